This design comes from an exercise in tuning for small area, a short achievable clock period and few clock cycles per item on the open sky130 flow, not from production work.
The RTL was checked by simulation tests, not by an equivalence proof against the original design.
Runs are listed by start time; runs that overlapped did not see each other's results, and the first one shown may already differ from the original design.
The series may have gaps, and a smaller design here may also do less where the tests do not look.

### design/flow/run.sh
#!/bin/bash
# synth_recipe.tcl (not shown) runs the flow's synth.tcl, then flattens the netlist and writes it again
# the make line also repeats each setting of config.mk as NAME=value (left out here)
make -C /OpenROAD-flow-scripts/flow DESIGN_CONFIG=/design/flow/config.mk WORK_HOME=/design/flow/orfs CLKGATE_MAP_FILE= SYNTH_SCRIPT=/design/flow/synth_recipe.tcl finish
### design/flow/config.mk
export PLATFORM = sky130hd
export DESIGN_NAME = ncq_lutgen
export DESIGN_NICKNAME = ncq_lutgen
export VERILOG_FILES = /design/flow/design.v
export SDC_FILE = /design/flow/constraint.sdc
export NUM_CORES = 4
export LEC_CHECK = 0
export CAP_MARGIN = 20
export CORE_MARGIN = 2
export CORE_UTILIZATION = 40
export PLACE_DENSITY = 0.6
export SLEW_MARGIN = 20
### design/flow/constraint.sdc
create_clock -name core_clock -period 18.0 [get_ports {clk}]
set_input_delay 3.6000 -clock core_clock [delete_from_list [all_inputs] [get_ports {clk}]]
set_output_delay 3.6000 -clock core_clock [all_outputs]
set_load 0.01 [all_outputs]
### design/flow/design.v
module ncq_lutgen #(
    parameter PAL_DEPTH = 64
) (
    input  wire        clk,
    input  wire        rst,           
    input  wire        pal_we,
    input  wire [5:0]  pal_waddr,
    input  wire [31:0] pal_wdata,     
    input  wire [6:0]  pal_n,         
    input  wire        req_valid,
    output wire        req_ready,
    input  wire [14:0] req_bucket,    
    output wire        resp_valid,
    input  wire        resp_ready,
    output wire [7:0]  resp_index
);
    localparam NU   = 16;             
    localparam NG   = 4;              
    localparam CAP  = 6;              
    reg [23:0] pal_rgb [0:PAL_DEPTH-1];
    reg        pal0_transp;
    always @(posedge clk) begin
        if (pal_we) begin
            pal_rgb[pal_waddr] <= pal_wdata[31:8];
            if (pal_waddr == 6'd0)
                pal0_transp <= ~pal_wdata[7];
        end
    end
    reg        busy;
    reg [1:0]  grp;
    reg [14:0] kq;
    reg [6:0]  n_q;
    reg        ready_q;
    reg [3:0]  outst;             
    wire [6:0] nm1 = n_q - 7'd1;
    wire [1:0] last_grp_c = nm1[5:4];
    wire       issue_last = busy && (grp == last_grp_c);
    wire hs_req  = req_valid && ready_q;
    wire hs_resp = resp_valid && resp_ready;
    wire [3:0] outst_nx = outst + {3'd0, hs_req} - {3'd0, hs_resp};
    wire busy_nx = hs_req || (busy && !issue_last);
    wire [1:0] grp_nx = hs_req ? 2'd0 : grp + 2'd1;
    wire free_nx = !busy_nx || (grp_nx == last_grp_c);
    always @(posedge clk) begin
        n_q <= pal_n;
        if (rst) begin
            busy    <= 1'b0;
            grp     <= 2'd0;
            outst   <= 4'd0;
            ready_q <= 1'b0;
        end else begin
            busy    <= busy_nx;
            grp     <= grp_nx;
            outst   <= outst_nx;
            ready_q <= free_nx && (outst_nx < CAP);
        end
        if (hs_req)
            kq <= req_bucket;
    end
    assign req_ready = ready_q;
    wire [7:0] cr = {kq[14:10], kq[14:12]};
    wire [7:0] cg = {kq[9:5],   kq[9:7]};
    wire [7:0] cb = {kq[4:0],   kq[4:2]};
    function [15:0] sq8;
        input [7:0] a;
        integer i, j;
        reg [15:0] s;
        begin
            s = 0;
            for (i = 0; i < 8; i = i + 1) begin
                s = s + ({15'd0, a[i]} << (2*i));
                for (j = i + 1; j < 8; j = j + 1)
                    s = s + ({15'd0, a[i] & a[j]} << (i + j + 1));
            end
            sq8 = s;
        end
    endfunction
    reg [15:0] a_r2 [0:NU-1];
    reg [15:0] a_g2 [0:NU-1];
    reg [15:0] a_b2 [0:NU-1];
    reg [8:0]  a_rm [0:NU-1];
    reg [NU-1:0] a_ok;            
    reg        a_pin;
    reg [5:0]  a_pidx;
    reg        a_v, a_first, a_last;
    reg [1:0]  a_grp;
    wire [NU-1:0] pin_hit;
    genvar u;
    generate
        for (u = 0; u < NU; u = u + 1) begin : g_a
            wire [23:0] ent = pal_rgb[{grp, u[3:0]}];
            wire [7:0]  pr  = ent[23:16];
            wire [7:0]  pg  = ent[15:8];
            wire [7:0]  pb  = ent[7:0];
            wire [8:0]  sr  = {1'b0, pr} - {1'b0, cr};
            wire [8:0]  sg  = {1'b0, pg} - {1'b0, cg};
            wire [8:0]  sb  = {1'b0, pb} - {1'b0, cb};
            wire [7:0]  ar  = sr[8] ? -sr[7:0] : sr[7:0];
            wire [7:0]  ag  = sg[8] ? -sg[7:0] : sg[7:0];
            wire [7:0]  ab  = sb[8] ? -sb[7:0] : sb[7:0];
            wire [6:0]  idx = {1'b0, grp, u[3:0]};
            wire        in_n = idx < n_q;
            assign pin_hit[u] = in_n && ({pr[7:3], pg[7:3], pb[7:3]} == kq) &&
                                ((grp != 2'd0) || (u != 0) || !pal0_transp);
            always @(posedge clk) begin
                a_r2[u] <= sq8(ar);
                a_g2[u] <= sq8(ag);
                a_b2[u] <= sq8(ab);
                a_rm[u] <= {1'b0, pr} + {1'b0, cr};
                a_ok[u] <= in_n && ((grp != 2'd0) || (u != 0));
            end
        end
    endgenerate
    reg        pin_any;
    reg [3:0]  pin_loc;
    integer    q;
    always @(*) begin
        pin_any = 1'b0;
        pin_loc = 4'd0;
        for (q = 0; q < NU; q = q + 1)
            if (pin_hit[q]) begin
                pin_any = 1'b1;
                pin_loc = q[3:0];
            end
    end
    always @(posedge clk) begin
        a_v     <= busy && !rst;
        a_first <= (grp == 2'd0);
        a_last  <= (grp == last_grp_c);
        a_grp   <= grp;
        a_pin   <= pin_any;
        a_pidx  <= {grp, pin_loc};
    end
    reg [19:0] b_d [0:NU-1];
    reg        b_pin;
    reg [5:0]  b_pidx;
    reg        b_v, b_first, b_last;
    reg [1:0]  b_grp;
    generate
        for (u = 0; u < NU; u = u + 1) begin : g_b
            wire [15:0] r2 = a_r2[u];
            wire [15:0] b2 = a_b2[u];
            wire [8:0]  rm = a_rm[u];
            wire [26:0] tr = {r2, 10'd0} + rm * r2;
            wire [26:0] tb = {b2, 10'd0} + {b2, 9'd0} - (rm + 9'd2) * b2;
            wire [19:0] d  = tr[26:9] + {a_g2[u], 2'b00} + tb[26:9];
            always @(posedge clk)
                b_d[u] <= a_ok[u] ? d : 20'hFFFFF;
        end
    endgenerate
    always @(posedge clk) begin
        b_v     <= a_v && !rst;
        b_first <= a_first;
        b_last  <= a_last;
        b_grp   <= a_grp;
        b_pin   <= a_pin;
        b_pidx  <= a_pidx;
    end
    reg [19:0] t1d [0:7];  reg [3:0] t1i [0:7];
    reg [19:0] t2d [0:3];  reg [3:0] t2i [0:3];
    reg [19:0] t3d [0:1];  reg [3:0] t3i [0:1];
    reg [19:0] t4d;        reg [3:0] t4i;
    integer m;
    always @(*) begin
        for (m = 0; m < 8; m = m + 1) begin
            if (b_d[2*m+1] < b_d[2*m]) begin t1d[m] = b_d[2*m+1]; t1i[m] = 2*m+1; end
            else                       begin t1d[m] = b_d[2*m];   t1i[m] = 2*m;   end
        end
        for (m = 0; m < 4; m = m + 1) begin
            if (t1d[2*m+1] < t1d[2*m]) begin t2d[m] = t1d[2*m+1]; t2i[m] = t1i[2*m+1]; end
            else                       begin t2d[m] = t1d[2*m];   t2i[m] = t1i[2*m];   end
        end
        for (m = 0; m < 2; m = m + 1) begin
            if (t2d[2*m+1] < t2d[2*m]) begin t3d[m] = t2d[2*m+1]; t3i[m] = t2i[2*m+1]; end
            else                       begin t3d[m] = t2d[2*m];   t3i[m] = t2i[2*m];   end
        end
        if (t3d[1] < t3d[0]) begin t4d = t3d[1]; t4i = t3i[1]; end
        else                 begin t4d = t3d[0]; t4i = t3i[0]; end
    end
    reg [19:0] c_d;
    reg [5:0]  c_i;
    reg        c_pin;
    reg [5:0]  c_pidx;
    reg        c_v, c_first, c_last;
    always @(posedge clk) begin
        c_v     <= b_v && !rst;
        c_first <= b_first;
        c_last  <= b_last;
        c_pin   <= b_pin;
        c_pidx  <= b_pidx;
        c_d     <= t4d;
        c_i     <= {b_grp, t4i};
    end
    reg [19:0] acc_d;
    reg [5:0]  acc_i;
    reg        acc_pin;
    reg [5:0]  acc_pidx;
    wire        take_new = c_first || (c_d < acc_d);
    wire [19:0] nd   = take_new ? c_d : acc_d;
    wire [5:0]  ni   = take_new ? c_i : acc_i;
    wire        npin = c_pin || (!c_first && acc_pin);
    wire [5:0]  npi  = c_pin ? c_pidx : acc_pidx;
    always @(posedge clk) begin
        if (c_v) begin
            acc_d    <= nd;
            acc_i    <= ni;
            acc_pin  <= npin;
            acc_pidx <= npi;
        end
    end
    wire       push   = c_v && c_last && !rst;
    wire [5:0] result = npin ? npi : ni;
    reg [5:0] q_idx [0:CAP-1];
    reg [2:0] q_cnt;
    reg       q_valid;
    wire       pop = q_valid && resp_ready;
    wire [2:0] q_cnt_nx = q_cnt + {2'd0, push} - {2'd0, pop};
    integer f;
    always @(posedge clk) begin
        for (f = 0; f < CAP; f = f + 1) begin
            if (pop) begin
                if (push && f == q_cnt - 1)
                    q_idx[f] <= result;
                else if (f < CAP - 1)
                    q_idx[f] <= q_idx[f + 1];
            end else if (push && f == q_cnt) begin
                q_idx[f] <= result;
            end
        end
        if (rst) begin
            q_cnt   <= 3'd0;
            q_valid <= 1'b0;
        end else begin
            q_cnt   <= q_cnt_nx;
            q_valid <= (q_cnt_nx != 3'd0);
        end
    end
    assign resp_valid = q_valid;
    assign resp_index = {2'b00, q_idx[0]};
endmodule
==> results of run 1 <==
==> metal layers <==
metal	track usage [%]	vias to the layer above	share of wire, %
met5	0	-	0.014
met4	8.072	18	4.1
met3	2.715	1210	5.9
met2	34.60	5797	47
met1	27.84	119300	43
li1	-	110500	-
==> synth_stat cells, drive strengths merged (33+ instances only) <==
master,n
a21o,431
nor3,245
xnor2,1329
edfxtp,1621
or3,33
o21ai,359
clkbuf,764
a211oi,64
a21oi,1265
inv,7236
mux4,384
nor4,49
nor2b,232
fa,4626
o41ai,59
mux2,120
xor2,671
dfxtp,1257
o21bai,514
buf,118
mux2i,127
o21a,222
nor2,2066
nand4,85
and2,1730
and3,131
nand2,3579
nand3,236
or2,79
a31oi,100
nand2b,417
o31ai,41
ha,4585
==> registers in the layout, summed over array words and instances, names as in the netlist, 6 cells and up <==
signal    flops
acc_i         6
pal_rgb    1536
kq           15
acc_d        20
a_ok         16
a_g2        240
q_idx        36
a_r2        225
a_b2        240
acc_pidx      6
c_d          20
b_d         320
n_q           7
a_rm        143
==> cell type report <==
type | instances | area, um2 | share of cell area [%]
multi-input cells | 24110 | 241900 | 64.89
flip-flops and latches | 2878 | 73850 | 19.81
inverters | 7237 | 27180 | 7.294
well taps | 11490 | 14380 | 3.857
clock buffers | 419 | 9151 | 2.455
repair buffers | 450 | 3551 | 0.9527
clock inverters | 212 | 2574 | 0.6905
diodes | 67 | 167.7 | 0.04498
==> worst max path at each step <==
stage	depth (start not counted)	end	slack [ps]	start
after floorplan	51	c_i[2]	9010	b_d[2][10]
after global placement	49	c_i[2]	6030	b_d[2][2]
after detailed placement	47	c_i[2]	6150	b_d[12][14]
after CTS	47	c_i[2]	6070	b_d[12][15]
after global routing	49	c_i[2]	5040	b_d[2][2]
final	48	c_i[2]	6150	b_d[12][15]
==> cell families after synthesis <==
kind of cell / after synthesis
DFF: 2878
muxes: 631
other: 1
and+or+nand+nor: 8927
buffers and inverters: 8119
adders and majority gates: 9212
AOI/OAI and AO/OA: 3342
xor gates and xnor gates: 2000
==> through the flow <==
step	hold WS, ps	setup slack (ps)	instance area, um2	util, %
final	319.7	6150	372700	43.25
after global routing	324.4	5044	372600	43.23
after CTS	319.5	6067	372500	43.22
after detailed placement	312.1	6149	360800	41.86
after global placement	311.2	6032	360800	41.86
after floorplan	309.6	9015	345900	-
==> flow_metrics.tcl, run 1 <==
set metrics [dict create \
    slowest_stage "a2111oi_0" \
    ys_warn_count 13 \
    synth-seq-cells 2878 \
    crit_path_frequent_cell "a21oi_1" \
    clk_latency_ps 1060 \
    core_area_mm2 0.8619 \
    yosysTopAreaCellShare_pct 26.77 \
    grt_overflow 0 \
    setup_viol 0 \
    fmax_ghz 0.08439 \
    die_area_mm2 0.8722 \
    finalHoldViolCount 0 \
    floorplan.initialDensity_pct 40.13 \
    cp-start-kind "flip-flop" \
    synth_ff_type "edfxtp_1" \
    critical_path_required_ps 18900 \
    cp_num_buf_inv 5 \
    netlist_instances 35110 \
    grt_start_max_net_pins 78 \
    yosysTopAreaCell "fa_1" \
    root_buffer "clkbuf_16" \
    slew_headroom_pct 22.64 \
    port_buffers 65 \
    path_delay_family "compound AO/OA/AOI/OAI gates" \
    synth-async-reset-ratio_pct 0 \
    syn_area_per_cell_um2 9.851 \
    yosysUniqueCellTypes 95 \
    hold_path_class "reg -> reg" \
    cts_tree "built" \
    netlist_area_mm2 0.3459 \
    min_period_ps 11850 \
    final_cell_mix "inv_1 (7,221), fa_1 (4,626), ha_1 (4,585), nand2_1 (3,578), nor2_1 (2,005)" \
    grt_pass1_vias 249500 \
    crit_path_end_kind "flip-flop" \
    tns_ps 0 \
    nFillCells 82580 \
    status "no timing/DRC/antenna violations" \
    final.period_utilization_pct 65.83 \
    ant_nets 0 \
    placedCellCount 46170 \
    hold_depth 0 \
    cts.sinks 2878 \
    drtIter0Drc 15000 \
    fin_skew_ps 117.5 \
    die_w_um 933.9 \
    slew_viol_final 0 \
    route.detailed.drc 0 \
    grtUsageTotal_pct 20.86 \
    viasPerCell 5.053 \
    drive_gt1_share_pct 4.778 \
    cts_setup_buffers 0 \
    r2r_setup_slack_ps 6150 \
    area_growth_pct 7.755 \
    cts_max_level 5 \
    hpwl_um 720600 \
    min_to "c_first" \
    rr_worst_depth 48 \
    synth_area_leaders "fa_1 (27%), ha_1 (17%), edfxtp_1 (14%)" \
    clk_pin_slew_worst_paths_ps 60 \
    instances_no_fill 46870 \
    clk_path_buf_depth 4 \
    std_cell_rows 341 \
    grt_pass1_wl_um 1428000 \
    synth_fa_ha_area_share_pct 43.36 \
    regToRegEndpoint "c_i[2]" \
    synth_seq_area_share_pct 21.35 \
    crit_path_max_incr_delay_ps 820 \
    synth_compound_area_share_pct 6.226 \
    nets 44300 \
    gp_congestion 0.9224 \
    synth_xor_area_share_pct 5.064 \
    layout_commonest_cell "inv_1" \
    dieHeight_um 933.9 \
    synth-edff-count 1621 \
    cap_violations 0 \
    worstReg2RegStart "b_d[12][15]" \
    vias 236800 \
    ctsHoldBuffers 0 \
    setup.worst_path.class "reg -> reg" \
    cts_resized 0 \
    cts_buffers 340 \
    synth_comb_area_leader "adder cells" \
    synthSimpleGateAreaFrac_pct 11.91 \
    worstPathMaxFanout 26 \
    crit_arrival_ps 12750 \
    dr.pass1.iters 6 \
    worst_slew_pin_slew_ps 1150 \
    hold_start "b_first" \
    wl_um 906600 \
    rsz0062_at_grt "false" \
    synthMuxAreaShare_pct 3.261 \
    avgRoutedWirePerCell_um 19.34 \
    ios 75 \
    antenna_found_initial 93 \
]
Testbench counts, summed over its fixed seeds: cycles 41,620, items 12,000.
Power of run 1 is not shown: default switching activity piles up to over one toggle a cycle in this logic, so the estimate is an artifact.
==> run 2: too many edits to list; what changed since run 1 <==
design/flow/design.v: 240 -> 4741 lines; modules unchanged: 0
  ncq_lutgen: edited, 240 -> 270 lines
  ncq_dist_a: new, 1641 lines, not shown
  ncq_dist_b: new, 2138 lines, shown in part
  ncq_add20: new, 364 lines
  ncq_lt20: new, 328 lines
==> module ncq_lutgen as of run 2 <==
module ncq_lutgen #(
    parameter PAL_DEPTH = 64
) (
    input  wire        clk,
    input  wire        rst,           
    input  wire        pal_we,
    input  wire [5:0]  pal_waddr,
    input  wire [31:0] pal_wdata,     
    input  wire [6:0]  pal_n,         
    input  wire        req_valid,
    output wire        req_ready,
    input  wire [14:0] req_bucket,    
    output wire        resp_valid,
    input  wire        resp_ready,
    output wire [7:0]  resp_index
);
    localparam NU  = 32;              
    localparam CAP = 8;               
    reg        w_we;
    reg [5:0]  w_addr;
    reg [24:0] w_data;                
    reg [23:0] pal_rgb [0:PAL_DEPTH-1];
    reg        pal0_transp;
    always @(posedge clk) begin
        w_we   <= pal_we && !rst;
        w_addr <= pal_waddr;
        w_data <= {pal_wdata[31:8], pal_wdata[7]};
        if (w_we) begin
            pal_rgb[w_addr] <= w_data[24:1];
            if (w_addr == 6'd0)
                pal0_transp <= ~w_data[0];
        end
    end
    reg        busy;
    reg        grp;
    reg [14:0] kq;
    reg [6:0]  n_q;
    reg        ready_q;
    reg [3:0]  outst;                 
    wire       resp_v;
    wire       lastg    = (n_q > 7'd32);      
    wire       lastg_in = (pal_n > 7'd32);
    wire       issue_last = busy && (grp == lastg);
    wire hs_req  = req_valid && ready_q && !rst;
    wire hs_resp = resp_v && resp_ready && !rst;
    wire [3:0] outst_nx = outst + {3'd0, hs_req} - {3'd0, hs_resp};
    wire       busy_nx  = hs_req || (busy && !issue_last);
    wire       grp_nx   = hs_req ? 1'b0 : !grp;
    wire       free_nx  = !busy_nx || (grp_nx == lastg_in);
    always @(posedge clk) begin
        n_q <= pal_n;
        if (rst) begin
            busy    <= 1'b0;
            grp     <= 1'b0;
            outst   <= 4'd0;
            ready_q <= 1'b0;
        end else begin
            busy    <= busy_nx;
            grp     <= grp_nx;
            outst   <= outst_nx;
            ready_q <= free_nx && (outst_nx < CAP);
        end
        if (hs_req)
            kq <= req_bucket;
    end
    assign req_ready = ready_q;
    wire [7:0] cr = {kq[14:10], kq[14:12]};
    wire [7:0] cg = {kq[9:5],   kq[9:7]};
    wire [7:0] cb = {kq[4:0],   kq[4:2]};
    reg [15:0] s1_r2 [0:NU-1];
    reg [15:0] s1_g2 [0:NU-1];
    reg [15:0] s1_b2 [0:NU-1];
    reg [8:0]  s1_rm [0:NU-1];
    reg [NU-1:0] s1_ok;               
    reg        s1_v, s1_first, s1_last, s1_grp, s1_pin;
    reg [4:0]  s1_ploc;
    wire [NU-1:0] pin_hit;
    genvar u;
    generate
        for (u = 0; u < NU; u = u + 1) begin : g_s1
            wire [23:0] ent = grp ? pal_rgb[NU + u] : pal_rgb[u];
            wire [15:0] r2, g2, b2;
            wire [8:0]  rm;
            ncq_dist_a da (
                .pr(ent[23:16]), .pg(ent[15:8]), .pb(ent[7:0]),
                .cr(cr), .cg(cg), .cb(cb),
                .r2(r2), .g2(g2), .b2(b2), .rm(rm));
            wire [6:0] idx  = {1'b0, grp, u[4:0]};
            wire       in_n = idx < n_q;
            assign pin_hit[u] = in_n && ({ent[23:19], ent[15:11], ent[7:3]} == kq) &&
                                (grp || (u != 0) || !pal0_transp);
            always @(posedge clk) begin
                s1_r2[u] <= r2;
                s1_g2[u] <= g2;
                s1_b2[u] <= b2;
                s1_rm[u] <= rm;
                s1_ok[u] <= in_n && (grp || (u != 0));
            end
        end
    endgenerate
    reg        pin_any;
    reg [4:0]  pin_loc;
    integer    q;
    always @(*) begin
        pin_any = 1'b0;
        pin_loc = 5'd0;
        for (q = 0; q < NU; q = q + 1)
            if (pin_hit[q]) begin
                pin_any = 1'b1;
                pin_loc = q[4:0];
            end
    end
    always @(posedge clk) begin
        s1_v     <= busy && !rst;
        s1_first <= !grp;
        s1_last  <= (grp == lastg);
        s1_grp   <= grp;
        s1_pin   <= pin_any;
        s1_ploc  <= pin_loc;
    end
    reg [19:0] s2_ds [0:NU-1];
    reg [19:0] s2_dc [0:NU-1];
    reg [NU-1:0] s2_ok;
    reg        s2_v, s2_first, s2_last, s2_grp, s2_pin;
    reg [4:0]  s2_ploc;
    generate
        for (u = 0; u < NU; u = u + 1) begin : g_s2
            wire [19:0] ds, dc;
            ncq_dist_b db (
                .r2(s1_r2[u]), .g2(s1_g2[u]), .b2(s1_b2[u]), .rm(s1_rm[u]),
                .ds(ds), .dc(dc));
            always @(posedge clk) begin
                s2_ds[u] <= ds;
                s2_dc[u] <= dc;
            end
        end
    endgenerate
    always @(posedge clk) begin
        s2_ok    <= s1_ok;
        s2_v     <= s1_v && !rst;
        s2_first <= s1_first;
        s2_last  <= s1_last;
        s2_grp   <= s1_grp;
        s2_pin   <= s1_pin;
        s2_ploc  <= s1_ploc;
    end
    wire [19:0] d3 [0:NU-1];
    generate
        for (u = 0; u < NU; u = u + 1) begin : g_s3
            wire [19:0] s;
            ncq_add20 ad (.a(s2_ds[u]), .b(s2_dc[u]), .s(s));
            assign d3[u] = s | {20{!s2_ok[u]}};
        end
    endgenerate
    wire [19:0] l1d [0:15];  wire [4:0] l1i [0:15];
    wire [19:0] l2d [0:7];   wire [4:0] l2i [0:7];
    generate
        for (u = 0; u < 16; u = u + 1) begin : g_l1
            wire lt;
            ncq_lt20 c (.a(d3[2*u+1]), .b(d3[2*u]), .lt(lt));
            assign l1d[u] = lt ? d3[2*u+1] : d3[2*u];
            assign l1i[u] = lt ? 2*u+1 : 2*u;
        end
        for (u = 0; u < 8; u = u + 1) begin : g_l2
            wire lt;
            ncq_lt20 c (.a(l1d[2*u+1]), .b(l1d[2*u]), .lt(lt));
            assign l2d[u] = lt ? l1d[2*u+1] : l1d[2*u];
            assign l2i[u] = lt ? l1i[2*u+1] : l1i[2*u];
        end
    endgenerate
    reg [19:0] s3_d [0:7];
    reg [4:0]  s3_i [0:7];
    reg        s3_v, s3_first, s3_last, s3_grp, s3_pin;
    reg [4:0]  s3_ploc;
    integer    f;
    always @(posedge clk) begin
        for (f = 0; f < 8; f = f + 1) begin
            s3_d[f] <= l2d[f];
            s3_i[f] <= l2i[f];
        end
        s3_v     <= s2_v && !rst;
        s3_first <= s2_first;
        s3_last  <= s2_last;
        s3_grp   <= s2_grp;
        s3_pin   <= s2_pin;
        s3_ploc  <= s2_ploc;
    end
    wire [19:0] l3d [0:3];   wire [4:0] l3i [0:3];
    wire [19:0] l4d [0:1];   wire [4:0] l4i [0:1];
    wire [19:0] l5d;         wire [4:0] l5i;
    generate
        for (u = 0; u < 4; u = u + 1) begin : g_l3
            wire lt;
            ncq_lt20 c (.a(s3_d[2*u+1]), .b(s3_d[2*u]), .lt(lt));
            assign l3d[u] = lt ? s3_d[2*u+1] : s3_d[2*u];
            assign l3i[u] = lt ? s3_i[2*u+1] : s3_i[2*u];
        end
        for (u = 0; u < 2; u = u + 1) begin : g_l4
            wire lt;
            ncq_lt20 c (.a(l3d[2*u+1]), .b(l3d[2*u]), .lt(lt));
            assign l4d[u] = lt ? l3d[2*u+1] : l3d[2*u];
            assign l4i[u] = lt ? l3i[2*u+1] : l3i[2*u];
        end
    endgenerate
    wire lt5;
    ncq_lt20 c5 (.a(l4d[1]), .b(l4d[0]), .lt(lt5));
    assign l5d = lt5 ? l4d[1] : l4d[0];
    assign l5i = lt5 ? l4i[1] : l4i[0];
    reg [19:0] s4_d;
    reg [5:0]  s4_i;
    reg        s4_v, s4_first, s4_last, s4_pin;
    reg [5:0]  s4_pidx;
    always @(posedge clk) begin
        s4_d     <= l5d;
        s4_i     <= {s3_grp, l5i};
        s4_v     <= s3_v && !rst;
        s4_first <= s3_first;
        s4_last  <= s3_last;
        s4_pin   <= s3_pin;
        s4_pidx  <= {s3_grp, s3_ploc};
    end
    reg [19:0] acc_d;
    reg [5:0]  acc_i;
    reg        acc_pin;
    reg [5:0]  acc_pidx;
    wire        lt_acc;
    ncq_lt20 ca (.a(s4_d), .b(acc_d), .lt(lt_acc));
    wire        take_new = s4_first || lt_acc;
    wire [19:0] nd   = take_new ? s4_d : acc_d;
    wire [5:0]  ni   = take_new ? s4_i : acc_i;
    wire        npin = s4_pin || (!s4_first && acc_pin);
    wire [5:0]  npi  = s4_pin ? s4_pidx : acc_pidx;
    always @(posedge clk) begin
        if (s4_v) begin
            acc_d    <= nd;
            acc_i    <= ni;
            acc_pin  <= npin;
            acc_pidx <= npi;
        end
    end
    wire       push   = s4_v && s4_last && !rst;
    wire [5:0] result = npin ? npi : ni;
    reg [5:0] q_idx [0:CAP-1];
    reg [3:0] q_cnt;
    reg       q_valid;
    wire       pop = q_valid && resp_ready;
    wire [3:0] q_cnt_nx = q_cnt + {3'd0, push} - {3'd0, pop};
    always @(posedge clk) begin
        for (f = 0; f < CAP; f = f + 1) begin
            if (pop) begin
                if (push && f == q_cnt - 1)
                    q_idx[f] <= result;
                else if (f < CAP - 1)
                    q_idx[f] <= q_idx[f + 1];
            end else if (push && f == q_cnt) begin
                q_idx[f] <= result;
            end
        end
        if (rst) begin
            q_cnt   <= 4'd0;
            q_valid <= 1'b0;
        end else begin
            q_cnt   <= q_cnt_nx;
            q_valid <= (q_cnt_nx != 4'd0);
        end
    end
    assign resp_v     = q_valid;
    assign resp_valid = q_valid;
    assign resp_index = {2'b00, q_idx[0]};
endmodule
==> module ncq_dist_b as of run 2, first 78 of 2138 lines <==
module ncq_dist_b (
    input  wire [15:0] r2, g2, b2,
    input  wire [8:0]  rm,
    output wire [19:0] ds, dc
);
    wire t1;
    assign t1 = rm[0] & r2[0];
    wire t2;
    assign t2 = ~rm[0] & b2[0];
    wire t3;
    assign t3 = rm[0] & r2[1];
    wire t4;
    assign t4 = ~rm[0] & b2[1];
    wire t5;
    assign t5 = rm[0] & r2[2];
    wire t6;
    assign t6 = ~rm[0] & b2[2];
    wire t7;
    assign t7 = rm[0] & r2[3];
    wire t8;
    assign t8 = ~rm[0] & b2[3];
    wire t9;
    assign t9 = rm[0] & r2[4];
    wire t10;
    assign t10 = ~rm[0] & b2[4];
    wire t11;
    assign t11 = rm[0] & r2[5];
    wire t12;
    assign t12 = ~rm[0] & b2[5];
    wire t13;
    assign t13 = rm[0] & r2[6];
    wire t14;
    assign t14 = ~rm[0] & b2[6];
    wire t15;
    assign t15 = rm[0] & r2[7];
    wire t16;
    assign t16 = ~rm[0] & b2[7];
    wire t17;
    assign t17 = rm[0] & r2[8];
    wire t18;
    assign t18 = ~rm[0] & b2[8];
    wire t19;
    assign t19 = rm[0] & r2[9];
    wire t20;
    assign t20 = ~rm[0] & b2[9];
    wire t21;
    assign t21 = rm[0] & r2[10];
    wire t22;
    assign t22 = ~rm[0] & b2[10];
    wire t23;
    assign t23 = rm[0] & r2[11];
    wire t24;
    assign t24 = ~rm[0] & b2[11];
    wire t25;
    assign t25 = rm[0] & r2[12];
    wire t26;
    assign t26 = ~rm[0] & b2[12];
    wire t27;
    assign t27 = rm[0] & r2[13];
    wire t28;
    assign t28 = ~rm[0] & b2[13];
    wire t29;
    assign t29 = rm[0] & r2[14];
    wire t30;
    assign t30 = ~rm[0] & b2[14];
    wire t31;
    assign t31 = rm[0] & r2[15];
    wire t32;
    assign t32 = ~rm[0] & b2[15];
    wire t33;
    assign t33 = rm[1] & r2[0];
    wire t34;
    assign t34 = ~rm[1] & b2[0];
    wire t35;
    assign t35 = rm[1] & r2[1];
    wire t36;
    assign t36 = ~rm[1] & b2[1];
    wire t37;
==> module ncq_add20 as of run 2 <==
module ncq_add20 (
    input  wire [19:0] a, b,
    output wire [19:0] s
);
    wire t1;
    assign t1 = a[0] & b[0];
    wire t2;
    assign t2 = a[1] & b[1];
    wire t3;
    assign t3 = a[2] & b[2];
    wire t4;
    assign t4 = a[3] & b[3];
    wire t5;
    assign t5 = a[4] & b[4];
    wire t6;
    assign t6 = a[5] & b[5];
    wire t7;
    assign t7 = a[6] & b[6];
    wire t8;
    assign t8 = a[7] & b[7];
    wire t9;
    assign t9 = a[8] & b[8];
    wire t10;
    assign t10 = a[9] & b[9];
    wire t11;
    assign t11 = a[10] & b[10];
    wire t12;
    assign t12 = a[11] & b[11];
    wire t13;
    assign t13 = a[12] & b[12];
    wire t14;
    assign t14 = a[13] & b[13];
    wire t15;
    assign t15 = a[14] & b[14];
    wire t16;
    assign t16 = a[15] & b[15];
    wire t17;
    assign t17 = a[16] & b[16];
    wire t18;
    assign t18 = a[17] & b[17];
    wire t19;
    assign t19 = a[18] & b[18];
    wire t20;
    assign t20 = a[19] & b[19];
    wire t21;
    assign t21 = a[0] ^ b[0];
    wire t22;
    assign t22 = a[1] ^ b[1];
    wire t23;
    assign t23 = a[2] ^ b[2];
    wire t24;
    assign t24 = a[3] ^ b[3];
    wire t25;
    assign t25 = a[4] ^ b[4];
    wire t26;
    assign t26 = a[5] ^ b[5];
    wire t27;
    assign t27 = a[6] ^ b[6];
    wire t28;
    assign t28 = a[7] ^ b[7];
    wire t29;
    assign t29 = a[8] ^ b[8];
    wire t30;
    assign t30 = a[9] ^ b[9];
    wire t31;
    assign t31 = a[10] ^ b[10];
    wire t32;
    assign t32 = a[11] ^ b[11];
    wire t33;
    assign t33 = a[12] ^ b[12];
    wire t34;
    assign t34 = a[13] ^ b[13];
    wire t35;
    assign t35 = a[14] ^ b[14];
    wire t36;
    assign t36 = a[15] ^ b[15];
    wire t37;
    assign t37 = a[16] ^ b[16];
    wire t38;
    assign t38 = a[17] ^ b[17];
    wire t39;
    assign t39 = a[18] ^ b[18];
    wire t40;
    assign t40 = a[19] ^ b[19];
    wire t41;
    assign t41 = t22 & t1;
    wire t42;
    assign t42 = t2 | t41;
    wire t43;
    assign t43 = t22 & t21;
    wire t44;
    assign t44 = t24 & t3;
    wire t45;
    assign t45 = t4 | t44;
    wire t46;
    assign t46 = t24 & t23;
    wire t47;
    assign t47 = t26 & t5;
    wire t48;
    assign t48 = t6 | t47;
    wire t49;
    assign t49 = t26 & t25;
    wire t50;
    assign t50 = t28 & t7;
    wire t51;
    assign t51 = t8 | t50;
    wire t52;
    assign t52 = t28 & t27;
    wire t53;
    assign t53 = t30 & t9;
    wire t54;
    assign t54 = t10 | t53;
    wire t55;
    assign t55 = t30 & t29;
    wire t56;
    assign t56 = t32 & t11;
    wire t57;
    assign t57 = t12 | t56;
    wire t58;
    assign t58 = t32 & t31;
    wire t59;
    assign t59 = t34 & t13;
    wire t60;
    assign t60 = t14 | t59;
    wire t61;
    assign t61 = t34 & t33;
    wire t62;
    assign t62 = t36 & t15;
    wire t63;
    assign t63 = t16 | t62;
    wire t64;
    assign t64 = t36 & t35;
    wire t65;
    assign t65 = t38 & t17;
    wire t66;
    assign t66 = t18 | t65;
    wire t67;
    assign t67 = t38 & t37;
    wire t68;
    assign t68 = t40 & t19;
    wire t69;
    assign t69 = t20 | t68;
    wire t70;
    assign t70 = t40 & t39;
    wire t71;
    assign t71 = t23 & t42;
    wire t72;
    assign t72 = t3 | t71;
    wire t73;
    assign t73 = t23 & t43;
    wire t74;
    assign t74 = t46 & t42;
    wire t75;
    assign t75 = t45 | t74;
    wire t76;
    assign t76 = t46 & t43;
    wire t77;
    assign t77 = t27 & t48;
    wire t78;
    assign t78 = t7 | t77;
    wire t79;
    assign t79 = t27 & t49;
    wire t80;
    assign t80 = t52 & t48;
    wire t81;
    assign t81 = t51 | t80;
    wire t82;
    assign t82 = t52 & t49;
    wire t83;
    assign t83 = t31 & t54;
    wire t84;
    assign t84 = t11 | t83;
    wire t85;
    assign t85 = t31 & t55;
    wire t86;
    assign t86 = t58 & t54;
    wire t87;
    assign t87 = t57 | t86;
    wire t88;
    assign t88 = t58 & t55;
    wire t89;
    assign t89 = t35 & t60;
    wire t90;
    assign t90 = t15 | t89;
    wire t91;
    assign t91 = t35 & t61;
    wire t92;
    assign t92 = t64 & t60;
    wire t93;
    assign t93 = t63 | t92;
    wire t94;
    assign t94 = t64 & t61;
    wire t95;
    assign t95 = t39 & t66;
    wire t96;
    assign t96 = t19 | t95;
    wire t97;
    assign t97 = t39 & t67;
    wire t98;
    assign t98 = t70 & t66;
    wire t99;
    assign t99 = t69 | t98;
    wire t100;
    assign t100 = t70 & t67;
    wire t101;
    assign t101 = t25 & t75;
    wire t102;
    assign t102 = t5 | t101;
    wire t103;
    assign t103 = t25 & t76;
    wire t104;
    assign t104 = t49 & t75;
    wire t105;
    assign t105 = t48 | t104;
    wire t106;
    assign t106 = t49 & t76;
    wire t107;
    assign t107 = t79 & t75;
    wire t108;
    assign t108 = t78 | t107;
    wire t109;
    assign t109 = t79 & t76;
    wire t110;
    assign t110 = t82 & t75;
    wire t111;
    assign t111 = t81 | t110;
    wire t112;
    assign t112 = t82 & t76;
    wire t113;
    assign t113 = t33 & t87;
    wire t114;
    assign t114 = t13 | t113;
    wire t115;
    assign t115 = t33 & t88;
    wire t116;
    assign t116 = t61 & t87;
    wire t117;
    assign t117 = t60 | t116;
    wire t118;
    assign t118 = t61 & t88;
    wire t119;
    assign t119 = t91 & t87;
    wire t120;
    assign t120 = t90 | t119;
    wire t121;
    assign t121 = t91 & t88;
    wire t122;
    assign t122 = t94 & t87;
    wire t123;
    assign t123 = t93 | t122;
    wire t124;
    assign t124 = t94 & t88;
    wire t125;
    assign t125 = t29 & t111;
    wire t126;
    assign t126 = t9 | t125;
    wire t127;
    assign t127 = t29 & t112;
    wire t128;
    assign t128 = t55 & t111;
    wire t129;
    assign t129 = t54 | t128;
    wire t130;
    assign t130 = t55 & t112;
    wire t131;
    assign t131 = t85 & t111;
    wire t132;
    assign t132 = t84 | t131;
    wire t133;
    assign t133 = t85 & t112;
    wire t134;
    assign t134 = t88 & t111;
    wire t135;
    assign t135 = t87 | t134;
    wire t136;
    assign t136 = t88 & t112;
    wire t137;
    assign t137 = t115 & t111;
    wire t138;
    assign t138 = t114 | t137;
    wire t139;
    assign t139 = t115 & t112;
    wire t140;
    assign t140 = t118 & t111;
    wire t141;
    assign t141 = t117 | t140;
    wire t142;
    assign t142 = t118 & t112;
    wire t143;
    assign t143 = t121 & t111;
    wire t144;
    assign t144 = t120 | t143;
    wire t145;
    assign t145 = t121 & t112;
    wire t146;
    assign t146 = t124 & t111;
    wire t147;
    assign t147 = t123 | t146;
    wire t148;
    assign t148 = t124 & t112;
    wire t149;
    assign t149 = t37 & t147;
    wire t150;
    assign t150 = t17 | t149;
    wire t151;
    assign t151 = t37 & t148;
    wire t152;
    assign t152 = t67 & t147;
    wire t153;
    assign t153 = t66 | t152;
    wire t154;
    assign t154 = t67 & t148;
    wire t155;
    assign t155 = t97 & t147;
    wire t156;
    assign t156 = t96 | t155;
    wire t157;
    assign t157 = t97 & t148;
    wire t158;
    assign t158 = t100 & t147;
    wire t159;
    assign t159 = t99 | t158;
    wire t160;
    assign t160 = t100 & t148;
    wire t161;
    assign t161 = t22 ^ t1;
    wire t162;
    assign t162 = t23 ^ t42;
    wire t163;
    assign t163 = t24 ^ t72;
    wire t164;
    assign t164 = t25 ^ t75;
    wire t165;
    assign t165 = t26 ^ t102;
    wire t166;
    assign t166 = t27 ^ t105;
    wire t167;
    assign t167 = t28 ^ t108;
    wire t168;
    assign t168 = t29 ^ t111;
    wire t169;
    assign t169 = t30 ^ t126;
    wire t170;
    assign t170 = t31 ^ t129;
    wire t171;
    assign t171 = t32 ^ t132;
    wire t172;
    assign t172 = t33 ^ t135;
    wire t173;
    assign t173 = t34 ^ t138;
    wire t174;
    assign t174 = t35 ^ t141;
    wire t175;
    assign t175 = t36 ^ t144;
    wire t176;
    assign t176 = t37 ^ t147;
    wire t177;
    assign t177 = t38 ^ t150;
    wire t178;
    assign t178 = t39 ^ t153;
    wire t179;
    assign t179 = t40 ^ t156;
    assign s = {t179, t178, t177, t176, t175, t174, t173, t172, t171, t170, t169, t168, t167, t166, t165, t164, t163, t162, t161, t21};
endmodule
==> module ncq_lt20 as of run 2 <==
module ncq_lt20 (
    input  wire [19:0] a, b,
    output wire        lt
);
    wire t1;
    assign t1 = a[0] & ~b[0];
    wire t2;
    assign t2 = a[1] & ~b[1];
    wire t3;
    assign t3 = a[2] & ~b[2];
    wire t4;
    assign t4 = a[3] & ~b[3];
    wire t5;
    assign t5 = a[4] & ~b[4];
    wire t6;
    assign t6 = a[5] & ~b[5];
    wire t7;
    assign t7 = a[6] & ~b[6];
    wire t8;
    assign t8 = a[7] & ~b[7];
    wire t9;
    assign t9 = a[8] & ~b[8];
    wire t10;
    assign t10 = a[9] & ~b[9];
    wire t11;
    assign t11 = a[10] & ~b[10];
    wire t12;
    assign t12 = a[11] & ~b[11];
    wire t13;
    assign t13 = a[12] & ~b[12];
    wire t14;
    assign t14 = a[13] & ~b[13];
    wire t15;
    assign t15 = a[14] & ~b[14];
    wire t16;
    assign t16 = a[15] & ~b[15];
    wire t17;
    assign t17 = a[16] & ~b[16];
    wire t18;
    assign t18 = a[17] & ~b[17];
    wire t19;
    assign t19 = a[18] & ~b[18];
    wire t20;
    assign t20 = a[19] & ~b[19];
    wire t21;
    assign t21 = ~(a[0] ^ b[0]);
    wire t22;
    assign t22 = ~(a[1] ^ b[1]);
    wire t23;
    assign t23 = ~(a[2] ^ b[2]);
    wire t24;
    assign t24 = ~(a[3] ^ b[3]);
    wire t25;
    assign t25 = ~(a[4] ^ b[4]);
    wire t26;
    assign t26 = ~(a[5] ^ b[5]);
    wire t27;
    assign t27 = ~(a[6] ^ b[6]);
    wire t28;
    assign t28 = ~(a[7] ^ b[7]);
    wire t29;
    assign t29 = ~(a[8] ^ b[8]);
    wire t30;
    assign t30 = ~(a[9] ^ b[9]);
    wire t31;
    assign t31 = ~(a[10] ^ b[10]);
    wire t32;
    assign t32 = ~(a[11] ^ b[11]);
    wire t33;
    assign t33 = ~(a[12] ^ b[12]);
    wire t34;
    assign t34 = ~(a[13] ^ b[13]);
    wire t35;
    assign t35 = ~(a[14] ^ b[14]);
    wire t36;
    assign t36 = ~(a[15] ^ b[15]);
    wire t37;
    assign t37 = ~(a[16] ^ b[16]);
    wire t38;
    assign t38 = ~(a[17] ^ b[17]);
    wire t39;
    assign t39 = ~(a[18] ^ b[18]);
    wire t40;
    assign t40 = ~(a[19] ^ b[19]);
    wire t41;
    assign t41 = t1 | t21;
    wire t42;
    assign t42 = t22 & t41;
    wire t43;
    assign t43 = t2 | t42;
    wire t44;
    assign t44 = t22 & t21;
    wire t45;
    assign t45 = t24 & t3;
    wire t46;
    assign t46 = t4 | t45;
    wire t47;
    assign t47 = t24 & t23;
    wire t48;
    assign t48 = t26 & t5;
    wire t49;
    assign t49 = t6 | t48;
    wire t50;
    assign t50 = t26 & t25;
    wire t51;
    assign t51 = t28 & t7;
    wire t52;
    assign t52 = t8 | t51;
    wire t53;
    assign t53 = t28 & t27;
    wire t54;
    assign t54 = t30 & t9;
    wire t55;
    assign t55 = t10 | t54;
    wire t56;
    assign t56 = t30 & t29;
    wire t57;
    assign t57 = t32 & t11;
    wire t58;
    assign t58 = t12 | t57;
    wire t59;
    assign t59 = t32 & t31;
    wire t60;
    assign t60 = t34 & t13;
    wire t61;
    assign t61 = t14 | t60;
    wire t62;
    assign t62 = t34 & t33;
    wire t63;
    assign t63 = t36 & t15;
    wire t64;
    assign t64 = t16 | t63;
    wire t65;
    assign t65 = t36 & t35;
    wire t66;
    assign t66 = t38 & t17;
    wire t67;
    assign t67 = t18 | t66;
    wire t68;
    assign t68 = t38 & t37;
    wire t69;
    assign t69 = t40 & t19;
    wire t70;
    assign t70 = t20 | t69;
    wire t71;
    assign t71 = t40 & t39;
    wire t72;
    assign t72 = t23 & t43;
    wire t73;
    assign t73 = t3 | t72;
    wire t74;
    assign t74 = t23 & t44;
    wire t75;
    assign t75 = t47 & t43;
    wire t76;
    assign t76 = t46 | t75;
    wire t77;
    assign t77 = t47 & t44;
    wire t78;
    assign t78 = t27 & t49;
    wire t79;
    assign t79 = t7 | t78;
    wire t80;
    assign t80 = t27 & t50;
    wire t81;
    assign t81 = t53 & t49;
    wire t82;
    assign t82 = t52 | t81;
    wire t83;
    assign t83 = t53 & t50;
    wire t84;
    assign t84 = t31 & t55;
    wire t85;
    assign t85 = t11 | t84;
    wire t86;
    assign t86 = t31 & t56;
    wire t87;
    assign t87 = t59 & t55;
    wire t88;
    assign t88 = t58 | t87;
    wire t89;
    assign t89 = t59 & t56;
    wire t90;
    assign t90 = t35 & t61;
    wire t91;
    assign t91 = t15 | t90;
    wire t92;
    assign t92 = t35 & t62;
    wire t93;
    assign t93 = t65 & t61;
    wire t94;
    assign t94 = t64 | t93;
    wire t95;
    assign t95 = t65 & t62;
    wire t96;
    assign t96 = t39 & t67;
    wire t97;
    assign t97 = t19 | t96;
    wire t98;
    assign t98 = t39 & t68;
    wire t99;
    assign t99 = t71 & t67;
    wire t100;
    assign t100 = t70 | t99;
    wire t101;
    assign t101 = t71 & t68;
    wire t102;
    assign t102 = t25 & t76;
    wire t103;
    assign t103 = t5 | t102;
    wire t104;
    assign t104 = t25 & t77;
    wire t105;
    assign t105 = t50 & t76;
    wire t106;
    assign t106 = t49 | t105;
    wire t107;
    assign t107 = t50 & t77;
    wire t108;
    assign t108 = t80 & t76;
    wire t109;
    assign t109 = t79 | t108;
    wire t110;
    assign t110 = t80 & t77;
    wire t111;
    assign t111 = t83 & t76;
    wire t112;
    assign t112 = t82 | t111;
    wire t113;
    assign t113 = t83 & t77;
    wire t114;
    assign t114 = t33 & t88;
    wire t115;
    assign t115 = t13 | t114;
    wire t116;
    assign t116 = t33 & t89;
    wire t117;
    assign t117 = t62 & t88;
    wire t118;
    assign t118 = t61 | t117;
    wire t119;
    assign t119 = t62 & t89;
    wire t120;
    assign t120 = t92 & t88;
    wire t121;
    assign t121 = t91 | t120;
    wire t122;
    assign t122 = t92 & t89;
    wire t123;
    assign t123 = t95 & t88;
    wire t124;
    assign t124 = t94 | t123;
    wire t125;
    assign t125 = t95 & t89;
    wire t126;
    assign t126 = t29 & t112;
    wire t127;
    assign t127 = t9 | t126;
    wire t128;
    assign t128 = t29 & t113;
    wire t129;
    assign t129 = t56 & t112;
    wire t130;
    assign t130 = t55 | t129;
    wire t131;
    assign t131 = t56 & t113;
    wire t132;
    assign t132 = t86 & t112;
    wire t133;
    assign t133 = t85 | t132;
    wire t134;
    assign t134 = t86 & t113;
    wire t135;
    assign t135 = t89 & t112;
    wire t136;
    assign t136 = t88 | t135;
    wire t137;
    assign t137 = t89 & t113;
    wire t138;
    assign t138 = t116 & t112;
    wire t139;
    assign t139 = t115 | t138;
    wire t140;
    assign t140 = t116 & t113;
    wire t141;
    assign t141 = t119 & t112;
    wire t142;
    assign t142 = t118 | t141;
    wire t143;
    assign t143 = t119 & t113;
    wire t144;
    assign t144 = t122 & t112;
    wire t145;
    assign t145 = t121 | t144;
    wire t146;
    assign t146 = t122 & t113;
    wire t147;
    assign t147 = t125 & t112;
    wire t148;
    assign t148 = t124 | t147;
    wire t149;
    assign t149 = t125 & t113;
    wire t150;
    assign t150 = t37 & t148;
    wire t151;
    assign t151 = t17 | t150;
    wire t152;
    assign t152 = t37 & t149;
    wire t153;
    assign t153 = t68 & t148;
    wire t154;
    assign t154 = t67 | t153;
    wire t155;
    assign t155 = t68 & t149;
    wire t156;
    assign t156 = t98 & t148;
    wire t157;
    assign t157 = t97 | t156;
    wire t158;
    assign t158 = t98 & t149;
    wire t159;
    assign t159 = t101 & t148;
    wire t160;
    assign t160 = t100 | t159;
    wire t161;
    assign t161 = t101 & t149;
    assign lt = ~t160;
endmodule
==> run 2 against run 1 <==
Against the previous run: still clean; via count increased by 58%; routed wire length rose by 72%; non-clock buffer count up 197.
==> flow_metrics.tcl, run 2 <==
set metrics [dict create \
    cp-start-kind "flip-flop" \
    port_buffers 65 \
    yosysMostFrequentCell "inv_1" \
    postPlaceCellArea_mm2 0.5909 \
    regMostFlops "pal_rgb" \
    grtUsageTotal_pct 21.98 \
    cts.sinks 4933 \
    viasPerCell 4.928 \
    avgRoutedWirePerCell_um 20.46 \
    reg_top3 "pal_rgb x1536, s2_dc x640, s2_ds x608" \
    instances_no_fill 76020 \
    synth_area_leaders "fa_1 (33%), ha_1 (12%), dfxtp_1 (12%)" \
    fin_skew_ps 112.1 \
    drive_gt1_share_pct 5.260 \
    rsz0062_at_grt "false" \
    antenna_found_initial 143 \
    worst_slew_pin_slew_ps 1214 \
    grt_pass1_vias 394300 \
    crit_path_frequent_cell "a21o_1" \
    ant_nets 0 \
    clk_latency_ps 1220 \
    synth_common_cells "inv_1 (11,800), fa_1 (9,378), ha_1 (5,480)" \
    tns_ps 0 \
    ys_warn_count 19 \
    cts_buffers 619 \
    cts_tree "built" \
    drtIter0Drc 25890 \
    ctsHoldBuffers 0 \
    nets 71440 \
    std_cell_rows 437 \
    worstPathMaxFanout 24 \
    clk_pin_slew_worst_paths_ps 70 \
    netlist_area_mm2 0.5666 \
    yosysTopAreaCell "fa_1" \
    core_area_mm2 1.414 \
    cap_violations 0 \
    route.detailed.drc 0 \
    dr.pass1.iters 6 \
    layout_commonest_cell "inv_1" \
    cts_resized 0 \
    area_growth_pct 8.117 \
    cts_setup_buffers 0 \
    largest_register_ffs 1536 \
    root_buffer "clkbuf_16" \
    ios 75 \
    grt_pass1_wl_um 2402000 \
    floorplan.initialDensity_pct 40.07 \
    slowest_stage "o21bai_1" \
    die_area_mm2 1.426 \
    crit_path_end_kind "flip-flop" \
    synth-seq-cells 4933 \
    final.period_utilization_pct 54.28 \
    vias 374600 \
    hold_path_class "reg -> reg" \
    status "no timing/DRC/antenna violations" \
    synth_ff_type "dfxtp_1" \
    synth_seq_area_share_pct 20.31 \
    min_period_ps 9771 \
    placedCellCount 74770 \
    finalHoldViolCount 0 \
    crit_arrival_ps 10730 \
    yosysTopAreaCellShare_pct 33.13 \
    fmax_ghz 0.1023 \
    yosysUniqueCellTypes 85 \
    slew_headroom_pct 16.78 \
    netlist_instances 56640 \
    cts_max_level 6 \
    r2r_setup_slack_ps 8230 \
    syn_area_per_cell_um2 10.00 \
    hpwl_um 1189000 \
    nFillCells 136400 \
    clk_path_buf_depth 5 \
    slew_viol_final 0 \
    dieHeight_um 1194 \
    synth-edff-count 1633 \
    crit_path_max_incr_delay_ps 960 \
    grt_start_max_net_pins 91 \
    final_area_mm2 0.6126 \
    setup_viol 0 \
    die_w_um 1194 \
    gp_congestion 0.8932 \
    wl_um 1555000 \
    final_cell_mix "inv_1 (11,780), fa_1 (9,378), ha_1 (5,480), nand2_1 (4,084), dfxtp_1 (3,269)" \
    synth-async-reset-ratio_pct 0 \
    critical_path_required_ps 18960 \
    grt_overflow 0 \
    setup.worst_path.class "reg -> reg" \
]
## run 2: critical path, delay by kind of cell (launching register included)
| kind | cells | cell delay [ps] |
|---|---|---|
| fa+ha+maj | 4 | 1240 |
| buf+inv | 5 | 1260 |
| flops | 1 | 300 |
| mux | 1 | 840 |
| compound gates | 18 | 5510 |
| simple gates | 4 | 360 |
## run 2: metal layers
metal	wire length (um)	vias to the layer above	track usage (%)
met3	116200	2062	4.092
met5	148	-	0
li1	-	173400	-
met1	672600	189100	29.89
met2	697300	9978	34.93
met4	68990	22	8.359
## run 2: path summary, 6_finish.rpt
| check | from | cells past startpoint | end |
|---|---|---|---|
| worst max-delay path | s2_dc[14][0] | 32 | s3_d[3][10] |
| worst min-delay path | s1_ok[2] | 0 | s2_ok[2] |
| worst min register to register | s1_ok[2] | 0 | s2_ok[2] |
| worst max register to register | s2_dc[14][0] | 32 | s3_d[3][10] |
## run 2: cell type report
type / count / area (um2) / area share (%)
well taps: 18880 / 23620 / 3.855
diodes: 111 / 277.8 / 0.04534
inverters: 11830 / 44530 / 7.268
multi-input cells: 38480 / 402400 / 65.68
repair buffers: 647 / 5190 / 0.8472
clock buffers: 828 / 17500 / 2.856
flip-flops and latches: 4933 / 115200 / 18.80
clock inverters: 313 / 3920 / 0.6399
## run 2: kinds of logic after synthesis
logic type	synth area share (%)
compound gates	4.645
xor+xnor	4.268
fa+ha+maj	45.23
buf+inv	8.913
flops	20.31
mux	4.155
other cells	0.001325
simple gates	12.47
## run 2: stage by stage
stage / hold WS, ps / util (%) / setup WS, ps
after floorplan: 309.6 / - / 6756
final: 323.3 / 43.33 / 8229
after CTS: 325.8 / 43.31 / 8347
after global placement: 310.0 / 41.78 / 8359
after global routing: 327.0 / 43.31 / 7526
after detailed placement: 312.1 / 41.79 / 8386
Testbench counts for the RTL of run 2, summed over its fixed seeds: cycles 22,144, items 12,000.
Power of run 2 is left out for the same reason.
==> run 3: changes to the inputs <==
--- a/design/flow/design.v
+++ b/design/flow/design.v
@@ -33,7 +33,6 @@
     end
     reg        busy;
     reg        grp;
-    reg [14:0] kq;
     reg [6:0]  n_q;
     reg        ready_q;
     reg [3:0]  outst;                 
@@ -60,13 +59,34 @@
             outst   <= outst_nx;
             ready_q <= free_nx && (outst_nx < CAP);
         end
-        if (hs_req)
-            kq <= req_bucket;
     end
     assign req_ready = ready_q;
-    wire [7:0] cr = {kq[14:10], kq[14:12]};
-    wire [7:0] cg = {kq[9:5],   kq[9:7]};
-    wire [7:0] cb = {kq[4:0],   kq[4:2]};
+    localparam NKC = 8;
+    reg [NU-1:0] grp_u;
+    reg [14:0]   kq_c [0:NKC-1];
+    integer      e;
+    function [14:0] kmask;
+        input integer c;
+        begin
+            case (c)
+                0: kmask = 15'h0000;
+                1: kmask = 15'h7FFF;
+                2: kmask = 15'h5555;
+                3: kmask = 15'h2AAA;
+                4: kmask = 15'h3333;
+                5: kmask = 15'h4CCC;
+                6: kmask = 15'h0F0F;
+                default: kmask = 15'h70F0;
+            endcase
+        end
+    endfunction
+    always @(posedge clk) begin
+        for (e = 0; e < NU; e = e + 1)
+            grp_u[e] <= rst ? 1'b0 : (hs_req ? 1'b0 : !grp_u[e]);
+        if (hs_req)
+            for (e = 0; e < NKC; e = e + 1)
+                kq_c[e] <= req_bucket ^ kmask(e);
+    end
     reg [15:0] s1_r2 [0:NU-1];
     reg [15:0] s1_g2 [0:NU-1];
     reg [15:0] s1_b2 [0:NU-1];
@@ -78,23 +98,28 @@
     genvar u;
     generate
         for (u = 0; u < NU; u = u + 1) begin : g_s1
-            wire [23:0] ent = grp ? pal_rgb[NU + u] : pal_rgb[u];
+            wire        gu  = grp_u[u];
+            wire [14:0] kk  = kq_c[u / (NU / NKC)] ^ kmask(u / (NU / NKC));
+            wire [7:0]  cr  = {kk[14:10], kk[14:12]};
+            wire [7:0]  cg  = {kk[9:5],   kk[9:7]};
+            wire [7:0]  cb  = {kk[4:0],   kk[4:2]};
+            wire [23:0] ent = gu ? pal_rgb[NU + u] : pal_rgb[u];
             wire [15:0] r2, g2, b2;
             wire [8:0]  rm;
             ncq_dist_a da (
                 .pr(ent[23:16]), .pg(ent[15:8]), .pb(ent[7:0]),
                 .cr(cr), .cg(cg), .cb(cb),
                 .r2(r2), .g2(g2), .b2(b2), .rm(rm));
-            wire [6:0] idx  = {1'b0, grp, u[4:0]};
+            wire [6:0] idx  = {1'b0, gu, u[4:0]};
             wire       in_n = idx < n_q;
-            assign pin_hit[u] = in_n && ({ent[23:19], ent[15:11], ent[7:3]} == kq) &&
-                                (grp || (u != 0) || !pal0_transp);
+            assign pin_hit[u] = in_n && ({ent[23:19], ent[15:11], ent[7:3]} == kk) &&
+                                (gu || (u != 0) || !pal0_transp);
             always @(posedge clk) begin
                 s1_r2[u] <= r2;
                 s1_g2[u] <= g2;
                 s1_b2[u] <= b2;
                 s1_rm[u] <= rm;
-                s1_ok[u] <= in_n && (grp || (u != 0));
+                s1_ok[u] <= in_n && (gu || (u != 0));
             end
         end
     endgenerate
@@ -152,20 +177,13 @@
             assign d3[u] = s | {20{!s2_ok[u]}};
         end
     endgenerate
-    wire [19:0] l1d [0:15];  wire [4:0] l1i [0:15];
-    wire [19:0] l2d [0:7];   wire [4:0] l2i [0:7];
+    wire [19:0] l1d [0:7];   wire [4:0] l1i [0:7];
     generate
-        for (u = 0; u < 16; u = u + 1) begin : g_l1
-            wire lt;
-            ncq_lt20 c (.a(d3[2*u+1]), .b(d3[2*u]), .lt(lt));
-            assign l1d[u] = lt ? d3[2*u+1] : d3[2*u];
-            assign l1i[u] = lt ? 2*u+1 : 2*u;
-        end
-        for (u = 0; u < 8; u = u + 1) begin : g_l2
-            wire lt;
-            ncq_lt20 c (.a(l1d[2*u+1]), .b(l1d[2*u]), .lt(lt));
-            assign l2d[u] = lt ? l1d[2*u+1] : l1d[2*u];
-            assign l2i[u] = lt ? l1i[2*u+1] : l1i[2*u];
+        for (u = 0; u < 8; u = u + 1) begin : g_l1
+            wire [1:0] w;
+            ncq_min4 m (.a0(d3[4*u]), .a1(d3[4*u+1]), .a2(d3[4*u+2]), .a3(d3[4*u+3]),
+                        .d(l1d[u]), .w(w));
+            assign l1i[u] = {u[2:0], w};
         end
     endgenerate
     reg [19:0] s3_d [0:7];
@@ -175,8 +193,8 @@
     integer    f;
     always @(posedge clk) begin
         for (f = 0; f < 8; f = f + 1) begin
-            s3_d[f] <= l2d[f];
-            s3_i[f] <= l2i[f];
+            s3_d[f] <= l1d[f];
+            s3_i[f] <= l1i[f];
         end
         s3_v     <= s2_v && !rst;
         s3_first <= s2_first;
@@ -185,34 +203,27 @@
         s3_pin   <= s2_pin;
         s3_ploc  <= s2_ploc;
     end
-    wire [19:0] l3d [0:3];   wire [4:0] l3i [0:3];
-    wire [19:0] l4d [0:1];   wire [4:0] l4i [0:1];
-    wire [19:0] l5d;         wire [4:0] l5i;
+    wire [19:0] l2d [0:1];   wire [4:0] l2i [0:1];
     generate
-        for (u = 0; u < 4; u = u + 1) begin : g_l3
-            wire lt;
-            ncq_lt20 c (.a(s3_d[2*u+1]), .b(s3_d[2*u]), .lt(lt));
-            assign l3d[u] = lt ? s3_d[2*u+1] : s3_d[2*u];
-            assign l3i[u] = lt ? s3_i[2*u+1] : s3_i[2*u];
-        end
-        for (u = 0; u < 2; u = u + 1) begin : g_l4
-            wire lt;
-            ncq_lt20 c (.a(l3d[2*u+1]), .b(l3d[2*u]), .lt(lt));
-            assign l4d[u] = lt ? l3d[2*u+1] : l3d[2*u];
-            assign l4i[u] = lt ? l3i[2*u+1] : l3i[2*u];
+        for (u = 0; u < 2; u = u + 1) begin : g_l2
+            wire [1:0] w;
+            ncq_min4 m (.a0(s3_d[4*u]), .a1(s3_d[4*u+1]), .a2(s3_d[4*u+2]), .a3(s3_d[4*u+3]),
+                        .d(l2d[u]), .w(w));
+            assign l2i[u] = w[1] ? (w[0] ? s3_i[4*u+3] : s3_i[4*u+2])
+                                 : (w[0] ? s3_i[4*u+1] : s3_i[4*u]);
         end
     endgenerate
-    wire lt5;
-    ncq_lt20 c5 (.a(l4d[1]), .b(l4d[0]), .lt(lt5));
-    assign l5d = lt5 ? l4d[1] : l4d[0];
-    assign l5i = lt5 ? l4i[1] : l4i[0];
+    wire lt3;
+    ncq_lt20 c3 (.a(l2d[1]), .b(l2d[0]), .lt(lt3));
+    wire [19:0] l3d = lt3 ? l2d[1] : l2d[0];
+    wire [4:0]  l3i = lt3 ? l2i[1] : l2i[0];
     reg [19:0] s4_d;
     reg [5:0]  s4_i;
     reg        s4_v, s4_first, s4_last, s4_pin;
     reg [5:0]  s4_pidx;
     always @(posedge clk) begin
-        s4_d     <= l5d;
-        s4_i     <= {s3_grp, l5i};
+        s4_d     <= l3d;
+        s4_i     <= {s3_grp, l3i};
         s4_v     <= s3_v && !rst;
         s4_first <= s3_first;
         s4_last  <= s3_last;
@@ -268,6 +279,25 @@
     assign resp_valid = q_valid;
     assign resp_index = {2'b00, q_idx[0]};
 endmodule
+module ncq_min4 (
+    input  wire [19:0] a0, a1, a2, a3,
+    output wire [19:0] d,
+    output wire [1:0]  w
+);
+    wire l01, l02, l03, l12, l13, l23;       
+    ncq_lt20 c01 (.a(a1), .b(a0), .lt(l01));
+    ncq_lt20 c02 (.a(a2), .b(a0), .lt(l02));
+    ncq_lt20 c03 (.a(a3), .b(a0), .lt(l03));
+    ncq_lt20 c12 (.a(a2), .b(a1), .lt(l12));
+    ncq_lt20 c13 (.a(a3), .b(a1), .lt(l13));
+    ncq_lt20 c23 (.a(a3), .b(a2), .lt(l23));
+    wire w0 = !l01 && !l02 && !l03;
+    wire w1 =  l01 && !l12 && !l13;
+    wire w2 =  l02 &&  l12 && !l23;
+    wire w3 =  l03 &&  l13 &&  l23;
+    assign d = ({20{w0}} & a0) | ({20{w1}} & a1) | ({20{w2}} & a2) | ({20{w3}} & a3);
+    assign w = {w2 | w3, w1 | w3};
+endmodule
 module ncq_dist_a (
     input  wire [7:0]  pr, pg, pb,
     input  wire [7:0]  cr, cg, cb,
==> run 3 against run 2 <==
Against the previous run: clock skew decreased by 21 ps; area after synthesis up 2.6%; register-to-register slack better by 2100 ps; still clean; highest routed layer unchanged.
==> flow_metrics.tcl, run 3 <==
set metrics [dict create \
    final.period_utilization_pct 42.88 \
    hold_path_class "reg -> reg" \
    ctsHoldBuffers 0 \
    cts_tree "built" \
    clk_path_buf_depth 5 \
    setup_viol 0 \
    grt_overflow 0 \
    rsz0062_at_grt "false" \
    ys_warn_count 21 \
    worst_slew_pin_slew_ps 1273 \
    wl_um 1715000 \
    synth_ff_type "dfxtp_1" \
    route.detailed.drc 0 \
    cts_resized 0 \
    layout_setup_ws_ps 10280 \
    cts_setup_buffers 0 \
    cap_violations 0 \
    drive_gt1_share_pct 5.468 \
    grt_start_max_net_pins 57 \
    layout_commonest_cell "inv_1" \
    grtUsageTotal_pct 23.44 \
    die_w_um 1209 \
    crit_arrival_ps 8840 \
    synth_area_leaders "fa_1 (32%), ha_1 (13%), dfxtp_1 (11%)" \
    cts.sinks 4980 \
    dp_slack_ps 10290 \
    netlist_area_mm2 0.5812 \
    synth_seq_area_share_pct 19.99 \
    grt_pass1_vias 410100 \
    ios 75 \
    floorplan.initialDensity_pct 40.12 \
    slew_viol_final 0 \
    die_area_mm2 1.463 \
    nFillCells 139500 \
    final_area_mm2 0.6288 \
    synth-async-reset-ratio_pct 0 \
    cts_max_level 6 \
    std_cell_rows 442 \
    dieHeight_um 1209 \
    yosysUniqueCellTypes 89 \
    root_buffer "clkbuf_16" \
    critical_path_required_ps 19120 \
    crit_path_end_kind "flip-flop" \
    avgRoutedWirePerCell_um 21.86 \
    yosysTopAreaCell "fa_1" \
    status "no timing/DRC/antenna violations" \
    vias 396600 \
    synth_common_cells "inv_1 (12,000), fa_1 (9,378), ha_1 (6,067)" \
    antenna_found_initial 207 \
    worstPathMaxFanout 10 \
    netlist_instances 58390 \
    area_growth_pct 8.196 \
    synth-edff-count 1648 \
    syn_area_per_cell_um2 9.953 \
    synth-seq-cells 4980 \
    slew_headroom_pct 15.12 \
    min_period_ps 7717 \
    yosysTopAreaCellShare_pct 32.30 \
    cts_buffers 622 \
    cp-start-kind "flip-flop" \
    clk_latency_ps 1220 \
    tns_ps 0 \
    core_area_mm2 1.448 \
    fin_skew_ps 90.94 \
    viasPerCell 5.055 \
    finalHoldViolCount 0 \
    largest_register_ffs 1536 \
    port_buffers 65 \
    grt_pass1_wl_um 2593000 \
    clk_pin_slew_worst_paths_ps 60 \
    nets 73780 \
    fmax_ghz 0.1296 \
    reg_top3 "pal_rgb x1536, s2_dc x640, s2_ds x608" \
    postPlaceCellArea_mm2 0.6061 \
    instances_no_fill 78460 \
    ant_nets 0 \
    placedCellCount 76960 \
    setup.worst_path.class "reg -> reg" \
    dr.pass1.iters 10 \
    final_cell_mix "inv_1 (11,970), fa_1 (9,378), ha_1 (6,067), nand2_1 (3,878), nor2_1 (3,416)" \
    drtIter0Drc 31420 \
    hpwl_um 1322000 \
    regMostFlops "pal_rgb" \
    yosysMostFrequentCell "inv_1" \
    gp_congestion 0.9320 \
]
[run 3: cell types whose count changed after synthesis, sizes merged, moves of 135 or more]
| cell | previous run | this run |
|---|---|---|
| inv | 11799 | 12000 |
| nor2b | 2135 | 1996 |
| ha | 5480 | 6067 |
| nand2 | 4088 | 3882 |
| nor2 | 2979 | 3484 |
| o21a | 445 | 290 |
| and2 | 2738 | 2234 |
| o21bai | 80 | 216 |
| mux2i | 1039 | 904 |
| or2 | 24 | 247 |
| nand2b | 973 | 1160 |
[run 3: area by class of cell]
cell class / count / area [um2] / share of cell area, %
sequential: 4980 / 116300 / 18.50
clock buffer: 811 / 17440 / 2.773
timing repair buffer: 737 / 5778 / 0.9189
multi-input combinational: 39890 / 414600 / 65.94
clock inverter: 336 / 4292 / 0.6825
inverter: 12040 / 45310 / 7.207
tap: 19310 / 24170 / 3.843
antenna: 357 / 893.4 / 0.1421
[run 3: worst max-delay path, stage by stage (launching register included)]
cell,delay (ps)
edfxtp_1,590
buf_4,350
inv_6,370
buf_4,700
ha_1,270
inv_1,60
fa_1,430
a21o_1,170
a21o_1,200
a21o_1,180
a21oi_1,240
inv_1,80
a21oi_1,670
xor2_1,300
nor2_1,170
ha_1,150
inv_1,50
fa_1,530
inv_1,50
fa_1,480
ha_1,340
a21oi_1,220
nor2b_1,100
o21a_1,200
o21a_1,210
o41ai_1,310
xor2_1,160
[run 3: per-layer routing]
metal	routed length, um	GRT usage [%]
met1	713500	30.98
met3	140200	4.925
met5	366	0
met2	776900	37.30
met4	84030	10.09
[run 3: final timing paths]
path	startpoint	to	slack (ps)	depth (start not counted)
setup / recovery	kq_c[6][2]	s1_b2[11][15]	10280	26
hold / removal	s1_grp	s2_grp	310	0
setup reg to reg	kq_c[6][2]	s1_b2[11][15]	10280	26
hold reg to reg	s1_grp	s2_grp	310	0
[run 3: cells by family (layout without fill, tap and decap cells)]
| kind of cell | Yosys count | count (layout) | synth area share, % |
|---|---|---|---|
| simple gates | 14550 | 14550 | 12.28 |
| xor+xnor | 2894 | 2894 | 4.361 |
| fa+ha+maj | 15450 | 15450 | 45.37 |
| flops | 4980 | 4980 | 19.99 |
| other cells | 2 | 583 | 0.001292 |
| mux | 1983 | 1983 | 3.648 |
| buf+inv | 13750 | 13930 | 8.881 |
| compound gates | 4791 | 4791 | 5.470 |
[run 3: through the flow]
step / hold WS [ps] / utilization, %
floorplan: 309.6 / -
global placement: 310.0 / 41.85
detailed placement: 312.1 / 41.85
CTS: 292.4 / 43.35
global route: 298.2 / 43.39
finish: 307.7 / 43.41
Testbench counts for the RTL of run 3, summed over its fixed seeds: cycles 22,144, items 12,000.
Power of run 3 is left out for the same reason.
==> run 4: changes to the inputs <==
--- a/design/flow/design.v
+++ b/design/flow/design.v
@@ -34,13 +34,14 @@
     reg        busy;
     reg        grp;
     reg [6:0]  n_q;
-    reg        ready_q;
+    reg        ready_q;               
+    reg        ready_n;               
     reg [3:0]  outst;                 
     wire       resp_v;
     wire       lastg    = (n_q > 7'd32);      
     wire       lastg_in = (pal_n > 7'd32);
     wire       issue_last = busy && (grp == lastg);
-    wire hs_req  = req_valid && ready_q && !rst;
+    wire hs_req  = req_valid && !ready_n && !rst;
     wire hs_resp = resp_v && resp_ready && !rst;
     wire [3:0] outst_nx = outst + {3'd0, hs_req} - {3'd0, hs_resp};
     wire       busy_nx  = hs_req || (busy && !issue_last);
@@ -53,31 +54,24 @@
             grp     <= 1'b0;
             outst   <= 4'd0;
             ready_q <= 1'b0;
+            ready_n <= 1'b1;
         end else begin
             busy    <= busy_nx;
             grp     <= grp_nx;
             outst   <= outst_nx;
             ready_q <= free_nx && (outst_nx < CAP);
+            ready_n <= !(free_nx && (outst_nx < CAP));
         end
     end
     assign req_ready = ready_q;
-    localparam NKC = 8;
+    localparam NKC = 16;
     reg [NU-1:0] grp_u;
     reg [14:0]   kq_c [0:NKC-1];
     integer      e;
     function [14:0] kmask;
         input integer c;
         begin
-            case (c)
-                0: kmask = 15'h0000;
-                1: kmask = 15'h7FFF;
-                2: kmask = 15'h5555;
-                3: kmask = 15'h2AAA;
-                4: kmask = 15'h3333;
-                5: kmask = 15'h4CCC;
-                6: kmask = 15'h0F0F;
-                default: kmask = 15'h70F0;
-            endcase
+            kmask = c * 15'h0893;
         end
     endfunction
     always @(posedge clk) begin
@@ -87,39 +81,64 @@
             for (e = 0; e < NKC; e = e + 1)
                 kq_c[e] <= req_bucket ^ kmask(e);
     end
-    reg [15:0] s1_r2 [0:NU-1];
-    reg [15:0] s1_g2 [0:NU-1];
-    reg [15:0] s1_b2 [0:NU-1];
-    reg [8:0]  s1_rm [0:NU-1];
-    reg [NU-1:0] s1_ok;               
-    reg        s1_v, s1_first, s1_last, s1_grp, s1_pin;
-    reg [4:0]  s1_ploc;
-    wire [NU-1:0] pin_hit;
+    reg [8:0]  s0_sr [0:NU-1];
+    reg [8:0]  s0_sg [0:NU-1];
+    reg [8:0]  s0_sb [0:NU-1];
+    reg [8:0]  s0_rm [0:NU-1];
+    reg [NU-1:0] s0_ok;               
+    reg [NU-1:0] s0_hit;              
+    reg        s0_v, s0_first, s0_last, s0_grp;
     genvar u;
     generate
-        for (u = 0; u < NU; u = u + 1) begin : g_s1
+        for (u = 0; u < NU; u = u + 1) begin : g_s0
             wire        gu  = grp_u[u];
             wire [14:0] kk  = kq_c[u / (NU / NKC)] ^ kmask(u / (NU / NKC));
             wire [7:0]  cr  = {kk[14:10], kk[14:12]};
             wire [7:0]  cg  = {kk[9:5],   kk[9:7]};
             wire [7:0]  cb  = {kk[4:0],   kk[4:2]};
             wire [23:0] ent = gu ? pal_rgb[NU + u] : pal_rgb[u];
-            wire [15:0] r2, g2, b2;
-            wire [8:0]  rm;
-            ncq_dist_a da (
+            wire [8:0]  sr, sg, sb, rm;
+            ncq_dist_a1 da (
                 .pr(ent[23:16]), .pg(ent[15:8]), .pb(ent[7:0]),
                 .cr(cr), .cg(cg), .cb(cb),
-                .r2(r2), .g2(g2), .b2(b2), .rm(rm));
+                .sr(sr), .sg(sg), .sb(sb), .rm(rm));
             wire [6:0] idx  = {1'b0, gu, u[4:0]};
             wire       in_n = idx < n_q;
-            assign pin_hit[u] = in_n && ({ent[23:19], ent[15:11], ent[7:3]} == kk) &&
-                                (gu || (u != 0) || !pal0_transp);
+            always @(posedge clk) begin
+                s0_sr[u]  <= sr;
+                s0_sg[u]  <= sg;
+                s0_sb[u]  <= sb;
+                s0_rm[u]  <= rm;
+                s0_ok[u]  <= in_n && (gu || (u != 0));
+                s0_hit[u] <= in_n && ({ent[23:19], ent[15:11], ent[7:3]} == kk) &&
+                             (gu || (u != 0) || !pal0_transp);
+            end
+        end
+    endgenerate
+    always @(posedge clk) begin
+        s0_v     <= busy && !rst;
+        s0_first <= !grp;
+        s0_last  <= (grp == lastg);
+        s0_grp   <= grp;
+    end
+    reg [15:0] s1_r2 [0:NU-1];
+    reg [15:0] s1_g2 [0:NU-1];
+    reg [15:0] s1_b2 [0:NU-1];
+    reg [8:0]  s1_rm [0:NU-1];
+    reg [NU-1:0] s1_ok;
+    reg        s1_v, s1_first, s1_last, s1_grp, s1_pin;
+    reg [4:0]  s1_ploc;
+    generate
+        for (u = 0; u < NU; u = u + 1) begin : g_s1
+            wire [15:0] r2, g2, b2;
+            ncq_dist_a2 da (
+                .sr(s0_sr[u]), .sg(s0_sg[u]), .sb(s0_sb[u]),
+                .r2(r2), .g2(g2), .b2(b2));
             always @(posedge clk) begin
                 s1_r2[u] <= r2;
                 s1_g2[u] <= g2;
                 s1_b2[u] <= b2;
-                s1_rm[u] <= rm;
-                s1_ok[u] <= in_n && (gu || (u != 0));
+                s1_rm[u] <= s0_rm[u];
             end
         end
     endgenerate
@@ -130,16 +149,17 @@
         pin_any = 1'b0;
         pin_loc = 5'd0;
         for (q = 0; q < NU; q = q + 1)
-            if (pin_hit[q]) begin
+            if (s0_hit[q]) begin
                 pin_any = 1'b1;
                 pin_loc = q[4:0];
             end
     end
     always @(posedge clk) begin
-        s1_v     <= busy && !rst;
-        s1_first <= !grp;
-        s1_last  <= (grp == lastg);
-        s1_grp   <= grp;
+        s1_ok    <= s0_ok;
+        s1_v     <= s0_v && !rst;
+        s1_first <= s0_first;
+        s1_last  <= s0_last;
+        s1_grp   <= s0_grp;
         s1_pin   <= pin_any;
         s1_ploc  <= pin_loc;
     end
@@ -253,8 +273,9 @@
     wire [5:0] result = npin ? npi : ni;
     reg [5:0] q_idx [0:CAP-1];
     reg [3:0] q_cnt;
-    reg       q_valid;
-    wire       pop = q_valid && resp_ready;
+    reg       q_valid;                
+    reg       q_empty;                
+    wire       pop = !q_empty && resp_ready;
     wire [3:0] q_cnt_nx = q_cnt + {3'd0, push} - {3'd0, pop};
     always @(posedge clk) begin
         for (f = 0; f < CAP; f = f + 1) begin
@@ -270,12 +291,14 @@
         if (rst) begin
             q_cnt   <= 4'd0;
             q_valid <= 1'b0;
+            q_empty <= 1'b1;
         end else begin
             q_cnt   <= q_cnt_nx;
             q_valid <= (q_cnt_nx != 4'd0);
+            q_empty <= (q_cnt_nx == 4'd0);
         end
     end
-    assign resp_v     = q_valid;
+    assign resp_v     = !q_empty;
     assign resp_valid = q_valid;
     assign resp_index = {2'b00, q_idx[0]};
 endmodule
@@ -298,10 +321,10 @@
     assign d = ({20{w0}} & a0) | ({20{w1}} & a1) | ({20{w2}} & a2) | ({20{w3}} & a3);
     assign w = {w2 | w3, w1 | w3};
 endmodule
-module ncq_dist_a (
+module ncq_dist_a1 (
     input  wire [7:0]  pr, pg, pb,
     input  wire [7:0]  cr, cg, cb,
-    output wire [15:0] r2, g2, b2,
+    output wire [8:0]  sr, sg, sb,
     output wire [8:0]  rm
 );
     wire t1;
@@ -428,1516 +451,1524 @@
     assign t61 = t16 ^ t49;
     wire t62;
     assign t62 = ~t52;
+    assign sr = {t62, t61, t60, t59, t58, t57, t56, t55, t54};
     wire t63;
-    assign t63 = t54 & t55;
+    assign t63 = pg[0] & ~cg[0];
     wire t64;
-    assign t64 = t54 & t56;
+    assign t64 = pg[1] & ~cg[1];
     wire t65;
-    assign t65 = t54 & t57;
+    assign t65 = pg[2] & ~cg[2];
     wire t66;
-    assign t66 = t54 & t58;
+    assign t66 = pg[3] & ~cg[3];
     wire t67;
-    assign t67 = t54 & t59;
+    assign t67 = pg[4] & ~cg[4];
     wire t68;
-    assign t68 = t54 & t60;
+    assign t68 = pg[5] & ~cg[5];
     wire t69;
-    assign t69 = t54 & t61;
+    assign t69 = pg[6] & ~cg[6];
     wire t70;
-    assign t70 = t55 & t56;
+    assign t70 = pg[7] & ~cg[7];
     wire t71;
-    assign t71 = t55 & t57;
+    assign t71 = pg[0] ^ ~cg[0];
     wire t72;
-    assign t72 = t55 & t58;
+    assign t72 = pg[1] ^ ~cg[1];
     wire t73;
-    assign t73 = t55 & t59;
+    assign t73 = pg[2] ^ ~cg[2];
     wire t74;
-    assign t74 = t55 & t60;
+    assign t74 = pg[3] ^ ~cg[3];
     wire t75;
-    assign t75 = t55 & t61;
+    assign t75 = pg[4] ^ ~cg[4];
     wire t76;
-    assign t76 = t56 & t57;
+    assign t76 = pg[5] ^ ~cg[5];
     wire t77;
-    assign t77 = t56 & t58;
+    assign t77 = pg[6] ^ ~cg[6];
     wire t78;
-    assign t78 = t56 & t59;
+    assign t78 = pg[7] ^ ~cg[7];
     wire t79;
-    assign t79 = t56 & t60;
+    assign t79 = t63 | t71;
     wire t80;
-    assign t80 = t56 & t61;
+    assign t80 = t72 & t79;
     wire t81;
-    assign t81 = t57 & t58;
+    assign t81 = t64 | t80;
     wire t82;
-    assign t82 = t57 & t59;
+    assign t82 = t72 & t71;
     wire t83;
-    assign t83 = t57 & t60;
+    assign t83 = t74 & t65;
     wire t84;
-    assign t84 = t57 & t61;
+    assign t84 = t66 | t83;
     wire t85;
-    assign t85 = t58 & t59;
+    assign t85 = t74 & t73;
     wire t86;
-    assign t86 = t58 & t60;
+    assign t86 = t76 & t67;
     wire t87;
-    assign t87 = t58 & t61;
+    assign t87 = t68 | t86;
     wire t88;
-    assign t88 = t59 & t60;
+    assign t88 = t76 & t75;
     wire t89;
-    assign t89 = t59 & t61;
+    assign t89 = t78 & t69;
     wire t90;
-    assign t90 = t60 & t61;
+    assign t90 = t70 | t89;
     wire t91;
-    assign t91 = ~(t62 & t54);
+    assign t91 = t78 & t77;
     wire t92;
-    assign t92 = ~(t62 & t55);
+    assign t92 = t73 & t81;
     wire t93;
-    assign t93 = ~(t62 & t56);
+    assign t93 = t65 | t92;
     wire t94;
-    assign t94 = ~(t62 & t57);
+    assign t94 = t73 & t82;
     wire t95;
-    assign t95 = ~(t62 & t58);
+    assign t95 = t85 & t81;
     wire t96;
-    assign t96 = ~(t62 & t59);
+    assign t96 = t84 | t95;
     wire t97;
-    assign t97 = ~(t62 & t60);
-    wire s98;
-    assign s98 = t58 ^ t69;
-    wire c99;
-    assign c99 = t58 & t69;
-    wire s100;
-    assign s100 = ~(t75 ^ t79);
-    wire c101;
-    assign c101 = t75 | t79;
-    wire s102;
-    wire c103;
-    assign s102 = t59 ^ t80 ^ t83;
-    assign c103 = (t59 & t80) | (t59 & t83) | (t80 & t83);
-    wire s104;
-    assign s104 = t57 ^ t67;
-    wire c105;
-    assign c105 = t57 & t67;
-    wire s106;
-    assign s106 = t68 ^ t73;
-    wire c107;
-    assign c107 = t68 & t73;
-    wire s108;
-    wire c109;
-    assign s108 = t74 ^ t78 ^ t81;
-    assign c109 = (t74 & t78) | (t74 & t81) | (t78 & t81);
-    wire s110;
-    wire c111;
-    assign s110 = t82 ^ t91 ^ c99;
-    assign c111 = (t82 & t91) | (t82 & c99) | (t91 & c99);
-    wire s112;
-    wire c113;
-    assign s112 = t85 ^ t92 ^ c101;
-    assign c113 = (t85 & t92) | (t85 & c101) | (t92 & c101);
-    wire s114;
-    wire c115;
-    assign s114 = t84 ^ t86 ^ t93;
-    assign c115 = (t84 & t86) | (t84 & t93) | (t86 & t93);
-    wire s116;
-    wire c117;
-    assign s116 = t60 ^ t87 ^ t88;
-    assign c117 = (t60 & t87) | (t60 & t88) | (t87 & t88);
-    wire s118;
-    assign s118 = t56 ^ t65;
-    wire c119;
-    assign c119 = t56 & t65;
-    wire s120;
-    assign s120 = t66 ^ t71;
-    wire c121;
-    assign c121 = t66 & t71;
-    wire s122;
-    wire c123;
-    assign s122 = t72 ^ t76 ^ s104;
-    assign c123 = (t72 & t76) | (t72 & s104) | (t76 & s104);
-    wire s124;
-    wire c125;
-    assign s124 = t77 ^ c105 ^ s106;
-    assign c125 = (t77 & c105) | (t77 & s106) | (c105 & s106);
-    wire s126;
-    wire c127;
-    assign s126 = c107 ^ s98 ^ s108;
-    assign c127 = (c107 & s98) | (c107 & s108) | (s98 & s108);
-    wire s128;
-    wire c129;
-    assign s128 = c109 ^ s100 ^ s110;
-    assign c129 = (c109 & s100) | (c109 & s110) | (s100 & s110);
-    wire s130;
-    wire c131;
-    assign s130 = s102 ^ c111 ^ s112;
-    assign c131 = (s102 & c111) | (s102 & s112) | (c111 & s112);
-    wire s132;
-    wire c133;
-    assign s132 = s114 ^ c103 ^ c113;
-    assign c133 = (s114 & c103) | (s114 & c113) | (c103 & c113);
-    wire s134;
-    wire c135;
-    assign s134 = t94 ^ c115 ^ s116;
-    assign c135 = (t94 & c115) | (t94 & s116) | (c115 & s116);
-    wire s136;
-    wire c137;
-    assign s136 = t89 ^ t95 ^ c117;
-    assign c137 = (t89 & t95) | (t89 & c117) | (t95 & c117);
-    wire s138;
-    wire c139;
-    assign s138 = t61 ^ t90 ^ t96;
-    assign c139 = (t61 & t90) | (t61 & t96) | (t90 & t96);
+    assign t97 = t85 & t82;
+    wire t98;
+    assign t98 = t77 & t87;
+    wire t99;
+    assign t99 = t69 | t98;
+    wire t100;
+    assign t100 = t77 & t88;
+    wire t101;
+    assign t101 = t91 & t87;
+    wire t102;
+    assign t102 = t90 | t101;
+    wire t103;
+    assign t103 = t91 & t88;
+    wire t104;
+    assign t104 = t75 & t96;
+    wire t105;
+    assign t105 = t67 | t104;
+    wire t106;
+    assign t106 = t75 & t97;
+    wire t107;
+    assign t107 = t88 & t96;
+    wire t108;
+    assign t108 = t87 | t107;
+    wire t109;
+    assign t109 = t88 & t97;
+    wire t110;
+    assign t110 = t100 & t96;
+    wire t111;
+    assign t111 = t99 | t110;
+    wire t112;
+    assign t112 = t100 & t97;
+    wire t113;
+    assign t113 = t103 & t96;
+    wire t114;
+    assign t114 = t102 | t113;
+    wire t115;
+    assign t115 = t103 & t97;
+    wire t116;
+    assign t116 = ~t71;
+    wire t117;
+    assign t117 = t72 ^ t79;
+    wire t118;
+    assign t118 = t73 ^ t81;
+    wire t119;
+    assign t119 = t74 ^ t93;
+    wire t120;
+    assign t120 = t75 ^ t96;
+    wire t121;
+    assign t121 = t76 ^ t105;
+    wire t122;
+    assign t122 = t77 ^ t108;
+    wire t123;
+    assign t123 = t78 ^ t111;
+    wire t124;
+    assign t124 = ~t114;
+    assign sg = {t124, t123, t122, t121, t120, t119, t118, t117, t116};
+    wire t125;
+    assign t125 = pb[0] & ~cb[0];
+    wire t126;
+    assign t126 = pb[1] & ~cb[1];
+    wire t127;
+    assign t127 = pb[2] & ~cb[2];
+    wire t128;
+    assign t128 = pb[3] & ~cb[3];
+    wire t129;
+    assign t129 = pb[4] & ~cb[4];
+    wire t130;
+    assign t130 = pb[5] & ~cb[5];
+    wire t131;
+    assign t131 = pb[6] & ~cb[6];
+    wire t132;
+    assign t132 = pb[7] & ~cb[7];
+    wire t133;
+    assign t133 = pb[0] ^ ~cb[0];
+    wire t134;
+    assign t134 = pb[1] ^ ~cb[1];
+    wire t135;
+    assign t135 = pb[2] ^ ~cb[2];
+    wire t136;
+    assign t136 = pb[3] ^ ~cb[3];
+    wire t137;
+    assign t137 = pb[4] ^ ~cb[4];
+    wire t138;
+    assign t138 = pb[5] ^ ~cb[5];
+    wire t139;
+    assign t139 = pb[6] ^ ~cb[6];
     wire t140;
-    assign t140 = t55 & t63;
+    assign t140 = pb[7] ^ ~cb[7];
     wire t141;
-    assign t141 = t70 & s118;
+    assign t141 = t125 | t133;
     wire t142;
-    assign t142 = c119 & s120;
+    assign t142 = t134 & t141;
     wire t143;
-    assign t143 = c121 & s122;
+    assign t143 = t126 | t142;
     wire t144;
-    assign t144 = c123 & s124;
+    assign t144 = t134 & t133;
     wire t145;
-    assign t145 = c125 & s126;
+    assign t145 = t136 & t127;
     wire t146;
-    assign t146 = c127 & s128;
+    assign t146 = t128 | t145;
     wire t147;
-    assign t147 = c129 & s130;
+    assign t147 = t136 & t135;
     wire t148;
-    assign t148 = c131 & s132;
+    assign t148 = t138 & t129;
     wire t149;
-    assign t149 = s134 & c133;
+    assign t149 = t130 | t148;
     wire t150;
-    assign t150 = c135 & s136;
+    assign t150 = t138 & t137;
     wire t151;
-    assign t151 = s138 & c137;
+    assign t151 = t140 & t131;
     wire t152;
-    assign t152 = t97 & c139;
+    assign t152 = t132 | t151;
     wire t153;
-    assign t153 = t55 ^ t63;
+    assign t153 = t140 & t139;
     wire t154;
-    assign t154 = t70 ^ s118;
+    assign t154 = t135 & t143;
     wire t155;
-    assign t155 = c119 ^ s120;
+    assign t155 = t127 | t154;
     wire t156;
-    assign t156 = c121 ^ s122;
+    assign t156 = t135 & t144;
     wire t157;
-    assign t157 = c123 ^ s124;
+    assign t157 = t147 & t143;
     wire t158;
-    assign t158 = c125 ^ s126;
+    assign t158 = t146 | t157;
     wire t159;
-    assign t159 = c127 ^ s128;
+    assign t159 = t147 & t144;
     wire t160;
-    assign t160 = c129 ^ s130;
+    assign t160 = t139 & t149;
     wire t161;
-    assign t161 = c131 ^ s132;
+    assign t161 = t131 | t160;
     wire t162;
-    assign t162 = s134 ^ c133;
+    assign t162 = t139 & t150;
     wire t163;
-    assign t163 = c135 ^ s136;
+    assign t163 = t153 & t149;
     wire t164;
-    assign t164 = s138 ^ c137;
+    assign t164 = t152 | t163;
     wire t165;
-    assign t165 = t97 ^ c139;
+    assign t165 = t153 & t150;
     wire t166;
-    assign t166 = t64 & t140;
+    assign t166 = t137 & t158;
     wire t167;
-    assign t167 = t64 & t153;
+    assign t167 = t129 | t166;
     wire t168;
-    assign t168 = t155 & t141;
+    assign t168 = t137 & t159;
     wire t169;
-    assign t169 = t142 | t168;
+    assign t169 = t150 & t158;
     wire t170;
-    assign t170 = t155 & t154;
+    assign t170 = t149 | t169;
     wire t171;
-    assign t171 = t157 & t143;
+    assign t171 = t150 & t159;
     wire t172;
-    assign t172 = t144 | t171;
+    assign t172 = t162 & t158;
     wire t173;
-    assign t173 = t157 & t156;
+    assign t173 = t161 | t172;
     wire t174;
-    assign t174 = t159 & t145;
+    assign t174 = t162 & t159;
     wire t175;
-    assign t175 = t146 | t174;
+    assign t175 = t165 & t158;
     wire t176;
-    assign t176 = t159 & t158;
+    assign t176 = t164 | t175;
     wire t177;
-    assign t177 = t161 & t147;
+    assign t177 = t165 & t159;
     wire t178;
-    assign t178 = t148 | t177;
+    assign t178 = ~t133;
     wire t179;
-    assign t179 = t161 & t160;
+    assign t179 = t134 ^ t141;
     wire t180;
-    assign t180 = t163 & t149;
+    assign t180 = t135 ^ t143;
     wire t181;
-    assign t181 = t150 | t180;
+    assign t181 = t136 ^ t155;
     wire t182;
-    assign t182 = t163 & t162;
+    assign t182 = t137 ^ t158;
     wire t183;
-    assign t183 = t165 & t151;
+    assign t183 = t138 ^ t167;
     wire t184;
-    assign t184 = t152 | t183;
+    assign t184 = t139 ^ t170;
     wire t185;
-    assign t185 = t165 & t164;
+    assign t185 = t140 ^ t173;
     wire t186;
-    assign t186 = t156 & t169;
+    assign t186 = ~t176;
+    assign sb = {t186, t185, t184, t183, t182, t181, t180, t179, t178};
     wire t187;
-    assign t187 = t143 | t186;
+    assign t187 = pr[0] & cr[0];
     wire t188;
-    assign t188 = t156 & t170;
+    assign t188 = pr[1] & cr[1];
     wire t189;
-    assign t189 = t173 & t169;
+    assign t189 = pr[2] & cr[2];
     wire t190;
-    assign t190 = t172 | t189;
+    assign t190 = pr[3] & cr[3];
     wire t191;
-    assign t191 = t173 & t170;
+    assign t191 = pr[4] & cr[4];
     wire t192;
-    assign t192 = t160 & t175;
+    assign t192 = pr[5] & cr[5];
     wire t193;
-    assign t193 = t147 | t192;
+    assign t193 = pr[6] & cr[6];
     wire t194;
-    assign t194 = t160 & t176;
+    assign t194 = pr[7] & cr[7];
     wire t195;
-    assign t195 = t179 & t175;
+    assign t195 = pr[0] ^ cr[0];
     wire t196;
-    assign t196 = t178 | t195;
+    assign t196 = pr[1] ^ cr[1];
     wire t197;
-    assign t197 = t179 & t176;
+    assign t197 = pr[2] ^ cr[2];
     wire t198;
-    assign t198 = t164 & t181;
+    assign t198 = pr[3] ^ cr[3];
     wire t199;
-    assign t199 = t151 | t198;
+    assign t199 = pr[4] ^ cr[4];
     wire t200;
-    assign t200 = t164 & t182;
+    assign t200 = pr[5] ^ cr[5];
     wire t201;
-    assign t201 = t185 & t181;
+    assign t201 = pr[6] ^ cr[6];
     wire t202;
-    assign t202 = t184 | t201;
+    assign t202 = pr[7] ^ cr[7];
     wire t203;
-    assign t203 = t185 & t182;
+    assign t203 = t196 & t187;
     wire t204;
-    assign t204 = t154 & t166;
+    assign t204 = t188 | t203;
     wire t205;
-    assign t205 = t141 | t204;
+    assign t205 = t196 & t195;
     wire t206;
-    assign t206 = t170 & t166;
+    assign t206 = t198 & t189;
     wire t207;
-    assign t207 = t169 | t206;
+    assign t207 = t190 | t206;
     wire t208;
-    assign t208 = t188 & t166;
+    assign t208 = t198 & t197;
     wire t209;
-    assign t209 = t187 | t208;
+    assign t209 = t200 & t191;
     wire t210;
-    assign t210 = t191 & t166;
+    assign t210 = t192 | t209;
     wire t211;
-    assign t211 = t190 | t210;
+    assign t211 = t200 & t199;
     wire t212;
-    assign t212 = t162 & t196;
+    assign t212 = t202 & t193;
     wire t213;
-    assign t213 = t149 | t212;
+    assign t213 = t194 | t212;
     wire t214;
-    assign t214 = t162 & t197;
+    assign t214 = t202 & t201;
     wire t215;
-    assign t215 = t182 & t196;
+    assign t215 = t197 & t204;
     wire t216;
-    assign t216 = t181 | t215;
+    assign t216 = t189 | t215;
     wire t217;
-    assign t217 = t182 & t197;
+    assign t217 = t197 & t205;
     wire t218;
-    assign t218 = t200 & t196;
+    assign t218 = t208 & t204;
     wire t219;
-    assign t219 = t199 | t218;
+    assign t219 = t207 | t218;
     wire t220;
-    assign t220 = t200 & t197;
+    assign t220 = t208 & t205;
     wire t221;
-    assign t221 = t203 & t196;
+    assign t221 = t201 & t210;
     wire t222;
-    assign t222 = t202 | t221;
+    assign t222 = t193 | t221;
     wire t223;
-    assign t223 = t203 & t197;
+    assign t223 = t201 & t211;
     wire t224;
-    assign t224 = t158 & t211;
+    assign t224 = t214 & t210;
     wire t225;
-    assign t225 = t145 | t224;
+    assign t225 = t213 | t224;
     wire t226;
-    assign t226 = t176 & t211;
+    assign t226 = t214 & t211;
     wire t227;
-    assign t227 = t175 | t226;
+    assign t227 = t199 & t219;
     wire t228;
-    assign t228 = t194 & t211;
+    assign t228 = t191 | t227;
     wire t229;
-    assign t229 = t193 | t228;
+    assign t229 = t199 & t220;
     wire t230;
-    assign t230 = t197 & t211;
+    assign t230 = t211 & t219;
     wire t231;
-    assign t231 = t196 | t230;
+    assign t231 = t210 | t230;
     wire t232;
-    assign t232 = t214 & t211;
+    assign t232 = t211 & t220;
     wire t233;
-    assign t233 = t213 | t232;
+    assign t233 = t223 & t219;
     wire t234;
-    assign t234 = t217 & t211;
+    assign t234 = t222 | t233;
     wire t235;
-    assign t235 = t216 | t234;
+    assign t235 = t223 & t220;
     wire t236;
-    assign t236 = t220 & t211;
+    assign t236 = t226 & t219;
     wire t237;
-    assign t237 = t219 | t236;
+    assign t237 = t225 | t236;
     wire t238;
-    assign t238 = t223 & t211;
+    assign t238 = t226 & t220;
     wire t239;
-    assign t239 = t222 | t238;
+    assign t239 = t196 ^ t187;
     wire t240;
-    assign t240 = t64 ^ t140;
+    assign t240 = t197 ^ t204;
     wire t241;
-    assign t241 = t154 ^ t166;
+    assign t241 = t198 ^ t216;
     wire t242;
-    assign t242 = t155 ^ t205;
+    assign t242 = t199 ^ t219;
     wire t243;
-    assign t243 = t156 ^ t207;
+    assign t243 = t200 ^ t228;
     wire t244;
-    assign t244 = t157 ^ t209;
+    assign t244 = t201 ^ t231;
     wire t245;
-    assign t245 = t158 ^ t211;
-    wire t246;
-    assign t246 = t159 ^ t225;
-    wire t247;
-    assign t247 = t160 ^ t227;
-    wire t248;
-    assign t248 = t161 ^ t229;
-    wire t249;
-    assign t249 = t162 ^ t231;
-    wire t250;
-    assign t250 = t163 ^ t233;
-    wire t251;
-    assign t251 = t164 ^ t235;
-    wire t252;
-    assign t252 = t165 ^ t237;
-    assign r2 = {t252, t251, t250, t249, t248, t247, t246, t245, t244, t243, t242, t241, t240, t153, 1'b0, t54};
-    wire t253;
-    assign t253 = pg[0] & ~cg[0];
-    wire t254;
-    assign t254 = pg[1] & ~cg[1];
-    wire t255;
-    assign t255 = pg[2] & ~cg[2];
-    wire t256;
-    assign t256 = pg[3] & ~cg[3];
-    wire t257;
-    assign t257 = pg[4] & ~cg[4];
-    wire t258;
-    assign t258 = pg[5] & ~cg[5];
-    wire t259;
-    assign t259 = pg[6] & ~cg[6];
-    wire t260;
-    assign t260 = pg[7] & ~cg[7];
-    wire t261;
-    assign t261 = pg[0] ^ ~cg[0];
-    wire t262;
-    assign t262 = pg[1] ^ ~cg[1];
-    wire t263;
-    assign t263 = pg[2] ^ ~cg[2];
-    wire t264;
-    assign t264 = pg[3] ^ ~cg[3];
-    wire t265;
-    assign t265 = pg[4] ^ ~cg[4];
-    wire t266;
-    assign t266 = pg[5] ^ ~cg[5];
-    wire t267;
-    assign t267 = pg[6] ^ ~cg[6];
+    assign t245 = t202 ^ t234;
+    assign rm = {t237, t245, t244, t243, t242, t241, t240, t239, t195};
+endmodule
+module ncq_dist_a2 (
+    input  wire [8:0]  sr, sg, sb,
+    output wire [15:0] r2, g2, b2
+);
+    wire t1;
+    assign t1 = sr[0] & sr[1];
+    wire t2;
+    assign t2 = sr[0] & sr[2];
+    wire t3;
+    assign t3 = sr[0] & sr[3];
+    wire t4;
+    assign t4 = sr[0] & sr[4];
+    wire t5;
+    assign t5 = sr[0] & sr[5];
+    wire t6;
+    assign t6 = sr[0] & sr[6];
+    wire t7;
+    assign t7 = sr[0] & sr[7];
+    wire t8;
+    assign t8 = sr[1] & sr[2];
+    wire t9;
+    assign t9 = sr[1] & sr[3];
+    wire t10;
+    assign t10 = sr[1] & sr[4];
+    wire t11;
+    assign t11 = sr[1] & sr[5];
+    wire t12;
+    assign t12 = sr[1] & sr[6];
+    wire t13;
+    assign t13 = sr[1] & sr[7];
+    wire t14;
+    assign t14 = sr[2] & sr[3];
+    wire t15;
+    assign t15 = sr[2] & sr[4];
+    wire t16;
+    assign t16 = sr[2] & sr[5];
+    wire t17;
+    assign t17 = sr[2] & sr[6];
+    wire t18;
+    assign t18 = sr[2] & sr[7];
+    wire t19;
+    assign t19 = sr[3] & sr[4];
+    wire t20;
+    assign t20 = sr[3] & sr[5];
+    wire t21;
+    assign t21 = sr[3] & sr[6];
+    wire t22;
+    assign t22 = sr[3] & sr[7];
+    wire t23;
+    assign t23 = sr[4] & sr[5];
+    wire t24;
+    assign t24 = sr[4] & sr[6];
+    wire t25;
+    assign t25 = sr[4] & sr[7];
+    wire t26;
+    assign t26 = sr[5] & sr[6];
+    wire t27;
+    assign t27 = sr[5] & sr[7];
+    wire t28;
+    assign t28 = sr[6] & sr[7];
+    wire t29;
+    assign t29 = ~(sr[8] & sr[0]);
+    wire t30;
+    assign t30 = ~(sr[8] & sr[1]);
+    wire t31;
+    assign t31 = ~(sr[8] & sr[2]);
+    wire t32;
+    assign t32 = ~(sr[8] & sr[3]);
+    wire t33;
+    assign t33 = ~(sr[8] & sr[4]);
+    wire t34;
+    assign t34 = ~(sr[8] & sr[5]);
+    wire t35;
+    assign t35 = ~(sr[8] & sr[6]);
+    wire s36;
+    assign s36 = sr[4] ^ t7;
+    wire c37;
+    assign c37 = sr[4] & t7;
+    wire s38;
+    assign s38 = ~(t13 ^ t17);
+    wire c39;
+    assign c39 = t13 | t17;
+    wire s40;
+    wire c41;
+    assign s40 = sr[5] ^ t18 ^ t21;
+    assign c41 = (sr[5] & t18) | (sr[5] & t21) | (t18 & t21);
+    wire s42;
+    assign s42 = sr[3] ^ t5;
+    wire c43;
+    assign c43 = sr[3] & t5;
+    wire s44;
+    assign s44 = t6 ^ t11;
+    wire c45;
+    assign c45 = t6 & t11;
+    wire s46;
+    wire c47;
+    assign s46 = t12 ^ t16 ^ t19;
+    assign c47 = (t12 & t16) | (t12 & t19) | (t16 & t19);
+    wire s48;
+    wire c49;
+    assign s48 = t20 ^ t29 ^ c37;
+    assign c49 = (t20 & t29) | (t20 & c37) | (t29 & c37);
+    wire s50;
+    wire c51;
+    assign s50 = t23 ^ t30 ^ c39;
+    assign c51 = (t23 & t30) | (t23 & c39) | (t30 & c39);
+    wire s52;
+    wire c53;
+    assign s52 = t22 ^ t24 ^ t31;
+    assign c53 = (t22 & t24) | (t22 & t31) | (t24 & t31);
+    wire s54;
+    wire c55;
+    assign s54 = sr[6] ^ t25 ^ t26;
+    assign c55 = (sr[6] & t25) | (sr[6] & t26) | (t25 & t26);
+    wire s56;
+    assign s56 = sr[2] ^ t3;
+    wire c57;
+    assign c57 = sr[2] & t3;
+    wire s58;
+    assign s58 = t4 ^ t9;
+    wire c59;
+    assign c59 = t4 & t9;
+    wire s60;
+    wire c61;
+    assign s60 = t10 ^ t14 ^ s42;
+    assign c61 = (t10 & t14) | (t10 & s42) | (t14 & s42);
+    wire s62;
+    wire c63;
+    assign s62 = t15 ^ c43 ^ s44;
+    assign c63 = (t15 & c43) | (t15 & s44) | (c43 & s44);
+    wire s64;
+    wire c65;
+    assign s64 = c45 ^ s36 ^ s46;
+    assign c65 = (c45 & s36) | (c45 & s46) | (s36 & s46);
+    wire s66;
+    wire c67;
+    assign s66 = c47 ^ s38 ^ s48;
+    assign c67 = (c47 & s38) | (c47 & s48) | (s38 & s48);
+    wire s68;
+    wire c69;
+    assign s68 = s40 ^ c49 ^ s50;
+    assign c69 = (s40 & c49) | (s40 & s50) | (c49 & s50);
+    wire s70;
+    wire c71;
+    assign s70 = s52 ^ c41 ^ c51;
+    assign c71 = (s52 & c41) | (s52 & c51) | (c41 & c51);
+    wire s72;
+    wire c73;
+    assign s72 = t32 ^ c53 ^ s54;
+    assign c73 = (t32 & c53) | (t32 & s54) | (c53 & s54);
+    wire s74;
+    wire c75;
+    assign s74 = t27 ^ t33 ^ c55;
+    assign c75 = (t27 & t33) | (t27 & c55) | (t33 & c55);
+    wire s76;
+    wire c77;
+    assign s76 = sr[7] ^ t28 ^ t34;
+    assign c77 = (sr[7] & t28) | (sr[7] & t34) | (t28 & t34);
+    wire t78;
+    assign t78 = sr[1] & t1;
+    wire t79;
+    assign t79 = t8 & s56;
+    wire t80;
+    assign t80 = c57 & s58;
+    wire t81;
+    assign t81 = c59 & s60;
+    wire t82;
+    assign t82 = c61 & s62;
+    wire t83;
+    assign t83 = c63 & s64;
+    wire t84;
+    assign t84 = c65 & s66;
+    wire t85;
+    assign t85 = c67 & s68;
+    wire t86;
+    assign t86 = c69 & s70;
+    wire t87;
+    assign t87 = s72 & c71;
+    wire t88;
+    assign t88 = c73 & s74;
+    wire t89;
+    assign t89 = s76 & c75;
+    wire t90;
+    assign t90 = t35 & c77;
+    wire t91;
+    assign t91 = sr[1] ^ t1;
+    wire t92;
+    assign t92 = t8 ^ s56;
+    wire t93;
+    assign t93 = c57 ^ s58;
+    wire t94;
+    assign t94 = c59 ^ s60;
+    wire t95;
+    assign t95 = c61 ^ s62;
+    wire t96;
+    assign t96 = c63 ^ s64;
+    wire t97;
+    assign t97 = c65 ^ s66;
+    wire t98;
+    assign t98 = c67 ^ s68;
+    wire t99;
+    assign t99 = c69 ^ s70;
+    wire t100;
+    assign t100 = s72 ^ c71;
+    wire t101;
+    assign t101 = c73 ^ s74;
+    wire t102;
+    assign t102 = s76 ^ c75;
+    wire t103;
+    assign t103 = t35 ^ c77;
+    wire t104;
+    assign t104 = t2 & t78;
+    wire t105;
+    assign t105 = t2 & t91;
+    wire t106;
+    assign t106 = t93 & t79;
+    wire t107;
+    assign t107 = t80 | t106;
+    wire t108;
+    assign t108 = t93 & t92;
+    wire t109;
+    assign t109 = t95 & t81;
+    wire t110;
+    assign t110 = t82 | t109;
+    wire t111;
+    assign t111 = t95 & t94;
+    wire t112;
+    assign t112 = t97 & t83;
+    wire t113;
+    assign t113 = t84 | t112;
+    wire t114;
+    assign t114 = t97 & t96;
+    wire t115;
+    assign t115 = t99 & t85;
+    wire t116;
+    assign t116 = t86 | t115;
+    wire t117;
+    assign t117 = t99 & t98;
+    wire t118;
+    assign t118 = t101 & t87;
+    wire t119;
+    assign t119 = t88 | t118;
+    wire t120;
+    assign t120 = t101 & t100;
+    wire t121;
+    assign t121 = t103 & t89;
+    wire t122;
+    assign t122 = t90 | t121;
+    wire t123;
+    assign t123 = t103 & t102;
+    wire t124;
+    assign t124 = t94 & t107;
+    wire t125;
+    assign t125 = t81 | t124;
+    wire t126;
+    assign t126 = t94 & t108;
+    wire t127;
+    assign t127 = t111 & t107;
+    wire t128;
+    assign t128 = t110 | t127;
+    wire t129;
+    assign t129 = t111 & t108;
+    wire t130;
+    assign t130 = t98 & t113;
+    wire t131;
+    assign t131 = t85 | t130;
+    wire t132;
+    assign t132 = t98 & t114;
+    wire t133;
+    assign t133 = t117 & t113;
+    wire t134;
+    assign t134 = t116 | t133;
+    wire t135;
+    assign t135 = t117 & t114;
+    wire t136;
+    assign t136 = t102 & t119;
+    wire t137;
+    assign t137 = t89 | t136;
+    wire t138;
+    assign t138 = t102 & t120;
+    wire t139;
+    assign t139 = t123 & t119;
+    wire t140;
+    assign t140 = t122 | t139;
+    wire t141;
+    assign t141 = t123 & t120;
+    wire t142;
+    assign t142 = t92 & t104;
+    wire t143;
+    assign t143 = t79 | t142;
+    wire t144;
+    assign t144 = t108 & t104;
+    wire t145;
+    assign t145 = t107 | t144;
+    wire t146;
+    assign t146 = t126 & t104;
+    wire t147;
+    assign t147 = t125 | t146;
+    wire t148;
+    assign t148 = t129 & t104;
+    wire t149;
+    assign t149 = t128 | t148;
+    wire t150;
+    assign t150 = t100 & t134;
+    wire t151;
+    assign t151 = t87 | t150;
+    wire t152;
+    assign t152 = t100 & t135;
+    wire t153;
+    assign t153 = t120 & t134;
+    wire t154;
+    assign t154 = t119 | t153;
+    wire t155;
+    assign t155 = t120 & t135;
+    wire t156;
+    assign t156 = t138 & t134;
+    wire t157;
+    assign t157 = t137 | t156;
+    wire t158;
+    assign t158 = t138 & t135;
+    wire t159;
+    assign t159 = t141 & t134;
+    wire t160;
+    assign t160 = t140 | t159;
+    wire t161;
+    assign t161 = t141 & t135;
+    wire t162;
+    assign t162 = t96 & t149;
+    wire t163;
+    assign t163 = t83 | t162;
+    wire t164;
+    assign t164 = t114 & t149;
+    wire t165;
+    assign t165 = t113 | t164;
+    wire t166;
+    assign t166 = t132 & t149;
+    wire t167;
+    assign t167 = t131 | t166;
+    wire t168;
+    assign t168 = t135 & t149;
+    wire t169;
+    assign t169 = t134 | t168;
+    wire t170;
+    assign t170 = t152 & t149;
+    wire t171;
+    assign t171 = t151 | t170;
+    wire t172;
+    assign t172 = t155 & t149;
+    wire t173;
+    assign t173 = t154 | t172;
+    wire t174;
+    assign t174 = t158 & t149;
+    wire t175;
+    assign t175 = t157 | t174;
+    wire t176;
+    assign t176 = t161 & t149;
+    wire t177;
+    assign t177 = t160 | t176;
+    wire t178;
+    assign t178 = t2 ^ t78;
+    wire t179;
+    assign t179 = t92 ^ t104;
+    wire t180;
+    assign t180 = t93 ^ t143;
+    wire t181;
+    assign t181 = t94 ^ t145;
+    wire t182;
+    assign t182 = t95 ^ t147;
+    wire t183;
+    assign t183 = t96 ^ t149;
+    wire t184;
+    assign t184 = t97 ^ t163;
+    wire t185;
+    assign t185 = t98 ^ t165;
+    wire t186;
+    assign t186 = t99 ^ t167;
+    wire t187;
+    assign t187 = t100 ^ t169;
+    wire t188;
+    assign t188 = t101 ^ t171;
+    wire t189;
+    assign t189 = t102 ^ t173;
+    wire t190;
+    assign t190 = t103 ^ t175;
+    assign r2 = {t190, t189, t188, t187, t186, t185, t184, t183, t182, t181, t180, t179, t178, t91, 1'b0, sr[0]};
+    wire t191;
+    assign t191 = sg[0] & sg[1];
+    wire t192;
+    assign t192 = sg[0] & sg[2];
+    wire t193;
+    assign t193 = sg[0] & sg[3];
+    wire t194;
+    assign t194 = sg[0] & sg[4];
+    wire t195;
+    assign t195 = sg[0] & sg[5];
+    wire t196;
+    assign t196 = sg[0] & sg[6];
+    wire t197;
+    assign t197 = sg[0] & sg[7];
+    wire t198;
+    assign t198 = sg[1] & sg[2];
+    wire t199;
+    assign t199 = sg[1] & sg[3];
+    wire t200;
+    assign t200 = sg[1] & sg[4];
+    wire t201;
+    assign t201 = sg[1] & sg[5];
+    wire t202;
+    assign t202 = sg[1] & sg[6];
+    wire t203;
+    assign t203 = sg[1] & sg[7];
+    wire t204;
+    assign t204 = sg[2] & sg[3];
+    wire t205;
+    assign t205 = sg[2] & sg[4];
+    wire t206;
+    assign t206 = sg[2] & sg[5];
+    wire t207;
+    assign t207 = sg[2] & sg[6];
+    wire t208;
+    assign t208 = sg[2] & sg[7];
+    wire t209;
+    assign t209 = sg[3] & sg[4];
+    wire t210;
+    assign t210 = sg[3] & sg[5];
+    wire t211;
+    assign t211 = sg[3] & sg[6];
+    wire t212;
+    assign t212 = sg[3] & sg[7];
+    wire t213;
+    assign t213 = sg[4] & sg[5];
+    wire t214;
+    assign t214 = sg[4] & sg[6];
+    wire t215;
+    assign t215 = sg[4] & sg[7];
+    wire t216;
+    assign t216 = sg[5] & sg[6];
+    wire t217;
+    assign t217 = sg[5] & sg[7];
+    wire t218;
+    assign t218 = sg[6] & sg[7];
+    wire t219;
+    assign t219 = ~(sg[8] & sg[0]);
+    wire t220;
+    assign t220 = ~(sg[8] & sg[1]);
+    wire t221;
+    assign t221 = ~(sg[8] & sg[2]);
+    wire t222;
+    assign t222 = ~(sg[8] & sg[3]);
+    wire t223;
+    assign t223 = ~(sg[8] & sg[4]);
+    wire t224;
+    assign t224 = ~(sg[8] & sg[5]);
+    wire t225;
+    assign t225 = ~(sg[8] & sg[6]);
+    wire s226;
+    assign s226 = sg[4] ^ t197;
+    wire c227;
+    assign c227 = sg[4] & t197;
+    wire s228;
+    assign s228 = ~(t203 ^ t207);
+    wire c229;
+    assign c229 = t203 | t207;
+    wire s230;
+    wire c231;
+    assign s230 = sg[5] ^ t208 ^ t211;
+    assign c231 = (sg[5] & t208) | (sg[5] & t211) | (t208 & t211);
+    wire s232;
+    assign s232 = sg[3] ^ t195;
+    wire c233;
+    assign c233 = sg[3] & t195;
+    wire s234;
+    assign s234 = t196 ^ t201;
+    wire c235;
+    assign c235 = t196 & t201;
+    wire s236;
+    wire c237;
+    assign s236 = t202 ^ t206 ^ t209;
+    assign c237 = (t202 & t206) | (t202 & t209) | (t206 & t209);
+    wire s238;
+    wire c239;
+    assign s238 = t210 ^ t219 ^ c227;
+    assign c239 = (t210 & t219) | (t210 & c227) | (t219 & c227);
+    wire s240;
+    wire c241;
+    assign s240 = t213 ^ t220 ^ c229;
+    assign c241 = (t213 & t220) | (t213 & c229) | (t220 & c229);
+    wire s242;
+    wire c243;
+    assign s242 = t212 ^ t214 ^ t221;
+    assign c243 = (t212 & t214) | (t212 & t221) | (t214 & t221);
+    wire s244;
+    wire c245;
+    assign s244 = sg[6] ^ t215 ^ t216;
+    assign c245 = (sg[6] & t215) | (sg[6] & t216) | (t215 & t216);
+    wire s246;
+    assign s246 = sg[2] ^ t193;
+    wire c247;
+    assign c247 = sg[2] & t193;
+    wire s248;
+    assign s248 = t194 ^ t199;
+    wire c249;
+    assign c249 = t194 & t199;
+    wire s250;
+    wire c251;
+    assign s250 = t200 ^ t204 ^ s232;
+    assign c251 = (t200 & t204) | (t200 & s232) | (t204 & s232);
+    wire s252;
+    wire c253;
+    assign s252 = t205 ^ c233 ^ s234;
+    assign c253 = (t205 & c233) | (t205 & s234) | (c233 & s234);
+    wire s254;
+    wire c255;
+    assign s254 = c235 ^ s226 ^ s236;
+    assign c255 = (c235 & s226) | (c235 & s236) | (s226 & s236);
+    wire s256;
+    wire c257;
+    assign s256 = c237 ^ s228 ^ s238;
+    assign c257 = (c237 & s228) | (c237 & s238) | (s228 & s238);
+    wire s258;
+    wire c259;
+    assign s258 = s230 ^ c239 ^ s240;
+    assign c259 = (s230 & c239) | (s230 & s240) | (c239 & s240);
+    wire s260;
+    wire c261;
+    assign s260 = s242 ^ c231 ^ c241;
+    assign c261 = (s242 & c231) | (s242 & c241) | (c231 & c241);
+    wire s262;
+    wire c263;
+    assign s262 = t222 ^ c243 ^ s244;
+    assign c263 = (t222 & c243) | (t222 & s244) | (c243 & s244);
+    wire s264;
+    wire c265;
+    assign s264 = t217 ^ t223 ^ c245;
+    assign c265 = (t217 & t223) | (t217 & c245) | (t223 & c245);
+    wire s266;
+    wire c267;
+    assign s266 = sg[7] ^ t218 ^ t224;
+    assign c267 = (sg[7] & t218) | (sg[7] & t224) | (t218 & t224);
     wire t268;
-    assign t268 = pg[7] ^ ~cg[7];
+    assign t268 = sg[1] & t191;
     wire t269;
-    assign t269 = t253 | t261;
+    assign t269 = t198 & s246;
     wire t270;
-    assign t270 = t262 & t269;
+    assign t270 = c247 & s248;
     wire t271;
-    assign t271 = t254 | t270;
+    assign t271 = c249 & s250;
     wire t272;
-    assign t272 = t262 & t261;
+    assign t272 = c251 & s252;
     wire t273;
-    assign t273 = t264 & t255;
+    assign t273 = c253 & s254;
     wire t274;
-    assign t274 = t256 | t273;
+    assign t274 = c255 & s256;
     wire t275;
-    assign t275 = t264 & t263;
+    assign t275 = c257 & s258;
     wire t276;
-    assign t276 = t266 & t257;
+    assign t276 = c259 & s260;
     wire t277;
-    assign t277 = t258 | t276;
+    assign t277 = s262 & c261;
     wire t278;
-    assign t278 = t266 & t265;
+    assign t278 = c263 & s264;
     wire t279;
-    assign t279 = t268 & t259;
+    assign t279 = s266 & c265;
     wire t280;
-    assign t280 = t260 | t279;
+    assign t280 = t225 & c267;
     wire t281;
-    assign t281 = t268 & t267;
+    assign t281 = sg[1] ^ t191;
     wire t282;
-    assign t282 = t263 & t271;
+    assign t282 = t198 ^ s246;
     wire t283;
-    assign t283 = t255 | t282;
+    assign t283 = c247 ^ s248;
     wire t284;
-    assign t284 = t263 & t272;
+    assign t284 = c249 ^ s250;
     wire t285;
-    assign t285 = t275 & t271;
+    assign t285 = c251 ^ s252;
     wire t286;
-    assign t286 = t274 | t285;
+    assign t286 = c253 ^ s254;
     wire t287;
-    assign t287 = t275 & t272;
+    assign t287 = c255 ^ s256;
     wire t288;
-    assign t288 = t267 & t277;
+    assign t288 = c257 ^ s258;
     wire t289;
-    assign t289 = t259 | t288;
+    assign t289 = c259 ^ s260;
     wire t290;
-    assign t290 = t267 & t278;
+    assign t290 = s262 ^ c261;
     wire t291;
-    assign t291 = t281 & t277;
+    assign t291 = c263 ^ s264;
     wire t292;
-    assign t292 = t280 | t291;
+    assign t292 = s266 ^ c265;
     wire t293;
-    assign t293 = t281 & t278;
+    assign t293 = t225 ^ c267;
     wire t294;
-    assign t294 = t265 & t286;
+    assign t294 = t192 & t268;
     wire t295;
-    assign t295 = t257 | t294;
+    assign t295 = t192 & t281;
     wire t296;
-    assign t296 = t265 & t287;
+    assign t296 = t283 & t269;
     wire t297;
-    assign t297 = t278 & t286;
+    assign t297 = t270 | t296;
     wire t298;
-    assign t298 = t277 | t297;
+    assign t298 = t283 & t282;
     wire t299;
-    assign t299 = t278 & t287;
+    assign t299 = t285 & t271;
     wire t300;
-    assign t300 = t290 & t286;
+    assign t300 = t272 | t299;
     wire t301;
-    assign t301 = t289 | t300;
+    assign t301 = t285 & t284;
     wire t302;
-    assign t302 = t290 & t287;
+    assign t302 = t287 & t273;
     wire t303;
-    assign t303 = t293 & t286;
+    assign t303 = t274 | t302;
     wire t304;
-    assign t304 = t292 | t303;
+    assign t304 = t287 & t286;
     wire t305;
-    assign t305 = t293 & t287;
+    assign t305 = t289 & t275;
     wire t306;
-    assign t306 = ~t261;
+    assign t306 = t276 | t305;
     wire t307;
-    assign t307 = t262 ^ t269;
+    assign t307 = t289 & t288;
     wire t308;
-    assign t308 = t263 ^ t271;
+    assign t308 = t291 & t277;
     wire t309;
-    assign t309 = t264 ^ t283;
+    assign t309 = t278 | t308;
     wire t310;
-    assign t310 = t265 ^ t286;
+    assign t310 = t291 & t290;
     wire t311;
-    assign t311 = t266 ^ t295;
+    assign t311 = t293 & t279;
     wire t312;
-    assign t312 = t267 ^ t298;
+    assign t312 = t280 | t311;
     wire t313;
-    assign t313 = t268 ^ t301;
+    assign t313 = t293 & t292;
     wire t314;
-    assign t314 = ~t304;
+    assign t314 = t284 & t297;
     wire t315;
-    assign t315 = t306 & t307;
+    assign t315 = t271 | t314;
     wire t316;
-    assign t316 = t306 & t308;
+    assign t316 = t284 & t298;
     wire t317;
-    assign t317 = t306 & t309;
+    assign t317 = t301 & t297;
     wire t318;
-    assign t318 = t306 & t310;
+    assign t318 = t300 | t317;
     wire t319;
-    assign t319 = t306 & t311;
+    assign t319 = t301 & t298;
     wire t320;
-    assign t320 = t306 & t312;
+    assign t320 = t288 & t303;
     wire t321;
-    assign t321 = t306 & t313;
+    assign t321 = t275 | t320;
     wire t322;
-    assign t322 = t307 & t308;
+    assign t322 = t288 & t304;
     wire t323;
-    assign t323 = t307 & t309;
+    assign t323 = t307 & t303;
     wire t324;
-    assign t324 = t307 & t310;
+    assign t324 = t306 | t323;
     wire t325;
-    assign t325 = t307 & t311;
+    assign t325 = t307 & t304;
     wire t326;
-    assign t326 = t307 & t312;
+    assign t326 = t292 & t309;
     wire t327;
-    assign t327 = t307 & t313;
+    assign t327 = t279 | t326;
     wire t328;
-    assign t328 = t308 & t309;
+    assign t328 = t292 & t310;
     wire t329;
-    assign t329 = t308 & t310;
+    assign t329 = t313 & t309;
     wire t330;
-    assign t330 = t308 & t311;
+    assign t330 = t312 | t329;
     wire t331;
-    assign t331 = t308 & t312;
+    assign t331 = t313 & t310;
     wire t332;
-    assign t332 = t308 & t313;
+    assign t332 = t282 & t294;
     wire t333;
-    assign t333 = t309 & t310;
+    assign t333 = t269 | t332;
     wire t334;
-    assign t334 = t309 & t311;
+    assign t334 = t298 & t294;
     wire t335;
-    assign t335 = t309 & t312;
+    assign t335 = t297 | t334;
     wire t336;
-    assign t336 = t309 & t313;
+    assign t336 = t316 & t294;
     wire t337;
-    assign t337 = t310 & t311;
+    assign t337 = t315 | t336;
     wire t338;
-    assign t338 = t310 & t312;
+    assign t338 = t319 & t294;
     wire t339;
-    assign t339 = t310 & t313;
+    assign t339 = t318 | t338;
     wire t340;
-    assign t340 = t311 & t312;
+    assign t340 = t290 & t324;
     wire t341;
-    assign t341 = t311 & t313;
+    assign t341 = t277 | t340;
     wire t342;
-    assign t342 = t312 & t313;
+    assign t342 = t290 & t325;
     wire t343;
-    assign t343 = ~(t314 & t306);
+    assign t343 = t310 & t324;
     wire t344;
-    assign t344 = ~(t314 & t307);
+    assign t344 = t309 | t343;
     wire t345;
-    assign t345 = ~(t314 & t308);
+    assign t345 = t310 & t325;
     wire t346;
-    assign t346 = ~(t314 & t309);
+    assign t346 = t328 & t324;
     wire t347;
-    assign t347 = ~(t314 & t310);
+    assign t347 = t327 | t346;
     wire t348;
-    assign t348 = ~(t314 & t311);
+    assign t348 = t328 & t325;
     wire t349;
-    assign t349 = ~(t314 & t312);
-    wire s350;
-    assign s350 = t310 ^ t321;
-    wire c351;
-    assign c351 = t310 & t321;
-    wire s352;
-    assign s352 = ~(t327 ^ t331);
-    wire c353;
-    assign c353 = t327 | t331;
-    wire s354;
-    wire c355;
-    assign s354 = t311 ^ t332 ^ t335;
-    assign c355 = (t311 & t332) | (t311 & t335) | (t332 & t335);
-    wire s356;
-    assign s356 = t309 ^ t319;
-    wire c357;
-    assign c357 = t309 & t319;
-    wire s358;
-    assign s358 = t320 ^ t325;
-    wire c359;
-    assign c359 = t320 & t325;
-    wire s360;
-    wire c361;
-    assign s360 = t326 ^ t330 ^ t333;
-    assign c361 = (t326 & t330) | (t326 & t333) | (t330 & t333);
-    wire s362;
-    wire c363;
-    assign s362 = t334 ^ t343 ^ c351;
-    assign c363 = (t334 & t343) | (t334 & c351) | (t343 & c351);
-    wire s364;
-    wire c365;
-    assign s364 = t337 ^ t344 ^ c353;
-    assign c365 = (t337 & t344) | (t337 & c353) | (t344 & c353);
-    wire s366;
-    wire c367;
-    assign s366 = t336 ^ t338 ^ t345;
-    assign c367 = (t336 & t338) | (t336 & t345) | (t338 & t345);
-    wire s368;
-    wire c369;
-    assign s368 = t312 ^ t339 ^ t340;
-    assign c369 = (t312 & t339) | (t312 & t340) | (t339 & t340);
-    wire s370;
-    assign s370 = t308 ^ t317;
-    wire c371;
-    assign c371 = t308 & t317;
-    wire s372;
-    assign s372 = t318 ^ t323;
-    wire c373;
-    assign c373 = t318 & t323;
-    wire s374;
-    wire c375;
-    assign s374 = t324 ^ t328 ^ s356;
-    assign c375 = (t324 & t328) | (t324 & s356) | (t328 & s356);
-    wire s376;
-    wire c377;
-    assign s376 = t329 ^ c357 ^ s358;
-    assign c377 = (t329 & c357) | (t329 & s358) | (c357 & s358);
-    wire s378;
-    wire c379;
-    assign s378 = c359 ^ s350 ^ s360;
-    assign c379 = (c359 & s350) | (c359 & s360) | (s350 & s360);
-    wire s380;
-    wire c381;
-    assign s380 = c361 ^ s352 ^ s362;
-    assign c381 = (c361 & s352) | (c361 & s362) | (s352 & s362);
-    wire s382;
-    wire c383;
-    assign s382 = s354 ^ c363 ^ s364;
-    assign c383 = (s354 & c363) | (s354 & s364) | (c363 & s364);
-    wire s384;
-    wire c385;
-    assign s384 = s366 ^ c355 ^ c365;
-    assign c385 = (s366 & c355) | (s366 & c365) | (c355 & c365);
-    wire s386;
-    wire c387;
-    assign s386 = t346 ^ c367 ^ s368;
-    assign c387 = (t346 & c367) | (t346 & s368) | (c367 & s368);
-    wire s388;
-    wire c389;
-    assign s388 = t341 ^ t347 ^ c369;
-    assign c389 = (t341 & t347) | (t341 & c369) | (t347 & c369);
-    wire s390;
-    wire c391;
-    assign s390 = t313 ^ t342 ^ t348;
-    assign c391 = (t313 & t342) | (t313 & t348) | (t342 & t348);
+    assign t349 = t331 & t324;
+    wire t350;
+    assign t350 = t330 | t349;
+    wire t351;
+    assign t351 = t331 & t325;
+    wire t352;
+    assign t352 = t286 & t339;
+    wire t353;
+    assign t353 = t273 | t352;
+    wire t354;
+    assign t354 = t304 & t339;
+    wire t355;
+    assign t355 = t303 | t354;
+    wire t356;
+    assign t356 = t322 & t339;
+    wire t357;
+    assign t357 = t321 | t356;
+    wire t358;
+    assign t358 = t325 & t339;
+    wire t359;
+    assign t359 = t324 | t358;
+    wire t360;
+    assign t360 = t342 & t339;
+    wire t361;
+    assign t361 = t341 | t360;
+    wire t362;
+    assign t362 = t345 & t339;
+    wire t363;
+    assign t363 = t344 | t362;
+    wire t364;
+    assign t364 = t348 & t339;
+    wire t365;
+    assign t365 = t347 | t364;
+    wire t366;
+    assign t366 = t351 & t339;
+    wire t367;
+    assign t367 = t350 | t366;
+    wire t368;
+    assign t368 = t192 ^ t268;
+    wire t369;
+    assign t369 = t282 ^ t294;
+    wire t370;
+    assign t370 = t283 ^ t333;
+    wire t371;
+    assign t371 = t284 ^ t335;
+    wire t372;
+    assign t372 = t285 ^ t337;
+    wire t373;
+    assign t373 = t286 ^ t339;
+    wire t374;
+    assign t374 = t287 ^ t353;
+    wire t375;
+    assign t375 = t288 ^ t355;
+    wire t376;
+    assign t376 = t289 ^ t357;
+    wire t377;
+    assign t377 = t290 ^ t359;
+    wire t378;
+    assign t378 = t291 ^ t361;
+    wire t379;
+    assign t379 = t292 ^ t363;
+    wire t380;
+    assign t380 = t293 ^ t365;
+    assign g2 = {t380, t379, t378, t377, t376, t375, t374, t373, t372, t371, t370, t369, t368, t281, 1'b0, sg[0]};
+    wire t381;
+    assign t381 = sb[0] & sb[1];
+    wire t382;
+    assign t382 = sb[0] & sb[2];
+    wire t383;
+    assign t383 = sb[0] & sb[3];
+    wire t384;
+    assign t384 = sb[0] & sb[4];
+    wire t385;
+    assign t385 = sb[0] & sb[5];
+    wire t386;
+    assign t386 = sb[0] & sb[6];
+    wire t387;
+    assign t387 = sb[0] & sb[7];
+    wire t388;
+    assign t388 = sb[1] & sb[2];
+    wire t389;
+    assign t389 = sb[1] & sb[3];
+    wire t390;
+    assign t390 = sb[1] & sb[4];
+    wire t391;
+    assign t391 = sb[1] & sb[5];
     wire t392;
-    assign t392 = t307 & t315;
+    assign t392 = sb[1] & sb[6];
     wire t393;
-    assign t393 = t322 & s370;
+    assign t393 = sb[1] & sb[7];
     wire t394;
-    assign t394 = c371 & s372;
+    assign t394 = sb[2] & sb[3];
     wire t395;
-    assign t395 = c373 & s374;
+    assign t395 = sb[2] & sb[4];
     wire t396;
-    assign t396 = c375 & s376;
+    assign t396 = sb[2] & sb[5];
     wire t397;
-    assign t397 = c377 & s378;
+    assign t397 = sb[2] & sb[6];
     wire t398;
-    assign t398 = c379 & s380;
+    assign t398 = sb[2] & sb[7];
     wire t399;
-    assign t399 = c381 & s382;
+    assign t399 = sb[3] & sb[4];
     wire t400;
-    assign t400 = c383 & s384;
+    assign t400 = sb[3] & sb[5];
     wire t401;
-    assign t401 = s386 & c385;
+    assign t401 = sb[3] & sb[6];
     wire t402;
-    assign t402 = c387 & s388;
+    assign t402 = sb[3] & sb[7];
     wire t403;
-    assign t403 = s390 & c389;
+    assign t403 = sb[4] & sb[5];
     wire t404;
-    assign t404 = t349 & c391;
+    assign t404 = sb[4] & sb[6];
     wire t405;
-    assign t405 = t307 ^ t315;
+    assign t405 = sb[4] & sb[7];
     wire t406;
-    assign t406 = t322 ^ s370;
+    assign t406 = sb[5] & sb[6];
     wire t407;
-    assign t407 = c371 ^ s372;
+    assign t407 = sb[5] & sb[7];
     wire t408;
-    assign t408 = c373 ^ s374;
+    assign t408 = sb[6] & sb[7];
     wire t409;
-    assign t409 = c375 ^ s376;
+    assign t409 = ~(sb[8] & sb[0]);
     wire t410;
-    assign t410 = c377 ^ s378;
+    assign t410 = ~(sb[8] & sb[1]);
     wire t411;
-    assign t411 = c379 ^ s380;
+    assign t411 = ~(sb[8] & sb[2]);
     wire t412;
-    assign t412 = c381 ^ s382;
+    assign t412 = ~(sb[8] & sb[3]);
     wire t413;
-    assign t413 = c383 ^ s384;
+    assign t413 = ~(sb[8] & sb[4]);
     wire t414;
-    assign t414 = s386 ^ c385;
+    assign t414 = ~(sb[8] & sb[5]);
     wire t415;
-    assign t415 = c387 ^ s388;
-    wire t416;
-    assign t416 = s390 ^ c389;
-    wire t417;
-    assign t417 = t349 ^ c391;
-    wire t418;
-    assign t418 = t316 & t392;
-    wire t419;
-    assign t419 = t316 & t405;
-    wire t420;
-    assign t420 = t407 & t393;
-    wire t421;
-    assign t421 = t394 | t420;
-    wire t422;
-    assign t422 = t407 & t406;
-    wire t423;
-    assign t423 = t409 & t395;
-    wire t424;
-    assign t424 = t396 | t423;
-    wire t425;
-    assign t425 = t409 & t408;
-    wire t426;
-    assign t426 = t411 & t397;
-    wire t427;
-    assign t427 = t398 | t426;
-    wire t428;
-    assign t428 = t411 & t410;
-    wire t429;
-    assign t429 = t413 & t399;
-    wire t430;
-    assign t430 = t400 | t429;
-    wire t431;
-    assign t431 = t413 & t412;
-    wire t432;
-    assign t432 = t415 & t401;
-    wire t433;
-    assign t433 = t402 | t432;
-    wire t434;
-    assign t434 = t415 & t414;
-    wire t435;
-    assign t435 = t417 & t403;
-    wire t436;
-    assign t436 = t404 | t435;
-    wire t437;
-    assign t437 = t417 & t416;
-    wire t438;
-    assign t438 = t408 & t421;
-    wire t439;
-    assign t439 = t395 | t438;
-    wire t440;
-    assign t440 = t408 & t422;
-    wire t441;
-    assign t441 = t425 & t421;
-    wire t442;
-    assign t442 = t424 | t441;
-    wire t443;
-    assign t443 = t425 & t422;
-    wire t444;
-    assign t444 = t412 & t427;
-    wire t445;
-    assign t445 = t399 | t444;
-    wire t446;
-    assign t446 = t412 & t428;
-    wire t447;
-    assign t447 = t431 & t427;
-    wire t448;
-    assign t448 = t430 | t447;
-    wire t449;
-    assign t449 = t431 & t428;
-    wire t450;
-    assign t450 = t416 & t433;
-    wire t451;
-    assign t451 = t403 | t450;
-    wire t452;
-    assign t452 = t416 & t434;
-    wire t453;
-    assign t453 = t437 & t433;
-    wire t454;
-    assign t454 = t436 | t453;
-    wire t455;
-    assign t455 = t437 & t434;
-    wire t456;
-    assign t456 = t406 & t418;
-    wire t457;
-    assign t457 = t393 | t456;
+    assign t415 = ~(sb[8] & sb[6]);
+    wire s416;
+    assign s416 = sb[4] ^ t387;
+    wire c417;
+    assign c417 = sb[4] & t387;
+    wire s418;
+    assign s418 = ~(t393 ^ t397);
+    wire c419;
+    assign c419 = t393 | t397;
+    wire s420;
+    wire c421;
+    assign s420 = sb[5] ^ t398 ^ t401;
+    assign c421 = (sb[5] & t398) | (sb[5] & t401) | (t398 & t401);
+    wire s422;
+    assign s422 = sb[3] ^ t385;
+    wire c423;
+    assign c423 = sb[3] & t385;
+    wire s424;
+    assign s424 = t386 ^ t391;
+    wire c425;
+    assign c425 = t386 & t391;
+    wire s426;
+    wire c427;
+    assign s426 = t392 ^ t396 ^ t399;
+    assign c427 = (t392 & t396) | (t392 & t399) | (t396 & t399);
+    wire s428;
+    wire c429;
+    assign s428 = t400 ^ t409 ^ c417;
+    assign c429 = (t400 & t409) | (t400 & c417) | (t409 & c417);
+    wire s430;
+    wire c431;
+    assign s430 = t403 ^ t410 ^ c419;
+    assign c431 = (t403 & t410) | (t403 & c419) | (t410 & c419);
+    wire s432;
+    wire c433;
+    assign s432 = t402 ^ t404 ^ t411;
+    assign c433 = (t402 & t404) | (t402 & t411) | (t404 & t411);
+    wire s434;
+    wire c435;
+    assign s434 = sb[6] ^ t405 ^ t406;
+    assign c435 = (sb[6] & t405) | (sb[6] & t406) | (t405 & t406);
+    wire s436;
+    assign s436 = sb[2] ^ t383;
+    wire c437;
+    assign c437 = sb[2] & t383;
+    wire s438;
+    assign s438 = t384 ^ t389;
+    wire c439;
+    assign c439 = t384 & t389;
+    wire s440;
+    wire c441;
+    assign s440 = t390 ^ t394 ^ s422;
+    assign c441 = (t390 & t394) | (t390 & s422) | (t394 & s422);
+    wire s442;
+    wire c443;
+    assign s442 = t395 ^ c423 ^ s424;
+    assign c443 = (t395 & c423) | (t395 & s424) | (c423 & s424);
+    wire s444;
+    wire c445;
+    assign s444 = c425 ^ s416 ^ s426;
+    assign c445 = (c425 & s416) | (c425 & s426) | (s416 & s426);
+    wire s446;
+    wire c447;
+    assign s446 = c427 ^ s418 ^ s428;
+    assign c447 = (c427 & s418) | (c427 & s428) | (s418 & s428);
+    wire s448;
+    wire c449;
+    assign s448 = s420 ^ c429 ^ s430;
+    assign c449 = (s420 & c429) | (s420 & s430) | (c429 & s430);
+    wire s450;
+    wire c451;
+    assign s450 = s432 ^ c421 ^ c431;
+    assign c451 = (s432 & c421) | (s432 & c431) | (c421 & c431);
+    wire s452;
+    wire c453;
+    assign s452 = t412 ^ c433 ^ s434;
+    assign c453 = (t412 & c433) | (t412 & s434) | (c433 & s434);
+    wire s454;
+    wire c455;
+    assign s454 = t407 ^ t413 ^ c435;
+    assign c455 = (t407 & t413) | (t407 & c435) | (t413 & c435);
+    wire s456;
+    wire c457;
+    assign s456 = sb[7] ^ t408 ^ t414;
+    assign c457 = (sb[7] & t408) | (sb[7] & t414) | (t408 & t414);
     wire t458;
-    assign t458 = t422 & t418;
+    assign t458 = sb[1] & t381;
     wire t459;
-    assign t459 = t421 | t458;
+    assign t459 = t388 & s436;
     wire t460;
-    assign t460 = t440 & t418;
+    assign t460 = c437 & s438;
     wire t461;
-    assign t461 = t439 | t460;
+    assign t461 = c439 & s440;
     wire t462;
-    assign t462 = t443 & t418;
+    assign t462 = c441 & s442;
     wire t463;
-    assign t463 = t442 | t462;
+    assign t463 = c443 & s444;
     wire t464;
-    assign t464 = t414 & t448;
+    assign t464 = c445 & s446;
     wire t465;
-    assign t465 = t401 | t464;
+    assign t465 = c447 & s448;
     wire t466;
-    assign t466 = t414 & t449;
+    assign t466 = c449 & s450;
     wire t467;
-    assign t467 = t434 & t448;
+    assign t467 = s452 & c451;
     wire t468;
-    assign t468 = t433 | t467;
+    assign t468 = c453 & s454;
     wire t469;
-    assign t469 = t434 & t449;
+    assign t469 = s456 & c455;
     wire t470;
-    assign t470 = t452 & t448;
+    assign t470 = t415 & c457;
     wire t471;
-    assign t471 = t451 | t470;
+    assign t471 = sb[1] ^ t381;
     wire t472;
-    assign t472 = t452 & t449;
+    assign t472 = t388 ^ s436;
     wire t473;
-    assign t473 = t455 & t448;
+    assign t473 = c437 ^ s438;
     wire t474;
-    assign t474 = t454 | t473;
+    assign t474 = c439 ^ s440;
     wire t475;
-    assign t475 = t455 & t449;
+    assign t475 = c441 ^ s442;
     wire t476;
-    assign t476 = t410 & t463;
+    assign t476 = c443 ^ s444;
     wire t477;
-    assign t477 = t397 | t476;
+    assign t477 = c445 ^ s446;
     wire t478;
-    assign t478 = t428 & t463;
+    assign t478 = c447 ^ s448;
     wire t479;
-    assign t479 = t427 | t478;
+    assign t479 = c449 ^ s450;
     wire t480;
-    assign t480 = t446 & t463;
+    assign t480 = s452 ^ c451;
     wire t481;
-    assign t481 = t445 | t480;
+    assign t481 = c453 ^ s454;
     wire t482;
-    assign t482 = t449 & t463;
+    assign t482 = s456 ^ c455;
     wire t483;
-    assign t483 = t448 | t482;
+    assign t483 = t415 ^ c457;
     wire t484;
-    assign t484 = t466 & t463;
+    assign t484 = t382 & t458;
     wire t485;
-    assign t485 = t465 | t484;
+    assign t485 = t382 & t471;
     wire t486;
-    assign t486 = t469 & t463;
+    assign t486 = t473 & t459;
     wire t487;
-    assign t487 = t468 | t486;
+    assign t487 = t460 | t486;
     wire t488;
-    assign t488 = t472 & t463;
+    assign t488 = t473 & t472;
     wire t489;
-    assign t489 = t471 | t488;
+    assign t489 = t475 & t461;
     wire t490;
-    assign t490 = t475 & t463;
+    assign t490 = t462 | t489;
     wire t491;
-    assign t491 = t474 | t490;
+    assign t491 = t475 & t474;
     wire t492;
-    assign t492 = t316 ^ t392;
+    assign t492 = t477 & t463;
     wire t493;
-    assign t493 = t406 ^ t418;
+    assign t493 = t464 | t492;
     wire t494;
-    assign t494 = t407 ^ t457;
+    assign t494 = t477 & t476;
     wire t495;
-    assign t495 = t408 ^ t459;
+    assign t495 = t479 & t465;
     wire t496;
-    assign t496 = t409 ^ t461;
+    assign t496 = t466 | t495;
     wire t497;
-    assign t497 = t410 ^ t463;
+    assign t497 = t479 & t478;
     wire t498;
-    assign t498 = t411 ^ t477;
+    assign t498 = t481 & t467;
     wire t499;
-    assign t499 = t412 ^ t479;
+    assign t499 = t468 | t498;
     wire t500;
-    assign t500 = t413 ^ t481;
+    assign t500 = t481 & t480;
     wire t501;
-    assign t501 = t414 ^ t483;
+    assign t501 = t483 & t469;
     wire t502;
-    assign t502 = t415 ^ t485;
+    assign t502 = t470 | t501;
     wire t503;
-    assign t503 = t416 ^ t487;
+    assign t503 = t483 & t482;
     wire t504;
-    assign t504 = t417 ^ t489;
-    assign g2 = {t504, t503, t502, t501, t500, t499, t498, t497, t496, t495, t494, t493, t492, t405, 1'b0, t306};
+    assign t504 = t474 & t487;
     wire t505;
-    assign t505 = pb[0] & ~cb[0];
+    assign t505 = t461 | t504;
     wire t506;
-    assign t506 = pb[1] & ~cb[1];
+    assign t506 = t474 & t488;
     wire t507;
-    assign t507 = pb[2] & ~cb[2];
+    assign t507 = t491 & t487;
     wire t508;
-    assign t508 = pb[3] & ~cb[3];
+    assign t508 = t490 | t507;
     wire t509;
-    assign t509 = pb[4] & ~cb[4];
+    assign t509 = t491 & t488;
     wire t510;
-    assign t510 = pb[5] & ~cb[5];
+    assign t510 = t478 & t493;
     wire t511;
-    assign t511 = pb[6] & ~cb[6];
+    assign t511 = t465 | t510;
     wire t512;
-    assign t512 = pb[7] & ~cb[7];
+    assign t512 = t478 & t494;
     wire t513;
-    assign t513 = pb[0] ^ ~cb[0];
+    assign t513 = t497 & t493;
     wire t514;
-    assign t514 = pb[1] ^ ~cb[1];
+    assign t514 = t496 | t513;
     wire t515;
-    assign t515 = pb[2] ^ ~cb[2];
+    assign t515 = t497 & t494;
     wire t516;
-    assign t516 = pb[3] ^ ~cb[3];
+    assign t516 = t482 & t499;
     wire t517;
-    assign t517 = pb[4] ^ ~cb[4];
+    assign t517 = t469 | t516;
     wire t518;
-    assign t518 = pb[5] ^ ~cb[5];
+    assign t518 = t482 & t500;
     wire t519;
-    assign t519 = pb[6] ^ ~cb[6];
+    assign t519 = t503 & t499;
     wire t520;
-    assign t520 = pb[7] ^ ~cb[7];
+    assign t520 = t502 | t519;
     wire t521;
-    assign t521 = t505 | t513;
+    assign t521 = t503 & t500;
     wire t522;
-    assign t522 = t514 & t521;
+    assign t522 = t472 & t484;
     wire t523;
-    assign t523 = t506 | t522;
+    assign t523 = t459 | t522;
     wire t524;
-    assign t524 = t514 & t513;
+    assign t524 = t488 & t484;
     wire t525;
-    assign t525 = t516 & t507;
+    assign t525 = t487 | t524;
     wire t526;
-    assign t526 = t508 | t525;
+    assign t526 = t506 & t484;
     wire t527;
-    assign t527 = t516 & t515;
+    assign t527 = t505 | t526;
     wire t528;
-    assign t528 = t518 & t509;
+    assign t528 = t509 & t484;
     wire t529;
-    assign t529 = t510 | t528;
+    assign t529 = t508 | t528;
     wire t530;
-    assign t530 = t518 & t517;
+    assign t530 = t480 & t514;
     wire t531;
-    assign t531 = t520 & t511;
+    assign t531 = t467 | t530;
     wire t532;
-    assign t532 = t512 | t531;
+    assign t532 = t480 & t515;
     wire t533;
-    assign t533 = t520 & t519;
+    assign t533 = t500 & t514;
     wire t534;
-    assign t534 = t515 & t523;
+    assign t534 = t499 | t533;
     wire t535;
-    assign t535 = t507 | t534;
+    assign t535 = t500 & t515;
     wire t536;
-    assign t536 = t515 & t524;
+    assign t536 = t518 & t514;
     wire t537;
-    assign t537 = t527 & t523;
+    assign t537 = t517 | t536;
     wire t538;
-    assign t538 = t526 | t537;
+    assign t538 = t518 & t515;
     wire t539;
-    assign t539 = t527 & t524;
+    assign t539 = t521 & t514;
     wire t540;
-    assign t540 = t519 & t529;
+    assign t540 = t520 | t539;
     wire t541;
-    assign t541 = t511 | t540;
+    assign t541 = t521 & t515;
     wire t542;
-    assign t542 = t519 & t530;
+    assign t542 = t476 & t529;
     wire t543;
-    assign t543 = t533 & t529;
+    assign t543 = t463 | t542;
     wire t544;
-    assign t544 = t532 | t543;
+    assign t544 = t494 & t529;
     wire t545;
-    assign t545 = t533 & t530;
+    assign t545 = t493 | t544;
     wire t546;
-    assign t546 = t517 & t538;
+    assign t546 = t512 & t529;
     wire t547;
-    assign t547 = t509 | t546;
+    assign t547 = t511 | t546;
     wire t548;
-    assign t548 = t517 & t539;
+    assign t548 = t515 & t529;
     wire t549;
-    assign t549 = t530 & t538;
+    assign t549 = t514 | t548;
     wire t550;
-    assign t550 = t529 | t549;
+    assign t550 = t532 & t529;
     wire t551;
-    assign t551 = t530 & t539;
+    assign t551 = t531 | t550;
     wire t552;
-    assign t552 = t542 & t538;
+    assign t552 = t535 & t529;
     wire t553;
-    assign t553 = t541 | t552;
+    assign t553 = t534 | t552;
     wire t554;
-    assign t554 = t542 & t539;
+    assign t554 = t538 & t529;
     wire t555;
-    assign t555 = t545 & t538;
+    assign t555 = t537 | t554;
     wire t556;
-    assign t556 = t544 | t555;
+    assign t556 = t541 & t529;
     wire t557;
-    assign t557 = t545 & t539;
+    assign t557 = t540 | t556;
     wire t558;
-    assign t558 = ~t513;
+    assign t558 = t382 ^ t458;
     wire t559;
-    assign t559 = t514 ^ t521;
+    assign t559 = t472 ^ t484;
     wire t560;
-    assign t560 = t515 ^ t523;
+    assign t560 = t473 ^ t523;
     wire t561;
-    assign t561 = t516 ^ t535;
+    assign t561 = t474 ^ t525;
     wire t562;
-    assign t562 = t517 ^ t538;
+    assign t562 = t475 ^ t527;
     wire t563;
-    assign t563 = t518 ^ t547;
+    assign t563 = t476 ^ t529;
     wire t564;
-    assign t564 = t519 ^ t550;
+    assign t564 = t477 ^ t543;
     wire t565;
-    assign t565 = t520 ^ t553;
+    assign t565 = t478 ^ t545;
     wire t566;
-    assign t566 = ~t556;
+    assign t566 = t479 ^ t547;
     wire t567;
-    assign t567 = t558 & t559;
+    assign t567 = t480 ^ t549;
     wire t568;
-    assign t568 = t558 & t560;
+    assign t568 = t481 ^ t551;
     wire t569;
-    assign t569 = t558 & t561;
+    assign t569 = t482 ^ t553;
     wire t570;
-    assign t570 = t558 & t562;
-    wire t571;
-    assign t571 = t558 & t563;
-    wire t572;
-    assign t572 = t558 & t564;
-    wire t573;
-    assign t573 = t558 & t565;
-    wire t574;
-    assign t574 = t559 & t560;
-    wire t575;
-    assign t575 = t559 & t561;
-    wire t576;
-    assign t576 = t559 & t562;
-    wire t577;
-    assign t577 = t559 & t563;
-    wire t578;
-    assign t578 = t559 & t564;
-    wire t579;
-    assign t579 = t559 & t565;
-    wire t580;
-    assign t580 = t560 & t561;
-    wire t581;
-    assign t581 = t560 & t562;
-    wire t582;
-    assign t582 = t560 & t563;
-    wire t583;
-    assign t583 = t560 & t564;
-    wire t584;
-    assign t584 = t560 & t565;
-    wire t585;
-    assign t585 = t561 & t562;
-    wire t586;
-    assign t586 = t561 & t563;
-    wire t587;
-    assign t587 = t561 & t564;
-    wire t588;
-    assign t588 = t561 & t565;
-    wire t589;
-    assign t589 = t562 & t563;
-    wire t590;
-    assign t590 = t562 & t564;
-    wire t591;
-    assign t591 = t562 & t565;
-    wire t592;
-    assign t592 = t563 & t564;
-    wire t593;
-    assign t593 = t563 & t565;
-    wire t594;
-    assign t594 = t564 & t565;
-    wire t595;
-    assign t595 = ~(t566 & t558);
-    wire t596;
-    assign t596 = ~(t566 & t559);
-    wire t597;
-    assign t597 = ~(t566 & t560);
-    wire t598;
-    assign t598 = ~(t566 & t561);
-    wire t599;
-    assign t599 = ~(t566 & t562);
-    wire t600;
-    assign t600 = ~(t566 & t563);
-    wire t601;
-    assign t601 = ~(t566 & t564);
-    wire s602;
-    assign s602 = t562 ^ t573;
-    wire c603;
-    assign c603 = t562 & t573;
-    wire s604;
-    assign s604 = ~(t579 ^ t583);
-    wire c605;
-    assign c605 = t579 | t583;
-    wire s606;
-    wire c607;
-    assign s606 = t563 ^ t584 ^ t587;
-    assign c607 = (t563 & t584) | (t563 & t587) | (t584 & t587);
-    wire s608;
-    assign s608 = t561 ^ t571;
-    wire c609;
-    assign c609 = t561 & t571;
-    wire s610;
-    assign s610 = t572 ^ t577;
-    wire c611;
-    assign c611 = t572 & t577;
-    wire s612;
-    wire c613;
-    assign s612 = t578 ^ t582 ^ t585;
-    assign c613 = (t578 & t582) | (t578 & t585) | (t582 & t585);
-    wire s614;
-    wire c615;
-    assign s614 = t586 ^ t595 ^ c603;
-    assign c615 = (t586 & t595) | (t586 & c603) | (t595 & c603);
-    wire s616;
-    wire c617;
-    assign s616 = t589 ^ t596 ^ c605;
-    assign c617 = (t589 & t596) | (t589 & c605) | (t596 & c605);
-    wire s618;
-    wire c619;
-    assign s618 = t588 ^ t590 ^ t597;
-    assign c619 = (t588 & t590) | (t588 & t597) | (t590 & t597);
-    wire s620;
-    wire c621;
-    assign s620 = t564 ^ t591 ^ t592;
-    assign c621 = (t564 & t591) | (t564 & t592) | (t591 & t592);
-    wire s622;
-    assign s622 = t560 ^ t569;
-    wire c623;
-    assign c623 = t560 & t569;
-    wire s624;
-    assign s624 = t570 ^ t575;
-    wire c625;
-    assign c625 = t570 & t575;
-    wire s626;
-    wire c627;
-    assign s626 = t576 ^ t580 ^ s608;
-    assign c627 = (t576 & t580) | (t576 & s608) | (t580 & s608);
-    wire s628;
-    wire c629;
-    assign s628 = t581 ^ c609 ^ s610;
-    assign c629 = (t581 & c609) | (t581 & s610) | (c609 & s610);
-    wire s630;
-    wire c631;
-    assign s630 = c611 ^ s602 ^ s612;
-    assign c631 = (c611 & s602) | (c611 & s612) | (s602 & s612);
-    wire s632;
-    wire c633;
-    assign s632 = c613 ^ s604 ^ s614;
-    assign c633 = (c613 & s604) | (c613 & s614) | (s604 & s614);
-    wire s634;
-    wire c635;
-    assign s634 = s606 ^ c615 ^ s616;
-    assign c635 = (s606 & c615) | (s606 & s616) | (c615 & s616);
-    wire s636;
-    wire c637;
-    assign s636 = s618 ^ c607 ^ c617;
-    assign c637 = (s618 & c607) | (s618 & c617) | (c607 & c617);
-    wire s638;
-    wire c639;
-    assign s638 = t598 ^ c619 ^ s620;
-    assign c639 = (t598 & c619) | (t598 & s620) | (c619 & s620);
-    wire s640;
-    wire c641;
-    assign s640 = t593 ^ t599 ^ c621;
-    assign c641 = (t593 & t599) | (t593 & c621) | (t599 & c621);
-    wire s642;
-    wire c643;
-    assign s642 = t565 ^ t594 ^ t600;
-    assign c643 = (t565 & t594) | (t565 & t600) | (t594 & t600);
-    wire t644;
-    assign t644 = t559 & t567;
-    wire t645;
-    assign t645 = t574 & s622;
-    wire t646;
-    assign t646 = c623 & s624;
-    wire t647;
-    assign t647 = c625 & s626;
-    wire t648;
-    assign t648 = c627 & s628;
-    wire t649;
-    assign t649 = c629 & s630;
-    wire t650;
-    assign t650 = c631 & s632;
-    wire t651;
-    assign t651 = c633 & s634;
-    wire t652;
-    assign t652 = c635 & s636;
-    wire t653;
-    assign t653 = s638 & c637;
-    wire t654;
-    assign t654 = c639 & s640;
-    wire t655;
-    assign t655 = s642 & c641;
-    wire t656;
-    assign t656 = t601 & c643;
-    wire t657;
-    assign t657 = t559 ^ t567;
-    wire t658;
-    assign t658 = t574 ^ s622;
-    wire t659;
-    assign t659 = c623 ^ s624;
-    wire t660;
-    assign t660 = c625 ^ s626;
-    wire t661;
-    assign t661 = c627 ^ s628;
-    wire t662;
-    assign t662 = c629 ^ s630;
-    wire t663;
-    assign t663 = c631 ^ s632;
-    wire t664;
-    assign t664 = c633 ^ s634;
-    wire t665;
-    assign t665 = c635 ^ s636;
-    wire t666;
-    assign t666 = s638 ^ c637;
-    wire t667;
-    assign t667 = c639 ^ s640;
-    wire t668;
-    assign t668 = s642 ^ c641;
-    wire t669;
-    assign t669 = t601 ^ c643;
-    wire t670;
-    assign t670 = t568 & t644;
-    wire t671;
-    assign t671 = t568 & t657;
-    wire t672;
-    assign t672 = t659 & t645;
-    wire t673;
-    assign t673 = t646 | t672;
-    wire t674;
-    assign t674 = t659 & t658;
-    wire t675;
-    assign t675 = t661 & t647;
-    wire t676;
-    assign t676 = t648 | t675;
-    wire t677;
-    assign t677 = t661 & t660;
-    wire t678;
-    assign t678 = t663 & t649;
-    wire t679;
-    assign t679 = t650 | t678;
-    wire t680;
-    assign t680 = t663 & t662;
-    wire t681;
-    assign t681 = t665 & t651;
-    wire t682;
-    assign t682 = t652 | t681;
-    wire t683;
-    assign t683 = t665 & t664;
-    wire t684;
-    assign t684 = t667 & t653;
-    wire t685;
-    assign t685 = t654 | t684;
-    wire t686;
-    assign t686 = t667 & t666;
-    wire t687;
-    assign t687 = t669 & t655;
-    wire t688;
-    assign t688 = t656 | t687;
-    wire t689;
-    assign t689 = t669 & t668;
-    wire t690;
-    assign t690 = t660 & t673;
-    wire t691;
-    assign t691 = t647 | t690;
-    wire t692;
-    assign t692 = t660 & t674;
-    wire t693;
-    assign t693 = t677 & t673;
-    wire t694;
-    assign t694 = t676 | t693;
-    wire t695;
-    assign t695 = t677 & t674;
-    wire t696;
-    assign t696 = t664 & t679;
-    wire t697;
-    assign t697 = t651 | t696;
-    wire t698;
-    assign t698 = t664 & t680;
-    wire t699;
-    assign t699 = t683 & t679;
-    wire t700;
-    assign t700 = t682 | t699;
-    wire t701;
-    assign t701 = t683 & t680;
-    wire t702;
-    assign t702 = t668 & t685;
-    wire t703;
-    assign t703 = t655 | t702;
-    wire t704;
-    assign t704 = t668 & t686;
-    wire t705;
-    assign t705 = t689 & t685;
-    wire t706;
-    assign t706 = t688 | t705;
-    wire t707;
-    assign t707 = t689 & t686;
-    wire t708;
-    assign t708 = t658 & t670;
-    wire t709;
-    assign t709 = t645 | t708;
-    wire t710;
-    assign t710 = t674 & t670;
-    wire t711;
-    assign t711 = t673 | t710;
-    wire t712;
-    assign t712 = t692 & t670;
-    wire t713;
-    assign t713 = t691 | t712;
-    wire t714;
-    assign t714 = t695 & t670;
-    wire t715;
-    assign t715 = t694 | t714;
-    wire t716;
-    assign t716 = t666 & t700;
-    wire t717;
-    assign t717 = t653 | t716;
-    wire t718;
-    assign t718 = t666 & t701;
-    wire t719;
-    assign t719 = t686 & t700;
-    wire t720;
-    assign t720 = t685 | t719;
-    wire t721;
-    assign t721 = t686 & t701;
-    wire t722;
-    assign t722 = t704 & t700;
-    wire t723;
-    assign t723 = t703 | t722;
-    wire t724;
-    assign t724 = t704 & t701;
-    wire t725;
-    assign t725 = t707 & t700;
-    wire t726;
-    assign t726 = t706 | t725;
-    wire t727;
-    assign t727 = t707 & t701;
-    wire t728;
-    assign t728 = t662 & t715;
-    wire t729;
-    assign t729 = t649 | t728;
-    wire t730;
-    assign t730 = t680 & t715;
-    wire t731;
-    assign t731 = t679 | t730;
-    wire t732;
-    assign t732 = t698 & t715;
-    wire t733;
-    assign t733 = t697 | t732;
-    wire t734;
-    assign t734 = t701 & t715;
-    wire t735;
-    assign t735 = t700 | t734;
-    wire t736;
-    assign t736 = t718 & t715;
-    wire t737;
-    assign t737 = t717 | t736;
-    wire t738;
-    assign t738 = t721 & t715;
-    wire t739;
-    assign t739 = t720 | t738;
-    wire t740;
-    assign t740 = t724 & t715;
-    wire t741;
-    assign t741 = t723 | t740;
-    wire t742;
-    assign t742 = t727 & t715;
-    wire t743;
-    assign t743 = t726 | t742;
-    wire t744;
-    assign t744 = t568 ^ t644;
-    wire t745;
-    assign t745 = t658 ^ t670;
-    wire t746;
-    assign t746 = t659 ^ t709;
-    wire t747;
-    assign t747 = t660 ^ t711;
-    wire t748;
-    assign t748 = t661 ^ t713;
-    wire t749;
-    assign t749 = t662 ^ t715;
-    wire t750;
-    assign t750 = t663 ^ t729;
-    wire t751;
-    assign t751 = t664 ^ t731;
-    wire t752;
-    assign t752 = t665 ^ t733;
-    wire t753;
-    assign t753 = t666 ^ t735;
-    wire t754;
-    assign t754 = t667 ^ t737;
-    wire t755;
-    assign t755 = t668 ^ t739;
-    wire t756;
-    assign t756 = t669 ^ t741;
-    assign b2 = {t756, t755, t754, t753, t752, t751, t750, t749, t748, t747, t746, t745, t744, t657, 1'b0, t558};
-    wire t757;
-    assign t757 = pr[0] & cr[0];
-    wire t758;
-    assign t758 = pr[1] & cr[1];
-    wire t759;
-    assign t759 = pr[2] & cr[2];
-    wire t760;
-    assign t760 = pr[3] & cr[3];
-    wire t761;
-    assign t761 = pr[4] & cr[4];
-    wire t762;
-    assign t762 = pr[5] & cr[5];
-    wire t763;
-    assign t763 = pr[6] & cr[6];
-    wire t764;
-    assign t764 = pr[7] & cr[7];
-    wire t765;
-    assign t765 = pr[0] ^ cr[0];
-    wire t766;
-    assign t766 = pr[1] ^ cr[1];
-    wire t767;
-    assign t767 = pr[2] ^ cr[2];
-    wire t768;
-    assign t768 = pr[3] ^ cr[3];
-    wire t769;
-    assign t769 = pr[4] ^ cr[4];
-    wire t770;
-    assign t770 = pr[5] ^ cr[5];
-    wire t771;
-    assign t771 = pr[6] ^ cr[6];
-    wire t772;
-    assign t772 = pr[7] ^ cr[7];
-    wire t773;
-    assign t773 = t766 & t757;
-    wire t774;
-    assign t774 = t758 | t773;
-    wire t775;
-    assign t775 = t766 & t765;
-    wire t776;
-    assign t776 = t768 & t759;
-    wire t777;
-    assign t777 = t760 | t776;
-    wire t778;
-    assign t778 = t768 & t767;
-    wire t779;
-    assign t779 = t770 & t761;
-    wire t780;
-    assign t780 = t762 | t779;
-    wire t781;
-    assign t781 = t770 & t769;
-    wire t782;
-    assign t782 = t772 & t763;
-    wire t783;
-    assign t783 = t764 | t782;
-    wire t784;
-    assign t784 = t772 & t771;
-    wire t785;
-    assign t785 = t767 & t774;
-    wire t786;
-    assign t786 = t759 | t785;
-    wire t787;
-    assign t787 = t767 & t775;
-    wire t788;
-    assign t788 = t778 & t774;
-    wire t789;
-    assign t789 = t777 | t788;
-    wire t790;
-    assign t790 = t778 & t775;
-    wire t791;
-    assign t791 = t771 & t780;
-    wire t792;
-    assign t792 = t763 | t791;
-    wire t793;
-    assign t793 = t771 & t781;
-    wire t794;
-    assign t794 = t784 & t780;
-    wire t795;
-    assign t795 = t783 | t794;
-    wire t796;
-    assign t796 = t784 & t781;
-    wire t797;
-    assign t797 = t769 & t789;
-    wire t798;
-    assign t798 = t761 | t797;
-    wire t799;
-    assign t799 = t769 & t790;
-    wire t800;
-    assign t800 = t781 & t789;
-    wire t801;
-    assign t801 = t780 | t800;
-    wire t802;
-    assign t802 = t781 & t790;
-    wire t803;
-    assign t803 = t793 & t789;
-    wire t804;
-    assign t804 = t792 | t803;
-    wire t805;
-    assign t805 = t793 & t790;
-    wire t806;
-    assign t806 = t796 & t789;
-    wire t807;
-    assign t807 = t795 | t806;
-    wire t808;
-    assign t808 = t796 & t790;
-    wire t809;
-    assign t809 = t766 ^ t757;
-    wire t810;
-    assign t810 = t767 ^ t774;
-    wire t811;
-    assign t811 = t768 ^ t786;
-    wire t812;
-    assign t812 = t769 ^ t789;
-    wire t813;
-    assign t813 = t770 ^ t798;
-    wire t814;
-    assign t814 = t771 ^ t801;
-    wire t815;
-    assign t815 = t772 ^ t804;
-    assign rm = {t807, t815, t814, t813, t812, t811, t810, t809, t765};
+    assign t570 = t483 ^ t555;
+    assign b2 = {t570, t569, t568, t567, t566, t565, t564, t563, t562, t561, t560, t559, t558, t471, 1'b0, sb[0]};
 endmodule
 module ncq_dist_b (
     input  wire [15:0] r2, g2, b2,
==> run 4 against run 3 <==
Against the previous run: still clean on timing, DRC and antenna; utilization up 0.10 points; via count is 1.7% higher; non-clock buffer count shrank 29; area after synthesis is 4.6% higher; sequential cell count grew 1190; critical path depth fell by 3; clock skew increased by 13 ps; synthesized cell count is 2.6% higher; worst hold slack lost 34 ps; die area increased by 4.6%; final area up 5.1%; fmax rose by 5.1%; critical path type unchanged; largest cell class unchanged.
==> flow_metrics.tcl, run 4 <==
set metrics [dict create \
    gp_congestion 0.9493 \
    floorplan.initialDensity_pct 40.05 \
    die_area_mm2 1.530 \
    synth_seq_area_share_pct 23.03 \
    grt_start_max_net_pins 43 \
    crit_arrival_ps 8420 \
    cts_tree "built" \
    synth-seq-cells 6170 \
    avgRoutedWirePerCell_um 21.56 \
    hpwl_um 1352000 \
    ios 75 \
    cts_max_level 6 \
    setup.worst_path.class "reg -> reg" \
    finalHoldViolCount 0 \
    critical_path_required_ps 19080 \
    grt_pass1_vias 421200 \
    synth_common_cells "inv_1 (11,910), fa_1 (9,378), ha_1 (6,082)" \
    worstReg2RegStart "s2_dc[21][0]" \
    regMostFlops "pal_rgb" \
    cts_resized 0 \
    area_growth_pct 8.658 \
    cap_violations 0 \
    yosysUniqueCellTypes 92 \
    yosysMostFrequentCell "inv_1" \
    fmax_ghz 0.1362 \
    drive_gt1_share_pct 5.455 \
    final_cell_mix "inv_1 (11,890), fa_1 (9,378), ha_1 (6,082), dfxtp_1 (4,485), nand2_1 (3,995)" \
    netlist_area_mm2 0.6081 \
    worstPathMaxFanout 10 \
    netlist_instances 59920 \
    layout_commonest_cell "inv_1" \
    vias 403300 \
    clk_path_buf_depth 5 \
    die_w_um 1237 \
    yosysTopAreaCellShare_pct 30.87 \
    ys_warn_count 29 \
    cts.sinks 6170 \
    crit_path_end_kind "flip-flop" \
    worst_slew_pin_slew_ps 1319 \
    setup_viol 0 \
    r2r_setup_slack_ps 10660 \
    min_to "s1_rm[5][5]" \
    nets 75510 \
    grtUsageTotal_pct 22.95 \
    grt_overflow 0 \
    synth_area_leaders "fa_1 (31%), dfxtp_1 (15%), ha_1 (13%)" \
    ant_nets 0 \
    hold_depth 0 \
    regToRegEndpoint "s3_d[5][19]" \
    cts_setup_buffers 0 \
    rr_worst_depth 23 \
    antenna_found_initial 197 \
    viasPerCell 4.974 \
    min_period_ps 7340 \
    std_cell_rows 453 \
    dr.pass1.iters 9 \
    synth-edff-count 1648 \
    tns_ps 0 \
    cts_buffers 738 \
    synth_ff_type "dfxtp_1" \
    slew_headroom_pct 11.70 \
    rsz0062_at_grt "false" \
    dieHeight_um 1237 \
    syn_area_per_cell_um2 10.15 \
    final.period_utilization_pct 40.78 \
    ctsHoldBuffers 0 \
    status "no timing/DRC/antenna violations" \
    yosysTopAreaCell "fa_1" \
    fin_skew_ps 104.1 \
    clk_pin_slew_worst_paths_ps 70 \
    hold_path_class "reg -> reg" \
    route.detailed.drc 0 \
    drtIter0Drc 28810 \
    root_buffer "clkbuf_16" \
    largest_register_ffs 1536 \
    slew_viol_final 0 \
    clk_latency_ps 1260 \
    grt_pass1_wl_um 2656000 \
    wl_um 1748000 \
    cp-start-kind "flip-flop" \
    core_area_mm2 1.518 \
    synth-async-reset-ratio_pct 0 \
    reg_top3 "pal_rgb x1536, s2_dc x640, s2_ds x608" \
    port_buffers 65 \
    hold_start "s0_rm[5][5]" \
]
run 4: how the worst max path moves through the flow:
stage | startpoint | endpoint | slack (ps) | cells past startpoint
floorplan | rst | ready_n | 11400 | 12
global placement | s2_dc[21][0] | s3_d[5][19] | 10850 | 23
detailed placement | s2_dc[21][0] | s3_d[5][19] | 10820 | 23
CTS | s2_dc[21][0] | s3_d[5][19] | 10790 | 23
global route | s2_dc[2][0] | s3_d[0][12] | 10260 | 22
finish | s2_dc[21][0] | s3_d[5][19] | 10660 | 23
run 4: cell families after synthesis:
logic type / Yosys count / share of synthesized area [%]
AO/OA/AOI/OAI: 4879 / 5.143
XOR/XNOR: 2789 / 4.017
adder cells (fa/ha/maj): 15460 / 43.39
buffers and inverters: 13550 / 8.371
flip-flops: 6170 / 23.03
multiplexers: 1984 / 3.498
other: 2 / 0.001235
AND/OR/NAND/NOR: 15080 / 12.56
run 4: through the flow:
| step | area (um2) | hold slack [ps] | utilization, % | setup slack [ps] | std cells |
|---|---|---|---|---|---|
| 2_1_floorplan | 608900 | 309.6 | - | 11400 | 60140 |
| 3_3_place_gp | 634500 | 309.8 | 41.78 | 10850 | 79490 |
| 3_5_place_dp | 634500 | 312.1 | 41.79 | 10820 | 79490 |
| 4_1_cts | 660200 | 261.4 | 43.48 | 10790 | 80870 |
| 5_1_grt | 660500 | 269.9 | 43.50 | 10260 | 80980 |
| 6_report | 660700 | 273.9 | 43.51 | 10660 | 81080 |
run 4: layer usage:
layer | up-vias | track usage, % | wire length (um) | part of all wire [%]
met5 | - | 0 | 326 | 0.019
met4 | 50 | 11.82 | 104700 | 6.0
met2 | 11610 | 36.51 | 787400 | 45
li1 | 186000 | - | - | -
met1 | 203000 | 29.85 | 725000 | 41
met3 | 2736 | 4.403 | 130800 | 7.5
run 4: area by class of cell:
class	instances	area, um2
clock buffer	975	20700
inverter	11950	44940
clock inverter	401	4982
timing repair buffer	708	5560
tap	20250	25330
antenna	215	538.0
sequential	6170	140100
fill	145400	857700
multi-input combinational	40420	418500
run 4: worst max-delay path: stages, from the launching register on:
cell and delay (ps):
dfxtp_1 300, ha_1 200, fa_1 420, a211oi_1 270, o21bai_1 150, o31a_1 340, a31oi_1 400, o311ai_0 310
or2_2 360, fa_1 380, xnor2_1 630, nand2_1 210, inv_1 190, ha_1 170, nand3_1 90, or2_2 350
nor3_1 230, o21ai_0 120, a21oi_1 190, a211oi_1 110, a211oi_1 770, buf_4 300, clkinv_1 310, o2111ai_1 400
Testbench counts for the RTL of run 4, summed over its fixed seeds: cycles 22,168, items 12,000.
Power of run 4 is left out for the same reason.
==> run 5: changes to the inputs <==
--- a/design/flow/config.mk
+++ b/design/flow/config.mk
@@ -7,6 +7,6 @@
 export LEC_CHECK = 0
 export CAP_MARGIN = 20
 export CORE_MARGIN = 2
-export CORE_UTILIZATION = 40
-export PLACE_DENSITY = 0.6
+export CORE_UTILIZATION = 50
+export PLACE_DENSITY = 0.65
 export SLEW_MARGIN = 20
==> run 5 against run 4 <==
Against the previous run: still clean on timing, DRC and antenna; clock skew up 4.7 ps; utilization grew 10 points; non-clock buffer count increased by 31; area after synthesis is the same; critical endpoint is now s3_d[7][19].
==> flow_metrics.tcl, run 5 <==
set metrics [dict create \
    grt_start_max_net_pins 38 \
    cts_setup_buffers 0 \
    cts_buffers 717 \
    ctsHoldBuffers 0 \
    yosysTopAreaCell "fa_1" \
    die_area_mm2 1.225 \
    synth_common_cells "inv_1 (11,910), fa_1 (9,378), ha_1 (6,082)" \
    final.period_utilization_pct 39.14 \
    worstPathMaxFanout 20 \
    route.detailed.drc 0 \
    largest_register_ffs 1536 \
    viasPerCell 5.264 \
    min_to "s3_ploc[0]" \
    grtUsageTotal_pct 27.86 \
    setup_viol 0 \
    reg_top3 "pal_rgb x1536, s2_dc x640, s2_ds x608" \
    hpwl_um 1303000 \
    synth-seq-cells 6170 \
    cts_max_level 6 \
    worstReg2RegStart "s2_dc[30][0]" \
    regToRegEndpoint "s3_d[7][19]" \
    drtIter0Drc 28880 \
    synth-async-reset-ratio_pct 0 \
    critical_path_required_ps 19030 \
    die_w_um 1107 \
    dp_slack_ps 10590 \
    yosysTopAreaCellShare_pct 30.87 \
    status "no timing/DRC/antenna violations" \
    dieHeight_um 1107 \
    holdWs_ps 303.3 \
    finalHoldViolCount 0 \
    netlist_instances 59920 \
    root_buffer "clkbuf_16" \
    wl_um 1692000 \
    synth_seq_area_share_pct 23.03 \
    cap_violations 0 \
    rsz0062_at_grt "false" \
    crit_arrival_ps 8070 \
    utilization_pct 53.97 \
    fin_skew_ps 108.8 \
    netlist_area_mm2 0.6081 \
    crit_path_end_kind "flip-flop" \
    slew_headroom_pct 8.224 \
    syn_area_per_cell_um2 10.15 \
    grt_overflow 0 \
    cts_resized 0 \
    gp_congestion 0.9517 \
    grt_pass1_vias 418500 \
    port_buffers 65 \
    nets 75520 \
    area_growth_pct 7.754 \
    slew_viol_final 0 \
    synth_ff_type "dfxtp_1" \
    vias 404800 \
    fmax_ghz 0.1419 \
    dr.pass1.iters 10 \
    ios 75 \
    clk_latency_ps 1200 \
    cts_tree "built" \
    clk_pin_slew_worst_paths_ps 60 \
    rr_worst_depth 19 \
    layout_setup_ws_ps 10950 \
    hold_depth 0 \
    antenna_found_initial 160 \
    cts.sinks 6170 \
    crit_path_max_incr_delay_ps 710 \
    crit_chain "ha_1, fa_1, a211oi_1, o21ai_0, nor2b_1, nor4_1, nor2_1, a21oi_1, o21bai_1, fa_1, xnor2_1, nand2_1, ha_1, a2111oi_0, o2111ai_1, o41ai_1, or3_1, a21oi_1, a2111o_1" \
    core_area_mm2 1.214 \
    r2r_setup_slack_ps 10950 \
    yosysMostFrequentCell "inv_1" \
    clk_path_buf_depth 5 \
    path_delay_family "compound AO/OA/AOI/OAI gates" \
    cp_num_buf_inv 0 \
    slowest_stage "or3_1" \
    crit_cells 19 \
    final_cell_mix "inv_1 (11,890), fa_1 (9,378), ha_1 (6,082), dfxtp_1 (4,485), nand2_1 (3,993)" \
    ant_nets 0 \
    regMostFlops "pal_rgb" \
    synth_area_leaders "fa_1 (31%), dfxtp_1 (15%), ha_1 (13%)" \
    grt_pass1_wl_um 2580000 \
    std_cell_rows 405 \
    hold_start "s2_ploc[0]" \
    drive_gt1_share_pct 5.435 \
    hold_path_class "reg -> reg" \
    layout_commonest_cell "inv_1" \
    cp-start-kind "flip-flop" \
    floorplan.initialDensity_pct 50.08 \
    setup.worst_path.class "reg -> reg" \
    worst_slew_pin_slew_ps 1377 \
    ys_warn_count 29 \
    synth-edff-count 1648 \
    tns_ps 0 \
    avgRoutedWirePerCell_um 22.00 \
    yosysUniqueCellTypes 92 \
    min_period_ps 7045 \
]
-- run 5: logic make-up (layout without fill, tap and decap cells) --
kind of cell	after synthesis	in the layout	synth area share, %
adders and majority gates	15460	15460	43.39
and+or+nand+nor	15080	15080	12.56
buffers and inverters	13550	14020	8.371
DFF	6170	6170	23.03
AOI/OAI and AO/OA	4879	4879	5.143
xor gates and xnor gates	2789	2789	4.017
muxes	1984	1984	3.498
other	2	429	0.001235
-- run 5: worst max-delay path by stage --
stage                            start          end  slack [ps]
final                     s2_dc[30][0]  s3_d[7][19]       10950
after global routing      s2_dc[30][0]  s3_d[7][10]       10270
after CTS                  s2_dc[2][0]   s3_d[0][9]       11040
after detailed placement    resp_ready      q_valid       10590
after global placement      resp_ready      q_valid       10600
after floorplan                    rst      ready_n       11400
-- run 5: layout make-up --
cell class                       count  area [um2]
Sequential cell                   6170      140100
Tap cell                         16080       20110
Clock inverter                     388        5067
Antenna cell                       203       508.0
Timing Repair Buffer               739        5806
Inverter                         11950       44930
Multi-Input combinational cell   40420      418500
Fill cell                       108100      558900
Clock buffer                       949       20220
-- run 5: metal layers --
| metal | track usage, % | share of wire (%) | vias to the layer above |
|---|---|---|---|
| li1 | - | - | 186000 |
| met1 | 35.76 | 40 | 203000 |
| met2 | 43.87 | 45 | 12690 |
| met3 | 6.002 | 8.3 | 3041 |
| met4 | 15.90 | 6.6 | 38 |
| met5 | 0 | 0.015 | - |
-- run 5: metrics by stage --
step                      cells  instance area, um2
after detailed placement  75350              629400
after CTS                 76690              654700
after global placement    75350              629400
final                     76890              655200
after floorplan           60140              608900
after global routing      76790              655000
Power of run 5 is left out for the same reason.

==> port drivers added, routing unchanged <==
How much do the figures lean on ideal ports? The routed layouts below were timed once more, with nothing changed but the port constraints. Step 1 (the two cells are an assumption about what drives the block):
set clk [get_ports {clk}]
set_driving_cell -lib_cell sky130_fd_sc_hd__clkbuf_16 $clk
set_driving_cell -lib_cell sky130_fd_sc_hd__buf_2 [delete_from_list [all_inputs] $clk]
Step 2 moves the port delays by t, midway between the first and last clock arrival at a register: inputs arrive t later, outputs are due t later. That takes back most of the time a late clock gives input paths. Three values: ideal ports, drivers, drivers and shift; two values: the first two.
run	t, ns	setup slack, ns	clock arrival spread, ns
run 1	1.155	6.150 / 6.150 / 6.150	0.118 / 0.117
run 2	1.320	8.229 / 8.229 / 8.229	0.142 / 0.143
run 3	1.337	10.283 / 10.283 / 10.283	0.093 / 0.092
run 4	1.389	10.660 / 10.660 / 10.660	0.138 / 0.138
run 5	1.321	10.955 / 10.955 / 10.614	0.147 / 0.147
After both steps every run listed still meets setup and hold. The setup slack of run 5, which loses most, moves by 0.000 ns with the drivers and by -0.341 ns with both steps.
